Source: an optimization exercise on an open RTL-to-GDS flow (aim: small area, a short achievable clock period and few clock cycles). Production flows keep margins and buffers that such runs may drop.
RTL that was checked went through simulation tests only; none was proved equivalent to the original.
Runs are listed by start time; runs that overlapped did not see each other's results, and the first one shown may already differ from the original design.
The series may have gaps, and a smaller design here may also do less where the tests do not look.
No functional check of the RTL was part of runs 1 and 3.
Power and IR drop assume default switching activity.

### design.v
module prf_crc_byte (
    input  wire [31:0] crc_in,
    input  wire [7:0]  data,
    output reg  [31:0] crc_out
);
    localparam [31:0] POLY = 32'h04C11DB7;
    integer i;
    always @(*) begin
        crc_out = crc_in ^ {data, 24'h000000};
        for (i = 0; i < 8; i = i + 1) begin
            if (crc_out[31])
                crc_out = {crc_out[30:0], 1'b0} ^ POLY;
            else
                crc_out = {crc_out[30:0], 1'b0};
        end
    end
endmodule
module prf_telemetry_mux (
    input  wire         clk,
    input  wire         rst,
    input  wire [7:0]   tick,           
    input  wire         load_valid,     
    input  wire [2:0]   load_kind,
    input  wire [31:0]  load_value,
    input  wire         req_valid,
    output wire         req_ready,
    input  wire [7:0]   req_mask,
    input  wire [143:0] req_payload,    
    output reg          out_valid,
    input  wire         out_ready,
    output reg  [31:0]  out_data,
    output reg  [2:0]   out_nbytes,
    output reg          out_last
);
    localparam [1:0] S_IDLE = 2'd0;    
    localparam [1:0] S_SEEK = 2'd1;    
    localparam [1:0] S_EMIT = 2'd2;    
    localparam [1:0] S_SEND = 2'd3;    
    reg [31:0] cnt [0:7];
    integer k;
    always @(posedge clk) begin
        if (rst) begin
            for (k = 0; k < 8; k = k + 1) cnt[k] <= 32'd0;
        end else begin
            for (k = 0; k < 8; k = k + 1) begin
                if (load_valid && load_kind == k)
                    cnt[k] <= load_value;
                else if (tick[k])
                    cnt[k] <= cnt[k] + 32'd1;
            end
        end
    end
    reg [1:0]   state;
    reg [7:0]   mask;
    reg [143:0] payload;
    reg [255:0] snap;         
    reg [2:0]   kind;         
    reg [3:0]   idx;          
    reg [31:0]  crc;
    reg [31:0]  beat;
    reg [1:0]   lane;         
    reg         final_beat;   
    reg [3:0] size_c;
    reg [2:0] bit_c;
    reg [4:0] off_c;
    always @(*) begin
        case (kind)
            3'd0: begin size_c = 4'd12; bit_c = 3'd6; off_c = 5'd0;  end   
            3'd1: begin size_c = 4'd11; bit_c = 3'd2; off_c = 5'd3;  end   
            3'd2: begin size_c = 4'd14; bit_c = 3'd5; off_c = 5'd5;  end   
            3'd3: begin size_c = 4'd13; bit_c = 3'd1; off_c = 5'd10; end   
            3'd4: begin size_c = 4'd11; bit_c = 3'd7; off_c = 5'd14; end   
            3'd5: begin size_c = 4'd10; bit_c = 3'd3; off_c = 5'd16; end   
            3'd6: begin size_c = 4'd10; bit_c = 3'd4; off_c = 5'd17; end   
            default: begin size_c = 4'd9; bit_c = 3'd0; off_c = 5'd18; end   
        endcase
    end
    wire [7:0]  en_kind  = {mask[0], mask[4], mask[3], mask[7], mask[1], mask[5], mask[2], mask[6]};
    wire        enabled  = en_kind[kind];
    wire [31:0] cnt_c    = snap[32*kind +: 32];
    wire [3:0]  body_len = size_c - 4'd4;
    wire [3:0]  trl_pos  = idx - body_len;
    reg [7:0] cur_byte;
    always @(*) begin
        if (idx == 4'd0)
            cur_byte = {5'd0, bit_c};
        else if (idx < 4'd5)
            cur_byte = cnt_c[8*(idx-1) +: 8];
        else if (idx < body_len)
            cur_byte = payload[8*(off_c + idx - 5) +: 8];
        else
            cur_byte = crc[8*trl_pos[1:0] +: 8];
    end
    wire [31:0] crc_next;
    prf_crc_byte u_crc (.crc_in(crc), .data(cur_byte), .crc_out(crc_next));
    wire rec_done  = (idx == size_c - 4'd1);
    wire kind_last = (kind == 3'd7);
    reg more_after;
    integer j;
    always @(*) begin
        more_after = 1'b0;
        for (j = 0; j < 8; j = j + 1)
            if (j > kind && en_kind[j])
                more_after = 1'b1;
    end
    assign req_ready = (state == S_IDLE);
    integer n;
    always @(posedge clk) begin
        if (rst) begin
            state     <= S_IDLE;
            out_valid <= 1'b0;
        end else begin
            case (state)
                S_IDLE: begin
                    if (req_valid) begin
                        mask    <= req_mask;
                        payload <= req_payload;
                        for (n = 0; n < 8; n = n + 1)
                            snap[32*n +: 32] <= cnt[n];
                        kind  <= 3'd0;
                        idx   <= 4'd0;
                        lane  <= 2'd0;
                        beat  <= 32'd0;
                        crc   <= 32'hFFFFFFFF;
                        state <= S_SEEK;
                    end
                end
                S_SEEK: begin
                    if (enabled) begin
                        idx   <= 4'd0;
                        crc   <= 32'hFFFFFFFF;
                        state <= S_EMIT;
                    end else if (kind_last) begin
                        out_valid  <= 1'b1;
                        out_data   <= beat;
                        out_nbytes <= {1'b0, lane};
                        out_last   <= 1'b1;
                        final_beat <= 1'b1;
                        state      <= S_SEND;
                    end else begin
                        kind <= kind + 3'd1;
                    end
                end
                S_EMIT: begin
                    beat[8*lane +: 8] <= cur_byte;
                    if (idx < body_len)
                        crc <= crc_next;
                    idx  <= idx + 4'd1;
                    lane <= lane + 2'd1;
                    if (lane == 2'd3 || (rec_done && !more_after)) begin
                        out_valid  <= 1'b1;
                        out_data   <= beat;
                        out_data[8*lane +: 8] <= cur_byte;
                        out_nbytes <= {1'b0, lane} + 3'd1;
                        out_last   <= rec_done && !more_after;
                        final_beat <= rec_done && !more_after;
                        state      <= S_SEND;
                    end else if (rec_done) begin
                        kind  <= kind + 3'd1;
                        state <= S_SEEK;
                    end
                end
                default: begin   
                    if (out_ready) begin
                        out_valid <= 1'b0;
                        beat      <= 32'd0;
                        lane      <= 2'd0;
                        if (final_beat)
                            state <= S_IDLE;
                        else if (idx == size_c) begin
                            kind  <= kind + 3'd1;
                            state <= S_SEEK;
                        end else
                            state <= S_EMIT;
                    end
                end
            endcase
        end
    end
endmodule
### run.sh
#!/bin/bash
# synth_recipe.tcl (not shown) runs the flow's synth.tcl, then flattens the netlist and writes it again
# the make line also repeats each setting of config.mk as NAME=value (left out here)
make -C /OpenROAD-flow-scripts/flow DESIGN_CONFIG=/design/flow/config.mk WORK_HOME=/design/flow/orfs CLKGATE_MAP_FILE= SYNTH_SCRIPT=/design/flow/synth_recipe.tcl finish
### config.mk
export PLATFORM = sky130hd
export DESIGN_NAME = prf_telemetry_mux
export DESIGN_NICKNAME = prf_telemetry_mux
export VERILOG_FILES = /design/flow/design.v
export SDC_FILE = /design/flow/constraint.sdc
export NUM_CORES = 4
export LEC_CHECK = 0
export CAP_MARGIN = 20
export CORE_MARGIN = 2
export CORE_UTILIZATION = 40
export SLEW_MARGIN = 20
### constraint.sdc
create_clock -name core_clock -period 10.0 [get_ports {clk}]
set_input_delay 2.0000 -clock core_clock [delete_from_list [all_inputs] [get_ports {clk}]]
set_output_delay 2.0000 -clock core_clock [all_outputs]
set_load 0.01 [all_outputs]
==> results_dict.tcl, run 1 <==
set metrics [dict create \
    outcome "no timing/DRC/antenna violations" \
    startpoint_type "flip-flop" \
    globalplace.congestion 0.891 \
    dieArea_mm2 0.0912 \
    fmax_ghz 0.158 \
    vdd_ir_drop_max_uv 218 \
    p_total_mw 11.8 \
    clkTransAtPathRegs_ns 0.06 \
    io_buffers 237 \
    insertion_delay_ns 0.67 \
    yosysTopAreaCell "edfxtp_1" \
    synth_edf_count 517 \
    relSlewSlack 0.187 \
    dpl_worst_slack_ns 3.52 \
    yosys_register_bits 776 \
    drcViolationCount 0 \
    synth_common_cells "517 x edfxtp_1, 345 x nor2_1, 259 x dfxtp_1" \
    core_area_mm2 0.0882 \
    path_class "flip-flop to flip-flop" \
    initial_core_util 0.403 \
    syn_nets 3148 \
    ys_seq_area_frac 0.583 \
    drv_slew 0 \
    grt_max_degree 195 \
    worstMarginPinSlew_ns 1.22 \
    area_growth_pct 17.4 \
    powerDensity_mw_per_mm2 283 \
    skew_ns 0.0479 \
    grt_usage 0.218 \
    critPathMaxFanout 50 \
    layout.nets 3323 \
    ys.flop_type "edfxtp_1" \
    hold_violations 0 \
    period_share 0.633 \
    synth_area_mm2 0.0355 \
    yosysMostFrequentCell "edfxtp_1" \
    clock-root-buffer "clkbuf_16" \
    leakage_nw 13.9 \
    maxCapViolations 0 \
    antenna_found_initial 16 \
    yosys.cell_types.count 83 \
    avgViaCountPerCell 5.64 \
    ant_nets 0 \
    synth_top_area_frac 0.437 \
    dp.final_hpwl_um 70200 \
    setup_viol 0 \
    dpl_cell_area_mm2 0.0389 \
    drt_iter0_drc 2001 \
    utilization 0.472 \
    postCtsSetupRepairBufs 0 \
    std_cell_rows 109 \
    grt_pass1_wl_um 150000 \
    die_w_um 302 \
    wl_per_cell_um 23.1 \
    grt.overflow.total 0 \
    syn_avg_cell_area_um2 12.2 \
    ios 238 \
    min_period_ns 6.33 \
    drive_gt1_frac 0.0947 \
    clock-sinks 776 \
    post-route-cell-area_mm2 0.0417 \
    dr.pass1.iters 6 \
    async_flop_share 0 \
    required_ns 10.35 \
    vias 24383 \
    synthTopCellsByArea "edfxtp_1 44%, dfxtp_1 15%, mux4_2 5.1%, a211oi_1 4.6%, xor2_1 4.2%" \
    fin_setup_tns_ns 0 \
    routed_wl_um 99900 \
    cts-hold-fix-buffers 0 \
    setup_slack_ns 3.67 \
    clk_path_buf_depth 3 \
    yosysWarnings 3 \
    endpoint_kind "flip-flop" \
    hold_path.class "flip-flop to flip-flop" \
    rsz0062_at_grt "false" \
    cts_buffers 84 \
    critPathArrivalTime_ns 6.68 \
    synthesis.instances 2910 \
    cts_max_level 3 \
    die_h_um 302 \
    ctsResizeCount 0 \
    cts_tree "built" \
    grt_pass1_vias 24030 \
]
[state kept, by name, summed over array words and instances, names as in the netlist, 4 cells and up]
register	count
beat	32
mask	8
snap	256
out_data	32
crc	32
idx	4
payload	144
cnt	256
[logic make-up after synthesis]
| group | share of synthesized area |
|---|---|
| compound gates | 0.0996 |
| xor+xnor | 0.0760 |
| fa+ha+maj | 0.0138 |
| buf+inv | 0.0284 |
| flops | 0.583 |
| mux | 0.0759 |
| simple gates | 0.123 |
[report_power, final]
group	internal (mW)	switching, mW	total, mW
clock network	1.86	1.30	3.16
logic	2.01	2.57	4.59
registers	3.87	0.190	4.06
total	7.74	4.06	11.8
[metal layers]
metal | GRT usage | part of all wire | wire, µm
met5 | 0 | 0.0013 | 127
met3 | 0.0433 | 0.063 | 6250
met1 | 0.281 | 0.41 | 41300
met2 | 0.366 | 0.49 | 49000
met4 | 0.0746 | 0.032 | 3160
[path summary, 6_finish.rpt]
path | start | to | slack [ns] | cells after the start
min | cnt[3][30] | snap[126] | 0.46 | 0
min reg2reg | cnt[3][30] | snap[126] | 0.46 | 0
max | kind[1] | crc[12] | 3.67 | 17
max reg2reg | kind[1] | crc[12] | 3.67 | 17
[through the flow]
step | hold WS [ns] | std cells
2_1_floorplan | 0.417 | 2910
3_3_place_gp | 0.438 | 4164
3_5_place_dp | 0.430 | 4164
4_1_cts | 0.458 | 4321
5_1_grt | 0.462 | 4326
6_report | 0.459 | 4327
[cell usage in the layout (no fill, tap or decap), types with 17 or more instances in the layout]
cell,netlist,final
a211oi_1,218,218
a21oi_1,28,28
a22oi_1,17,17
a311oi_1,47,47
and2_1,25,25
and3_1,63,63
buf_4,5,29
clkbuf_1,110,25
clkbuf_16,0,86
clkdlybuf4s50_1,0,236
dfxtp_1,259,259
edfxtp_1,517,517
ha_1,36,34
inv_1,50,50
mux2i_1,64,64
mux4_2,81,81
nand2_1,227,224
nand3_1,96,92
nand4_1,48,48
nor2_1,345,345
nor2b_1,21,21
nor3_1,21,20
o21ai_0,73,73
or3_1,49,49
xnor2_1,89,89
xor2_1,172,172
[cell type report]
class | count | area, µm²
fillers | 7769 | 46500
repair buffers | 268 | 2630
well taps | 1165 | 1460
clock buffers | 122 | 2400
flip-flops and latches | 776 | 20700
clock inverters | 35 | 418
multi-input cells | 1902 | 13900
inverters | 53 | 199
diodes | 6 | 15.0
[critical path: stages (launching register included)]
cell and delay [ns]:
edfxtp_1 0.57, buf_4 0.80, nor2_1 0.31, a21oi_1 0.24
ha_1 0.18, inv_1 0.05, ha_2 0.30, buf_4 0.50
mux4_1 0.63, mux2_2 0.29, o211ai_1 0.08, o31ai_1 0.12
a211oi_2 0.70, xnor2_2 0.31, xor2_2 0.54, xor2_1 0.22
xnor2_1 0.13, nand2_1 0.07
==> run 2: changes to the inputs <==
==> design.v (replaced) <==
module prf_crc_word (
    input  wire [31:0] crc_in,
    input  wire [31:0] data,
    output reg  [31:0] crc_out
);
    localparam [31:0] POLY = 32'h04C11DB7;
    integer i;
    always @(*) begin
        crc_out = crc_in ^ data;
        for (i = 0; i < 32; i = i + 1) begin
            if (crc_out[31])
                crc_out = {crc_out[30:0], 1'b0} ^ POLY;
            else
                crc_out = {crc_out[30:0], 1'b0};
        end
    end
endmodule
module prf_telemetry_mux (
    input  wire         clk,
    input  wire         rst,
    input  wire [7:0]   tick,           
    input  wire         load_valid,     
    input  wire [2:0]   load_kind,
    input  wire [31:0]  load_value,
    input  wire         req_valid,
    output wire         req_ready,
    input  wire [7:0]   req_mask,
    input  wire [143:0] req_payload,    
    output reg          out_valid,
    input  wire         out_ready,
    output reg  [31:0]  out_data,
    output reg  [2:0]   out_nbytes,
    output reg          out_last
);
    function [3:0] f_size(input [2:0] k);
        case (k)
            3'd0: f_size = 4'd12;  3'd1: f_size = 4'd11;
            3'd2: f_size = 4'd14;  3'd3: f_size = 4'd13;
            3'd4: f_size = 4'd11;  3'd5: f_size = 4'd10;
            3'd6: f_size = 4'd10;  default: f_size = 4'd9;
        endcase
    endfunction
    function [7:0] f_kbit(input [2:0] k);
        case (k)
            3'd0: f_kbit = 8'd6;  3'd1: f_kbit = 8'd2;
            3'd2: f_kbit = 8'd5;  3'd3: f_kbit = 8'd1;
            3'd4: f_kbit = 8'd7;  3'd5: f_kbit = 8'd3;
            3'd6: f_kbit = 8'd4;  default: f_kbit = 8'd0;
        endcase
    endfunction
    function [4:0] f_off(input [2:0] k);
        case (k)
            3'd0: f_off = 5'd0;   3'd1: f_off = 5'd3;
            3'd2: f_off = 5'd5;   3'd3: f_off = 5'd10;
            3'd4: f_off = 5'd14;  3'd5: f_off = 5'd16;
            3'd6: f_off = 5'd17;  default: f_off = 5'd18;
        endcase
    endfunction
    function [1:0] f_nwl(input [2:0] k);    
        case (k)
            3'd2:    f_nwl = 2'd2;
            3'd7:    f_nwl = 2'd0;
            default: f_nwl = 2'd1;
        endcase
    endfunction
    function [31:0] f_init(input [2:0] k);
        case (k)
            3'd0: f_init = 32'hF9FFFFFF;  3'd1: f_init = 32'h9BF3A90F;
            3'd2: f_init = 32'h09B93D59;  3'd3: f_init = 32'h4AC9A203;
            3'd4: f_init = 32'h9BF6A90F;  3'd5: f_init = 32'h09B93B59;
            3'd6: f_init = 32'h09B93C59;  default: f_init = 32'h4E08BFB4;
        endcase
    endfunction
    function [31:0] f_word(input [2:0] k, input [1:0] w, input [31:0] c, input [143:0] p);
        reg [95:0] v;    
        begin
            case (k)
                3'd0: v = {8'h00, c[7:0], c[15:8], c[23:16],
                           c[31:24], p[7:0], p[15:8], p[23:16], 32'h0};
                3'd1: v = {16'h0000, c[7:0], c[15:8],
                           c[23:16], c[31:24], p[31:24], p[39:32], 32'h0};
                3'd2: v = {24'h000000, c[7:0],
                           c[15:8], c[23:16], c[31:24], p[47:40],
                           p[55:48], p[63:56], p[71:64], p[79:72]};
                3'd3: v = {c[7:0], c[15:8], c[23:16], c[31:24],
                           p[87:80], p[95:88], p[103:96], p[111:104], 32'h0};
                3'd4: v = {16'h0000, c[7:0], c[15:8],
                           c[23:16], c[31:24], p[119:112], p[127:120], 32'h0};
                3'd5: v = {24'h000000, c[7:0],
                           c[15:8], c[23:16], c[31:24], p[135:128], 32'h0};
                3'd6: v = {24'h000000, c[7:0],
                           c[15:8], c[23:16], c[31:24], p[143:136], 32'h0};
                default: v = {c[7:0], c[15:8], c[23:16], c[31:24], 64'h0};
            endcase
            case (w)
                2'd0:    f_word = v[95:64];
                2'd1:    f_word = v[63:32];
                default: f_word = v[31:0];
            endcase
        end
    endfunction
    function [2:0] f_first(input [7:0] m);
        casez (m)
            8'b???????1: f_first = 3'd0;
            8'b??????10: f_first = 3'd1;
            8'b?????100: f_first = 3'd2;
            8'b????1000: f_first = 3'd3;
            8'b???10000: f_first = 3'd4;
            8'b??100000: f_first = 3'd5;
            8'b?1000000: f_first = 3'd6;
            default:     f_first = 3'd7;
        endcase
    endfunction
    function [7:0] f_above(input [2:0] k);    
        f_above = 8'hFE << k;
    endfunction
    reg [31:0] cnt [0:7];
    integer k;
    always @(posedge clk) begin
        if (rst) begin
            for (k = 0; k < 8; k = k + 1) cnt[k] <= 32'd0;
        end else begin
            for (k = 0; k < 8; k = k + 1) begin
                if (load_valid && load_kind == k)
                    cnt[k] <= load_value;
                else if (tick[k])
                    cnt[k] <= cnt[k] + 32'd1;
            end
        end
    end
    reg [255:0] scnt;         
    reg [143:0] spay;
    reg [7:0]   smask;        
    wire [7:0] rmask = {req_mask[0], req_mask[4], req_mask[3], req_mask[7],
                        req_mask[1], req_mask[5], req_mask[2], req_mask[6]};
    reg        g_act;         
    reg        g_hold;        
    reg [2:0]  gk;            
    reg [3:0]  gidx;          
    reg        e_act;         
    reg [2:0]  ek;
    reg [1:0]  ew;
    reg [31:0] crc_s;
    reg        h_val;         
    reg [31:0] crc_h;
    wire [31:0] e_cnt  = scnt[32*ek +: 32];
    wire [31:0] e_word = f_word(ek, ew, e_cnt, spay);
    wire [31:0] e_base = (ew == 2'd0) ? f_init(ek) : crc_s;
    wire [31:0] crc_next;
    prf_crc_word u_crc (.crc_in(e_base), .data(e_word), .crc_out(crc_next));
    wire        e_wlast = (ew == f_nwl(ek));
    wire [7:0]  e_rest  = smask & f_above(ek);
    wire [3:0]  g_size  = f_size(gk);
    wire [3:0]  g_body  = g_size - 4'd4;
    wire [7:0]  g_rest  = smask & f_above(gk);
    wire        g_more  = |g_rest;
    wire [2:0]  nk      = f_first(g_rest);
    wire [4:0]  g_end   = {1'b0, gidx} + 5'd4;
    wire        g_cross = (g_end >= {1'b0, g_size});     
    wire        g_last  = g_cross && (g_hold || !g_more);
    wire        g_crcfin = g_cross && (gidx < g_size);   
    wire [31:0] g_cnt   = scnt[32*gk +: 32];
    wire [31:0] n_cnt   = scnt[32*nk +: 32];
    wire [31:0] g_crc   = h_val ? crc_h : crc_next;
    wire [4:0]  g_poff  = f_off(gk) - 5'd5;
    reg  [31:0] g_data;
    reg  [4:0]  o;
    reg  [4:0]  pi;
    reg  [3:0]  ci;
    integer j;
    always @(*) begin
        g_data = 32'd0;
        for (j = 0; j < 4; j = j + 1) begin
            o  = {1'b0, gidx} + j;
            pi = g_poff + o;
            ci = o[3:0] - g_body;
            if (o < {1'b0, g_size}) begin
                if (o == 5'd0)
                    g_data[8*j +: 8] = f_kbit(gk);
                else if (o < 5'd5)
                    g_data[8*j +: 8] = g_cnt[8*(o-1) +: 8];
                else if (o < {1'b0, g_body})
                    g_data[8*j +: 8] = spay[8*pi +: 8];
                else
                    g_data[8*j +: 8] = g_crc[8*ci[1:0] +: 8];
            end else begin
                case (o - {1'b0, g_size})
                    5'd0:    g_data[8*j +: 8] = f_kbit(nk);
                    5'd1:    g_data[8*j +: 8] = n_cnt[7:0];
                    default: g_data[8*j +: 8] = n_cnt[15:8];
                endcase
            end
        end
    end
    wire [2:0] g_nbytes = g_last ? (g_size[2:0] - gidx[2:0]) : 3'd4;
    wire advance = !out_valid || out_ready;
    wire gadv    = advance && g_act;               
    assign req_ready = !g_hold && (!g_act || g_last);
    wire take    = req_valid && req_ready;
    wire h_rel     = gadv && g_crcfin && h_val;    
    wire g_usefin  = gadv && g_crcfin && !h_val;   
    wire e_done    = e_act && e_wlast && (!h_val || h_rel);
    wire e_step    = e_act && !e_wlast;
    wire [2:0] r_first = f_first(rmask);
    wire [2:0] s_first = f_first(smask);
    always @(posedge clk) begin
        if (req_ready) begin
            for (k = 0; k < 8; k = k + 1)
                scnt[32*k +: 32] <= cnt[k];
            spay <= req_payload;
        end
        if (take)
            smask <= rmask;
        if (e_step)
            crc_s <= crc_next;
        if (e_done && !g_usefin)
            crc_h <= crc_next;
        if (advance) begin
            out_data   <= g_data;
            out_nbytes <= g_nbytes;
            out_last   <= g_last;
        end
    end
    always @(posedge clk) begin
        if (rst) begin
            g_act     <= 1'b0;
            g_hold    <= 1'b0;
            e_act     <= 1'b0;
            h_val     <= 1'b0;
            out_valid <= 1'b0;
        end else begin
            if (advance)
                out_valid <= g_act;
            if (gadv) begin
                if (g_last) begin
                    if (g_hold) begin
                        g_hold <= 1'b0;
                        gk     <= (smask == 8'd0) ? 3'd7 : s_first;
                        gidx   <= (smask == 8'd0) ? 4'd9 : 4'd0;
                    end else if (take) begin
                        gk     <= (rmask == 8'd0) ? 3'd7 : r_first;
                        gidx   <= (rmask == 8'd0) ? 4'd9 : 4'd0;
                    end else
                        g_act  <= 1'b0;
                end else if (g_cross) begin
                    gk   <= nk;
                    gidx <= g_end[3:0] - g_size;
                end else
                    gidx <= g_end[3:0];
            end else if (take) begin
                if (g_act)
                    g_hold <= 1'b1;
                else begin
                    g_act <= 1'b1;
                    gk    <= (rmask == 8'd0) ? 3'd7 : r_first;
                    gidx  <= (rmask == 8'd0) ? 4'd9 : 4'd0;
                end
            end
            if (take) begin
                e_act <= (rmask != 8'd0);
                ek    <= r_first;
                ew    <= 2'd0;
            end else if (e_done) begin
                e_act <= |e_rest;
                ek    <= f_first(e_rest);
                ew    <= 2'd0;
            end else if (e_step)
                ew <= ew + 2'd1;
            if (e_done && !g_usefin)
                h_val <= 1'b1;
            else if (h_rel)
                h_val <= 1'b0;
        end
    end
endmodule
==> run 2 against run 1 <==
  * Sequential share of layout area shrank 13 points
  * Synthesized cell count grew 55%
  * Wire length grew 120%
==> results_dict.tcl, run 2 <==
set metrics [dict create \
    outcome "no timing/DRC/antenna violations" \
    synth_top_area_frac 0.309 \
    crit_path_max_incr_delay_ns 0.86 \
    post-route-cell-area_mm2 0.0574 \
    holdWs_ns 0.438 \
    layout.nets 4876 \
    clk_path_buf_depth 3 \
    critPathArrivalTime_ns 5.68 \
    synth_edf_count 520 \
    drv_slew 0 \
    clock-root-buffer "clkbuf_16" \
    fmax_ghz 0.130 \
    synth_area_mm2 0.0505 \
    maxCapViolations 0 \
    cts_buffers 83 \
    cp_slowest_cell "edfxtp_1" \
    path_delay_family "buffers and inverters" \
    dp.final_hpwl_um 167000 \
    skew_ns 0.0481 \
    yosys_register_bits 781 \
    initial_core_util 0.403 \
    ys_seq_area_frac 0.413 \
    setup_viol 0 \
    io_buffers 237 \
    die_h_um 359 \
    vias 41142 \
    grt.overflow.total 0 \
    grt_usage 0.325 \
    yosys.cell_types.count 107 \
    yosysMostFrequentCell "edfxtp_1" \
    hold_path.class "flip-flop to flip-flop" \
    syn_nets 4795 \
    avgViaCountPerCell 6.50 \
    final_cell_mix "520 x edfxtp_1, 457 x nor2_1, 371 x nand2_1" \
    relSlewSlack 0.179 \
    yosysWarnings 3 \
    ios 238 \
    critPathMostFrequentCell "buf_4" \
    clock-sinks 781 \
    period_share 0.768 \
    hold_violations 0 \
    drive_gt1_frac 0.142 \
    syn_avg_cell_area_um2 11.2 \
    path_buf_inv 6 \
    startpoint_type "flip-flop" \
    ys.flop_type "edfxtp_1" \
    critPathMaxFanout 103 \
    ctsResizeCount 0 \
    fin_setup_tns_ns 0 \
    grt_pass1_wl_um 297000 \
    area_growth_pct 13.6 \
    cts_max_level 3 \
    dieArea_mm2 0.129 \
    drcViolationCount 0 \
    final_common_cell "edfxtp_1" \
    insertion_delay_ns 0.75 \
    wl_per_cell_um 34.0 \
    endpoint_kind "output port" \
    dpl_cell_area_mm2 0.0544 \
    crit_chain "buf_4 > nor2b_1 > o21ai_0 > a21oi_2 > buf_4 > inv_1 > a21oi_1 > nor2_4 > inv_2 > a21oi_4 > buf_12 > clkdlybuf4s50_1" \
    synthesis.instances 4524 \
    grt_max_degree 159 \
    drt_iter0_drc 6176 \
    required_ns 8.00 \
    synthTopCellsByArea "edfxtp_1 31%, mux4_2 12%, dfxtp_1 10%, a211oi_1 3.7%, mux2i_1 3.7%" \
    antenna_found_initial 12 \
    ant_nets 0 \
    core_area_mm2 0.125 \
    grt_pass1_vias 37420 \
    worstMarginPinSlew_ns 1.22 \
    async_flop_share 0 \
    routed_wl_um 215000 \
    reg.largest.list "cnt x256, scnt x256, spay x144" \
    cts-hold-fix-buffers 0 \
    die_w_um 359 \
    synth_common_cells "520 x edfxtp_1, 461 x nor2_1, 374 x nand2_1" \
    clkTransAtPathRegs_ns 0.06 \
    cts_tree "built" \
    rsz0062_at_grt "false" \
    yosysTopAreaCell "edfxtp_1" \
    dr.pass1.iters 8 \
    path_class "flip-flop to output port" \
    min_period_ns 7.68 \
    postCtsSetupRepairBufs 0 \
    globalplace.congestion 1.06 \
    std_cell_rows 130 \
]
[run 2: final cells by class]
cell class / instances / area (µm²)
fill: 11540 / 68100
multi-input combinational: 3338 / 28100
sequential: 781 / 20800
timing repair buffer: 327 / 3100
clock buffer: 105 / 2370
tap: 1650 / 2060
clock inverter: 50 / 557
inverter: 74 / 280
antenna: 5 / 12.5
[run 2: kinds of logic after synthesis]
group | share of synthesized area
xor+xnor | 0.112
buf+inv | 0.0350
mux | 0.171
simple gates | 0.119
fa+ha+maj | 0.0189
flops | 0.413
compound gates | 0.131
[run 2: per-stage QoR]
step	std cells	utilization	worst slack, ns
floorplan	4524	-	-1.42
global placement	6170	0.434	2.77
detailed placement	6170	0.434	2.67
CTS	6325	0.457	2.44
global route	6325	0.457	2.13
finish	6330	0.457	2.32
[run 2: worst paths after layout]
check	slack [ns]	depth (start not counted)	start	end
worst min-delay path	0.44	0	cnt[3][30]	scnt[126]
worst max register to register	2.48	16	ek[0]	out_data[17]
worst min register to register	0.44	0	cnt[3][30]	scnt[126]
worst max-delay path	2.32	12	gk[1]	req_ready
[run 2: per-layer routing]
layer / wire [µm] / vias to the layer above / track usage
met5: 11 / - / 0
met4: 13100 / 2 / 0.165
met3: 24400 / 526 / 0.0874
met2: 93300 / 2637 / 0.484
met1: 84500 / 20540 / 0.434
li1: - / 17437 / -
Testbench counts for the RTL of run 2, summed over its fixed seeds: cycles 31,934.
Power of run 2 is left out: the tool's default activity adds up to more than one toggle a clock period on the data nets, which glitch-free logic cannot reach.
==> run 3: changes to the inputs <==
--- a/design.v
+++ b/design.v
@@ -23,7 +23,7 @@
     input  wire [2:0]   load_kind,
     input  wire [31:0]  load_value,
     input  wire         req_valid,
-    output wire         req_ready,
+    output reg          req_ready,
     input  wire [7:0]   req_mask,
     input  wire [143:0] req_payload,    
     output reg          out_valid,
@@ -46,14 +46,6 @@
             3'd2: f_kbit = 8'd5;  3'd3: f_kbit = 8'd1;
             3'd4: f_kbit = 8'd7;  3'd5: f_kbit = 8'd3;
             3'd6: f_kbit = 8'd4;  default: f_kbit = 8'd0;
-        endcase
-    endfunction
-    function [4:0] f_off(input [2:0] k);
-        case (k)
-            3'd0: f_off = 5'd0;   3'd1: f_off = 5'd3;
-            3'd2: f_off = 5'd5;   3'd3: f_off = 5'd10;
-            3'd4: f_off = 5'd14;  3'd5: f_off = 5'd16;
-            3'd6: f_off = 5'd17;  default: f_off = 5'd18;
         endcase
     endfunction
     function [1:0] f_nwl(input [2:0] k);    
@@ -156,64 +148,117 @@
     wire        g_more  = |g_rest;
     wire [2:0]  nk      = f_first(g_rest);
     wire [4:0]  g_end   = {1'b0, gidx} + 5'd4;
-    wire        g_cross = (g_end >= {1'b0, g_size});     
+    wire        g_cross = (g_end >= {1'b0, g_size});        
     wire        g_last  = g_cross && (g_hold || !g_more);
-    wire        g_crcfin = g_cross && (gidx < g_size);   
+    wire        g_crcfin = g_cross && (gidx < g_size);      
+    wire        g_crcany = (g_end > {1'b0, g_body}) && (gidx < g_size);   
+    wire        g_ok    = !g_crcany || h_val;
     wire [31:0] g_cnt   = scnt[32*gk +: 32];
     wire [31:0] n_cnt   = scnt[32*nk +: 32];
-    wire [31:0] g_crc   = h_val ? crc_h : crc_next;
-    wire [4:0]  g_poff  = f_off(gk) - 5'd5;
-    reg  [31:0] g_data;
-    reg  [4:0]  o;
-    reg  [4:0]  pi;
-    reg  [3:0]  ci;
-    integer j;
+    wire [7:0]  g_kb = f_kbit(gk);
+    wire [23:0] n_hd = {n_cnt[15:0], f_kbit(nk)};
+    reg  [135:0] rv;
     always @(*) begin
-        g_data = 32'd0;
-        for (j = 0; j < 4; j = j + 1) begin
-            o  = {1'b0, gidx} + j;
-            pi = g_poff + o;
-            ci = o[3:0] - g_body;
-            if (o < {1'b0, g_size}) begin
-                if (o == 5'd0)
-                    g_data[8*j +: 8] = f_kbit(gk);
-                else if (o < 5'd5)
-                    g_data[8*j +: 8] = g_cnt[8*(o-1) +: 8];
-                else if (o < {1'b0, g_body})
-                    g_data[8*j +: 8] = spay[8*pi +: 8];
-                else
-                    g_data[8*j +: 8] = g_crc[8*ci[1:0] +: 8];
-            end else begin
-                case (o - {1'b0, g_size})
-                    5'd0:    g_data[8*j +: 8] = f_kbit(nk);
-                    5'd1:    g_data[8*j +: 8] = n_cnt[7:0];
-                    default: g_data[8*j +: 8] = n_cnt[15:8];
-                endcase
-            end
-        end
-    end
-    wire [2:0] g_nbytes = g_last ? (g_size[2:0] - gidx[2:0]) : 3'd4;
+        rv = 136'd0;
+        rv[39:0] = {g_cnt, g_kb};
+        case (gk)
+            3'd0: rv[135:40] = {24'd0, n_hd, crc_h, spay[23:0]};
+            3'd1: rv[135:40] = {32'd0, n_hd, crc_h, spay[39:24]};
+            3'd2: rv[135:40] = {n_hd, crc_h, spay[79:40]};
+            3'd3: rv[135:40] = {8'd0, n_hd, crc_h, spay[111:80]};
+            3'd4: rv[135:40] = {32'd0, n_hd, crc_h, spay[127:112]};
+            3'd5: rv[135:40] = {40'd0, n_hd, crc_h, spay[135:128]};
+            3'd6: rv[135:40] = {40'd0, n_hd, crc_h, spay[143:136]};
+            default: rv[135:40] = {48'd0, n_hd, crc_h};
+        endcase
+    end
+    wire [87:0] fs1 = gidx[3] ? {24'd0, rv[135:64]} : rv[87:0];
+    wire [55:0] fs2 = gidx[2] ? fs1[87:32] : fs1[55:0];
+    wire [39:0] fs3 = gidx[1] ? fs2[55:16] : fs2[39:0];
+    wire [31:0] g_data = gidx[0] ? fs3[39:8] : fs3[31:0];
+    wire [2:0]  g_nbytes = g_last ? (g_size[2:0] - gidx[2:0]) : 3'd4;
     wire advance = !out_valid || out_ready;
-    wire gadv    = advance && g_act;               
-    assign req_ready = !g_hold && (!g_act || g_last);
+    wire gadv    = advance && g_act && g_ok;       
     wire take    = req_valid && req_ready;
-    wire h_rel     = gadv && g_crcfin && h_val;    
-    wire g_usefin  = gadv && g_crcfin && !h_val;   
-    wire e_done    = e_act && e_wlast && (!h_val || h_rel);
-    wire e_step    = e_act && !e_wlast;
+    wire h_rel   = gadv && g_crcfin;               
+    wire e_done  = e_act && e_wlast && (!h_val || h_rel);
+    wire e_step  = e_act && !e_wlast;
     wire [2:0] r_first = f_first(rmask);
     wire [2:0] s_first = f_first(smask);
+    reg        g_act_n, g_hold_n, e_act_n, h_val_n;
+    reg [2:0]  gk_n, ek_n;
+    reg [3:0]  gidx_n;
+    reg [1:0]  ew_n;
+    reg [7:0]  smask_n;
+    always @(*) begin
+        g_act_n  = g_act;
+        g_hold_n = g_hold;
+        gk_n     = gk;
+        gidx_n   = gidx;
+        smask_n  = take ? rmask : smask;
+        if (gadv) begin
+            if (g_last) begin
+                if (g_hold) begin
+                    g_hold_n = 1'b0;
+                    gk_n     = (smask == 8'd0) ? 3'd7 : s_first;
+                    gidx_n   = (smask == 8'd0) ? 4'd9 : 4'd0;
+                end else if (take) begin
+                    gk_n     = (rmask == 8'd0) ? 3'd7 : r_first;
+                    gidx_n   = (rmask == 8'd0) ? 4'd9 : 4'd0;
+                end else
+                    g_act_n  = 1'b0;
+            end else if (g_cross) begin
+                gk_n   = nk;
+                gidx_n = g_end[3:0] - g_size;
+            end else
+                gidx_n = g_end[3:0];
+        end else if (take) begin
+            if (g_act)
+                g_hold_n = 1'b1;
+            else begin
+                g_act_n = 1'b1;
+                gk_n    = (rmask == 8'd0) ? 3'd7 : r_first;
+                gidx_n  = (rmask == 8'd0) ? 4'd9 : 4'd0;
+            end
+        end
+        e_act_n = e_act;
+        ek_n    = ek;
+        ew_n    = ew;
+        if (take) begin
+            e_act_n = (rmask != 8'd0);
+            ek_n    = r_first;
+            ew_n    = 2'd0;
+        end else if (e_done) begin
+            e_act_n = |e_rest;
+            ek_n    = f_first(e_rest);
+            ew_n    = 2'd0;
+        end else if (e_step)
+            ew_n = ew + 2'd1;
+        if (e_done)
+            h_val_n = 1'b1;
+        else if (h_rel)
+            h_val_n = 1'b0;
+        else
+            h_val_n = h_val;
+    end
+    wire [3:0] n_size = f_size(gk_n);
+    wire       n_last = ({1'b0, gidx_n} + 5'd4 >= {1'b0, n_size}) &&
+                        !(|(smask_n & f_above(gk_n)));
+    wire       rdy_n  = !g_hold_n && (!g_act_n || (n_last && !e_act_n));
     always @(posedge clk) begin
         if (req_ready) begin
             for (k = 0; k < 8; k = k + 1)
                 scnt[32*k +: 32] <= cnt[k];
             spay <= req_payload;
         end
-        if (take)
-            smask <= rmask;
+        smask <= smask_n;
+        gk    <= gk_n;
+        gidx  <= gidx_n;
+        ek    <= ek_n;
+        ew    <= ew_n;
         if (e_step)
             crc_s <= crc_next;
-        if (e_done && !g_usefin)
+        if (e_done)
             crc_h <= crc_next;
         if (advance) begin
             out_data   <= g_data;
@@ -228,48 +273,15 @@
             e_act     <= 1'b0;
             h_val     <= 1'b0;
             out_valid <= 1'b0;
+            req_ready <= 1'b0;
         end else begin
+            g_act     <= g_act_n;
+            g_hold    <= g_hold_n;
+            e_act     <= e_act_n;
+            h_val     <= h_val_n;
+            req_ready <= rdy_n;
             if (advance)
-                out_valid <= g_act;
-            if (gadv) begin
-                if (g_last) begin
-                    if (g_hold) begin
-                        g_hold <= 1'b0;
-                        gk     <= (smask == 8'd0) ? 3'd7 : s_first;
-                        gidx   <= (smask == 8'd0) ? 4'd9 : 4'd0;
-                    end else if (take) begin
-                        gk     <= (rmask == 8'd0) ? 3'd7 : r_first;
-                        gidx   <= (rmask == 8'd0) ? 4'd9 : 4'd0;
-                    end else
-                        g_act  <= 1'b0;
-                end else if (g_cross) begin
-                    gk   <= nk;
-                    gidx <= g_end[3:0] - g_size;
-                end else
-                    gidx <= g_end[3:0];
-            end else if (take) begin
-                if (g_act)
-                    g_hold <= 1'b1;
-                else begin
-                    g_act <= 1'b1;
-                    gk    <= (rmask == 8'd0) ? 3'd7 : r_first;
-                    gidx  <= (rmask == 8'd0) ? 4'd9 : 4'd0;
-                end
-            end
-            if (take) begin
-                e_act <= (rmask != 8'd0);
-                ek    <= r_first;
-                ew    <= 2'd0;
-            end else if (e_done) begin
-                e_act <= |e_rest;
-                ek    <= f_first(e_rest);
-                ew    <= 2'd0;
-            end else if (e_step)
-                ew <= ew + 2'd1;
-            if (e_done && !g_usefin)
-                h_val <= 1'b1;
-            else if (h_rel)
-                h_val <= 1'b0;
+                out_valid <= g_act && g_ok;
         end
     end
 endmodule
--- a/config.mk
+++ b/config.mk
@@ -8,4 +8,5 @@
 export CAP_MARGIN = 20
 export CORE_MARGIN = 2
 export CORE_UTILIZATION = 40
+export SETUP_SLACK_MARGIN = 5
 export SLEW_MARGIN = 20
==> run 3 against run 2 <==
  * Clock skew grew 0.011 ns
  * Synthesized area is 8.3% lower
  * Wire length is 3.3% higher
  * Global-route usage grew 3.7 points
  * Critical path type is now flip-flop to flip-flop
  * Non-clock buffer count up 216
  * Synthesized cell count decreased by 1.3%
  * Sequential cell count is 1 higher
  * Largest cell class unchanged
  * Cell area is essentially flat
  * Sequential share of layout area down 0.18 points
  * Register-to-register slack gained 2.4 ns
  * Still clean
  * Via count is 1.3% higher
==> results_dict.tcl, run 3 <==
set metrics [dict create \
    outcome "no timing/DRC/antenna violations" \
    reg.largest.list "cnt x256, scnt x256, spay x144" \
    avgViaCountPerCell 6.56 \
    yosysMostFrequentCell "edfxtp_1" \
    vias 41691 \
    worstMarginPinSlew_ns 1.34 \
    globalplace.congestion 1.03 \
    maxCapViolations 0 \
    relSlewSlack 0.0783 \
    endpoint_kind "flip-flop" \
    clock-root-buffer "clkbuf_16" \
    ys_seq_area_frac 0.447 \
    drcViolationCount 0 \
    layout.nets 4991 \
    period_share 0.515 \
    min_period_ns 5.15 \
    cts_buffers 85 \
    clkTransAtPathRegs_ns 0.06 \
    required_ns 10.44 \
    antenna_found_initial 15 \
    critPathArrivalTime_ns 5.59 \
    synth_top_area_frac 0.327 \
    utilization 0.500 \
    r2r_cells 17 \
    grt_pass1_vias 37384 \
    rsz0062_at_grt "true" \
    die_h_um 344 \
    hold_depth 0 \
    wl_per_cell_um 35.0 \
    hold_violations 0 \
    holdWs_ns 0.454 \
    setup_viol 0 \
    startpoint_type "flip-flop" \
    synthTopCellsByArea "edfxtp_1 33%, dfxtp_1 12%, xor2_1 4.1%, mux4_2 4.1%, a211oi_1 4.1%" \
    drive_gt1_frac 0.182 \
    timing.rr.start "ek[2]" \
    synth_area_mm2 0.0463 \
    cts_tree "built" \
    clock-sinks 782 \
    path_class "flip-flop to flip-flop" \
    die_w_um 344 \
    ys.flop_type "edfxtp_1" \
    cts_max_level 3 \
    yosys_register_bits 782 \
    synth_common_cells "504 x edfxtp_1, 482 x nor2_1, 380 x nand2_1" \
    syn_nets 4697 \
    syn_avg_cell_area_um2 10.4 \
    final_cell_mix "504 x edfxtp_1, 473 x nor2_1, 372 x nand2_1" \
    dp.final_hpwl_um 159000 \
    insertion_delay_ns 0.75 \
    synth_edf_count 504 \
    grt_max_degree 142 \
    routed_wl_um 223000 \
    area_growth_pct 23.7 \
    drv_slew 0 \
    async_flop_share 0 \
    critPathMaxFanout 21 \
    r2r-end "crc_h[2]" \
    ios 238 \
    skew_ns 0.0590 \
    dr.pass1.iters 8 \
    grt_usage 0.362 \
    fmax_ghz 0.194 \
    drt_iter0_drc 5835 \
    synthesis.instances 4467 \
    dieArea_mm2 0.119 \
    yosys.cell_types.count 110 \
    clk_path_buf_depth 3 \
    initial_core_util 0.404 \
    crit_start "ek[2]" \
    ant_nets 0 \
    io_buffers 237 \
    grt_pass1_wl_um 299000 \
    yosysTopAreaCell "edfxtp_1" \
    fin_setup_tns_ns 0 \
    r2r_setup_slack_ns 4.85 \
    hold_path.class "flip-flop to flip-flop" \
    final_common_cell "edfxtp_1" \
    grt.overflow.total 0 \
    core_area_mm2 0.115 \
    std_cell_rows 124 \
    yosysWarnings 3 \
    setup.worst_path.end "crc_h[2]" \
    cts-hold-fix-buffers 0 \
]
-- run 3: changes by cell type in the layout (fill, tap and decap cells not counted), moves of 20 or more --
cell	before	now
a21oi_1	134	156
a22oi_1	37	75
and2_1	32	12
buf_4	86	212
buf_6	0	27
ha_1	59	25
inv_1	67	47
mux2i_1	187	125
mux4_2	266	84
o22ai_1	18	56
xnor2_1	177	155
xnor3_1	57	13
-- run 3: what timing repair did --
action | in CTS | in global routing
pin swaps | 63 | 61
gates cloned | 20 | 6
setup endpoints to repair | 102 | 81
setup buffers | 108 | 103
gates resized for setup | 215 | 145
-- run 3: logic make-up after synthesis --
group | Yosys count | share of synthesized area
flops | 782 | 0.447
mux | 291 | 0.0879
xor+xnor | 476 | 0.109
buf+inv | 391 | 0.0365
simple gates | 1309 | 0.129
fa+ha+maj | 43 | 0.0114
compound gates | 1175 | 0.180
-- run 3: worst min-delay path by stage --
stage / start / end / slack [ns]
2_1_floorplan: cnt[3][31] / scnt[127] / 0.42
3_3_place_gp: cnt[3][31] / scnt[127] / 0.43
3_5_place_dp: cnt[0][31] / scnt[31] / 0.44
4_1_cts: cnt[3][31] / scnt[127] / 0.45
5_1_grt: cnt[3][31] / scnt[127] / 0.46
6_report: cnt[3][31] / scnt[127] / 0.45
-- run 3: final cells by class --
cell class                      instances  area (µm²)
Clock inverter                         44         554
Inverter                               54         218
Clock buffer                          115        2400
Tap cell                             1512        1890
Timing Repair Buffer                  543        5880
Timing Repair inverter                  1        5.00
Antenna cell                           15        37.5
Multi-Input combinational cell       3294       25600
Sequential cell                       782       20700
Fill cell                           10379       57400
-- run 3: worst max-delay path, cell delays in order (launching register included) --
cell       delay [ns]
edfxtp_1         0.47
buf_6            0.18
clkbuf_16        0.17
buf_4            0.17
clkbuf_16        0.21
a32oi_2          0.20
nand3_2          0.14
a222oi_1         0.55
xnor2_2          0.19
buf_6            0.14
xnor3_2          0.36
buf_6            0.16
xnor3_2          0.41
xnor3_1          0.42
xor3_4           0.60
buf_6            0.18
xnor2_4          0.13
xor2_2           0.19
-- run 3: stage by stage --
step	instance area [µm²]	cells	setup WS [ns]
6_report	57300	6360	4.85
5_1_grt	57300	6345	4.82
4_1_cts	55400	6236	4.96
3_5_place_dp	49800	5949	3.32
3_3_place_gp	49800	5948	3.36
2_1_floorplan	46300	4467	4.11
-- run 3: routing by layer --
layer  vias to the layer above  GRT usage  wire length (µm)  part of all wire
li1                      17556          -                 -                 -
met1                     20520      0.485             86900              0.39
met2                      2905      0.534             94300              0.42
met3                       700     0.0922             25900              0.12
met4                        10      0.203             15400             0.069
met5                         -          0                71           0.00032
Power of run 3 is left out for the same reason.
==> run 4: changes to the inputs <==
--- a/design.v
+++ b/design.v
@@ -63,34 +63,6 @@
             3'd6: f_init = 32'h09B93C59;  default: f_init = 32'h4E08BFB4;
         endcase
     endfunction
-    function [31:0] f_word(input [2:0] k, input [1:0] w, input [31:0] c, input [143:0] p);
-        reg [95:0] v;    
-        begin
-            case (k)
-                3'd0: v = {8'h00, c[7:0], c[15:8], c[23:16],
-                           c[31:24], p[7:0], p[15:8], p[23:16], 32'h0};
-                3'd1: v = {16'h0000, c[7:0], c[15:8],
-                           c[23:16], c[31:24], p[31:24], p[39:32], 32'h0};
-                3'd2: v = {24'h000000, c[7:0],
-                           c[15:8], c[23:16], c[31:24], p[47:40],
-                           p[55:48], p[63:56], p[71:64], p[79:72]};
-                3'd3: v = {c[7:0], c[15:8], c[23:16], c[31:24],
-                           p[87:80], p[95:88], p[103:96], p[111:104], 32'h0};
-                3'd4: v = {16'h0000, c[7:0], c[15:8],
-                           c[23:16], c[31:24], p[119:112], p[127:120], 32'h0};
-                3'd5: v = {24'h000000, c[7:0],
-                           c[15:8], c[23:16], c[31:24], p[135:128], 32'h0};
-                3'd6: v = {24'h000000, c[7:0],
-                           c[15:8], c[23:16], c[31:24], p[143:136], 32'h0};
-                default: v = {c[7:0], c[15:8], c[23:16], c[31:24], 64'h0};
-            endcase
-            case (w)
-                2'd0:    f_word = v[95:64];
-                2'd1:    f_word = v[63:32];
-                default: f_word = v[31:0];
-            endcase
-        end
-    endfunction
     function [2:0] f_first(input [7:0] m);
         casez (m)
             8'b???????1: f_first = 3'd0;
@@ -127,56 +99,79 @@
                         req_mask[1], req_mask[5], req_mask[2], req_mask[6]};
     reg        g_act;         
     reg        g_hold;        
+    reg        g_tail;        
     reg [2:0]  gk;            
-    reg [3:0]  gidx;          
+    reg [3:0]  gp;            
     reg        e_act;         
     reg [2:0]  ek;
     reg [1:0]  ew;
     reg [31:0] crc_s;
     reg        h_val;         
     reg [31:0] crc_h;
-    wire [31:0] e_cnt  = scnt[32*ek +: 32];
-    wire [31:0] e_word = f_word(ek, ew, e_cnt, spay);
+    wire [7:0]  ek1  = 8'd1 << ek;
+    wire        ew0  = (ew == 2'd0);
+    wire        ew1  = (ew == 2'd1);
+    wire        ew2  = ew[1];
+    wire [31:0] e_word =
+          ({32{ek1[0] & ew0}} & {8'h00, scnt[7:0], scnt[15:8], scnt[23:16]})
+        | ({32{ek1[0] & ew1}} & {scnt[31:24], spay[7:0], spay[15:8], spay[23:16]})
+        | ({32{ek1[1] & ew0}} & {16'h0000, scnt[39:32], scnt[47:40]})
+        | ({32{ek1[1] & ew1}} & {scnt[55:48], scnt[63:56], spay[31:24], spay[39:32]})
+        | ({32{ek1[2] & ew0}} & {24'h000000, scnt[71:64]})
+        | ({32{ek1[2] & ew1}} & {scnt[79:72], scnt[87:80], scnt[95:88], spay[47:40]})
+        | ({32{ek1[2] & ew2}} & {spay[55:48], spay[63:56], spay[71:64], spay[79:72]})
+        | ({32{ek1[3] & ew0}} & {scnt[103:96], scnt[111:104], scnt[119:112], scnt[127:120]})
+        | ({32{ek1[3] & ew1}} & {spay[87:80], spay[95:88], spay[103:96], spay[111:104]})
+        | ({32{ek1[4] & ew0}} & {16'h0000, scnt[135:128], scnt[143:136]})
+        | ({32{ek1[4] & ew1}} & {scnt[151:144], scnt[159:152], spay[119:112], spay[127:120]})
+        | ({32{ek1[5] & ew0}} & {24'h000000, scnt[167:160]})
+        | ({32{ek1[5] & ew1}} & {scnt[175:168], scnt[183:176], scnt[191:184], spay[135:128]})
+        | ({32{ek1[6] & ew0}} & {24'h000000, scnt[199:192]})
+        | ({32{ek1[6] & ew1}} & {scnt[207:200], scnt[215:208], scnt[223:216], spay[143:136]})
+        | ({32{ek1[7] & ew0}} & {scnt[231:224], scnt[239:232], scnt[247:240], scnt[255:248]});
     wire [31:0] e_base = (ew == 2'd0) ? f_init(ek) : crc_s;
     wire [31:0] crc_next;
     prf_crc_word u_crc (.crc_in(e_base), .data(e_word), .crc_out(crc_next));
     wire        e_wlast = (ew == f_nwl(ek));
     wire [7:0]  e_rest  = smask & f_above(ek);
     wire [3:0]  g_size  = f_size(gk);
-    wire [3:0]  g_body  = g_size - 4'd4;
+    wire [3:0]  g_szm1  = g_size - 4'd1;
     wire [7:0]  g_rest  = smask & f_above(gk);
     wire        g_more  = |g_rest;
     wire [2:0]  nk      = f_first(g_rest);
-    wire [4:0]  g_end   = {1'b0, gidx} + 5'd4;
-    wire        g_cross = (g_end >= {1'b0, g_size});        
-    wire        g_last  = g_cross && (g_hold || !g_more);
-    wire        g_crcfin = g_cross && (gidx < g_size);      
-    wire        g_crcany = (g_end > {1'b0, g_body}) && (gidx < g_size);   
+    wire [4:0]  g_nxt   = {1'b0, gp} + 5'd4;
+    wire        g_inrec = (g_nxt <= {1'b0, g_szm1});          
+    wire        g_end   = !g_tail && (gp == g_szm1);          
+    wire        g_last  = g_tail || g_hold || (g_end && !g_more);
+    wire        g_prev  = (gp < 4'd3);                         
+    wire        g_crcfin = g_prev || g_end;                    
+    wire        g_crcany = g_prev || (!g_tail && (gp >= g_size - 4'd4));
     wire        g_ok    = !g_crcany || h_val;
-    wire [31:0] g_cnt   = scnt[32*gk +: 32];
-    wire [31:0] n_cnt   = scnt[32*nk +: 32];
-    wire [7:0]  g_kb = f_kbit(gk);
-    wire [23:0] n_hd = {n_cnt[15:0], f_kbit(nk)};
-    reg  [135:0] rv;
+    wire [7:0]  gk1     = 8'd1 << gk;
+    wire [31:0] g_cnt   = ({32{gk1[0]}} & scnt[31:0])    | ({32{gk1[1]}} & scnt[63:32])
+                        | ({32{gk1[2]}} & scnt[95:64])   | ({32{gk1[3]}} & scnt[127:96])
+                        | ({32{gk1[4]}} & scnt[159:128]) | ({32{gk1[5]}} & scnt[191:160])
+                        | ({32{gk1[6]}} & scnt[223:192]) | ({32{gk1[7]}} & scnt[255:224]);
+    reg  [135:0] w;
     always @(*) begin
-        rv = 136'd0;
-        rv[39:0] = {g_cnt, g_kb};
+        w = 136'd0;
+        w[63:0] = {g_cnt, f_kbit(gk), crc_h[31:8]};
         case (gk)
-            3'd0: rv[135:40] = {24'd0, n_hd, crc_h, spay[23:0]};
-            3'd1: rv[135:40] = {32'd0, n_hd, crc_h, spay[39:24]};
-            3'd2: rv[135:40] = {n_hd, crc_h, spay[79:40]};
-            3'd3: rv[135:40] = {8'd0, n_hd, crc_h, spay[111:80]};
-            3'd4: rv[135:40] = {32'd0, n_hd, crc_h, spay[127:112]};
-            3'd5: rv[135:40] = {40'd0, n_hd, crc_h, spay[135:128]};
-            3'd6: rv[135:40] = {40'd0, n_hd, crc_h, spay[143:136]};
-            default: rv[135:40] = {48'd0, n_hd, crc_h};
-        endcase
-    end
-    wire [87:0] fs1 = gidx[3] ? {24'd0, rv[135:64]} : rv[87:0];
-    wire [55:0] fs2 = gidx[2] ? fs1[87:32] : fs1[55:0];
-    wire [39:0] fs3 = gidx[1] ? fs2[55:16] : fs2[39:0];
-    wire [31:0] g_data = gidx[0] ? fs3[39:8] : fs3[31:0];
-    wire [2:0]  g_nbytes = g_last ? (g_size[2:0] - gidx[2:0]) : 3'd4;
+            3'd0: w[135:64] = {16'd0, crc_h, spay[23:0]};
+            3'd1: w[135:64] = {24'd0, crc_h, spay[39:24]};
+            3'd2: w[135:64] = {crc_h, spay[79:40]};
+            3'd3: w[135:64] = {8'd0, crc_h, spay[111:80]};
+            3'd4: w[135:64] = {24'd0, crc_h, spay[127:112]};
+            3'd5: w[135:64] = {32'd0, crc_h, spay[135:128]};
+            3'd6: w[135:64] = {32'd0, crc_h, spay[143:136]};
+            default: w[135:64] = {40'd0, crc_h};
+        endcase
+    end
+    wire [87:0] fs1 = gp[3] ? {24'd0, w[135:64]} : w[87:0];
+    wire [55:0] fs2 = gp[2] ? fs1[87:32] : fs1[55:0];
+    wire [39:0] fs3 = gp[1] ? fs2[55:16] : fs2[39:0];
+    wire [31:0] g_data = gp[0] ? fs3[39:8] : fs3[31:0];
+    wire [2:0]  g_nbytes = g_tail ? (3'd3 - gp[2:0]) : 3'd4;
     wire advance = !out_valid || out_ready;
     wire gadv    = advance && g_act && g_ok;       
     wire take    = req_valid && req_ready;
@@ -185,40 +180,48 @@
     wire e_step  = e_act && !e_wlast;
     wire [2:0] r_first = f_first(rmask);
     wire [2:0] s_first = f_first(smask);
-    reg        g_act_n, g_hold_n, e_act_n, h_val_n;
+    reg        g_act_n, g_hold_n, g_tail_n, e_act_n, h_val_n;
     reg [2:0]  gk_n, ek_n;
-    reg [3:0]  gidx_n;
+    reg [3:0]  gp_n;
     reg [1:0]  ew_n;
     reg [7:0]  smask_n;
     always @(*) begin
         g_act_n  = g_act;
         g_hold_n = g_hold;
+        g_tail_n = g_tail;
         gk_n     = gk;
-        gidx_n   = gidx;
+        gp_n     = gp;
         smask_n  = take ? rmask : smask;
         if (gadv) begin
             if (g_last) begin
                 if (g_hold) begin
                     g_hold_n = 1'b0;
-                    gk_n     = (smask == 8'd0) ? 3'd7 : s_first;
-                    gidx_n   = (smask == 8'd0) ? 4'd9 : 4'd0;
+                    g_tail_n = (smask == 8'd0);
+                    gk_n     = s_first;
+                    gp_n     = 4'd3;
                 end else if (take) begin
-                    gk_n     = (rmask == 8'd0) ? 3'd7 : r_first;
-                    gidx_n   = (rmask == 8'd0) ? 4'd9 : 4'd0;
+                    g_tail_n = (rmask == 8'd0);
+                    gk_n     = r_first;
+                    gp_n     = 4'd3;
                 end else
                     g_act_n  = 1'b0;
-            end else if (g_cross) begin
-                gk_n   = nk;
-                gidx_n = g_end[3:0] - g_size;
-            end else
-                gidx_n = g_end[3:0];
+            end else if (g_inrec)
+                gp_n = g_nxt[3:0];
+            else begin
+                gp_n = g_nxt[3:0] - g_size;
+                if (g_more)
+                    gk_n = nk;
+                else
+                    g_tail_n = 1'b1;
+            end
         end else if (take) begin
             if (g_act)
                 g_hold_n = 1'b1;
             else begin
-                g_act_n = 1'b1;
-                gk_n    = (rmask == 8'd0) ? 3'd7 : r_first;
-                gidx_n  = (rmask == 8'd0) ? 4'd9 : 4'd0;
+                g_act_n  = 1'b1;
+                g_tail_n = (rmask == 8'd0);
+                gk_n     = r_first;
+                gp_n     = 4'd3;
             end
         end
         e_act_n = e_act;
@@ -241,10 +244,22 @@
         else
             h_val_n = h_val;
     end
-    wire [3:0] n_size = f_size(gk_n);
-    wire       n_last = ({1'b0, gidx_n} + 5'd4 >= {1'b0, n_size}) &&
-                        !(|(smask_n & f_above(gk_n)));
-    wire       rdy_n  = !g_hold_n && (!g_act_n || (n_last && !e_act_n));
+    wire g_last1 = g_inrec ? ((g_nxt[3:0] == g_szm1) && !g_more) : !g_more;   
+    wire e_end   = e_act && e_wlast && !(|e_rest);     
+    wire e_busy  = e_act && !(e_end && (!h_val || h_rel));
+    reg  rdy_n;
+    always @(*) begin
+        if (take)
+            rdy_n = (rmask == 8'd0) && (!g_act || gadv);
+        else if (g_hold)
+            rdy_n = gadv && (smask == 8'd0);
+        else if (!g_act)
+            rdy_n = 1'b1;
+        else if (gadv)
+            rdy_n = g_last || (g_last1 && !e_busy);
+        else
+            rdy_n = g_last && !e_busy;
+    end
     always @(posedge clk) begin
         if (req_ready) begin
             for (k = 0; k < 8; k = k + 1)
@@ -253,7 +268,8 @@
         end
         smask <= smask_n;
         gk    <= gk_n;
-        gidx  <= gidx_n;
+        gp    <= gp_n;
+        g_tail <= g_tail_n;
         ek    <= ek_n;
         ew    <= ew_n;
         if (e_step)
==> run 4 against run 3 <==
  * Still clean
  * Clock skew shrank 0.00089 ns
  * Synthesized area shrank 6.0%
  * Critical path depth shrank 3
  * Sequential cell count grew 1
  * Critical endpoint is now crc_h[12]
  * Largest cell class unchanged
==> results_dict.tcl, run 4 <==
set metrics [dict create \
    cts_buffers 85 \
    grt_pass1_vias 33581 \
    critPathMaxFanout 11 \
    dp.final_hpwl_um 158000 \
    clkTransAtPathRegs_ns 0.06 \
    outcome "no timing/DRC/antenna violations" \
    area_growth_pct 20.8 \
    synthTopCellsByArea "edfxtp_1 36%, dfxtp_1 12%, a211oi_1 4.3%, xor2_1 4.2%, nor2_1 4.1%" \
    r2r_setup_slack_ns 4.87 \
    antenna_found_initial 19 \
    clock-sinks 783 \
    startpoint_type "flip-flop" \
    path_class "flip-flop to flip-flop" \
    final_cell_mix "519 x edfxtp_1, 470 x nor2_1, 266 x nand2_1" \
    dr.pass1.iters 6 \
    endpoint_kind "flip-flop" \
    cts_max_level 3 \
    grt_max_degree 141 \
    insertion_delay_ns 0.71 \
    critPathArrivalTime_ns 5.56 \
    cts-hold-fix-buffers 0 \
    yosysWarnings 3 \
    avgViaCountPerCell 6.29 \
    setup_viol 0 \
    drive_gt1_frac 0.156 \
    fin_setup_tns_ns 0 \
    synth_area_mm2 0.0436 \
    rsz0062_at_grt "true" \
    worstMarginPinSlew_ns 1.29 \
    drv_slew 0 \
    drcViolationCount 0 \
    clock-root-buffer "clkbuf_16" \
    core_area_mm2 0.108 \
    synth_common_cells "519 x edfxtp_1, 479 x nor2_1, 269 x nand2_1" \
    ys_seq_area_frac 0.479 \
    cts_tree "built" \
    synth_edf_count 519 \
    post-route-cell-area_mm2 0.0526 \
    grt.overflow.total 0 \
    die_h_um 334 \
    relSlewSlack 0.136 \
    ys.flop_type "edfxtp_1" \
    io_buffers 237 \
    die_w_um 334 \
    yosysMostFrequentCell "edfxtp_1" \
    period_share 0.513 \
    ios 238 \
    vias 36627 \
    maxCapViolations 0 \
    yosys.cell_types.count 91 \
    layout.nets 4552 \
    async_flop_share 0 \
    std_cell_rows 121 \
    initial_core_util 0.402 \
    syn_nets 4310 \
    skew_ns 0.0581 \
    syn_avg_cell_area_um2 10.7 \
    synth_top_area_frac 0.358 \
    grt_usage 0.365 \
    required_ns 10.43 \
    hold_violations 0 \
    clk_path_buf_depth 3 \
    hold_path.class "flip-flop to flip-flop" \
    fmax_ghz 0.195 \
    min_period_ns 5.13 \
    synthesis.instances 4085 \
    dieArea_mm2 0.112 \
    ant_nets 0 \
    routed_wl_um 210000 \
    final_common_cell "edfxtp_1" \
    reg.largest.list "cnt x256, scnt x256, spay x144" \
    grt_pass1_wl_um 282000 \
    wl_per_cell_um 36.1 \
    yosys_register_bits 783 \
    dpl_cell_area_mm2 0.0471 \
    globalplace.congestion 1.05 \
    drt_iter0_drc 4530 \
    yosysTopAreaCell "edfxtp_1" \
]
run 4: final cells by class:
cell class | count | area [µm²]
Clock buffer | 113 | 2330
Antenna cell | 5 | 12.5
Sequential cell | 783 | 20900
Fill cell | 9919 | 55800
Clock inverter | 47 | 578
Timing Repair Buffer | 475 | 4680
Multi-Input combinational cell | 2933 | 22200
Tap cell | 1414 | 1770
Inverter | 49 | 189
run 4: worst max-delay path, cell delays in order (launching register included):
cell and delay [ns]:
edfxtp_1 0.42, buf_4 0.15, buf_12 0.17, mux2i_2 0.49, o32ai_1 0.26, a221o_1 0.39
a211oi_2 0.47, xnor2_1 0.29, xnor2_1 0.20, xnor2_1 0.24, xnor3_2 0.46, xnor3_2 0.55
buf_4 0.22, xnor3_1 0.36, xor2_1 0.17
run 4: metal layers:
metal | up-vias | GRT usage | wire length (µm)
met5 | - | 0 | 138
met4 | 24 | 0.194 | 14200
met2 | 2084 | 0.565 | 92500
li1 | 15853 | - | -
met3 | 547 | 0.0767 | 19900
met1 | 18119 | 0.480 | 83300
run 4: kinds of logic after synthesis:
| kind of cell | share of synthesized area |
|---|---|
| compound gates | 0.161 |
| buf+inv | 0.0350 |
| simple gates | 0.122 |
| fa+ha+maj | 0.00735 |
| flops | 0.479 |
| xor+xnor | 0.121 |
| mux | 0.0743 |
run 4: metrics by stage:
stage               worst slack (ns)  hold slack, ns   util  instances
finish                          4.87           0.436  0.486       5819
global route                    4.91           0.450  0.485       5814
CTS                             5.00           0.433  0.476       5738
detailed placement              3.28           0.436  0.434       5496
global placement                3.30           0.433  0.434       5496
floorplan                       5.04           0.417      -       4085
run 4: repair_timing:
action	CTS	global route
cloned	8	6
resized for setup	151	74
setup buffers	74	70
pin swaps	56	53
endpoints found under the setup margin	64	49
run 4: path summary, 6_finish.rpt:
kind / to / startpoint / cells past startpoint
setup / recovery: crc_h[12] / ek[2] / 14
hold / removal: scnt[31] / cnt[0][31] / 0
setup reg to reg: crc_h[12] / ek[2] / 14
hold reg to reg: scnt[31] / cnt[0][31] / 0
Testbench counts for the RTL of run 4, summed over its fixed seeds: cycles 32,698.
Power of run 4 is left out for the same reason.
==> run 5: changes to the inputs <==
--- a/design.v
+++ b/design.v
@@ -108,7 +108,12 @@
     reg [31:0] crc_s;
     reg        h_val;         
     reg [31:0] crc_h;
-    wire [7:0]  ek1  = 8'd1 << ek;
+    reg [7:0]  pm;            
+    reg        pv;            
+    wire [2:0]  pk   = f_first(pm);
+    wire [7:0]  pk1  = 8'd1 << pk;
+    wire        spec = req_ready && pv && (pk1[1] || pk1[2] || pk1[4] || pk1[5] || pk1[6]);
+    wire [7:0]  ek1  = e_act ? (8'd1 << ek) : 8'd0;
     wire        ew0  = (ew == 2'd0);
     wire        ew1  = (ew == 2'd1);
     wire        ew2  = ew[1];
@@ -128,8 +133,13 @@
         | ({32{ek1[5] & ew1}} & {scnt[175:168], scnt[183:176], scnt[191:184], spay[135:128]})
         | ({32{ek1[6] & ew0}} & {24'h000000, scnt[199:192]})
         | ({32{ek1[6] & ew1}} & {scnt[207:200], scnt[215:208], scnt[223:216], spay[143:136]})
-        | ({32{ek1[7] & ew0}} & {scnt[231:224], scnt[239:232], scnt[247:240], scnt[255:248]});
-    wire [31:0] e_base = (ew == 2'd0) ? f_init(ek) : crc_s;
+        | ({32{ek1[7] & ew0}} & {scnt[231:224], scnt[239:232], scnt[247:240], scnt[255:248]})
+        | ({32{spec & pk1[1]}} & {16'h0000, cnt[1][7:0], cnt[1][15:8]})
+        | ({32{spec & pk1[2]}} & {24'h000000, cnt[2][7:0]})
+        | ({32{spec & pk1[4]}} & {16'h0000, cnt[4][7:0], cnt[4][15:8]})
+        | ({32{spec & pk1[5]}} & {24'h000000, cnt[5][7:0]})
+        | ({32{spec & pk1[6]}} & {24'h000000, cnt[6][7:0]});
+    wire [31:0] e_base = spec ? f_init(pk) : (ew0 ? f_init(ek) : crc_s);
     wire [31:0] crc_next;
     prf_crc_word u_crc (.crc_in(e_base), .data(e_word), .crc_out(crc_next));
     wire        e_wlast = (ew == f_nwl(ek));
@@ -230,7 +240,7 @@
         if (take) begin
             e_act_n = (rmask != 8'd0);
             ek_n    = r_first;
-            ew_n    = 2'd0;
+            ew_n    = {1'b0, spec};
         end else if (e_done) begin
             e_act_n = |e_rest;
             ek_n    = f_first(e_rest);
@@ -272,8 +282,10 @@
         g_tail <= g_tail_n;
         ek    <= ek_n;
         ew    <= ew_n;
-        if (e_step)
+        if (e_step || (take && spec))
             crc_s <= crc_next;
+        pm <= rmask;
+        pv <= req_valid && !take && !rst;
         if (e_done)
             crc_h <= crc_next;
         if (advance) begin
--- a/config.mk
+++ b/config.mk
@@ -10,3 +10,4 @@
 export CORE_UTILIZATION = 40
 export SETUP_SLACK_MARGIN = 5
 export SLEW_MARGIN = 20
+export SYNTH_HIERARCHICAL = 1
==> run 5 against run 4 <==
  * Via count grew 7.1%
  * Clock-buffer cell count rose by 13
  * Synthesized area rose by 1.8%
  * Sequential cell count increased by 8
  * Non-clock buffer count increased by 58
  * Die area increased by 1.8%
  * Clock skew is 0.010 ns lower
  * Utilization increased by 0.57 points
  * Wire length is 7.3% higher
  * Highest routed layer unchanged
==> results_dict.tcl, run 5 <==
set metrics [dict create \
    clock-sinks 791 \
    drv_slew 0 \
    drt_iter0_drc 6024 \
    period_share 0.522 \
    dp_cells 5595 \
    antenna_found_initial 20 \
    die_h_um 337 \
    syn_nets 4310 \
    synth_top_area_frac 0.352 \
    area_growth_pct 22.3 \
    avgViaCountPerCell 6.57 \
    setup_viol 0 \
    fillerInstances 10001 \
    fin_setup_tns_ns 0 \
    cts_max_level 3 \
    synthTopCellsByArea "edfxtp_1 35%, dfxtp_1 12%, a211oi_1 4.0%, nor2_1 3.8%, xnor2_1 3.8%" \
    min_period_ns 5.22 \
    skew_ns 0.0478 \
    setup.worst_path.end "crc_s[7]" \
    instances_no_fill 5972 \
    syn_avg_cell_area_um2 10.9 \
    required_ns 10.41 \
    grt_pass1_wl_um 297000 \
    final_cell_mix "520 x edfxtp_1, 441 x nor2_1, 268 x dfxtp_1" \
    insertion_delay_ns 0.72 \
    std_cell_rows 122 \
    min-delay-start "cnt[2][31]" \
    path_delay_family "XOR/XNOR gates" \
    wirelength_met1_um 85400 \
    core_area_mm2 0.110 \
    async_flop_share 0 \
    relSlewSlack 0.113 \
    top_layer "met5" \
    hold_path.class "flip-flop to flip-flop" \
    clk_path_buf_depth 3 \
    wl_met3_um 25200 \
    die_w_um 337 \
    yosysTopAreaCell "edfxtp_1" \
    timing.rr.start "req_ready" \
    initial_core_util 0.402 \
    cts-hold-fix-buffers 0 \
    fmax_ghz 0.191 \
    wl_per_cell_um 37.7 \
    cts_tree "built" \
    startpoint_type "flip-flop" \
    synth_area_mm2 0.0443 \
    dr.pass1.iters 9 \
    io_buffers 237 \
    grt_max_degree 122 \
    clock-root-buffer "clkbuf_16" \
    drive_gt1_frac 0.166 \
    yosys_register_bits 791 \
    critPathArrivalTime_ns 5.63 \
    dr_wl_met2_um 95700 \
    r2r_cells 11 \
    outcome "no timing/DRC/antenna violations" \
    path_buf_inv 1 \
    crit_start "req_ready" \
    synthesis.instances 4085 \
    cts_buffers 87 \
    routed_wl_um 225000 \
    grt_pass1_vias 34966 \
    yosysMostFrequentCell "edfxtp_1" \
    synth_edf_count 520 \
    maxCapViolations 0 \
    crit_chain "nand2_1 > nor2_2 > and2_1 > buf_4 > a32oi_1 > nand4_1 > xor2_1 > xnor3_1 > xnor3_2 > xnor3_2 > xnor3_1" \
    ios 238 \
    grt.overflow.total 0 \
    layout.nets 4627 \
    globalplace.congestion 1.05 \
    critPathMaxFanout 16 \
    r2r-end "crc_s[7]" \
    setup_slack_ns 4.78 \
    hold_depth 0 \
    crit_path_max_incr_delay_ns 1.03 \
    grt_usage 0.382 \
    yosys.cell_types.count 101 \
    worstMarginPinSlew_ns 1.33 \
    final_common_cell "edfxtp_1" \
    dieArea_mm2 0.113 \
    rsz0062_at_grt "true" \
    ys.flop_type "edfxtp_1" \
    vias 39237 \
    dpl_worst_slack_ns 3.63 \
    drcViolationCount 0 \
    ys_seq_area_frac 0.475 \
    dp.final_hpwl_um 167000 \
    clkTransAtPathRegs_ns 0.06 \
    yosysWarnings 9 \
    ant_nets 0 \
    path_class "flip-flop to flip-flop" \
    endpoint_kind "flip-flop" \
    synth_common_cells "520 x edfxtp_1, 452 x nor2_1, 271 x dfxtp_1" \
    r2r_setup_slack_ns 4.78 \
    hold_violations 0 \
    crit_cells 11 \
    cp_slowest_cell "a32oi_1" \
    multiInputGateArea_mm2 0.0230 \
    register_area_mm2 0.0210 \
    reg.largest.list "cnt x256, scnt x256, spay x144" \
]
[run 5: cell count changes after synthesis, moves of 21 or more]
cell	before	now
mux4_2	42	21
a221oi_1	55	80
mux2i_1	153	101
a22o_1	14	53
clkbuf_1	231	181
o21ai_0	160	114
nand4_1	47	90
a21oi_1	187	96
xor2_1	211	172
nand2_1	269	238
nor2_1	479	452
buf_2	17	44
a22oi_1	77	159
[run 5: stage by stage]
step	hold slack, ns	util	cell area (µm²)
after global routing	0.467	0.491	54200
after CTS	0.458	0.476	52500
after global placement	0.438	0.438	48300
final	0.458	0.491	54200
after floorplan	0.428	-	44800
after detailed placement	0.439	0.438	48300
[run 5: metal layers]
metal / vias up / GRT usage
met1: 19326 / 0.492
met2: 2872 / 0.574
met4: 10 / 0.247
met3: 730 / 0.0934
met5: - / 0
li1: 16299 / -
[run 5: area by class of cell]
class / count / share of cell area
multi-input cells: 2933 / 0.425
flip-flops and latches: 791 / 0.388
inverters: 56 / 0.00392
well taps: 1488 / 0.0343
diodes: 11 / 0.000508
clock inverters: 34 / 0.00621
repair buffers: 533 / 0.0951
clock buffers: 126 / 0.0468
[run 5: what timing repair did]
action / in CTS / in global routing
gates resized for setup: 103 / 109
setup buffers: 87 / 109
cloned: 3 / 7
setup endpoints to repair: 64 / 48
pin swaps: 46 / 75
[run 5: worst min-delay path by stage]
stage	endpoint	slack (ns)
CTS	scnt[57]	0.46
detailed placement	scnt[95]	0.44
global placement	scnt[255]	0.44
global route	scnt[95]	0.47
floorplan	scnt[127]	0.43
finish	scnt[95]	0.46
[run 5: logic make-up (layout without fill, tap and decap cells)]
group / after synthesis / count (layout) / share of synthesized area
AND/OR/NAND/NOR: 1183 / 1185 / 0.126
flip-flops: 791 / 791 / 0.475
multiplexers: 191 / 191 / 0.0510
adder cells (fa/ha/maj): 27 / 27 / 0.00768
XOR/XNOR: 471 / 471 / 0.126
buffers and inverters: 363 / 749 / 0.0370
other: 0 / 11 / 0
AO/OA/AOI/OAI: 1059 / 1059 / 0.178
[run 5: modules after synthesis (local to each module, per instance)]
module             cells inside  flops+latches  area, µm²
prf_crc_word                255              0       3670
prf_telemetry_mux          3830            791      40700
[run 5: worst register-to-register path: stages, from the launching register on]
cell	delay [ns]
dfxtp_4	0.43
nand2_1	0.16
nor2_2	0.08
and2_1	0.15
buf_4	0.23
a32oi_1	1.05
nand4_1	0.68
xor2_1	0.49
xnor3_1	0.49
xnor3_2	0.30
xnor3_2	0.46
xnor3_1	0.43
Testbench counts for the RTL of run 5, summed over its fixed seeds: cycles 31,956.
Power of run 5 is left out for the same reason.
==> run 6: changes to the inputs <==
--- a/config.mk
+++ b/config.mk
@@ -8,6 +8,8 @@
 export CAP_MARGIN = 20
 export CORE_MARGIN = 2
 export CORE_UTILIZATION = 40
+export CTS_CLUSTER_DIAMETER = 100
+export CTS_CLUSTER_SIZE = 30
 export SETUP_SLACK_MARGIN = 5
 export SLEW_MARGIN = 20
 export SYNTH_HIERARCHICAL = 1
==> run 6 against run 5 <==
  * Critical path type unchanged
  * Fmax rose by 1.4%
  * Still clean
  * Wire length is 0.82% lower
  * Non-clock buffer count fell by 11
  * Cell count fell by 1.8%
  * Clock skew down 0.0088 ns
==> results_dict.tcl, run 6 <==
set metrics [dict create \
    outcome "no timing/DRC/antenna violations" \
    routed_wl_um 224000 \
    core_area_mm2 0.110 \
    synth_edf_count 520 \
    insertion_delay_ns 0.69 \
    synth_common_cells "520 x edfxtp_1, 452 x nor2_1, 271 x dfxtp_1" \
    fillerInstances 10131 \
    cts_max_level 2 \
    critPathMostFrequentCell "buf_12" \
    path_class "flip-flop to flip-flop" \
    min_period_ns 5.15 \
    dpl_worst_slack_ns 3.63 \
    io_buffers 237 \
    reg.largest.list "cnt x256, scnt x256, spay x144" \
    syn_nets 4310 \
    crit_path_max_incr_delay_ns 0.67 \
    wl_per_cell_um 38.1 \
    antenna_found_initial 22 \
    layout.nets 4564 \
    maxCapViolations 0 \
    std_cell_rows 122 \
    rsz0062_at_grt "true" \
    relSlewSlack 0.187 \
    synthesis.instances 4085 \
    dieArea_mm2 0.113 \
    period_share 0.515 \
    yosys_register_bits 791 \
    path_buf_inv 5 \
    area_growth_pct 18.4 \
    fmax_ghz 0.194 \
    syn_avg_cell_area_um2 10.9 \
    globalplace.congestion 1.05 \
    setup_viol 0 \
    critPathArrivalTime_ns 5.56 \
    crit_start "ew[0]" \
    fin_setup_tns_ns 0 \
    vias 38527 \
    cp_slowest_cell "a222oi_1" \
    synthTopCellsByArea "edfxtp_1 35%, dfxtp_1 12%, a211oi_1 4.0%, nor2_1 3.8%, xnor2_1 3.8%" \
    utilization 0.476 \
    grt.overflow.total 0 \
    ios 238 \
    clk_path_buf_depth 3 \
    hold_path.class "flip-flop to flip-flop" \
    die_w_um 337 \
    setup_slack_ns 4.85 \
    skew_ns 0.0390 \
    startpoint_type "flip-flop" \
    required_ns 10.41 \
    clock-root-buffer "clkbuf_16" \
    async_flop_share 0 \
    final_common_cell "edfxtp_1" \
    initial_core_util 0.402 \
    avgViaCountPerCell 6.57 \
    timing.rr.start "ew[0]" \
    cts-hold-fix-buffers 0 \
    critPathMaxFanout 7 \
    synth_area_mm2 0.0443 \
    dp.final_hpwl_um 167000 \
    hold_violations 0 \
    synth_top_area_frac 0.352 \
    drt_iter0_drc 6032 \
    yosysMostFrequentCell "edfxtp_1" \
    drive_gt1_frac 0.150 \
    ant_nets 0 \
    yosysWarnings 9 \
    grt_max_degree 122 \
    drcViolationCount 0 \
    drv_slew 0 \
    path_delay_family "XOR/XNOR gates" \
    grt_usage 0.378 \
    cts_buffers 36 \
    clkTransAtPathRegs_ns 0.12 \
    holdWs_ns 0.459 \
    endpoint_kind "flip-flop" \
    cts_tree "built" \
    yosysTopAreaCell "edfxtp_1" \
    ys_seq_area_frac 0.475 \
    yosys.cell_types.count 101 \
    die_h_um 337 \
    grt_pass1_wl_um 293000 \
    crit_chain "inv_2 > ha_4 > buf_12 > nand2_8 > nor2_4 > buf_12 > buf_12 > a222oi_1 > nand3_2 > xnor2_2 > xnor3_2 > buf_12 > xor2_4 > xnor3_2 > xor2_4 > xnor3_1 > xnor3_1" \
    dr.pass1.iters 7 \
    ys.flop_type "edfxtp_1" \
    grt_pass1_vias 34224 \
    clock-sinks 791 \
    final_cell_mix "520 x edfxtp_1, 440 x nor2_1, 268 x dfxtp_1" \
    min-delay-start "cnt[7][22]" \
    worstMarginPinSlew_ns 1.19 \
]
## run 6: cell counts after synthesis
Identical to the previous run, type by type.
## run 6: layout make-up
type / instances / area [µm²] / area share
clock buffers: 52 / 1000 / 0.0191
clock inverters: 12 / 194 / 0.00370
diodes: 12 / 30.0 / 0.000572
multi-input cells: 2932 / 23000 / 0.439
inverters: 56 / 213 / 0.00405
repair buffers: 522 / 5110 / 0.0974
flip-flops and latches: 791 / 21000 / 0.401
well taps: 1488 / 1860 / 0.0355
## run 6: per-module statistics from Yosys, one instance, submodules excluded
module	copies in the design	cell area, µm²	cells inside
prf_telemetry_mux	1	40700	3830
prf_crc_word	1	3670	255
## run 6: final timing paths
| kind | end | slack, ns | cells after the start |
|---|---|---|---|
| min reg2reg | scnt[246] | 0.46 | 0 |
| max | crc_s[13] | 4.85 | 17 |
| min | scnt[246] | 0.46 | 0 |
| max reg2reg | crc_s[13] | 4.85 | 17 |
## run 6: kinds of logic (layout without fill, tap and decap cells)
kind of cell | Yosys count | count (layout) | share of synthesized area
XOR/XNOR | 471 | 471 | 0.126
AND/OR/NAND/NOR | 1183 | 1184 | 0.126
flip-flops | 791 | 791 | 0.475
multiplexers | 191 | 191 | 0.0510
buffers and inverters | 363 | 642 | 0.0370
AO/OA/AOI/OAI | 1059 | 1059 | 0.178
adder cells (fa/ha/maj) | 27 | 27 | 0.00768
other | 0 | 12 | 0
## run 6: worst register-to-register path, stage by stage (launching register included)
cell and delay [ns]:
edfxtp_1 0.49, inv_2 0.08, ha_4 0.18, buf_12 0.14
nand2_8 0.12, nor2_4 0.07, buf_12 0.15, buf_12 0.15
a222oi_1 0.68, nand3_2 0.35, xnor2_2 0.26, xnor3_2 0.39
buf_12 0.18, xor2_4 0.19, xnor3_2 0.40, xor2_4 0.26
xnor3_1 0.45, xnor3_1 0.37
## run 6: what timing repair did
action / 4_1_cts / 5_1_grt
setup buffers: 73 / 110
gates resized for setup: 95 / 105
setup endpoints to repair: 64 / 50
cloned: 1 / 9
pin swaps: 45 / 81
endpoints found under the hold margin: 0 / 0
## run 6: per-layer routing
layer / track usage / vias up / share of wire
li1: - / 16093 / -
met1: 0.487 / 19063 / 0.38
met2: 0.566 / 2675 / 0.43
met3: 0.0931 / 682 / 0.11
met4: 0.242 / 14 / 0.083
met5: 0 / - / 0.00041
## run 6: through the flow
| step | area [µm²] | cells |
|---|---|---|
| finish | 52500 | 5865 |
| floorplan | 44800 | 4085 |
| global route | 52500 | 5854 |
| CTS | 50600 | 5733 |
| detailed placement | 48300 | 5595 |
| global placement | 48300 | 5594 |
Power of run 6 is left out for the same reason.
==> run 7: changes to the inputs <==
--- a/design.v
+++ b/design.v
@@ -1,19 +1,534 @@
+module prf_x2 (input wire a, input wire b, output wire y);
+    assign y = a ^ b;
+endmodule
 module prf_crc_word (
     input  wire [31:0] crc_in,
     input  wire [31:0] data,
-    output reg  [31:0] crc_out
+    output wire [31:0] crc_out
 );
-    localparam [31:0] POLY = 32'h04C11DB7;
-    integer i;
-    always @(*) begin
-        crc_out = crc_in ^ data;
-        for (i = 0; i < 32; i = i + 1) begin
-            if (crc_out[31])
-                crc_out = {crc_out[30:0], 1'b0} ^ POLY;
-            else
-                crc_out = {crc_out[30:0], 1'b0};
-        end
-    end
+    wire [31:0] v;
+    prf_x2 u_v0 (.a(crc_in[0]), .b(data[0]), .y(v[0]));
+    prf_x2 u_v1 (.a(crc_in[1]), .b(data[1]), .y(v[1]));
+    prf_x2 u_v2 (.a(crc_in[2]), .b(data[2]), .y(v[2]));
+    prf_x2 u_v3 (.a(crc_in[3]), .b(data[3]), .y(v[3]));
+    prf_x2 u_v4 (.a(crc_in[4]), .b(data[4]), .y(v[4]));
+    prf_x2 u_v5 (.a(crc_in[5]), .b(data[5]), .y(v[5]));
+    prf_x2 u_v6 (.a(crc_in[6]), .b(data[6]), .y(v[6]));
+    prf_x2 u_v7 (.a(crc_in[7]), .b(data[7]), .y(v[7]));
+    prf_x2 u_v8 (.a(crc_in[8]), .b(data[8]), .y(v[8]));
+    prf_x2 u_v9 (.a(crc_in[9]), .b(data[9]), .y(v[9]));
+    prf_x2 u_v10 (.a(crc_in[10]), .b(data[10]), .y(v[10]));
+    prf_x2 u_v11 (.a(crc_in[11]), .b(data[11]), .y(v[11]));
+    prf_x2 u_v12 (.a(crc_in[12]), .b(data[12]), .y(v[12]));
+    prf_x2 u_v13 (.a(crc_in[13]), .b(data[13]), .y(v[13]));
+    prf_x2 u_v14 (.a(crc_in[14]), .b(data[14]), .y(v[14]));
+    prf_x2 u_v15 (.a(crc_in[15]), .b(data[15]), .y(v[15]));
+    prf_x2 u_v16 (.a(crc_in[16]), .b(data[16]), .y(v[16]));
+    prf_x2 u_v17 (.a(crc_in[17]), .b(data[17]), .y(v[17]));
+    prf_x2 u_v18 (.a(crc_in[18]), .b(data[18]), .y(v[18]));
+    prf_x2 u_v19 (.a(crc_in[19]), .b(data[19]), .y(v[19]));
+    prf_x2 u_v20 (.a(crc_in[20]), .b(data[20]), .y(v[20]));
+    prf_x2 u_v21 (.a(crc_in[21]), .b(data[21]), .y(v[21]));
+    prf_x2 u_v22 (.a(crc_in[22]), .b(data[22]), .y(v[22]));
+    prf_x2 u_v23 (.a(crc_in[23]), .b(data[23]), .y(v[23]));
+    prf_x2 u_v24 (.a(crc_in[24]), .b(data[24]), .y(v[24]));
+    prf_x2 u_v25 (.a(crc_in[25]), .b(data[25]), .y(v[25]));
+    prf_x2 u_v26 (.a(crc_in[26]), .b(data[26]), .y(v[26]));
+    prf_x2 u_v27 (.a(crc_in[27]), .b(data[27]), .y(v[27]));
+    prf_x2 u_v28 (.a(crc_in[28]), .b(data[28]), .y(v[28]));
+    prf_x2 u_v29 (.a(crc_in[29]), .b(data[29]), .y(v[29]));
+    prf_x2 u_v30 (.a(crc_in[30]), .b(data[30]), .y(v[30]));
+    prf_x2 u_v31 (.a(crc_in[31]), .b(data[31]), .y(v[31]));
+    wire t0_0;
+    prf_x2 u_t0_0 (.a(v[31]), .b(v[9]), .y(t0_0));
+    wire t0_1;
+    prf_x2 u_t0_1 (.a(v[24]), .b(v[29]), .y(t0_1));
+    wire t0_2;
+    prf_x2 u_t0_2 (.a(v[30]), .b(v[8]), .y(t0_2));
+    wire t0_3;
+    prf_x2 u_t0_3 (.a(v[28]), .b(v[3]), .y(t0_3));
+    wire t0_4;
+    prf_x2 u_t0_4 (.a(v[6]), .b(v[7]), .y(t0_4));
+    wire t0_5;
+    prf_x2 u_t0_5 (.a(v[26]), .b(v[27]), .y(t0_5));
+    wire t0_6;
+    prf_x2 u_t0_6 (.a(v[22]), .b(v[25]), .y(t0_6));
+    wire t0_7;
+    prf_x2 u_t0_7 (.a(v[21]), .b(v[5]), .y(t0_7));
+    wire t0_8;
+    prf_x2 u_t0_8 (.a(v[20]), .b(v[4]), .y(t0_8));
+    wire t0_9;
+    prf_x2 u_t0_9 (.a(v[18]), .b(v[2]), .y(t0_9));
+    wire t0_10;
+    prf_x2 u_t0_10 (.a(v[17]), .b(v[1]), .y(t0_10));
+    wire t0_11;
+    prf_x2 u_t0_11 (.a(v[0]), .b(v[16]), .y(t0_11));
+    wire t0_12;
+    prf_x2 u_t0_12 (.a(v[15]), .b(v[19]), .y(t0_12));
+    wire t0_13;
+    prf_x2 u_t0_13 (.a(v[11]), .b(v[23]), .y(t0_13));
+    wire t0_14;
+    prf_x2 u_t0_14 (.a(v[13]), .b(v[5]), .y(t0_14));
+    wire t0_15;
+    prf_x2 u_t0_15 (.a(v[12]), .b(v[4]), .y(t0_15));
+    wire t0_16;
+    prf_x2 u_t0_16 (.a(v[10]), .b(v[14]), .y(t0_16));
+    wire t0_17;
+    prf_x2 u_t0_17 (.a(v[27]), .b(v[7]), .y(t0_17));
+    wire t0_18;
+    prf_x2 u_t0_18 (.a(v[12]), .b(v[24]), .y(t0_18));
+    wire t0_19;
+    prf_x2 u_t0_19 (.a(v[3]), .b(v[8]), .y(t0_19));
+    wire t0_20;
+    prf_x2 u_t0_20 (.a(v[30]), .b(v[6]), .y(t0_20));
+    wire t0_21;
+    prf_x2 u_t0_21 (.a(v[29]), .b(v[2]), .y(t0_21));
+    wire t0_22;
+    prf_x2 u_t0_22 (.a(v[26]), .b(v[28]), .y(t0_22));
+    wire t0_23;
+    prf_x2 u_t0_23 (.a(v[21]), .b(v[23]), .y(t0_23));
+    wire t0_24;
+    prf_x2 u_t0_24 (.a(v[19]), .b(v[26]), .y(t0_24));
+    wire t0_25;
+    prf_x2 u_t0_25 (.a(v[19]), .b(v[1]), .y(t0_25));
+    wire t0_26;
+    prf_x2 u_t0_26 (.a(v[17]), .b(v[22]), .y(t0_26));
+    wire t0_27;
+    prf_x2 u_t0_27 (.a(v[0]), .b(v[31]), .y(t0_27));
+    wire t0_28;
+    prf_x2 u_t0_28 (.a(v[0]), .b(v[13]), .y(t0_28));
+    wire t0_29;
+    prf_x2 u_t0_29 (.a(v[27]), .b(v[28]), .y(t0_29));
+    wire t0_30;
+    prf_x2 u_t0_30 (.a(v[23]), .b(v[7]), .y(t0_30));
+    wire t0_31;
+    prf_x2 u_t0_31 (.a(v[20]), .b(v[6]), .y(t0_31));
+    wire t0_32;
+    prf_x2 u_t0_32 (.a(v[18]), .b(v[23]), .y(t0_32));
+    wire t0_33;
+    prf_x2 u_t0_33 (.a(v[16]), .b(v[9]), .y(t0_33));
+    wire t0_34;
+    prf_x2 u_t0_34 (.a(v[16]), .b(v[20]), .y(t0_34));
+    wire t0_35;
+    prf_x2 u_t0_35 (.a(v[15]), .b(v[25]), .y(t0_35));
+    wire t0_36;
+    prf_x2 u_t0_36 (.a(v[14]), .b(v[26]), .y(t0_36));
+    wire t0_37;
+    prf_x2 u_t0_37 (.a(v[14]), .b(v[1]), .y(t0_37));
+    wire t0_38;
+    prf_x2 u_t0_38 (.a(v[13]), .b(v[29]), .y(t0_38));
+    wire t0_39;
+    prf_x2 u_t0_39 (.a(v[12]), .b(v[25]), .y(t0_39));
+    wire t0_40;
+    prf_x2 u_t0_40 (.a(v[10]), .b(v[8]), .y(t0_40));
+    wire t0_41;
+    prf_x2 u_t0_41 (.a(v[11]), .b(v[9]), .y(t0_41));
+    wire t0_42;
+    prf_x2 u_t0_42 (.a(v[13]), .b(v[24]), .y(t0_42));
+    wire t0_43;
+    prf_x2 u_t0_43 (.a(v[3]), .b(v[6]), .y(t0_43));
+    wire t0_44;
+    prf_x2 u_t0_44 (.a(v[15]), .b(v[2]), .y(t0_44));
+    wire t0_45;
+    prf_x2 u_t0_45 (.a(v[1]), .b(v[9]), .y(t0_45));
+    wire t0_46;
+    prf_x2 u_t0_46 (.a(v[15]), .b(v[24]), .y(t0_46));
+    wire t0_47;
+    prf_x2 u_t0_47 (.a(v[16]), .b(v[31]), .y(t0_47));
+    wire t0_48;
+    prf_x2 u_t0_48 (.a(v[15]), .b(v[3]), .y(t0_48));
+    wire t0_49;
+    prf_x2 u_t0_49 (.a(v[20]), .b(v[27]), .y(t0_49));
+    wire t0_50;
+    prf_x2 u_t0_50 (.a(v[24]), .b(v[2]), .y(t0_50));
+    wire t0_51;
+    prf_x2 u_t0_51 (.a(v[11]), .b(v[15]), .y(t0_51));
+    wire t0_52;
+    prf_x2 u_t0_52 (.a(v[17]), .b(v[25]), .y(t0_52));
+    wire t0_53;
+    prf_x2 u_t0_53 (.a(v[10]), .b(v[18]), .y(t0_53));
+    wire t0_54;
+    prf_x2 u_t0_54 (.a(v[12]), .b(v[14]), .y(t0_54));
+    wire t0_55;
+    prf_x2 u_t0_55 (.a(v[18]), .b(v[19]), .y(t0_55));
+    wire t0_56;
+    prf_x2 u_t0_56 (.a(v[21]), .b(v[28]), .y(t0_56));
+    wire t0_57;
+    prf_x2 u_t0_57 (.a(v[11]), .b(v[8]), .y(t0_57));
+    wire t0_58;
+    prf_x2 u_t0_58 (.a(v[21]), .b(v[29]), .y(t0_58));
+    wire t0_59;
+    prf_x2 u_t0_59 (.a(v[10]), .b(v[6]), .y(t0_59));
+    wire t0_60;
+    prf_x2 u_t0_60 (.a(v[25]), .b(v[7]), .y(t0_60));
+    wire t0_61;
+    prf_x2 u_t0_61 (.a(v[28]), .b(v[2]), .y(t0_61));
+    wire t0_62;
+    prf_x2 u_t0_62 (.a(v[22]), .b(v[4]), .y(t0_62));
+    wire t1_0;
+    prf_x2 u_t1_0 (.a(t0_0), .b(t0_11), .y(t1_0));
+    wire t1_1;
+    prf_x2 u_t1_1 (.a(t0_7), .b(t0_8), .y(t1_1));
+    wire t1_2;
+    prf_x2 u_t1_2 (.a(t0_3), .b(t0_6), .y(t1_2));
+    wire t1_3;
+    prf_x2 u_t1_3 (.a(t0_10), .b(t0_9), .y(t1_3));
+    wire t1_4;
+    prf_x2 u_t1_4 (.a(t0_1), .b(t0_5), .y(t1_4));
+    wire t1_5;
+    prf_x2 u_t1_5 (.a(t0_1), .b(t0_2), .y(t1_5));
+    wire t1_6;
+    prf_x2 u_t1_6 (.a(t0_38), .b(t0_5), .y(t1_6));
+    wire t1_7;
+    prf_x2 u_t1_7 (.a(t0_37), .b(t0_6), .y(t1_7));
+    wire t1_8;
+    prf_x2 u_t1_8 (.a(t0_36), .b(t0_4), .y(t1_8));
+    wire t1_9;
+    prf_x2 u_t1_9 (.a(t0_3), .b(v[14]), .y(t1_9));
+    wire t1_10;
+    prf_x2 u_t1_10 (.a(t0_28), .b(t0_7), .y(t1_10));
+    wire t1_11;
+    prf_x2 u_t1_11 (.a(t0_27), .b(t0_8), .y(t1_11));
+    wire t1_12;
+    prf_x2 u_t1_12 (.a(t0_25), .b(t0_4), .y(t1_12));
+    wire t1_13;
+    prf_x2 u_t1_13 (.a(t0_23), .b(t0_4), .y(t1_13));
+    wire t1_14;
+    prf_x2 u_t1_14 (.a(t0_2), .b(t0_33), .y(t1_14));
+    wire t1_15;
+    prf_x2 u_t1_15 (.a(t0_18), .b(t0_5), .y(t1_15));
+    wire t1_16;
+    prf_x2 u_t1_16 (.a(t0_17), .b(t0_34), .y(t1_16));
+    wire t1_17;
+    prf_x2 u_t1_17 (.a(t0_14), .b(t0_9), .y(t1_17));
+    wire t1_18;
+    prf_x2 u_t1_18 (.a(t0_13), .b(t0_15), .y(t1_18));
+    wire t1_19;
+    prf_x2 u_t1_19 (.a(t0_12), .b(v[31]), .y(t1_19));
+    wire t1_20;
+    prf_x2 u_t1_20 (.a(t0_12), .b(t0_19), .y(t1_20));
+    wire t1_21;
+    prf_x2 u_t1_21 (.a(t0_1), .b(v[10]), .y(t1_21));
+    wire t1_22;
+    prf_x2 u_t1_22 (.a(t0_0), .b(t0_20), .y(t1_22));
+    wire t1_23;
+    prf_x2 u_t1_23 (.a(t0_20), .b(t0_22), .y(t1_23));
+    wire t1_24;
+    prf_x2 u_t1_24 (.a(t0_10), .b(t0_4), .y(t1_24));
+    wire t1_25;
+    prf_x2 u_t1_25 (.a(t0_11), .b(t0_18), .y(t1_25));
+    wire t1_26;
+    prf_x2 u_t1_26 (.a(t0_29), .b(t0_41), .y(t1_26));
+    wire t1_27;
+    prf_x2 u_t1_27 (.a(t0_2), .b(t0_42), .y(t1_27));
+    wire t1_28;
+    prf_x2 u_t1_28 (.a(t0_0), .b(t0_16), .y(t1_28));
+    wire t1_29;
+    prf_x2 u_t1_29 (.a(t0_17), .b(v[25]), .y(t1_29));
+    wire t1_30;
+    prf_x2 u_t1_30 (.a(t0_12), .b(t0_9), .y(t1_30));
+    wire t1_31;
+    prf_x2 u_t1_31 (.a(t0_39), .b(t0_43), .y(t1_31));
+    wire t1_32;
+    prf_x2 u_t1_32 (.a(t0_28), .b(t0_3), .y(t1_32));
+    wire t1_33;
+    prf_x2 u_t1_33 (.a(t0_2), .b(t0_4), .y(t1_33));
+    wire t1_34;
+    prf_x2 u_t1_34 (.a(t0_21), .b(v[11]), .y(t1_34));
+    wire t1_35;
+    prf_x2 u_t1_35 (.a(t0_1), .b(t0_7), .y(t1_35));
+    wire t1_36;
+    prf_x2 u_t1_36 (.a(t0_11), .b(t0_30), .y(t1_36));
+    wire t1_37;
+    prf_x2 u_t1_37 (.a(t0_40), .b(t0_44), .y(t1_37));
+    wire t1_38;
+    prf_x2 u_t1_38 (.a(t0_10), .b(t0_3), .y(t1_38));
+    wire t1_39;
+    prf_x2 u_t1_39 (.a(t0_27), .b(t0_40), .y(t1_39));
+    wire t1_40;
+    prf_x2 u_t1_40 (.a(t0_1), .b(t0_45), .y(t1_40));
+    wire t1_41;
+    prf_x2 u_t1_41 (.a(t0_14), .b(t0_21), .y(t1_41));
+    wire t1_42;
+    prf_x2 u_t1_42 (.a(t0_10), .b(t0_8), .y(t1_42));
+    wire t1_43;
+    prf_x2 u_t1_43 (.a(t0_15), .b(t0_46), .y(t1_43));
+    wire t1_44;
+    prf_x2 u_t1_44 (.a(t0_16), .b(t0_47), .y(t1_44));
+    wire t1_45;
+    prf_x2 u_t1_45 (.a(t0_13), .b(t0_8), .y(t1_45));
+    wire t1_46;
+    prf_x2 u_t1_46 (.a(t0_21), .b(v[17]), .y(t1_46));
+    wire t1_47;
+    prf_x2 u_t1_47 (.a(t0_17), .b(t0_18), .y(t1_47));
+    wire t1_48;
+    prf_x2 u_t1_48 (.a(t0_48), .b(v[18]), .y(t1_48));
+    wire t1_49;
+    prf_x2 u_t1_49 (.a(t0_15), .b(t0_24), .y(t1_49));
+    wire t1_50;
+    prf_x2 u_t1_50 (.a(t0_14), .b(t0_32), .y(t1_50));
+    wire t1_51;
+    prf_x2 u_t1_51 (.a(t0_16), .b(t0_22), .y(t1_51));
+    wire t1_52;
+    prf_x2 u_t1_52 (.a(t0_1), .b(t0_6), .y(t1_52));
+    wire t1_53;
+    prf_x2 u_t1_53 (.a(t0_19), .b(t0_51), .y(t1_53));
+    wire t1_54;
+    prf_x2 u_t1_54 (.a(t0_15), .b(t0_22), .y(t1_54));
+    wire t1_55;
+    prf_x2 u_t1_55 (.a(t0_23), .b(t0_52), .y(t1_55));
+    wire t1_56;
+    prf_x2 u_t1_56 (.a(t0_0), .b(t0_14), .y(t1_56));
+    wire t1_57;
+    prf_x2 u_t1_57 (.a(t0_26), .b(t0_53), .y(t1_57));
+    wire t1_58;
+    prf_x2 u_t1_58 (.a(t0_13), .b(t0_54), .y(t1_58));
+    wire t1_59;
+    prf_x2 u_t1_59 (.a(t0_10), .b(t0_12), .y(t1_59));
+    wire t1_60;
+    prf_x2 u_t1_60 (.a(t0_16), .b(t0_56), .y(t1_60));
+    wire t1_61;
+    prf_x2 u_t1_61 (.a(t0_3), .b(t0_9), .y(t1_61));
+    wire t1_62;
+    prf_x2 u_t1_62 (.a(t0_26), .b(t0_57), .y(t1_62));
+    wire t1_63;
+    prf_x2 u_t1_63 (.a(t0_24), .b(t0_32), .y(t1_63));
+    wire t1_64;
+    prf_x2 u_t1_64 (.a(t0_59), .b(v[24]), .y(t1_64));
+    wire t1_65;
+    prf_x2 u_t1_65 (.a(t0_13), .b(t0_25), .y(t1_65));
+    wire t1_66;
+    prf_x2 u_t1_66 (.a(t0_2), .b(t0_6), .y(t1_66));
+    wire t1_67;
+    prf_x2 u_t1_67 (.a(t0_31), .b(t0_7), .y(t1_67));
+    wire t1_68;
+    prf_x2 u_t1_68 (.a(t0_16), .b(t0_2), .y(t1_68));
+    wire t1_69;
+    prf_x2 u_t1_69 (.a(t0_30), .b(t0_62), .y(t1_69));
+    wire t1_70;
+    prf_x2 u_t1_70 (.a(t0_0), .b(t0_13), .y(t1_70));
+    wire t1_71;
+    prf_x2 u_t1_71 (.a(t0_29), .b(t0_35), .y(t1_71));
+    wire t2_0;
+    prf_x2 u_t2_0 (.a(t1_0), .b(t1_9), .y(t2_0));
+    wire t2_1;
+    prf_x2 u_t2_1 (.a(t1_0), .b(t1_21), .y(t2_1));
+    wire t2_2;
+    prf_x2 u_t2_2 (.a(t0_39), .b(t1_23), .y(t2_2));
+    wire t2_3;
+    prf_x2 u_t2_3 (.a(t1_24), .b(t1_25), .y(t2_3));
+    wire t2_4;
+    prf_x2 u_t2_4 (.a(t1_26), .b(v[13]), .y(t2_4));
+    wire t2_5;
+    prf_x2 u_t2_5 (.a(t1_0), .b(t1_3), .y(t2_5));
+    wire t2_6;
+    prf_x2 u_t2_6 (.a(t1_27), .b(t1_8), .y(t2_6));
+    wire t2_7;
+    prf_x2 u_t2_7 (.a(t1_20), .b(t1_3), .y(t2_7));
+    wire t2_8;
+    prf_x2 u_t2_8 (.a(t1_28), .b(t1_29), .y(t2_8));
+    wire t2_9;
+    prf_x2 u_t2_9 (.a(t1_11), .b(t1_5), .y(t2_9));
+    wire t2_10;
+    prf_x2 u_t2_10 (.a(t1_30), .b(t1_31), .y(t2_10));
+    wire t2_11;
+    prf_x2 u_t2_11 (.a(t1_1), .b(t1_12), .y(t2_11));
+    wire t2_12;
+    prf_x2 u_t2_12 (.a(t1_21), .b(t1_32), .y(t2_12));
+    wire t2_13;
+    prf_x2 u_t2_13 (.a(t1_1), .b(t1_7), .y(t2_13));
+    wire t2_14;
+    prf_x2 u_t2_14 (.a(t1_33), .b(t1_34), .y(t2_14));
+    wire t2_15;
+    prf_x2 u_t2_15 (.a(t1_2), .b(t1_35), .y(t2_15));
+    wire t2_16;
+    prf_x2 u_t2_16 (.a(t1_36), .b(t1_37), .y(t2_16));
+    wire t2_17;
+    prf_x2 u_t2_17 (.a(t1_18), .b(t1_38), .y(t2_17));
+    wire t2_18;
+    prf_x2 u_t2_18 (.a(t1_39), .b(v[22]), .y(t2_18));
+    wire t2_19;
+    prf_x2 u_t2_19 (.a(t1_17), .b(t1_18), .y(t2_19));
+    wire t2_20;
+    prf_x2 u_t2_20 (.a(t0_24), .b(t1_41), .y(t2_20));
+    wire t2_21;
+    prf_x2 u_t2_21 (.a(t1_15), .b(t1_42), .y(t2_21));
+    wire t2_22;
+    prf_x2 u_t2_22 (.a(t1_10), .b(t1_3), .y(t2_22));
+    wire t2_23;
+    prf_x2 u_t2_23 (.a(t1_22), .b(t1_43), .y(t2_23));
+    wire t2_24;
+    prf_x2 u_t2_24 (.a(t1_12), .b(t1_2), .y(t2_24));
+    wire t2_25;
+    prf_x2 u_t2_25 (.a(t1_17), .b(t1_44), .y(t2_25));
+    wire t2_26;
+    prf_x2 u_t2_26 (.a(t1_20), .b(t1_8), .y(t2_26));
+    wire t2_27;
+    prf_x2 u_t2_27 (.a(t1_45), .b(t1_46), .y(t2_27));
+    wire t2_28;
+    prf_x2 u_t2_28 (.a(t1_1), .b(t1_14), .y(t2_28));
+    wire t2_29;
+    prf_x2 u_t2_29 (.a(t1_47), .b(t1_48), .y(t2_29));
+    wire t2_30;
+    prf_x2 u_t2_30 (.a(t1_10), .b(t1_5), .y(t2_30));
+    wire t2_31;
+    prf_x2 u_t2_31 (.a(t0_26), .b(t1_49), .y(t2_31));
+    wire t2_32;
+    prf_x2 u_t2_32 (.a(t1_22), .b(t1_7), .y(t2_32));
+    wire t2_33;
+    prf_x2 u_t2_33 (.a(t0_49), .b(t1_50), .y(t2_33));
+    wire t2_34;
+    prf_x2 u_t2_34 (.a(t1_13), .b(t1_19), .y(t2_34));
+    wire t2_35;
+    prf_x2 u_t2_35 (.a(t0_50), .b(t1_51), .y(t2_35));
+    wire t2_36;
+    prf_x2 u_t2_36 (.a(t1_16), .b(t1_52), .y(t2_36));
+    wire t2_37;
+    prf_x2 u_t2_37 (.a(t1_14), .b(t1_54), .y(t2_37));
+    wire t2_38;
+    prf_x2 u_t2_38 (.a(t1_4), .b(t1_56), .y(t2_38));
+    wire t2_39;
+    prf_x2 u_t2_39 (.a(t1_0), .b(t1_4), .y(t2_39));
+    wire t2_40;
+    prf_x2 u_t2_40 (.a(t0_55), .b(t1_58), .y(t2_40));
+    wire t2_41;
+    prf_x2 u_t2_41 (.a(t1_0), .b(t1_6), .y(t2_41));
+    wire t2_42;
+    prf_x2 u_t2_42 (.a(t0_31), .b(t1_59), .y(t2_42));
+    wire t2_43;
+    prf_x2 u_t2_43 (.a(t1_16), .b(t1_3), .y(t2_43));
+    wire t2_44;
+    prf_x2 u_t2_44 (.a(t1_60), .b(v[30]), .y(t2_44));
+    wire t2_45;
+    prf_x2 u_t2_45 (.a(t1_19), .b(t1_61), .y(t2_45));
+    wire t2_46;
+    prf_x2 u_t2_46 (.a(t0_58), .b(t1_62), .y(t2_46));
+    wire t2_47;
+    prf_x2 u_t2_47 (.a(t1_11), .b(t1_2), .y(t2_47));
+    wire t2_48;
+    prf_x2 u_t2_48 (.a(t1_63), .b(t1_64), .y(t2_48));
+    wire t2_49;
+    prf_x2 u_t2_49 (.a(t1_1), .b(t1_4), .y(t2_49));
+    wire t2_50;
+    prf_x2 u_t2_50 (.a(t0_60), .b(t1_65), .y(t2_50));
+    wire t2_51;
+    prf_x2 u_t2_51 (.a(t1_15), .b(t1_66), .y(t2_51));
+    wire t2_52;
+    prf_x2 u_t2_52 (.a(t0_61), .b(t1_67), .y(t2_52));
+    wire t2_53;
+    prf_x2 u_t2_53 (.a(t1_2), .b(t1_6), .y(t2_53));
+    wire t2_54;
+    prf_x2 u_t2_54 (.a(t0_0), .b(t1_13), .y(t2_54));
+    wire t2_55;
+    prf_x2 u_t2_55 (.a(t1_4), .b(t1_68), .y(t2_55));
+    wire t2_56;
+    prf_x2 u_t2_56 (.a(t1_69), .b(v[28]), .y(t2_56));
+    wire t2_57;
+    prf_x2 u_t2_57 (.a(t1_5), .b(t1_70), .y(t2_57));
+    wire t2_58;
+    prf_x2 u_t2_58 (.a(t1_71), .b(v[5]), .y(t2_58));
+    wire t3_0;
+    prf_x2 u_t3_0 (.a(t2_1), .b(t2_2), .y(t3_0));
+    wire t3_1;
+    prf_x2 u_t3_1 (.a(t2_3), .b(t2_4), .y(t3_1));
+    wire t3_2;
+    prf_x2 u_t3_2 (.a(t2_5), .b(t2_6), .y(t3_2));
+    wire t3_3;
+    prf_x2 u_t3_3 (.a(t2_7), .b(t2_8), .y(t3_3));
+    wire t3_4;
+    prf_x2 u_t3_4 (.a(t2_10), .b(t2_9), .y(t3_4));
+    wire t3_5;
+    prf_x2 u_t3_5 (.a(t2_11), .b(t2_12), .y(t3_5));
+    wire t3_6;
+    prf_x2 u_t3_6 (.a(t2_13), .b(t2_14), .y(t3_6));
+    wire t3_7;
+    prf_x2 u_t3_7 (.a(t2_15), .b(t2_16), .y(t3_7));
+    wire t3_8;
+    prf_x2 u_t3_8 (.a(t2_17), .b(t2_18), .y(t3_8));
+    wire t3_9;
+    prf_x2 u_t3_9 (.a(t1_40), .b(t2_19), .y(t3_9));
+    wire t3_10;
+    prf_x2 u_t3_10 (.a(t2_0), .b(t2_20), .y(t3_10));
+    wire t3_11;
+    prf_x2 u_t3_11 (.a(t2_0), .b(t2_21), .y(t3_11));
+    wire t3_12;
+    prf_x2 u_t3_12 (.a(t2_22), .b(t2_23), .y(t3_12));
+    wire t3_13;
+    prf_x2 u_t3_13 (.a(t2_24), .b(t2_25), .y(t3_13));
+    wire t3_14;
+    prf_x2 u_t3_14 (.a(t2_26), .b(t2_27), .y(t3_14));
+    wire t3_15;
+    prf_x2 u_t3_15 (.a(t2_28), .b(t2_29), .y(t3_15));
+    wire t3_16;
+    prf_x2 u_t3_16 (.a(t2_30), .b(t2_31), .y(t3_16));
+    wire t3_17;
+    prf_x2 u_t3_17 (.a(t2_32), .b(t2_33), .y(t3_17));
+    wire t3_18;
+    prf_x2 u_t3_18 (.a(t2_34), .b(t2_35), .y(t3_18));
+    wire t3_19;
+    prf_x2 u_t3_19 (.a(t1_53), .b(t2_36), .y(t3_19));
+    wire t3_20;
+    prf_x2 u_t3_20 (.a(t1_55), .b(t2_37), .y(t3_20));
+    wire t3_21;
+    prf_x2 u_t3_21 (.a(t1_57), .b(t2_38), .y(t3_21));
+    wire t3_22;
+    prf_x2 u_t3_22 (.a(t2_39), .b(t2_40), .y(t3_22));
+    wire t3_23;
+    prf_x2 u_t3_23 (.a(t2_41), .b(t2_42), .y(t3_23));
+    wire t3_24;
+    prf_x2 u_t3_24 (.a(t2_43), .b(t2_44), .y(t3_24));
+    wire t3_25;
+    prf_x2 u_t3_25 (.a(t2_45), .b(t2_46), .y(t3_25));
+    wire t3_26;
+    prf_x2 u_t3_26 (.a(t2_47), .b(t2_48), .y(t3_26));
+    wire t3_27;
+    prf_x2 u_t3_27 (.a(t2_49), .b(t2_50), .y(t3_27));
+    wire t3_28;
+    prf_x2 u_t3_28 (.a(t2_51), .b(t2_52), .y(t3_28));
+    wire t3_29;
+    prf_x2 u_t3_29 (.a(t2_53), .b(t2_54), .y(t3_29));
+    wire t3_30;
+    prf_x2 u_t3_30 (.a(t2_55), .b(t2_56), .y(t3_30));
+    wire t3_31;
+    prf_x2 u_t3_31 (.a(t2_57), .b(t2_58), .y(t3_31));
+    wire t4_0;
+    prf_x2 u_t4_0 (.a(t3_4), .b(v[11]), .y(t4_0));
+    wire t4_1;
+    prf_x2 u_t4_1 (.a(t0_35), .b(t3_11), .y(t4_1));
+    wire t4_2;
+    prf_x2 u_t4_2 (.a(t3_12), .b(v[27]), .y(t4_2));
+    assign crc_out[0] = t3_0;
+    assign crc_out[1] = t3_1;
+    assign crc_out[2] = t3_2;
+    assign crc_out[3] = t3_3;
+    assign crc_out[4] = t4_0;
+    assign crc_out[5] = t3_5;
+    assign crc_out[6] = t3_6;
+    assign crc_out[7] = t3_7;
+    assign crc_out[8] = t3_8;
+    assign crc_out[9] = t3_9;
+    assign crc_out[10] = t3_10;
+    assign crc_out[11] = t4_1;
+    assign crc_out[12] = t4_2;
+    assign crc_out[13] = t3_13;
+    assign crc_out[14] = t3_14;
+    assign crc_out[15] = t3_15;
+    assign crc_out[16] = t3_16;
+    assign crc_out[17] = t3_17;
+    assign crc_out[18] = t3_18;
+    assign crc_out[19] = t3_19;
+    assign crc_out[20] = t3_20;
+    assign crc_out[21] = t3_21;
+    assign crc_out[22] = t3_22;
+    assign crc_out[23] = t3_23;
+    assign crc_out[24] = t3_24;
+    assign crc_out[25] = t3_25;
+    assign crc_out[26] = t3_26;
+    assign crc_out[27] = t3_27;
+    assign crc_out[28] = t3_28;
+    assign crc_out[29] = t3_29;
+    assign crc_out[30] = t3_30;
+    assign crc_out[31] = t3_31;
 endmodule
 module prf_telemetry_mux (
     input  wire         clk,
@@ -108,38 +623,60 @@
     reg [31:0] crc_s;
     reg        h_val;         
     reg [31:0] crc_h;
-    reg [7:0]  pm;            
     reg        pv;            
-    wire [2:0]  pk   = f_first(pm);
-    wire [7:0]  pk1  = 8'd1 << pk;
-    wire        spec = req_ready && pv && (pk1[1] || pk1[2] || pk1[4] || pk1[5] || pk1[6]);
-    wire [7:0]  ek1  = e_act ? (8'd1 << ek) : 8'd0;
-    wire        ew0  = (ew == 2'd0);
-    wire        ew1  = (ew == 2'd1);
-    wire        ew2  = ew[1];
+    reg [15:0] esel;          
+    reg [7:0]  sp1;           
+    reg [7:0]  gk1;           
+    localparam E00 = 0,  E01 = 1,  E10 = 2,  E11 = 3,  E20 = 4,  E21 = 5,
+               E22 = 6,  E30 = 7,  E31 = 8,  E40 = 9,  E41 = 10, E50 = 11,
+               E51 = 12, E60 = 13, E61 = 14, E70 = 15;
+    function [15:0] f_esel(input act, input [2:0] k, input [1:0] w);
+        begin
+            f_esel = 16'd0;
+            if (act)
+                case (k)
+                    3'd0: f_esel[E00 + w] = 1'b1;
+                    3'd1: f_esel[E10 + w] = 1'b1;
+                    3'd2: f_esel[E20 + w] = 1'b1;
+                    3'd3: f_esel[E30 + w] = 1'b1;
+                    3'd4: f_esel[E40 + w] = 1'b1;
+                    3'd5: f_esel[E50 + w] = 1'b1;
+                    3'd6: f_esel[E60 + w] = 1'b1;
+                    default: f_esel[E70] = 1'b1;
+                endcase
+        end
+    endfunction
+    wire        spec = |sp1;
     wire [31:0] e_word =
-          ({32{ek1[0] & ew0}} & {8'h00, scnt[7:0], scnt[15:8], scnt[23:16]})
-        | ({32{ek1[0] & ew1}} & {scnt[31:24], spay[7:0], spay[15:8], spay[23:16]})
-        | ({32{ek1[1] & ew0}} & {16'h0000, scnt[39:32], scnt[47:40]})
-        | ({32{ek1[1] & ew1}} & {scnt[55:48], scnt[63:56], spay[31:24], spay[39:32]})
-        | ({32{ek1[2] & ew0}} & {24'h000000, scnt[71:64]})
-        | ({32{ek1[2] & ew1}} & {scnt[79:72], scnt[87:80], scnt[95:88], spay[47:40]})
-        | ({32{ek1[2] & ew2}} & {spay[55:48], spay[63:56], spay[71:64], spay[79:72]})
-        | ({32{ek1[3] & ew0}} & {scnt[103:96], scnt[111:104], scnt[119:112], scnt[127:120]})
-        | ({32{ek1[3] & ew1}} & {spay[87:80], spay[95:88], spay[103:96], spay[111:104]})
-        | ({32{ek1[4] & ew0}} & {16'h0000, scnt[135:128], scnt[143:136]})
-        | ({32{ek1[4] & ew1}} & {scnt[151:144], scnt[159:152], spay[119:112], spay[127:120]})
-        | ({32{ek1[5] & ew0}} & {24'h000000, scnt[167:160]})
-        | ({32{ek1[5] & ew1}} & {scnt[175:168], scnt[183:176], scnt[191:184], spay[135:128]})
-        | ({32{ek1[6] & ew0}} & {24'h000000, scnt[199:192]})
-        | ({32{ek1[6] & ew1}} & {scnt[207:200], scnt[215:208], scnt[223:216], spay[143:136]})
-        | ({32{ek1[7] & ew0}} & {scnt[231:224], scnt[239:232], scnt[247:240], scnt[255:248]})
-        | ({32{spec & pk1[1]}} & {16'h0000, cnt[1][7:0], cnt[1][15:8]})
-        | ({32{spec & pk1[2]}} & {24'h000000, cnt[2][7:0]})
-        | ({32{spec & pk1[4]}} & {16'h0000, cnt[4][7:0], cnt[4][15:8]})
-        | ({32{spec & pk1[5]}} & {24'h000000, cnt[5][7:0]})
-        | ({32{spec & pk1[6]}} & {24'h000000, cnt[6][7:0]});
-    wire [31:0] e_base = spec ? f_init(pk) : (ew0 ? f_init(ek) : crc_s);
+          ({32{esel[E00]}} & {8'h00, scnt[7:0], scnt[15:8], scnt[23:16]})
+        | ({32{esel[E01]}} & {scnt[31:24], spay[7:0], spay[15:8], spay[23:16]})
+        | ({32{esel[E10]}} & {16'h0000, scnt[39:32], scnt[47:40]})
+        | ({32{esel[E11]}} & {scnt[55:48], scnt[63:56], spay[31:24], spay[39:32]})
+        | ({32{esel[E20]}} & {24'h000000, scnt[71:64]})
+        | ({32{esel[E21]}} & {scnt[79:72], scnt[87:80], scnt[95:88], spay[47:40]})
+        | ({32{esel[E22]}} & {spay[55:48], spay[63:56], spay[71:64], spay[79:72]})
+        | ({32{esel[E30]}} & {scnt[103:96], scnt[111:104], scnt[119:112], scnt[127:120]})
+        | ({32{esel[E31]}} & {spay[87:80], spay[95:88], spay[103:96], spay[111:104]})
+        | ({32{esel[E40]}} & {16'h0000, scnt[135:128], scnt[143:136]})
+        | ({32{esel[E41]}} & {scnt[151:144], scnt[159:152], spay[119:112], spay[127:120]})
+        | ({32{esel[E50]}} & {24'h000000, scnt[167:160]})
+        | ({32{esel[E51]}} & {scnt[175:168], scnt[183:176], scnt[191:184], spay[135:128]})
+        | ({32{esel[E60]}} & {24'h000000, scnt[199:192]})
+        | ({32{esel[E61]}} & {scnt[207:200], scnt[215:208], scnt[223:216], spay[143:136]})
+        | ({32{esel[E70]}} & {scnt[231:224], scnt[239:232], scnt[247:240], scnt[255:248]})
+        | ({32{sp1[1]}} & {16'h0000, cnt[1][7:0], cnt[1][15:8]})
+        | ({32{sp1[2]}} & {24'h000000, cnt[2][7:0]})
+        | ({32{sp1[4]}} & {16'h0000, cnt[4][7:0], cnt[4][15:8]})
+        | ({32{sp1[5]}} & {24'h000000, cnt[5][7:0]})
+        | ({32{sp1[6]}} & {24'h000000, cnt[6][7:0]});
+    wire [7:0]  e_w0 = {esel[E70], esel[E60] | sp1[6], esel[E50] | sp1[5],
+                        esel[E40] | sp1[4], esel[E30], esel[E20] | sp1[2],
+                        esel[E10] | sp1[1], esel[E00]};
+    wire [31:0] e_base = ({32{e_w0[0]}} & f_init(3'd0)) | ({32{e_w0[1]}} & f_init(3'd1))
+                       | ({32{e_w0[2]}} & f_init(3'd2)) | ({32{e_w0[3]}} & f_init(3'd3))
+                       | ({32{e_w0[4]}} & f_init(3'd4)) | ({32{e_w0[5]}} & f_init(3'd5))
+                       | ({32{e_w0[6]}} & f_init(3'd6)) | ({32{e_w0[7]}} & f_init(3'd7))
+                       | ({32{!(|e_w0)}} & crc_s);
     wire [31:0] crc_next;
     prf_crc_word u_crc (.crc_in(e_base), .data(e_word), .crc_out(crc_next));
     wire        e_wlast = (ew == f_nwl(ek));
@@ -157,7 +694,6 @@
     wire        g_crcfin = g_prev || g_end;                    
     wire        g_crcany = g_prev || (!g_tail && (gp >= g_size - 4'd4));
     wire        g_ok    = !g_crcany || h_val;
-    wire [7:0]  gk1     = 8'd1 << gk;
     wire [31:0] g_cnt   = ({32{gk1[0]}} & scnt[31:0])    | ({32{gk1[1]}} & scnt[63:32])
                         | ({32{gk1[2]}} & scnt[95:64])   | ({32{gk1[3]}} & scnt[127:96])
                         | ({32{gk1[4]}} & scnt[159:128]) | ({32{gk1[5]}} & scnt[191:160])
@@ -284,8 +820,11 @@
         ew    <= ew_n;
         if (e_step || (take && spec))
             crc_s <= crc_next;
-        pm <= rmask;
         pv <= req_valid && !take && !rst;
+        esel <= rst ? 16'd0 : f_esel(e_act_n, ek_n, ew_n);
+        sp1  <= (rdy_n && req_valid && !take && !rst) ?
+                ((8'd1 << r_first) & 8'b0111_0110) : 8'd0;
+        gk1  <= 8'd1 << gk_n;
         if (e_done)
             crc_h <= crc_next;
         if (advance) begin
--- a/config.mk
+++ b/config.mk
@@ -9,7 +9,8 @@
 export CORE_MARGIN = 2
 export CORE_UTILIZATION = 40
 export CTS_CLUSTER_DIAMETER = 100
-export CTS_CLUSTER_SIZE = 30
+export CTS_CLUSTER_SIZE = 20
 export SETUP_SLACK_MARGIN = 5
 export SLEW_MARGIN = 20
 export SYNTH_HIERARCHICAL = 1
+export SYNTH_MINIMUM_KEEP_SIZE = 0
==> run 7 against run 6 <==
  * Still clean on timing, DRC and antenna
  * Sequential cell count is 21 higher
  * Die area is 3.7% lower
  * Synthesized area is 3.7% lower
  * Synthesized cell count is 0.61% lower
  * Clock skew is 0.0025 ns lower
  * Worst hold slack hardly changed
  * Critical path depth is 4 lower
  * Cell count is 5.6% lower
  * Register-to-register slack better by 0.29 ns
  * Sequential share of layout area is 4.8 points higher
  * Global-route usage is 4.2 points lower
  * Utilization is 2.4 points lower
  * Largest cell class is now registers
  * Highest routed layer unchanged
==> results_dict.tcl, run 7 <==
set metrics [dict create \
    clock-sinks 812 \
    cp_slowest_cell "xor2_1" \
    die_w_um 331 \
    p_int_mw 9.08 \
    required_ns 10.51 \
    ant_nets 0 \
    clock-root-buffer "clkbuf_16" \
    critPathMaxFanout 38 \
    worstMarginPinSlew_ns 1.18 \
    synthTopCellsByArea "edfxtp_1 36%, dfxtp_1 14%, xor2_1 8.7%, a211oi_1 4.5%, a22oi_1 4.5%" \
    final_common_cell "edfxtp_1" \
    grt_max_degree 124 \
    skew_ns 0.0365 \
    hold_violations 0 \
    path_delay_family "XOR/XNOR gates" \
    yosysTopAreaCell "edfxtp_1" \
    antenna_found_initial 17 \
    crit_chain "buf_4 > nor2_1 > and2_0 > nor2b_1 > buf_4 > nand2_1 > nand3_1 > xor2_1 > xor2_2 > xor2_2 > xor2_1 > xor2_1 > xor2_1" \
    grt.overflow.total 0 \
    syn_avg_cell_area_um2 10.5 \
    area_growth_pct 11.7 \
    cts_max_level 2 \
    grt_pass1_vias 32428 \
    ys_seq_area_frac 0.501 \
    dieArea_mm2 0.109 \
    clk_path_buf_depth 3 \
    avgViaCountPerCell 6.56 \
    io_buffers 237 \
    cts-hold-fix-buffers 0 \
    std_cell_rows 119 \
    die_h_um 331 \
    synth_area_mm2 0.0427 \
    setup_viol 0 \
    fin_setup_tns_ns 0 \
    hold_path.class "flip-flop to flip-flop" \
    maxCapViolations 0 \
    swShare 0.469 \
    synth_edf_count 513 \
    outcome "no timing/DRC/antenna violations" \
    leakage_nw 16.1 \
    drv_slew 0 \
    synth_top_area_frac 0.361 \
    wl_per_cell_um 34.3 \
    drt_iter0_drc 5886 \
    initial_core_util 0.404 \
    fmax_ghz 0.206 \
    cts_buffers 48 \
    power.share.sequential 0.336 \
    p_switching_mw 8.01 \
    async_flop_share 0 \
    cts_tree "built" \
    yosys_register_bits 812 \
    layout.nets 4332 \
    p_comb_frac 0.535 \
    yosysMostFrequentCell "edfxtp_1" \
    routed_wl_um 190000 \
    critPathMostFrequentCell "xor2_1" \
    vias 36279 \
    p_total_mw 17.1 \
    yosys.cell_types.count 92 \
    crit_path_max_incr_delay_ns 0.54 \
    vdd_ir_drop_max_uv 403 \
    dr.pass1.iters 11 \
    path_buf_inv 2 \
    syn_nets 4290 \
    synth_common_cells "513 x edfxtp_1, 426 x xor2_1, 414 x nor2_1" \
    utilization 0.452 \
    ios 238 \
    grt_pass1_wl_um 258000 \
    min_period_ns 4.86 \
    startpoint_type "flip-flop" \
    insertion_delay_ns 0.70 \
    rsz0062_at_grt "false" \
    globalplace.congestion 1.04 \
    endpoint_kind "flip-flop" \
    critPathArrivalTime_ns 5.37 \
    grt_usage 0.336 \
    final_cell_mix "513 x edfxtp_1, 423 x xor2_1, 413 x nor2_1" \
    dp.final_hpwl_um 142000 \
    core_area_mm2 0.106 \
    power_frac_clock 0.130 \
    ys.flop_type "edfxtp_1" \
    reg.largest.list "cnt x256, scnt x256, spay x144" \
    path_class "flip-flop to flip-flop" \
    powerDensity_mw_per_mm2 358 \
    relSlewSlack 0.209 \
    drive_gt1_frac 0.0614 \
    yosysWarnings 8 \
    period_share 0.486 \
    synthesis.instances 4060 \
    drcViolationCount 0 \
    clkTransAtPathRegs_ns 0.10 \
]
==> run 7: cell count changes after synthesis, sizes merged, moves of 21 or more <==
cell | before | now
xor2 | 185 | 426
xnor2 | 210 | 68
a22oi | 159 | 255
xnor3 | 68 | 0
mux2 | 69 | 28
nor2 | 456 | 415
a221oi | 83 | 49
nand4 | 90 | 122
clkbuf | 213 | 242
dfxtp | 271 | 299
o21ai | 134 | 113
==> run 7: final timing paths <==
check / startpoint / end / slack [ns] / cells past startpoint
worst max register to register: esel[15] / crc_s[11] / 5.14 / 13
worst min register to register: cnt[2][12] / scnt[76] / 0.46 / 0
worst min-delay path: cnt[2][12] / scnt[76] / 0.46 / 0
worst max-delay path: esel[15] / crc_s[11] / 5.14 / 13
==> run 7: power by group through the flow <==
stage	combinational, mW	sequential, mW	clock (mW)
after detailed placement	8.88	5.74	0
final	9.14	5.74	2.22
after floorplan	7.88	5.42	0
after CTS	8.84	5.67	2.24
after global routing	9.50	5.73	2.34
after global placement	8.83	5.76	0
==> run 7: area by class of cell <==
type | count | area, µm²
multi-input combinational | 2859 | 19700
inverter | 54 | 218
timing repair inverter | 2 | 10.0
fill | 9858 | 57900
sequential | 812 | 21400
clock buffer | 75 | 1320
antenna | 5 | 12.5
clock inverter | 11 | 175
timing repair buffer | 325 | 3060
tap | 1391 | 1740
==> run 7: through the flow <==
step,instance area (µm²),instances,setup WS [ns],hold slack (ns)
after floorplan,42800,4060,4.62,0.406
after global routing,47700,5531,5.02,0.461
after CTS,47600,5526,5.12,0.455
final,47700,5534,5.14,0.459
after detailed placement,46100,5440,4.43,0.424
after global placement,46100,5440,4.40,0.414
==> run 7: what timing repair did <==
action | in CTS | in global routing
gates resized for setup | 1 | 5
endpoints found under the setup margin | 2 | 32
cloned | 0 | 2
pin swaps | 0 | 0
setup buffers | 0 | 0
==> run 7: routing by layer <==
metal	part of all wire	GRT usage
met2	0.41	0.476
met4	0.062	0.170
met1	0.40	0.465
met3	0.13	0.0939
met5	0.00036	0.00304
==> run 7: modules after synthesis, one instance, submodules excluded <==
module	cells inside	area, µm²
prf_crc_word	32	240
prf_telemetry_mux	3767	40100
prf_x2	1	8.76
==> run 7: cell families after synthesis <==
logic type | Yosys count | share of synthesized area
AOI/OAI and AO/OA | 1046 | 0.181
and+or+nand+nor | 1155 | 0.129
adders and majority gates | 30 | 0.00897
DFF | 812 | 0.501
muxes | 134 | 0.0381
buffers and inverters | 389 | 0.0394
xor gates and xnor gates | 494 | 0.101
Testbench counts for the RTL of run 7, summed over its fixed seeds: cycles 31,956.
==> run 8: changes to the inputs <==
==> flow/run.sh (new file) <==
#!/bin/bash
set -euo pipefail
bash standard.sh SETUP_SLACK_MARGIN=6.5 finish > standard.log 2>&1
==> standard.sh (new file) <==
#!/bin/bash
# synth_recipe.tcl (not shown) runs the flow's synth.tcl, then flattens the netlist and writes it again
# the make line also repeats each setting of config.mk as NAME=value (left out here)
make -C /OpenROAD-flow-scripts/flow DESIGN_CONFIG=/design/flow/config.mk WORK_HOME=/design/flow/orfs CLKGATE_MAP_FILE= SYNTH_SCRIPT=/design/flow/synth_recipe.tcl "${@:-finish}"
removed: run.sh
==> run 8 against run 7 <==
  * Still clean on timing, DRC and antenna
  * Synthesized cell count unchanged
  * Critical path depth decreased by 2
  * Utilization increased by 3.4 points
  * Cell area increased by 7.5%
  * Non-clock buffer count increased by 144
  * Cell count increased by 2.9%
  * Global-route usage increased by 0.73 points
  * Setup slack improved by 1.2 ns
  * Sequential share of layout area decreased by 3.1 points
  * Sequential cell count unchanged
  * Wire length increased by 2.6%
  * Critical endpoint is now crc_h[29]
==> results_dict.tcl, run 8 <==
set metrics [dict create \
    vias 37569 \
    clock-sinks 812 \
    rsz0062_at_grt "true" \
    ant_nets 0 \
    endpoint_kind "flip-flop" \
    drv_slew 0 \
    hold_depth 0 \
    insertion_delay_ns 0.71 \
    skew_ns 0.0545 \
    clk_path_buf_depth 3 \
    dr.pass1.iters 10 \
    area_growth_pct 20.1 \
    ys_seq_area_frac 0.501 \
    maxCapViolations 0 \
    cts_max_level 2 \
    die_h_um 331 \
    busiest_layer "met2" \
    clkTransAtPathRegs_ns 0.10 \
    core_area_mm2 0.106 \
    wl_per_cell_um 34.2 \
    instances_no_fill 5693 \
    grt_pass1_vias 33089 \
    worstMarginPinSlew_ns 0.998 \
    grt_use_met2 0.486 \
    grt_usage 0.343 \
    initial_core_util 0.404 \
    yosys_register_bits 812 \
    syn_avg_cell_area_um2 10.5 \
    clock-root-buffer "clkbuf_16" \
    hold_path.class "flip-flop to flip-flop" \
    synthTopCellsByArea "edfxtp_1 36%, dfxtp_1 14%, xor2_1 8.7%, a211oi_1 4.5%, a22oi_1 4.5%" \
    synth_top_area_frac 0.361 \
    cts_buffers 49 \
    ys.flop_type "edfxtp_1" \
    dp_cells 5440 \
    dieArea_mm2 0.109 \
    std_cell_rows 119 \
    grt_max_degree 81 \
    synth_area_mm2 0.0427 \
    fin_setup_tns_ns 0 \
    outcome "no timing/DRC/antenna violations" \
    yosys.cell_types.count 92 \
    grt_use_met1 0.462 \
    yosysMostFrequentCell "edfxtp_1" \
    drive_gt1_frac 0.142 \
    holdWs_ns 0.455 \
    whs_endpoint "scnt[95]" \
    relSlewSlack 0.333 \
    cts_tree "built" \
    drt_iter0_drc 6330 \
    timing.rr.start "esel[10]" \
    syn_nets 4290 \
    setup_viol 0 \
    final_cell_mix "513 x edfxtp_1, 390 x nor2_1, 334 x xor2_1" \
    min_period_ns 3.62 \
    globalplace.congestion 1.05 \
    r2r_setup_slack_ns 6.38 \
    yosysWarnings 8 \
    path_class "flip-flop to flip-flop" \
    async_flop_share 0 \
    grt_pass1_wl_um 264000 \
    min-delay-start "cnt[2][31]" \
    hold_violations 0 \
    r2r_cells 11 \
    critPathMaxFanout 32 \
    synthesis.instances 4060 \
    avgViaCountPerCell 6.60 \
    grtUsageMet3 0.112 \
    r2r-end "crc_h[29]" \
    startpoint_type "flip-flop" \
    drcViolationCount 0 \
    required_ns 10.47 \
    period_share 0.362 \
    yosysTopAreaCell "edfxtp_1" \
    io_buffers 237 \
    ios 238 \
    reg.largest.list "cnt x256, scnt x256, spay x144" \
    final_common_cell "edfxtp_1" \
    dp.final_hpwl_um 139000 \
    layout.nets 4482 \
    antenna_found_initial 20 \
    routed_wl_um 194000 \
    synth_common_cells "513 x edfxtp_1, 426 x xor2_1, 414 x nor2_1" \
    grt.overflow.total 0 \
    critPathArrivalTime_ns 4.09 \
    synth_edf_count 513 \
    utilization 0.486 \
    die_w_um 331 \
    fmax_ghz 0.276 \
]
## run 8: layout make-up
cell class / instances / area, µm²
fillers: 9496 / 54300
multi-input cells: 2863 / 21700
flip-flops and latches: 812 / 21400
repair buffers: 469 / 4650
well taps: 1391 / 1740
clock buffers: 84 / 1390
inverters: 54 / 240
clock inverters: 8 / 116
diodes: 9 / 22.5
repair inverters: 3 / 18.8
## run 8: how the worst max path moves through the flow
stage | start | endpoint | cells past startpoint
floorplan | req_ready | esel[2] | 11
global placement | out_ready | esel[2] | 12
detailed placement | out_ready | esel[1] | 12
CTS | req_ready | scnt[1] | 4
global route | gk[2] | esel[9] | 16
finish | esel[10] | crc_h[29] | 11
## run 8: modules after synthesis (local to each module, per instance)
module	flip-flops and latches	cell area, µm²
prf_crc_word	0	240
prf_telemetry_mux	812	40100
prf_x2	0	8.76
## run 8: logic make-up after synthesis
group	count (synthesis)	share of synthesized area
XOR/XNOR	494	0.101
AO/OA/AOI/OAI	1046	0.181
flip-flops	812	0.501
multiplexers	134	0.0381
adder cells (fa/ha/maj)	30	0.00897
AND/OR/NAND/NOR	1155	0.129
buffers and inverters	389	0.0394
## run 8: per-stage QoR
stage | worst slack [ns] | cell area (µm²)
final | 6.38 | 51300
after global routing | 6.34 | 51200
after CTS | 6.46 | 49900
after detailed placement | 4.57 | 46400
after global placement | 4.52 | 46400
after floorplan | 4.62 | 43200
## run 8: what timing repair did
item                       in CTS  in global routing
resized for setup             240                153
gates cloned                    7                  4
pin swaps                      45                 64
setup buffers                  89                 52
setup endpoints to repair     458                192
hold buffers                    0                  0
## run 8: critical path, stage by stage (launching register included)
cell and delay, ns:
dfxtp_1 0.32, buf_4 0.28, a22oi_1 0.23, nand4_1 0.12, nor2_1 0.11, nand4_1 0.46, xor2_4 0.34, buf_4 0.18
xor2_4 0.34, xor2_2 0.24, xor2_1 0.36, xor2_1 0.39
## run 8: layer usage
layer  wire length [µm]  share of wire
met1              73800           0.38
met2              79900           0.41
met3              27900           0.14
met4              12700          0.065
met5                155        0.00080
Power of run 8 is not shown: the default activity estimate is doubtful for this run.
==> run 9: changes to the inputs <==
--- a/design.v
+++ b/design.v
@@ -627,6 +627,8 @@
     reg [15:0] esel;          
     reg [7:0]  sp1;           
     reg [7:0]  gk1;           
+    reg        gq_any;        
+    reg        gq_fin;        
     localparam E00 = 0,  E01 = 1,  E10 = 2,  E11 = 3,  E20 = 4,  E21 = 5,
                E22 = 6,  E30 = 7,  E31 = 8,  E40 = 9,  E41 = 10, E50 = 11,
                E51 = 12, E60 = 13, E61 = 14, E70 = 15;
@@ -690,10 +692,11 @@
     wire        g_inrec = (g_nxt <= {1'b0, g_szm1});          
     wire        g_end   = !g_tail && (gp == g_szm1);          
     wire        g_last  = g_tail || g_hold || (g_end && !g_more);
-    wire        g_prev  = (gp < 4'd3);                         
-    wire        g_crcfin = g_prev || g_end;                    
-    wire        g_crcany = g_prev || (!g_tail && (gp >= g_size - 4'd4));
-    wire        g_ok    = !g_crcany || h_val;
+    wire        g_crcfin = gq_fin;                             
+    wire        g_ok    = !gq_any || h_val;                    
+    wire        g_anyB  = (g_nxt >= {1'b0, g_size} - 5'd4);
+    wire        g_finB  = (g_nxt == {1'b0, g_szm1});
+    wire        g_c3    = (g_nxt < {1'b0, g_size} + 5'd3);
     wire [31:0] g_cnt   = ({32{gk1[0]}} & scnt[31:0])    | ({32{gk1[1]}} & scnt[63:32])
                         | ({32{gk1[2]}} & scnt[95:64])   | ({32{gk1[3]}} & scnt[127:96])
                         | ({32{gk1[4]}} & scnt[159:128]) | ({32{gk1[5]}} & scnt[191:160])
@@ -825,6 +828,10 @@
         sp1  <= (rdy_n && req_valid && !take && !rst) ?
                 ((8'd1 << r_first) & 8'b0111_0110) : 8'd0;
         gk1  <= 8'd1 << gk_n;
+        if (gadv)
+            {gq_any, gq_fin} <= g_last ? 2'b00 : g_inrec ? {g_anyB, g_finB} : {2{g_c3}};
+        else if (take && !g_act)
+            {gq_any, gq_fin} <= 2'b00;
         if (e_done)
             crc_h <= crc_next;
         if (advance) begin
==> flow/run.sh (replaced) <==
#!/bin/bash
set -euo pipefail
bash standard.sh SETUP_SLACK_MARGIN=6.5 \
    "BUFFER_PORTS_ARGS=-buffer_cell sky130_fd_sc_hd__buf_2" finish > standard.log 2>&1
==> run 9 against run 8 <==
  * Clock skew decreased by 0.020 ns
  * Synthesized cell count decreased by 0.39%
  * Sequential cell count increased by 2
  * Cell count decreased by 0.60%
  * Global-route usage increased by 0.14 points
  * Fmax increased by 0.76%
  * Die area increased by 1.1%
  * Register-to-register slack improved by 0.03 ns
  * First-iteration DRC count increased by 2.4%
  * Via count decreased by 0.43%
  * Worst hold slack improved by 0.0070 ns
  * Highest routed layer unchanged
==> results_dict.tcl, run 9 <==
set metrics [dict create \
    vdd_ir_drop_max_uv 490 \
    final_cell_mix "515 x edfxtp_1, 389 x nor2_1, 317 x xor2_1" \
    r2r_cells 10 \
    p_int_mw 10.1 \
    final_common_cell "edfxtp_1" \
    clock-root-buffer "clkbuf_16" \
    yosysMostFrequentCell "edfxtp_1" \
    grt.overflow.total 0 \
    synth_area_mm2 0.0431 \
    die_h_um 332 \
    io_buffers 237 \
    grt_pass1_wl_um 269000 \
    yosysTopAreaCell "edfxtp_1" \
    min_period_ns 3.59 \
    ys_seq_area_frac 0.497 \
    layout.nets 4443 \
    dr_wl_met2_um 82300 \
    fin_setup_tns_ns 0 \
    r2r-end "crc_s[30]" \
    drcViolationCount 0 \
    grt_usage 0.344 \
    reg.largest.list "cnt x256, scnt x256, spay x144" \
    drv_slew 0 \
    dieArea_mm2 0.110 \
    clkTransAtPathRegs_ns 0.09 \
    cts_tree "built" \
    setup_viol 0 \
    critPathArrivalTime_ns 4.06 \
    drive_gt1_frac 0.181 \
    syn_nets 4280 \
    clk_path_buf_depth 3 \
    clock-sinks 814 \
    skew_ns 0.0341 \
    synthesis.instances 4044 \
    startpoint_type "flip-flop" \
    swShare 0.452 \
    initial_core_util 0.403 \
    dr.pass1.iters 8 \
    ios 238 \
    antenna_found_initial 15 \
    area_growth_pct 15.9 \
    powerDensity_mw_per_mm2 369 \
    endpoint_kind "flip-flop" \
    insertion_delay_ns 0.70 \
    fillerInstances 9863 \
    fmax_ghz 0.278 \
    globalplace.congestion 1.04 \
    yosysWarnings 8 \
    syn_avg_cell_area_um2 10.7 \
    avgViaCountPerCell 6.61 \
    leakage_nw 17.5 \
    vias 37409 \
    wl_per_cell_um 35.1 \
    cts_max_level 2 \
    maxCapViolations 0 \
    relSlewSlack 0.259 \
    hold_violations 0 \
    std_cell_rows 120 \
    synthTopCellsByArea "edfxtp_1 36%, dfxtp_1 14%, xor2_1 8.3%, a22oi_1 4.5%, a211oi_1 4.2%" \
    min-delay-start "cnt[3][31]" \
    dp.final_hpwl_um 145000 \
    period_share 0.359 \
    power_frac_clock 0.123 \
    r2r_setup_slack_ns 6.41 \
    hold_path.class "flip-flop to flip-flop" \
    p_switching_mw 8.35 \
    p_comb_frac 0.571 \
    routed_wl_um 199000 \
    outcome "no timing/DRC/antenna violations" \
    required_ns 10.47 \
    timing.rr.start "esel[1]" \
    ant_nets 0 \
    yosys.cell_types.count 98 \
    crit_start "esel[1]" \
    setup_slack_ns 6.41 \
    drt_iter0_drc 6479 \
    top_layer "met5" \
    critPathMaxFanout 32 \
    wirelength_met1_um 75600 \
    async_flop_share 0 \
    core_area_mm2 0.107 \
    dpl_worst_slack_ns 4.96 \
    synth_edf_count 515 \
    path_class "flip-flop to flip-flop" \
    ys.flop_type "edfxtp_1" \
    die_w_um 332 \
    power.share.sequential 0.306 \
    grt_pass1_vias 33499 \
    synth_common_cells "515 x edfxtp_1, 411 x xor2_1, 392 x nor2_1" \
    grt_max_degree 74 \
    worstMarginPinSlew_ns 1.11 \
    hold_depth 0 \
    yosys_register_bits 814 \
    synth_top_area_frac 0.359 \
    rsz0062_at_grt "true" \
    whs_endpoint "scnt[127]" \
    wl_met3_um 26600 \
    cts_buffers 51 \
]
run 9: worst max-delay path: stages (launching register included):
cell and delay, ns:
dfxtp_1 0.32, buf_6 0.21, a22o_1 0.29, a221oi_1 0.20
nand4_1 0.59, xor2_4 0.37, buf_12 0.19, xor2_4 0.27
xor2_4 0.33, xor2_1 0.24, xor2_1 0.31
run 9: per-module statistics from Yosys, one instance, submodules excluded:
| module | flip-flops and latches | area [µm²] | copies in the design |
|---|---|---|---|
| prf_crc_word | 0 | 240 | 1 |
| prf_telemetry_mux | 814 | 40600 | 1 |
| prf_x2 | 0 | 8.76 | 261 |
run 9: power by group through the flow:
stage          logic, mW  registers [mW]  clock network [mW]
5_1_grt             11.0            5.64                2.38
3_3_place_gp        8.13            5.73                   0
3_5_place_dp        8.18            5.71                   0
4_1_cts             9.48            5.60                2.29
2_1_floorplan       7.51            5.37                   0
6_report            10.5            5.65                2.27
run 9: metal layers:
layer / vias up / GRT usage
li1: 15655 / -
met1: 18467 / 0.452
met2: 2706 / 0.496
met3: 561 / 0.116
met4: 20 / 0.192
met5: - / 0.00521
run 9: layout make-up:
class	count	area, µm²	share of cell area
sequential	814	21500	0.429
clock buffer	81	1440	0.0288
multi-input combinational	2848	21800	0.436
inverter	55	233	0.00465
timing repair buffer	436	3150	0.0631
tap	1403	1760	0.0351
timing repair inverter	1	5.00	0.000100
clock inverter	12	130	0.00260
antenna	9	22.5	0.000450
run 9: kinds of logic (layout without fill, tap and decap cells):
group	Yosys count	in the layout	share of synthesized area
buf+inv	382	585	0.0401
compound gates	1086	1086	0.185
fa+ha+maj	36	36	0.0110
other cells	1	10	0.0000869
xor+xnor	477	477	0.0969
flops	814	814	0.497
simple gates	1105	1105	0.126
mux	143	143	0.0441
run 9: through the flow:
stage	utilization	hold slack, ns	cell area [µm²]	total power, mW	instances
finish	0.467	0.462	50000	18.5	5659
global route	0.467	0.480	50000	19.1	5653
CTS	0.456	0.461	48800	17.4	5593
detailed placement	0.425	0.441	45500	13.9	5437
global placement	0.425	0.434	45500	13.9	5437
floorplan	-	0.406	43500	12.9	4044
run 9: timing repair:
item	4_1_cts	5_1_grt
pin swaps	40	55
setup endpoints to repair	197	104
setup buffers	62	53
resized for setup	151	89
hold buffers	0	0
gates cloned	1	4
run 9: worst max path at each step:
stage,end,slack [ns],depth (start not counted)
2_1_floorplan,esel[4],4.89,11
3_3_place_gp,esel[2],4.92,11
3_5_place_dp,esel[2],4.96,11
4_1_cts,esel[2],6.40,10
5_1_grt,crc_h[29],6.42,12
6_report,crc_s[30],6.41,10
Testbench counts for the RTL of run 9, summed over its fixed seeds: cycles 31,956.
==> run 10: changes to the inputs <==
--- a/design.v
+++ b/design.v
@@ -627,6 +627,8 @@
     reg [15:0] esel;          
     reg [7:0]  sp1;           
     reg [7:0]  gk1;           
+    reg [7:0]  ew0e;          
+    reg        ew0n;          
     reg        gq_any;        
     reg        gq_fin;        
     localparam E00 = 0,  E01 = 1,  E10 = 2,  E11 = 3,  E20 = 4,  E21 = 5,
@@ -671,14 +673,12 @@
         | ({32{sp1[4]}} & {16'h0000, cnt[4][7:0], cnt[4][15:8]})
         | ({32{sp1[5]}} & {24'h000000, cnt[5][7:0]})
         | ({32{sp1[6]}} & {24'h000000, cnt[6][7:0]});
-    wire [7:0]  e_w0 = {esel[E70], esel[E60] | sp1[6], esel[E50] | sp1[5],
-                        esel[E40] | sp1[4], esel[E30], esel[E20] | sp1[2],
-                        esel[E10] | sp1[1], esel[E00]};
-    wire [31:0] e_base = ({32{e_w0[0]}} & f_init(3'd0)) | ({32{e_w0[1]}} & f_init(3'd1))
-                       | ({32{e_w0[2]}} & f_init(3'd2)) | ({32{e_w0[3]}} & f_init(3'd3))
-                       | ({32{e_w0[4]}} & f_init(3'd4)) | ({32{e_w0[5]}} & f_init(3'd5))
-                       | ({32{e_w0[6]}} & f_init(3'd6)) | ({32{e_w0[7]}} & f_init(3'd7))
-                       | ({32{!(|e_w0)}} & crc_s);
+    wire [7:0]  ew0q = ew0e | sp1;
+    wire [31:0] e_base = ({32{ew0q[0]}} & f_init(3'd0)) | ({32{ew0q[1]}} & f_init(3'd1))
+                       | ({32{ew0q[2]}} & f_init(3'd2)) | ({32{ew0q[3]}} & f_init(3'd3))
+                       | ({32{ew0q[4]}} & f_init(3'd4)) | ({32{ew0q[5]}} & f_init(3'd5))
+                       | ({32{ew0q[6]}} & f_init(3'd6)) | ({32{ew0q[7]}} & f_init(3'd7))
+                       | ({32{ew0n}} & crc_s);
     wire [31:0] crc_next;
     prf_crc_word u_crc (.crc_in(e_base), .data(e_word), .crc_out(crc_next));
     wire        e_wlast = (ew == f_nwl(ek));
@@ -809,6 +809,19 @@
         else
             rdy_n = g_last && !e_busy;
     end
+    function [15:0] f_es0(input [2:0] k);      
+        f_es0 = f_esel(1'b1, k, 2'd0);
+    endfunction
+    wire [15:0] es_take  = (rmask == 8'd0) ? 16'd0 : f_esel(1'b1, r_first, {1'b0, spec});
+    wire [15:0] es_done  = (|e_rest) ? f_es0(f_first(e_rest)) : 16'd0;
+    wire [15:0] es_shift = {esel[14:0] & 15'b010_1010_1011_0101, 1'b0};
+    wire [15:0] esel_n   = rst ? 16'd0 : take ? es_take : e_done ? es_done :
+                           e_step ? es_shift : esel;
+    wire [7:0]  ew0e_n   = {esel_n[E70], esel_n[E60], esel_n[E50], esel_n[E40],
+                            esel_n[E30], esel_n[E20], esel_n[E10], esel_n[E00]};
+    wire        ew0n_n   = !rst && (take ? spec : e_done ? 1'b0 : e_step ? 1'b1 : ew0n);
+    wire [7:0]  sp1_n  = (rdy_n && req_valid && !take && !rst) ?
+                         ((8'd1 << r_first) & 8'b0111_0110) : 8'd0;
     always @(posedge clk) begin
         if (req_ready) begin
             for (k = 0; k < 8; k = k + 1)
@@ -824,9 +837,10 @@
         if (e_step || (take && spec))
             crc_s <= crc_next;
         pv <= req_valid && !take && !rst;
-        esel <= rst ? 16'd0 : f_esel(e_act_n, ek_n, ew_n);
-        sp1  <= (rdy_n && req_valid && !take && !rst) ?
-                ((8'd1 << r_first) & 8'b0111_0110) : 8'd0;
+        esel <= esel_n;
+        sp1  <= sp1_n;
+        ew0e <= ew0e_n;
+        ew0n <= ew0n_n;
         gk1  <= 8'd1 << gk_n;
         if (gadv)
             {gq_any, gq_fin} <= g_last ? 2'b00 : g_inrec ? {g_anyB, g_finB} : {2{g_c3}};
==> run 10 against run 9 <==
  * Synthesized cell count is 1.2% higher
  * Worst hold slack worse by 0.016 ns
  * Power is 37% lower
  * Critical path depth is 2 higher
  * Wire length is 1.5% higher
  * Register-to-register slack got worse by 0.03 ns
  * Still clean
  * Clock skew rose by 0.0063 ns
  * Cell area fell by 1.6%
==> results_dict.tcl, run 10 <==
set metrics [dict create \
    area_growth_pct 14.2 \
    power_frac_clock 0.190 \
    leakage_nw 17.5 \
    yosys_register_bits 815 \
    yosysMostFrequentCell "edfxtp_1" \
    clock-sinks 815 \
    r2r_setup_slack_ns 6.38 \
    clock-root-buffer "clkbuf_16" \
    vias 37653 \
    powerDensity_mw_per_mm2 238 \
    relSlewSlack 0.244 \
    worstMarginPinSlew_ns 1.13 \
    period_share 0.362 \
    syn_avg_cell_area_um2 10.5 \
    min-delay-start "cnt[6][21]" \
    fillerInstances 9879 \
    outcome "no timing/DRC/antenna violations" \
    startpoint_type "flip-flop" \
    rsz0062_at_grt "true" \
    syn_nets 4316 \
    globalplace.congestion 1.07 \
    die_h_um 332 \
    synth_edf_count 519 \
    cts_tree "built" \
    synth_top_area_frac 0.362 \
    p_comb_frac 0.406 \
    async_flop_share 0 \
    reg.largest.list "cnt x256, scnt x256, spay x144" \
    initial_core_util 0.403 \
    hold_path.class "flip-flop to flip-flop" \
    dp.final_hpwl_um 147000 \
    cts-hold-fix-buffers 0 \
    path_class "flip-flop to flip-flop" \
    grt.overflow.total 0 \
    min_period_ns 3.62 \
    final_cell_mix "519 x edfxtp_1, 432 x nor2_1, 338 x xor2_1" \
    yosysTopAreaCell "edfxtp_1" \
    drt_iter0_drc 6472 \
    drive_gt1_frac 0.167 \
    p_int_mw 6.99 \
    routed_wl_um 202000 \
    dieArea_mm2 0.110 \
    ys.flop_type "edfxtp_1" \
    ys_seq_area_frac 0.499 \
    synthTopCellsByArea "edfxtp_1 36%, dfxtp_1 14%, xor2_1 8.5%, a211oi_1 4.4%, a22oi_1 4.3%" \
    synth_common_cells "519 x edfxtp_1, 437 x nor2_1, 416 x xor2_1" \
    clk_path_buf_depth 3 \
    dr.pass1.iters 9 \
    final_common_cell "edfxtp_1" \
    crit_start "esel[3]" \
    antenna_found_initial 11 \
    endpoint_kind "flip-flop" \
    cts_max_level 2 \
    required_ns 10.51 \
    yosys.cell_types.count 100 \
    std_cell_rows 120 \
    grt_max_degree 141 \
    synthesis.instances 4091 \
    utilization 0.460 \
    fmax_ghz 0.276 \
    insertion_delay_ns 0.71 \
    skew_ns 0.0404 \
    io_buffers 237 \
    die_w_um 332 \
    timing.rr.start "esel[3]" \
    p_total_mw 11.7 \
    critPathMaxFanout 32 \
    layout.nets 4438 \
    maxCapViolations 0 \
    grt_pass1_vias 33821 \
    grt_usage 0.351 \
    synth_area_mm2 0.0431 \
    ios 238 \
    drv_slew 0 \
    core_area_mm2 0.107 \
    critPathArrivalTime_ns 4.13 \
    fin_setup_tns_ns 0 \
    ant_nets 0 \
    cts_buffers 50 \
    clkTransAtPathRegs_ns 0.10 \
    setup_viol 0 \
    p_switching_mw 4.74 \
    power.share.sequential 0.404 \
    hold_violations 0 \
    avgViaCountPerCell 6.66 \
    swShare 0.404 \
    vdd_ir_drop_max_uv 183 \
    wl_per_cell_um 35.7 \
    grt_pass1_wl_um 274000 \
    drcViolationCount 0 \
    yosysWarnings 8 \
]
-- run 10: cell families (layout without fill, tap and decap cells) --
group,after synthesis,count (layout),synth area share
multiplexers,117,117,0.0343
buffers and inverters,383,539,0.0419
adder cells (fa/ha/maj),27,27,0.00807
other,0,4,0
AND/OR/NAND/NOR,1206,1208,0.136
flip-flops,815,815,0.499
XOR/XNOR,492,492,0.100
AO/OA/AOI/OAI,1051,1051,0.181
-- run 10: area by class of cell --
type	count	area, µm²	share of cell area
Inverter	49	196	0.00399
Timing Repair Buffer	400	2910	0.0591
Clock inverter	13	131	0.00267
Antenna cell	4	10.0	0.000204
Tap cell	1403	1760	0.0357
Clock buffer	75	1400	0.0284
Timing Repair inverter	2	12.5	0.000254
Sequential cell	815	21500	0.438
Multi-Input combinational cell	2895	21200	0.432
-- run 10: timing repair --
action,4_1_cts,5_1_grt
endpoints found under the setup margin,159,107
gates cloned,9,3
setup buffers,23,48
hold endpoints to repair,0,0
pin swaps,20,46
resized for setup,115,100
-- run 10: per-layer routing --
| metal | global-route usage | vias to the layer above | wire length, µm | part of all wire |
|---|---|---|---|---|
| li1 | - | 15696 | - | - |
| met1 | 0.464 | 18358 | 76300 | 0.38 |
| met2 | 0.509 | 2897 | 83200 | 0.41 |
| met3 | 0.109 | 686 | 27400 | 0.14 |
| met4 | 0.193 | 16 | 14700 | 0.073 |
| met5 | 0.0143 | - | 309 | 0.0015 |
-- run 10: critical path, stage by stage (launching register included) --
cell	delay [ns]
dfxtp_1	0.34
buf_8	0.21
a22o_1	0.26
a221oi_1	0.21
nand4_1	0.56
xor2_4	0.36
buf_4	0.19
xor2_4	0.15
buf_12	0.15
xor2_1	0.26
xor2_1	0.25
xor2_1	0.24
xor2_1	0.24
-- run 10: per-module statistics from Yosys, one instance, submodules excluded --
module,cell area [µm²],times used,cells inside
prf_x2,8.76,261,1
prf_crc_word,240,1,32
prf_telemetry_mux,40600,1,3798
-- run 10: worst paths after layout --
path,cells after the start,to
max,12,crc_h[12]
min reg2reg,0,scnt[213]
min,0,scnt[213]
max reg2reg,12,crc_h[12]
-- run 10: per-stage QoR --
step / area (µm²) / cells / hold slack (ns) / worst slack (ns)
2_1_floorplan: 43300 / 4091 / 0.406 / 5.03
3_3_place_gp: 45300 / 5481 / 0.415 / 5.04
3_5_place_dp: 45300 / 5481 / 0.422 / 5.04
4_1_cts: 48000 / 5601 / 0.445 / 6.41
5_1_grt: 49200 / 5652 / 0.471 / 6.44
6_report: 49200 / 5656 / 0.446 / 6.38
-- run 10: power groups by stage --
| stage | combinational [mW] | sequential [mW] | clock, mW |
|---|---|---|---|
| 2_1_floorplan | 3.14 | 4.55 | 0 |
| 3_3_place_gp | 3.87 | 4.77 | 0 |
| 3_5_place_dp | 3.88 | 4.76 | 0 |
| 4_1_cts | 4.26 | 4.69 | 2.25 |
| 5_1_grt | 4.91 | 4.73 | 2.36 |
| 6_report | 4.76 | 4.74 | 2.23 |
Testbench counts for the RTL of run 10, summed over its fixed seeds: cycles 31,956.
==> run 11: changes to the inputs <==
--- a/config.mk
+++ b/config.mk
@@ -5,12 +5,12 @@
 export SDC_FILE = /design/flow/constraint.sdc
 export NUM_CORES = 4
 export LEC_CHECK = 0
-export CAP_MARGIN = 20
+export CAP_MARGIN = 10
 export CORE_MARGIN = 2
-export CORE_UTILIZATION = 40
+export CORE_UTILIZATION = 55
 export CTS_CLUSTER_DIAMETER = 100
 export CTS_CLUSTER_SIZE = 20
 export SETUP_SLACK_MARGIN = 5
-export SLEW_MARGIN = 20
+export SLEW_MARGIN = 10
 export SYNTH_HIERARCHICAL = 1
 export SYNTH_MINIMUM_KEEP_SIZE = 0
==> run 11 against run 10 <==
  * Synthesized cell count stayed put
  * First-iteration DRC count is 13% higher
  * Synthesized area stayed put
  * Register-to-register slack worse by 0.20 ns
  * Setup slack worse by 0.20 ns
  * Utilization is 17 points higher
  * Largest cell class unchanged
  * Highest routed layer unchanged
==> results_dict.tcl, run 11 <==
set metrics [dict create \
    clk_path_buf_depth 3 \
    p_switching_mw 4.92 \
    async_flop_share 0 \
    drive_gt1_frac 0.171 \
    min_period_ns 3.82 \
    post-route-cell-area_mm2 0.0490 \
    drt_iter0_drc 7285 \
    fin_setup_tns_ns 0 \
    synth_top_area_frac 0.362 \
    syn_avg_cell_area_um2 10.5 \
    cts_tree "built" \
    min-delay-start "cnt[3][24]" \
    synth_area_mm2 0.0431 \
    r2r_cells 12 \
    insertion_delay_ns 0.69 \
    wl_per_cell_um 38.7 \
    synth_common_cells "519 x edfxtp_1, 437 x nor2_1, 416 x xor2_1" \
    ys.flop_type "edfxtp_1" \
    hold_depth 0 \
    layout.nets 4446 \
    ios 238 \
    p_int_mw 7.03 \
    antenna_found_initial 17 \
    ant_nets 0 \
    synthTopCellsByArea "edfxtp_1 36%, dfxtp_1 14%, xor2_1 8.5%, a211oi_1 4.4%, a22oi_1 4.3%" \
    swShare 0.412 \
    synthesis.instances 4091 \
    cts_max_level 2 \
    grt_pass1_vias 36003 \
    power_frac_clock 0.186 \
    r2r_setup_slack_ns 6.18 \
    ys_seq_area_frac 0.499 \
    startpoint_type "flip-flop" \
    final_common_cell "edfxtp_1" \
    hold_violations 0 \
    setup_viol 0 \
    power.share.sequential 0.398 \
    grt_pass1_wl_um 280000 \
    clkTransAtPathRegs_ns 0.09 \
    die_w_um 284 \
    path_class "flip-flop to flip-flop" \
    powerDensity_mw_per_mm2 244 \
    syn_nets 4316 \
    whs_endpoint "scnt[120]" \
    yosys_register_bits 815 \
    yosysWarnings 8 \
    yosysTopAreaCell "edfxtp_1" \
    dpl_cell_area_mm2 0.0448 \
    io_buffers 237 \
    p_comb_frac 0.416 \
    core_area_mm2 0.0775 \
    dp.final_hpwl_um 150000 \
    dpl_worst_slack_ns 5.06 \
    cts-hold-fix-buffers 0 \
    yosysMostFrequentCell "edfxtp_1" \
    endpoint_kind "flip-flop" \
    clock-root-buffer "clkbuf_16" \
    yosys.cell_types.count 100 \
    maxCapViolations 0 \
    grt_usage 0.489 \
    grt_max_degree 159 \
    initial_core_util 0.556 \
    area_growth_pct 13.8 \
    dp_cells 5119 \
    routed_wl_um 205000 \
    period_share 0.382 \
    cts_buffers 50 \
    grt.overflow.total 0 \
    drv_slew 0 \
    clock-sinks 815 \
    vias 39446 \
    avgViaCountPerCell 7.43 \
    instances_no_fill 5312 \
    setup_slack_ns 6.18 \
    dieArea_mm2 0.0806 \
    worstMarginPinSlew_ns 1.14 \
    fmax_ghz 0.262 \
    skew_ns 0.0492 \
    critPathMaxFanout 32 \
    leakage_nw 17.6 \
    synth_edf_count 519 \
    required_ns 10.40 \
    timing.rr.start "esel[14]" \
    vdd_ir_drop_max_uv 153 \
    r2r-end "crc_h[25]" \
    final_cell_mix "519 x edfxtp_1, 434 x nor2_1, 328 x xor2_1" \
    rsz0062_at_grt "true" \
    die_h_um 284 \
    hold_path.class "flip-flop to flip-flop" \
    drcViolationCount 0 \
    reg.largest.list "cnt x256, scnt x256, spay x144" \
    outcome "no timing/DRC/antenna violations" \
    globalplace.congestion 1.13 \
    dr.pass1.iters 14 \
    critPathArrivalTime_ns 4.22 \
    relSlewSlack 0.235 \
    std_cell_rows 102 \
]
-- run 11: changes by cell type in the layout (fill, tap and decap cells not counted), moves of 4 or more --
cell | previous run | this run
a221oi_1 | 54 | 58
a221oi_2 | 7 | 3
buf_12 | 15 | 19
buf_6 | 10 | 16
clkbuf_1 | 22 | 27
dfxtp_2 | 5 | 1
diode_2 | 4 | 12
inv_6 | 5 | 1
inv_8 | 0 | 4
xor2_1 | 338 | 328
xor2_2 | 40 | 48
-- run 11: through the flow --
step	util	hold slack, ns	power [mW]
finish	0.633	0.442	12.0
global route	0.633	0.468	12.2
CTS	0.618	0.441	11.3
detailed placement	0.579	0.421	8.67
global placement	0.579	0.421	8.65
floorplan	-	0.406	7.69
-- run 11: worst max path at each step --
stage | from | endpoint | slack [ns] | cells past startpoint
2_1_floorplan | req_ready | req_ready | 5.03 | 0
3_3_place_gp | out_ready | ew0e[1] | 5.11 | 8
3_5_place_dp | out_ready | ew0e[1] | 5.06 | 8
4_1_cts | esel[6] | crc_h[25] | 6.46 | 11
5_1_grt | scnt[214] | crc_h[25] | 6.17 | 10
6_report | esel[14] | crc_h[25] | 6.18 | 12
-- run 11: kinds of logic after synthesis --
logic type / after synthesis / share of synthesized area
AOI/OAI and AO/OA: 1051 / 0.181
xor gates and xnor gates: 492 / 0.100
DFF: 815 / 0.499
buffers and inverters: 383 / 0.0419
and+or+nand+nor: 1206 / 0.136
muxes: 117 / 0.0343
adders and majority gates: 27 / 0.00807
-- run 11: metal layers --
layer / track usage / up-vias / share of wire
met4: 0.373 / 10 / 0.10
met1: 0.622 / 19009 / 0.34
met3: 0.172 / 945 / 0.16
met5: 0.00298 / - / 0.00031
li1: - / 15698 / -
met2: 0.683 / 3784 / 0.40
-- run 11: repair_timing --
action	4_1_cts	5_1_grt
pin swaps	27	57
endpoints found under the setup margin	177	130
setup buffers	41	42
cloned	6	1
resized for setup	137	120
-- run 11: power by group through the flow --
stage / logic [mW] / clock network (mW) / registers, mW
global route: 5.10 / 2.32 / 4.73
global placement: 3.83 / 0 / 4.82
detailed placement: 3.85 / 0 / 4.81
finish: 4.97 / 2.23 / 4.76
CTS: 4.41 / 2.21 / 4.70
floorplan: 3.14 / 0 / 4.55
-- run 11: worst max-delay path, stage by stage, from the launching register on --
cell      delay, ns
dfxtp_1        0.35
buf_12         0.19
a22o_1         0.23
a221oi_1       0.37
and3_1         0.26
nand2_1        0.15
xor2_1         0.21
buf_4          0.22
xor2_1         0.67
xor2_1         0.30
xor2_1         0.29
xor2_2         0.10
buf_4          0.18
-- run 11: cell type report --
class,instances,area [µm²]
diodes,12,30.0
clock buffers,77,1350
clock inverters,14,209
fillers,6091,28400
inverters,49,209
multi-input cells,2895,21400
flip-flops and latches,815,21500
well taps,1040,1300
repair buffers,409,2960
repair inverters,1,7.51
-- run 11: Yosys stat by module, one instance, submodules excluded --
module             flops+latches  cells inside
prf_crc_word                   0            32
prf_telemetry_mux            815          3798
prf_x2                         0             1
==> run 12: changes to the inputs <==
--- a/config.mk
+++ b/config.mk
@@ -5,12 +5,12 @@
 export SDC_FILE = /design/flow/constraint.sdc
 export NUM_CORES = 4
 export LEC_CHECK = 0
-export CAP_MARGIN = 10
+export CAP_MARGIN = 20
 export CORE_MARGIN = 2
 export CORE_UTILIZATION = 55
 export CTS_CLUSTER_DIAMETER = 100
 export CTS_CLUSTER_SIZE = 20
 export SETUP_SLACK_MARGIN = 5
-export SLEW_MARGIN = 10
+export SLEW_MARGIN = 20
 export SYNTH_HIERARCHICAL = 1
 export SYNTH_MINIMUM_KEEP_SIZE = 0
==> run 12 against run 11 <==
  * Fmax barely moved
  * Clock-buffer cell count rose by 1
  * Via count rose by 0.35%
  * Sequential share of layout area fell by 0.066 points
  * Sequential cell count did not move
  * Power barely moved
  * Synthesized area did not move
==> results_dict.tcl, run 12 <==
set metrics [dict create \
    synthTopCellsByArea "edfxtp_1 36%, dfxtp_1 14%, xor2_1 8.5%, a211oi_1 4.4%, a22oi_1 4.3%" \
    area_growth_pct 14.0 \
    grt_pass1_vias 36356 \
    required_ns 10.41 \
    vias 39585 \
    synth-simple-area-share 0.136 \
    fin_setup_tns_ns 0 \
    synth_top_area_frac 0.362 \
    grtUsageMet3 0.187 \
    die_w_um 284 \
    antenna_found_initial 16 \
    yosys_register_bits 815 \
    insertion_delay_ns 0.69 \
    dieArea_mm2 0.0806 \
    drv_slew 0 \
    vdd_ir_drop_max_uv 158 \
    hold_depth 0 \
    busiest_layer "met2" \
    instances_no_fill 5319 \
    startpoint_type "flip-flop" \
    synth-xor-area-share 0.100 \
    synth_comb_area_leader "compound AO/OA/AOI/OAI gates" \
    ios 238 \
    yosysMostFrequentCell "edfxtp_1" \
    skew_ns 0.0582 \
    muxShareOfSynthArea 0.0343 \
    drcViolationCount 0 \
    fillerInstances 6012 \
    routed_wl_um 205000 \
    globalplace.congestion 1.13 \
    initial_core_util 0.556 \
    clk_path_buf_depth 3 \
    grt_max_degree 159 \
    r2r_setup_slack_ns 6.18 \
    synth_common_cells "519 x edfxtp_1, 437 x nor2_1, 416 x xor2_1" \
    relSlewSlack 0.203 \
    hold_path.class "flip-flop to flip-flop" \
    ant_nets 0 \
    grt_usage 0.491 \
    syn_nets 4316 \
    dr.pass1.iters 12 \
    outcome "no timing/DRC/antenna violations" \
    cts_buffers 50 \
    dp_cells 5120 \
    std_cell_rows 102 \
    grt_use_met1 0.618 \
    hold_violations 0 \
    leakage_nw 17.6 \
    cts_tree "built" \
    yosysWarnings 8 \
    synthAdderAreaFrac 0.00807 \
    fmax_ghz 0.261 \
    timing.rr.start "scnt[247]" \
    clkTransAtPathRegs_ns 0.08 \
    final_common_cell "edfxtp_1" \
    synth_edf_count 519 \
    ys.flop_type "edfxtp_1" \
    grt_use_met2 0.677 \
    wl_per_cell_um 38.6 \
    min-delay-start "cnt[3][24]" \
    min_period_ns 3.82 \
    async_flop_share 0 \
    dp.final_hpwl_um 150000 \
    setup_viol 0 \
    cts_max_level 2 \
    critPathMaxFanout 5 \
    clock-root-buffer "clkbuf_16" \
    synthesis.instances 4091 \
    yosysTopAreaCell "edfxtp_1" \
    whs_endpoint "scnt[120]" \
    powerDensity_mw_per_mm2 244 \
    layout.nets 4458 \
    critPathArrivalTime_ns 4.24 \
    synth_area_mm2 0.0431 \
    io_buffers 237 \
    reg.largest.list "cnt x256, scnt x256, spay x144" \
    syn_avg_cell_area_um2 10.5 \
    period_share 0.382 \
    r2r_cells 11 \
    yosys.cell_types.count 100 \
    grt.overflow.total 0 \
    drive_gt1_frac 0.174 \
    die_h_um 284 \
    core_area_mm2 0.0775 \
    maxCapViolations 0 \
    register_area_mm2 0.0215 \
    grt_pass1_wl_um 281000 \
    multiInputGateArea_mm2 0.0214 \
    avgViaCountPerCell 7.44 \
    r2r-end "crc_h[25]" \
    final_cell_mix "519 x edfxtp_1, 434 x nor2_1, 327 x xor2_1" \
    endpoint_kind "flip-flop" \
    ys_seq_area_frac 0.499 \
    path_class "flip-flop to flip-flop" \
    rsz0062_at_grt "true" \
    drt_iter0_drc 7436 \
    clock-sinks 815 \
    synth_compound_area_frac 0.181 \
    worstMarginPinSlew_ns 1.19 \
]
-- run 12: changes by cell type in the layout (fill, tap and decap cells not counted), moves of 3 or more --
| cell | delta |
|---|---|
| xor2_2 | +5 |
| buf_4 | +8 |
| inv_2 | +3 |
| buf_12 | +4 |
| xor2_4 | -4 |
| diode_2 | -5 |
-- run 12: power by group --
part           switching, mW  internal, mW
combinational           3.15          1.80
clock                   1.23          1.02
sequential             0.514          4.25
total                   4.89          7.07
-- run 12: how the worst max path moves through the flow --
| stage | start | endpoint | slack [ns] | depth (start not counted) |
|---|---|---|---|---|
| after floorplan | req_ready | req_ready | 5.03 | 0 |
| after global placement | out_ready | ew0e[1] | 5.11 | 8 |
| after detailed placement | out_ready | ew0e[1] | 5.06 | 8 |
| after CTS | esel[15] | crc_h[25] | 6.45 | 11 |
| after global routing | esel[6] | crc_h[25] | 6.28 | 12 |
| final | scnt[247] | crc_h[25] | 6.18 | 11 |
-- run 12: critical path, stage by stage (launching register included) --
cell and delay (ns):
edfxtp_1 0.51, a222oi_1 0.45, and3_1 0.23, nand4_1 0.55
xor2_2 0.41, buf_6 0.21, xor2_4 0.22, buf_12 0.16
xor2_4 0.24, xor2_2 0.29, xor2_2 0.11, buf_6 0.15
-- run 12: per-stage QoR --
step,setup slack [ns],utilization,hold WS [ns],area (µm²),total power [mW]
2_1_floorplan,5.03,-,0.406,43300,7.69
3_3_place_gp,5.11,0.579,0.421,44800,8.65
3_5_place_dp,5.06,0.579,0.420,44800,8.66
4_1_cts,6.45,0.619,0.440,47900,11.3
5_1_grt,6.28,0.634,0.469,49100,12.2
6_report,6.18,0.634,0.438,49100,12.0
-- run 12: layout make-up --
class / instances / share of cell area
sequential: 815 / 0.439
timing repair buffer: 421 / 0.0629
tap: 1040 / 0.0265
antenna: 7 / 0.000357
inverter: 49 / 0.00415
multi-input combinational: 2895 / 0.435
timing repair inverter: 1 / 0.000153
clock inverter: 13 / 0.00466
clock buffer: 78 / 0.0278
-- run 12: logic make-up (layout without fill, tap and decap cells) --
logic type / after synthesis / after routing
multiplexers: 117 / 117
buffers and inverters: 383 / 562
flip-flops: 815 / 815
XOR/XNOR: 492 / 492
AO/OA/AOI/OAI: 1051 / 1051
AND/OR/NAND/NOR: 1206 / 1208
adder cells (fa/ha/maj): 27 / 27
other: 0 / 7
-- run 12: routing by layer --
metal,routed length (µm),vias up,share of wire
met3,32200,961,0.16
met1,70500,19227,0.34
li1,-,15690,-
met5,191,-,0.00093
met4,21000,20,0.10
met2,81400,3687,0.40
-- run 12: repair_timing --
item                                    4_1_cts  5_1_grt
gates resized for setup                     136      107
setup buffers                                42       52
gates cloned                                  6        1
hold buffers                                  0        0
endpoints found under the setup margin      176      107
pin swaps                                    21       48
-- run 12: Yosys stat by module, one instance, submodules excluded --
module	cell area, µm²	cells inside	flops+latches	copies in the design
prf_telemetry_mux	40600	3798	815	1
prf_crc_word	240	32	0	1
prf_x2	8.76	1	0	261

[static timing again, ports no longer ideal]
Ports are ideal in the flow. The routed layouts listed here were re-timed in OpenROAD.
Step 1, drivers: a clkbuf_16 drives clk and a buf_2 each remaining input, both assumed.
Step 2 times the ports against the registers' clock, not the clock port: input delays grow and output delays shrink by t, the midpoint of the rising clock arrivals with the driver on.
a / b / c = ideal / step 1 / step 2; a / b = the first two.
| run | shift t [ns] | setup slack, ns | clock arrival spread, ns |
|---|---|---|---|
| run 1 | 0.711 | 3.673 / 3.673 / 3.673 | 0.048 / 0.048 |
| run 2 | 0.804 | 2.316 / 2.235 / 2.480 | 0.048 / 0.048 |
| run 3 | 0.787 | 4.847 / 4.847 / 4.371 | 0.060 / 0.060 |
| run 4 | 0.758 | 4.870 / 4.870 / 4.766 | 0.059 / 0.059 |
| run 5 | 0.768 | 4.778 / 4.778 / 4.778 | 0.048 / 0.048 |
| run 6 | 0.736 | 4.849 / 4.849 / 4.849 | 0.046 / 0.046 |
| run 7 | 0.750 | 5.141 / 5.141 / 4.517 | 0.037 / 0.036 |
| run 8 | 0.752 | 6.378 / 6.378 / 5.731 | 0.055 / 0.055 |
| run 9 | 0.752 | 6.406 / 6.406 / 5.692 | 0.045 / 0.044 |
| run 10 | 0.764 | 6.380 / 6.380 / 5.839 | 0.042 / 0.042 |
| run 11 | 0.735 | 6.179 / 6.179 / 5.834 | 0.050 / 0.050 |
| run 12 | 0.732 | 6.176 / 6.176 / 5.843 | 0.061 / 0.060 |
After both steps setup and hold are still met in every run listed. For run 9, which loses most, drivers alone change the setup slack by 0.000 ns; drivers and shift together by -0.714 ns.
